Background: an optimization exercise with open tools, aiming at a short achievable clock period and few clock cycles per item. Do not read the settings as production practice. At most, simulation tests tie the RTL to the original design; equivalence was not proved. Runs are listed by start time; runs that overlapped did not see each other's results, and the first one shown may already differ from the original design. Not every run is shown, and edits may drop behaviour that the tests do not exercise. Function not checked in run 2: the RTL went through the layout flow alone. Power is estimated from default activity; no workload was simulated.

--- flow/config.mk ---
export PLATFORM = sky130hd
export DESIGN_NAME = mtp40c_pe
export DESIGN_NICKNAME = mtp40c_pe
export VERILOG_FILES = /design/flow/design.v
export SDC_FILE = /design/flow/constraint.sdc
export NUM_CORES = 4
export LEC_CHECK = 0
export CAP_MARGIN = 20
export CORE_MARGIN = 2
export CORE_UTILIZATION = 40
export SLEW_MARGIN = 20
--- flow/constraint.sdc ---
create_clock -name core_clock -period 10.0 [get_ports {clk}]
set_input_delay 2.0000 -clock core_clock [delete_from_list [all_inputs] [get_ports {clk}]]
set_output_delay 2.0000 -clock core_clock [all_outputs]
set_load 0.01 [all_outputs]
--- flow/design.v ---
module mtp40c_crc_step (
    input  wire [7:0] hi_in,
    input  wire [7:0] lo_in,
    input  wire [7:0] data,
    output wire [7:0] hi_out,
    output wire [7:0] lo_out
);
    function [15:0] table_word;
        input [7:0] i;
        reg   [15:0] w;
        integer r;
        begin
            w = {8'd0, i};
            for (r = 0; r < 8; r = r + 1) begin
                if (w[0])
                    w = (w >> 1) ^ 16'hA001;
                else
                    w = w >> 1;
            end
            table_word = w;
        end
    endfunction
    wire [7:0]  idx   = lo_in ^ data;
    wire [15:0] entry = table_word(idx);
    assign lo_out = hi_in ^ entry[7:0];     
    assign hi_out = entry[15:8];            
endmodule
module mtp40c_pe (
    input  wire        clk,
    input  wire        rst,         
    input  wire        cmd_valid,
    output wire        cmd_ready,
    input  wire [39:0] cmd_word,
    output wire        done,
    output wire [31:0] result,
    output wire [2:0]  status,
    input  wire [31:0] now_ms,
    output wire        tx_valid,
    output wire [7:0]  tx_data,
    input  wire        tx_ready,
    input  wire        rx_valid,
    input  wire [7:0]  rx_data,
    output wire        rx_ready
);
    localparam [7:0]  TX_CAP       = 8'd24;
    localparam [7:0]  RESP_CAP     = 8'd24;
    localparam [7:0]  BROADCAST    = 8'hFE;
    localparam [7:0]  ADDR_MAX     = 8'd247;
    localparam [7:0]  DEFAULT_ADDR = 8'h01;
    localparam [7:0]  DEVICE_TYPE  = 8'h02;
    localparam [31:0] TIMEOUT_DEF  = 32'd100;
    localparam [31:0] RATE_WINDOW  = 32'd4000;
    localparam [31:0] APR_MIN      = 32'h442F0000;    
    localparam [31:0] APR_MAX      = 32'h44898000;    
    localparam [15:0] SPC_MIN      = 16'd400;
    localparam [15:0] SPC_MAX      = 16'd5000;
    localparam [15:0] HRS_MIN      = 16'd24;
    localparam [15:0] HRS_MAX      = 16'd720;
    localparam [31:0] F32_M999     = 32'hC479C000;    
    localparam [7:0] OP_BEGIN      = 8'h01;
    localparam [7:0] OP_GETADDR    = 8'h10;
    localparam [7:0] OP_SETADDR    = 8'h11;
    localparam [7:0] OP_SETGENERIC = 8'h12;
    localparam [7:0] OP_SETSPECIF  = 8'h13;
    localparam [7:0] OP_USESPECIF  = 8'h14;
    localparam [7:0] OP_GETAIRP    = 8'h20;
    localparam [7:0] OP_SETAIRP    = 8'h21;
    localparam [7:0] OP_GETGAS     = 8'h22;
    localparam [7:0] OP_SETSPC     = 8'h30;
    localparam [7:0] OP_SPCREADY   = 8'h31;
    localparam [7:0] OP_OPENSC     = 8'h32;
    localparam [7:0] OP_CLOSESC    = 8'h33;
    localparam [7:0] OP_SCSTATUS   = 8'h34;
    localparam [7:0] OP_SETHOURS   = 8'h35;
    localparam [7:0] OP_GETHOURS   = 8'h36;
    localparam [7:0] OP_SETTIMEOUT = 8'h40;
    localparam [7:0] OP_GETTIMEOUT = 8'h41;
    localparam [7:0] OP_SUPPRESS   = 8'h42;
    localparam [7:0] OP_GETSUPPR   = 8'h43;
    localparam [7:0] OP_LASTREAD   = 8'h44;
    localparam [7:0] OP_GETTYPE    = 8'h45;
    localparam [7:0] OP_LASTERROR  = 8'h46;
    localparam [7:0] OP_CRC16      = 8'h50;
    localparam [7:0] OP_REQUEST    = 8'h51;
    localparam [7:0] OP_WRBUF      = 8'h52;
    localparam [7:0] OP_RDBUF      = 8'h53;
    localparam [2:0] ST_OK       = 3'd0;
    localparam [2:0] ST_VALID    = 3'd1;
    localparam [2:0] ST_TIMEOUT  = 3'd2;
    localparam [2:0] ST_PROTOCOL = 3'd3;
    localparam [2:0] ST_ILLEGAL  = 3'd4;
    localparam [3:0] S_IDLE    = 4'd0;
    localparam [3:0] S_EXEC    = 4'd1;
    localparam [3:0] S_BUILD   = 4'd2;
    localparam [3:0] S_ADDR    = 4'd3;
    localparam [3:0] S_CRC     = 4'd4;
    localparam [3:0] S_APPEND  = 4'd5;
    localparam [3:0] S_TX      = 4'd6;
    localparam [3:0] S_RXSTART = 4'd7;
    localparam [3:0] S_RX      = 4'd8;
    localparam [3:0] S_DECODE  = 4'd9;
    localparam [3:0] S_DONE    = 4'd10;
    localparam [2:0] F_NONE  = 3'd0;    
    localparam [2:0] F_N     = 3'd1;    
    localparam [2:0] F_8     = 3'd2;    
    localparam [2:0] F_16    = 3'd3;    
    localparam [2:0] F_32    = 3'd4;    
    localparam [2:0] F_1     = 3'd5;    
    function [2:0] op_format;
        input [7:0] op;
        begin
            case (op)
                OP_BEGIN, OP_SETADDR, OP_CRC16, OP_RDBUF:
                    op_format = F_8;
                OP_GETADDR, OP_SETGENERIC, OP_SETSPECIF, OP_USESPECIF,
                OP_GETAIRP, OP_GETGAS, OP_SPCREADY, OP_OPENSC, OP_CLOSESC,
                OP_SCSTATUS, OP_GETHOURS, OP_GETTIMEOUT, OP_GETSUPPR,
                OP_LASTREAD, OP_GETTYPE, OP_LASTERROR:
                    op_format = F_N;
                OP_SETAIRP, OP_SETTIMEOUT:
                    op_format = F_32;
                OP_SETSPC, OP_SETHOURS, OP_REQUEST, OP_WRBUF:
                    op_format = F_16;
                OP_SUPPRESS:
                    op_format = F_1;
                default:
                    op_format = F_NONE;    
            endcase
        end
    endfunction
    function illegal_word;
        input [7:0]  op;
        input [31:0] v;
        begin
            case (op_format(op))
                F_N:     illegal_word = (v != 32'd0);
                F_8:     illegal_word = (v[31:8] != 24'd0);
                F_16:    illegal_word = (v[31:16] != 16'd0);
                F_32:    illegal_word = 1'b0;
                F_1:     illegal_word = (v[31:1] != 31'd0);
                default: illegal_word = 1'b1;
            endcase
        end
    endfunction
    function [7:0] tmpl_len;
        input [7:0] op;
        begin
            case (op)
                OP_GETADDR:  tmpl_len = 8'd8;
                OP_SETADDR:  tmpl_len = 8'd9;
                OP_GETAIRP:  tmpl_len = 8'd8;
                OP_SETAIRP:  tmpl_len = 8'd10;
                OP_GETGAS:   tmpl_len = 8'd8;
                OP_SETSPC:   tmpl_len = 8'd9;
                OP_SPCREADY: tmpl_len = 8'd6;
                OP_OPENSC:   tmpl_len = 8'd6;
                OP_CLOSESC:  tmpl_len = 8'd6;
                OP_SCSTATUS: tmpl_len = 8'd6;
                OP_SETHOURS: tmpl_len = 8'd8;
                OP_GETHOURS: tmpl_len = 8'd6;
                default:     tmpl_len = 8'd6;
            endcase
        end
    endfunction
    function [7:0] resp_len;
        input [7:0] op;
        begin
            case (op)
                OP_GETADDR:  resp_len = 8'd7;
                OP_SETADDR:  resp_len = 8'd8;
                OP_GETAIRP:  resp_len = 8'd10;
                OP_SETAIRP:  resp_len = 8'd10;
                OP_GETGAS:   resp_len = 8'd14;
                OP_SETSPC:   resp_len = 8'd10;
                OP_SPCREADY: resp_len = 8'd6;
                OP_OPENSC:   resp_len = 8'd6;
                OP_CLOSESC:  resp_len = 8'd6;
                OP_SCSTATUS: resp_len = 8'd6;
                OP_SETHOURS: resp_len = 8'd6;
                OP_GETHOURS: resp_len = 8'd9;
                default:     resp_len = 8'd6;
            endcase
        end
    endfunction
    function [7:0] tmpl_byte;
        input [7:0]  op;
        input [4:0]  i;
        input [31:0] v;
        begin
            tmpl_byte = 8'h00;
            case (op)
                OP_GETADDR: begin
                    if (i == 5'd1) tmpl_byte = 8'hA0;
                    if (i == 5'd5) tmpl_byte = 8'h01;
                end
                OP_SETADDR: begin
                    if (i == 5'd1) tmpl_byte = 8'hA1;
                    if (i == 5'd5) tmpl_byte = 8'h01;
                    if (i == 5'd6) tmpl_byte = v[7:0];
                end
                OP_GETAIRP: begin
                    if (i == 5'd1) tmpl_byte = 8'hA2;
                    if (i == 5'd5) tmpl_byte = 8'h02;
                end
                OP_SETAIRP: begin
                    if (i == 5'd1) tmpl_byte = 8'hA3;
                    if (i == 5'd4) tmpl_byte = v[7:0];
                    if (i == 5'd5) tmpl_byte = v[15:8];
                    if (i == 5'd6) tmpl_byte = v[23:16];
                    if (i == 5'd7) tmpl_byte = v[31:24];
                end
                OP_GETGAS: begin
                    if (i == 5'd1) tmpl_byte = 8'hA4;
                    if (i == 5'd5) tmpl_byte = 8'h03;
                end
                OP_SETSPC: begin
                    if (i == 5'd1) tmpl_byte = 8'hA5;
                    if (i == 5'd4) tmpl_byte = v[7:0];
                    if (i == 5'd5) tmpl_byte = v[15:8];
                end
                OP_SPCREADY: begin
                    if (i == 5'd1) tmpl_byte = 8'hA6;
                    if (i == 5'd3) tmpl_byte = 8'h01;
                end
                OP_OPENSC: begin
                    if (i == 5'd1) tmpl_byte = 8'hA7;
                    if (i == 5'd3) tmpl_byte = 8'h01;
                end
                OP_CLOSESC: begin
                    if (i == 5'd1) tmpl_byte = 8'hA7;
                end
                OP_SCSTATUS: begin
                    if (i == 5'd1) tmpl_byte = 8'hA8;
                end
                OP_SETHOURS: begin
                    if (i == 5'd1) tmpl_byte = 8'hA9;
                    if (i == 5'd4) tmpl_byte = v[7:0];
                    if (i == 5'd5) tmpl_byte = v[15:8];
                end
                OP_GETHOURS: begin
                    if (i == 5'd1) tmpl_byte = 8'hAA;
                end
                default: tmpl_byte = 8'h00;
            endcase
        end
    endfunction
    function [31:0] timeout_sentinel;
        input [7:0] op;
        begin
            case (op)
                OP_GETADDR:  timeout_sentinel = 32'h000000FF;
                OP_GETAIRP:  timeout_sentinel = F32_M999;
                OP_SCSTATUS: timeout_sentinel = 32'h00000002;
                OP_GETHOURS: timeout_sentinel = 32'h0000FFFF;
                default:     timeout_sentinel = 32'h00000000;
            endcase
        end
    endfunction
    reg [3:0]  phase;
    reg [39:0] cmd;
    reg [31:0] result_r;
    reg [2:0]  status_r;
    reg [7:0]  addr;
    reg        specific;
    reg [31:0] timeout;
    reg        suppress;
    reg [31:0] lastread;
    reg [15:0] gas;
    reg [31:0] airp;
    reg [7:0]  txbuf   [0:23];
    reg [7:0]  respbuf [0:23];
    reg [7:0]  txlen;
    reg [7:0]  rxlen;
    reg [7:0]  idx;         
    reg [7:0]  crc_len;
    reg        crc_only;    
    reg [7:0]  crchi;
    reg [7:0]  crclo;
    reg [7:0]  rxn;
    reg [31:0] tstart;
    wire [7:0]  opcode  = cmd[39:32];
    wire [31:0] operand = cmd[31:0];
    wire [7:0] crc_hi_next;
    wire [7:0] crc_lo_next;
    mtp40c_crc_step u_crc (
        .hi_in  (crchi),
        .lo_in  (crclo),
        .data   (txbuf[idx[4:0]]),
        .hi_out (crc_hi_next),
        .lo_out (crc_lo_next)
    );
    wire [31:0] elapsed   = now_ms - tstart;
    wire        timed_out = elapsed > timeout;
    assign cmd_ready = (phase == S_IDLE);
    assign done      = (phase == S_DONE);
    assign result    = result_r;
    assign status    = status_r;
    assign tx_valid  = (phase == S_TX);
    assign tx_data   = txbuf[idx[4:0]];
    assign rx_ready  = (phase == S_RX) && (rxn != rxlen) && !timed_out;
    always @(posedge clk) begin
        if (rst) begin
            phase    <= S_IDLE;
            cmd      <= 40'd0;
            result_r <= 32'd0;
            status_r <= ST_OK;
            addr     <= DEFAULT_ADDR;
            specific <= 1'b0;
            timeout  <= TIMEOUT_DEF;
            suppress <= 1'b0;
            lastread <= 32'd0;
            gas      <= 16'd0;
            airp     <= 32'd0;
            txlen    <= 8'd0;
            rxlen    <= 8'd0;
            idx      <= 8'd0;
            crc_len  <= 8'd0;
            crc_only <= 1'b0;
            crchi    <= 8'hFF;
            crclo    <= 8'hFF;
            rxn      <= 8'd0;
            tstart   <= 32'd0;
        end else begin
            case (phase)
                S_IDLE: begin
                    if (cmd_valid) begin
                        cmd   <= cmd_word;
                        phase <= S_EXEC;
                    end
                end
                S_EXEC: begin
                    phase    <= S_DONE;
                    result_r <= 32'd0;
                    status_r <= ST_OK;
                    if (illegal_word(opcode, operand)) begin
                        status_r <= ST_ILLEGAL;
                    end else begin
                        case (opcode)
                            OP_BEGIN: begin
                                if (operand[7:0] > ADDR_MAX) begin
                                    status_r <= ST_VALID;
                                end else begin
                                    addr     <= operand[7:0];
                                    result_r <= 32'd1;
                                end
                            end
                            OP_SETGENERIC: specific <= 1'b0;
                            OP_SETSPECIF:  specific <= 1'b1;
                            OP_USESPECIF:  result_r <= {31'd0, specific};
                            OP_SETTIMEOUT: timeout  <= operand;
                            OP_GETTIMEOUT: result_r <= timeout;
                            OP_SUPPRESS:   suppress <= operand[0];
                            OP_GETSUPPR:   result_r <= {31'd0, suppress};
                            OP_LASTREAD:   result_r <= lastread;
                            OP_GETTYPE:    result_r <= {24'd0, DEVICE_TYPE};
                            OP_LASTERROR: begin
                                result_r <= {29'd0, status_r};
                                status_r <= status_r;
                            end
                            OP_CRC16: begin
                                if (operand[7:0] > TX_CAP) begin
                                    status_r <= ST_ILLEGAL;
                                end else begin
                                    crchi    <= 8'hFF;
                                    crclo    <= 8'hFF;
                                    idx      <= 8'd0;
                                    crc_len  <= operand[7:0];
                                    crc_only <= 1'b1;
                                    phase    <= S_CRC;
                                end
                            end
                            OP_REQUEST: begin
                                if (operand[15:8] < 8'd4 || operand[15:8] > TX_CAP ||
                                    operand[7:0] > RESP_CAP) begin
                                    status_r <= ST_ILLEGAL;
                                end else begin
                                    txlen <= operand[15:8];
                                    rxlen <= operand[7:0];
                                    phase <= S_ADDR;
                                end
                            end
                            OP_WRBUF: begin
                                if (operand[15:8] >= TX_CAP)
                                    status_r <= ST_ILLEGAL;
                                else
                                    txbuf[operand[12:8]] <= operand[7:0];
                            end
                            OP_RDBUF: begin
                                if (operand[7:0] >= RESP_CAP)
                                    status_r <= ST_ILLEGAL;
                                else
                                    result_r <= {24'd0, respbuf[operand[4:0]]};
                            end
                            OP_SETADDR: begin
                                if (operand[7:0] > ADDR_MAX)
                                    status_r <= ST_VALID;
                                else
                                    phase <= S_BUILD;
                            end
                            OP_SETAIRP: begin
                                if (operand < APR_MIN || operand > APR_MAX)
                                    status_r <= ST_VALID;
                                else
                                    phase <= S_BUILD;
                            end
                            OP_SETSPC: begin
                                if (operand[15:0] < SPC_MIN || operand[15:0] > SPC_MAX)
                                    status_r <= ST_VALID;
                                else
                                    phase <= S_BUILD;
                            end
                            OP_SETHOURS: begin
                                if (operand[15:0] < HRS_MIN || operand[15:0] > HRS_MAX)
                                    status_r <= ST_VALID;
                                else
                                    phase <= S_BUILD;
                            end
                            OP_GETGAS, OP_GETAIRP: begin
                                if (now_ms - lastread < RATE_WINDOW) begin
                                    if (opcode == OP_GETGAS)
                                        result_r <= {16'd0, gas};
                                    else
                                        result_r <= airp;
                                end else begin
                                    lastread <= now_ms;
                                    phase    <= S_BUILD;
                                end
                            end
                            default: begin
                                phase <= S_BUILD;
                            end
                        endcase
                    end
                    idx <= 8'd0;
                end
                S_BUILD: begin
                    txbuf[idx[4:0]] <= tmpl_byte(opcode, idx[4:0], operand);
                    if (idx == tmpl_len(opcode) - 8'd1) begin
                        txlen <= tmpl_len(opcode);
                        rxlen <= resp_len(opcode);
                        phase <= S_ADDR;
                    end
                    idx <= idx + 8'd1;
                end
                S_ADDR: begin
                    txbuf[0] <= specific ? addr : BROADCAST;
                    crchi    <= 8'hFF;
                    crclo    <= 8'hFF;
                    idx      <= 8'd0;
                    crc_len  <= txlen - 8'd2;
                    crc_only <= 1'b0;
                    phase    <= S_CRC;
                end
                S_CRC: begin
                    if (idx == crc_len) begin
                        if (crc_only) begin
                            result_r <= {16'd0, crchi, crclo};
                            phase    <= S_DONE;
                        end else begin
                            phase    <= S_APPEND;
                        end
                    end else begin
                        crchi <= crc_hi_next;
                        crclo <= crc_lo_next;
                        idx   <= idx + 8'd1;
                    end
                end
                S_APPEND: begin
                    txbuf[crc_len[4:0]]        <= crclo;
                    txbuf[crc_len[4:0] + 5'd1] <= crchi;
                    idx   <= 8'd0;
                    phase <= S_TX;
                end
                S_TX: begin
                    if (tx_ready) begin
                        idx <= idx + 8'd1;
                        if (idx == txlen - 8'd1)
                            phase <= S_RXSTART;
                    end
                end
                S_RXSTART: begin
                    tstart <= now_ms;
                    rxn    <= 8'd0;
                    phase  <= S_RX;
                end
                S_RX: begin
                    if (rxn == rxlen) begin
                        phase <= S_DECODE;
                    end else if (timed_out) begin
                        result_r <= timeout_sentinel(opcode);
                        status_r <= ST_TIMEOUT;
                        phase    <= S_DONE;
                    end else if (rx_valid) begin
                        respbuf[rxn[4:0]] <= rx_data;
                        rxn <= rxn + 8'd1;
                    end
                end
                S_DECODE: begin
                    phase    <= S_DONE;
                    result_r <= 32'd1;
                    status_r <= ST_OK;
                    case (opcode)
                        OP_GETADDR:
                            result_r <= {24'd0, respbuf[3]};
                        OP_SETADDR:
                            addr <= operand[7:0];
                        OP_GETAIRP: begin
                            airp     <= {8'd0, respbuf[6], respbuf[5], respbuf[4]};
                            result_r <= {8'd0, respbuf[6], respbuf[5], respbuf[4]};
                        end
                        OP_GETGAS: begin
                            if (respbuf[8] != 8'd0 || respbuf[9] != 8'd0 ||
                                respbuf[10] != 8'd0 || respbuf[11] != 8'd0) begin
                                result_r <= 32'd0;
                                status_r <= ST_PROTOCOL;
                            end else begin
                                gas      <= {respbuf[5], respbuf[4]};
                                result_r <= {16'd0, respbuf[5], respbuf[4]};
                            end
                        end
                        OP_SETSPC: begin
                            if (respbuf[7] == 8'd0) begin
                                result_r <= 32'd0;
                                status_r <= ST_PROTOCOL;
                            end
                        end
                        OP_SPCREADY:
                            result_r <= {31'd0, respbuf[3] == 8'd0};
                        OP_SCSTATUS:
                            result_r <= {24'd0, respbuf[3]};
                        OP_SETHOURS: begin
                            if (respbuf[3] != 8'd0) begin
                                result_r <= 32'd0;
                                status_r <= ST_PROTOCOL;
                            end
                        end
                        OP_GETHOURS:
                            result_r <= {16'd0, respbuf[4], respbuf[3]};
                        default: ;    
                    endcase
                end
                S_DONE: begin
                    phase <= S_IDLE;
                end
                default: phase <= S_IDLE;
            endcase
        end
    end
endmodule
--- flow/run.sh ---
#!/bin/bash
# synth_recipe.tcl (not shown) runs the flow's synth.tcl, then flattens the netlist and writes it again
# the make line also repeats each setting of config.mk as NAME=value (left out here)
make -C /OpenROAD-flow-scripts/flow DESIGN_CONFIG=/design/flow/config.mk WORK_HOME=/design/flow/orfs CLKGATE_MAP_FILE= SYNTH_SCRIPT=/design/flow/synth_recipe.tcl finish
==> flow_summary.html, run 1 <==
<table>
<tr><th>Metric</th><th>Value</th></tr>
<tr><th colspan="2">Run status</th></tr>
<tr><td>Result of the run</td><td>finished clean</td></tr>
<tr><th colspan="2">Logic synthesis</th></tr>
<tr><td>Sequential fraction of the synthesis area</td><td>0.488</td></tr>
<tr><td>Cell types with the largest area share after synthesis</td><td>sky130_fd_sc_hd__edfxtp_1, sky130_fd_sc_hd__dfxtp_1, sky130_fd_sc_hd__mux4_2, sky130_fd_sc_hd__mux2_2, sky130_fd_sc_hd__nand2_1</td></tr>
<tr><td>Most used standard cell by instance count after synthesis</td><td>sky130_fd_sc_hd__edfxtp_1</td></tr>
<tr><td>Library cell occupying the most area in the post-synthesis netlist</td><td>sky130_fd_sc_hd__edfxtp_1</td></tr>
<tr><td>Number of warning messages in the yosys log</td><td>2</td></tr>
<tr><td>EDFF count, synth</td><td>448</td></tr>
<tr><td>Synth Register Bits</td><td>743</td></tr>
<tr><td>FFs w/ async S/R, synth</td><td>0</td></tr>
<tr><td>Area share of the largest cell type after synthesis</td><td>0.339</td></tr>
<tr><td>Syn avg cell area</td><td>10.8 sq um</td></tr>
<tr><td>Cell count after synthesis</td><td>3679</td></tr>
<tr><td>Most frequent cells after synthesis</td><td>sky130_fd_sc_hd__edfxtp_1, sky130_fd_sc_hd__nand2_1, sky130_fd_sc_hd__nor2_1, sky130_fd_sc_hd__dfxtp_1, sky130_fd_sc_hd__a21oi_1</td></tr>
<tr><td>Netlist area before placement</td><td>0.0397 sq mm</td></tr>
<tr><td>Ys flop type</td><td>sky130_fd_sc_hd__edfxtp_1</td></tr>
<tr><td>Unique cell type count in the Yosys netlist</td><td>98</td></tr>
<tr><th colspan="2">Placed design</th></tr>
<tr><td>Count of input and output buffers</td><td>131</td></tr>
<tr><td>DPL Wire Length</td><td>83500 microns</td></tr>
<tr><td>Number of placed cells counting well taps</td><td>4914</td></tr>
<tr><td>Final weighted congestion of routability-driven global placement</td><td>0.932</td></tr>
<tr><th colspan="2">STA</th></tr>
<tr><td>Number of slew-limit violations in the final report</td><td>0</td></tr>
<tr><td>Final critical-path required period</td><td>9.52 ns</td></tr>
<tr><td>Relative slew slack</td><td>0.257</td></tr>
<tr><td>Hold Violations, Final</td><td>0</td></tr>
<tr><td>Slew @ Worst Pin</td><td>1.11 ns</td></tr>
<tr><td>Final Skew</td><td>0.0353 ns</td></tr>
<tr><td>Setup tns final</td><td>0 ns</td></tr>
<tr><td>Maximum frequency from static timing analysis</td><td>105 MHz</td></tr>
<tr><td>Number of endpoints failing setup at the final stage</td><td>0</td></tr>
<tr><td>Setup repair after global routing missed its margin</td><td>no</td></tr>
<tr><td>Post-route fraction of the period consumed by the critical path</td><td>0.952</td></tr>
<tr><th colspan="2">Global routing</th></tr>
<tr><td>Pin count of the biggest net entering global routing</td><td>231</td></tr>
<tr><td>Vias in the first global route</td><td>28339</td></tr>
<tr><td>Global-route wire length before repair</td><td>182000 microns</td></tr>
<tr><td>Number of antenna violations at the first check in global routing</td><td>5</td></tr>
<tr><td>Total routing resource utilization after global routing</td><td>0.233</td></tr>
<tr><td>Overflow after GRT</td><td>0</td></tr>
<tr><th colspan="2">Route</th></tr>
<tr><td>Violation count after the first detailed-route iteration</td><td>3667</td></tr>
<tr><td>Final routed DRC violation total</td><td>0</td></tr>
<tr><td>Antenna Nets Post-Route</td><td>0</td></tr>
<tr><td>Initial DRT Pass Iterations</td><td>6</td></tr>
<tr><td>Drt wl/cell</td><td>23.7 microns</td></tr>
<tr><td>Via count normalized by instance count</td><td>5.85</td></tr>
<tr><td>Total wirelength of the detailed-routed design</td><td>120000 microns</td></tr>
<tr><td>Via total after detailed routing</td><td>29656</td></tr>
<tr><th colspan="2">Min path</th></tr>
<tr><td>HP Class</td><td>reg2reg</td></tr>
<tr><td>Hold Path Stages</td><td>2</td></tr>
<tr><th colspan="2">Worst setup path</th></tr>
<tr><td>Critical path fanouts, max</td><td>4</td></tr>
<tr><td>Data arrival time of the critical path</td><td>7.52 ns</td></tr>
<tr><td>Crit path capture</td><td>rx_ready</td></tr>
<tr><td>Register-to-Register Setup Slack</td><td>2.85 ns</td></tr>
<tr><td>Reg-to-Reg Start</td><td>tstart[0]$_SDFFE_PP0P_</td></tr>
<tr><td>Worst R2R Path Depth</td><td>28</td></tr>
<tr><td>CP Data Required Time</td><td>8.00 ns</td></tr>
<tr><td>R2r endpoint</td><td>respbuf[31][4]$_DFFE_PP_</td></tr>
<tr><td>Sort of element at the start of the critical path</td><td>primary input</td></tr>
<tr><td>Category of the critical setup timing path</td><td>in2out</td></tr>
<tr><td>Origin of the worst setup path</td><td>now_ms[0]</td></tr>
<tr><td>Crit end category</td><td>primary output</td></tr>
<tr><th colspan="2">Power and ir drop</th></tr>
<tr><td>IR Drop Worst-Case VDD</td><td>150 uV</td></tr>
<tr><td>P_leak</td><td>15.2 nW</td></tr>
<tr><td>PD cells</td><td>198 mW/mm^2</td></tr>
<tr><th colspan="2">Clocking</th></tr>
<tr><td>Post-CTS clock slew at the launch and capture registers of the worst setup and hold paths</td><td>0.06 ns</td></tr>
<tr><td>Clk Tree Root Cell</td><td>sky130_fd_sc_hd__clkbuf_16</td></tr>
<tr><td>CTS buffer count</td><td>83</td></tr>
<tr><td>Number of buffers between clock root and the deepest sink</td><td>3</td></tr>
<tr><td>Setup Fix Bufs, Post-CTS</td><td>0</td></tr>
<tr><td>CTS H-tree depth</td><td>3</td></tr>
<tr><td>Number of clock sinks</td><td>743</td></tr>
<tr><td>Clock network latency to the later pin of the worst-skew pair</td><td>0.68 ns</td></tr>
<tr><td>CTS tree</td><td>done</td></tr>
<tr><th colspan="2">Die</th></tr>
<tr><td>Row count</td><td>115</td></tr>
<tr><td>Die height</td><td>319 microns</td></tr>
<tr><td>Area of the die</td><td>0.102 sq mm</td></tr>
<tr><td>I/O pin count</td><td>132</td></tr>
<tr><td>X dimension of the die</td><td>319 microns</td></tr>
<tr><td>Core Region</td><td>0.0983 sq mm</td></tr>
<tr><td>Initial Util</td><td>0.404</td></tr>
<tr><th colspan="2">Cells and area</th></tr>
<tr><td>Relative area change from synthesis to final layout</td><td>13.4%</td></tr>
<tr><td>Fill count</td><td>9088</td></tr>
<tr><td>Share of final-layout standard cells stronger than drive strength 1</td><td>0.161</td></tr>
<tr><td>ANT cells</td><td>0</td></tr>
<tr><td>Count of nets after finishing</td><td>3910</td></tr>
<tr><td>Final std cells w/o fill</td><td>5069</td></tr>
<tr><th colspan="2">Job</th></tr>
<tr><td>Number of max-cap violations</td><td>0</td></tr>
</table>
-- registers in the layout, indices dropped and copies added (netlist names), named ones only --
name	flops
txbuf	192
status_r	3
cmd	40
idx	8
addr	8
specific	1
rxlen	8
crc_len	8
tstart	32
gas	16
suppress	1
timeout	32
crc_only	1
txlen	8
airp	24
rxn	8
respbuf	256
crchi	8
phase	4
result_r	32
crclo	8
lastread	32
-- routing by layer --
layer	global-route usage	up-vias	share of wire
li1	-	13635	-
met1	0.335	14604	0.44
met2	0.355	1207	0.45
met3	0.0453	208	0.082
met4	0.0687	2	0.028
met5	0	-	0.000067
-- worst max-delay path, stage by stage --
cell                              delay [ns]
sky130_fd_sc_hd__clkdlybuf4s50_1        0.43
sky130_fd_sc_hd__inv_1                  0.07
sky130_fd_sc_hd__ha_1                   0.14
sky130_fd_sc_hd__inv_1                  0.06
sky130_fd_sc_hd__fa_1                   0.41
sky130_fd_sc_hd__a21o_1                 0.18
sky130_fd_sc_hd__a21oi_1                0.27
sky130_fd_sc_hd__o21bai_1               0.14
sky130_fd_sc_hd__o31a_1                 0.27
sky130_fd_sc_hd__a211oi_1               0.26
sky130_fd_sc_hd__buf_4                  0.18
sky130_fd_sc_hd__o21ai_0                0.17
sky130_fd_sc_hd__a221oi_1               0.32
sky130_fd_sc_hd__buf_4                  0.18
sky130_fd_sc_hd__o2111ai_1              0.12
sky130_fd_sc_hd__a21oi_1                0.24
sky130_fd_sc_hd__o21ai_0                0.13
sky130_fd_sc_hd__xor2_1                 0.16
sky130_fd_sc_hd__ha_1                   0.29
sky130_fd_sc_hd__and4_1                 0.23
sky130_fd_sc_hd__and3_1                 0.19
sky130_fd_sc_hd__nand3_1                0.08
sky130_fd_sc_hd__a211oi_1               0.37
sky130_fd_sc_hd__o31ai_1                0.16
sky130_fd_sc_hd__and2_1                 0.24
sky130_fd_sc_hd__clkbuf_2               0.22
-- logic make-up after synthesis --
kind of cell / after synthesis / synth area share
and+or+nand+nor: 1172 / 0.138
DFF: 743 / 0.488
xor gates and xnor gates: 111 / 0.0249
muxes: 420 / 0.154
AOI/OAI and AO/OA: 745 / 0.123
buffers and inverters: 377 / 0.0374
adders and majority gates: 111 / 0.0351
-- cell type report --
cell class,count,area (sq um),area share
Sequential cell,743,19400,0.431
Clock inverter,49,470,0.0105
Multi-Input combinational cell,2559,18900,0.421
Clock buffer,103,2250,0.0501
Tap cell,1287,1610,0.0358
Timing Repair Buffer,200,1860,0.0413
Inverter,128,480,0.0107
-- where the power goes --
part	internal (mW)	switching, mW	total, mW	leakage [nW]
Clock	1.75	1.32	3.07	1.33
Sequential	3.42	0.224	3.64	6.46
Combinational	0.958	1.23	2.19	7.46
-- layout by cell type (no fill, tap or decap), types with 14 or more instances in the layout --
master                              n
sky130_fd_sc_hd__edfxtp_1         448
sky130_fd_sc_hd__nand2_1          438
sky130_fd_sc_hd__nor2_1           298
sky130_fd_sc_hd__dfxtp_1          289
sky130_fd_sc_hd__a21oi_1          265
sky130_fd_sc_hd__mux2_2           208
sky130_fd_sc_hd__mux4_2           130
sky130_fd_sc_hd__clkdlybuf4s50_1  129
sky130_fd_sc_hd__inv_1            128
sky130_fd_sc_hd__ha_1             109
sky130_fd_sc_hd__nand2b_1         100
sky130_fd_sc_hd__clkbuf_16         85
sky130_fd_sc_hd__mux2i_1           82
sky130_fd_sc_hd__o21ai_0           80
sky130_fd_sc_hd__buf_4             65
sky130_fd_sc_hd__nor3_1            63
sky130_fd_sc_hd__nand3_1           57
sky130_fd_sc_hd__xnor2_1           55
sky130_fd_sc_hd__xor2_1            55
sky130_fd_sc_hd__a21o_1            48
sky130_fd_sc_hd__a22oi_1           46
sky130_fd_sc_hd__a211oi_1          37
sky130_fd_sc_hd__nand4_1           34
sky130_fd_sc_hd__nor4_1            32
sky130_fd_sc_hd__o21bai_1          30
sky130_fd_sc_hd__a31oi_1           24
sky130_fd_sc_hd__and2_1            22
sky130_fd_sc_hd__a221oi_1          20
sky130_fd_sc_hd__and3_1            20
sky130_fd_sc_hd__clkinv_2          19
sky130_fd_sc_hd__a211o_1           18
sky130_fd_sc_hd__or2_2             17
sky130_fd_sc_hd__nor2b_1           17
sky130_fd_sc_hd__o21ai_1           17
sky130_fd_sc_hd__o22ai_1           16
sky130_fd_sc_hd__o21a_1            16
sky130_fd_sc_hd__o221ai_1          15
sky130_fd_sc_hd__or3_1             14
sky130_fd_sc_hd__a22o_1            14
-- worst min-delay path by stage --
stage | from | end | slack, ns
final | airp[8]$_SDFFE_PP0P_ | airp[8]$_SDFFE_PP0P_ | 0.45
after global routing | airp[9]$_SDFFE_PP0P_ | airp[9]$_SDFFE_PP0P_ | 0.47
after detailed placement | airp[8]$_SDFFE_PP0P_ | airp[8]$_SDFFE_PP0P_ | 0.45
after floorplan | airp[10]$_SDFFE_PP0P_ | airp[10]$_SDFFE_PP0P_ | 0.43
after global placement | airp[15]$_SDFFE_PP0P_ | airp[15]$_SDFFE_PP0P_ | 0.44
after CTS | airp[8]$_SDFFE_PP0P_ | airp[8]$_SDFFE_PP0P_ | 0.45
-- stage by stage --
stage          area, sq um  power (mW)  hold WS [ns]  setup WS [ns]  utilization
2_1_floorplan        39700        5.07         0.433           1.68            -
3_3_place_gp         42200        5.85         0.438          0.230        0.429
3_5_place_dp         42200        5.85         0.445          0.110        0.429
4_1_cts              44900        8.93         0.455         0.0496        0.457
5_1_grt              45000        9.25         0.471         0.0183        0.458
6_report             45000        8.90         0.453          0.484        0.458
-- timing repair --
item / CTS / global route
hold endpoints to repair: 0 / 0
endpoints found under the setup margin: 0 / 1
resized for setup: 0 / 2
hold buffers: 0 / 0
Testbench counts, summed over its fixed seeds: cycles 98,619, commands 4,800.
==> run 2: changes to the inputs <==
==> flow/design.v (replaced) <==
module mtp40c_crc_step (
    input  wire [7:0] hi_in,
    input  wire [7:0] lo_in,
    input  wire [7:0] data,
    output wire [7:0] hi_out,
    output wire [7:0] lo_out
);
    function [15:0] table_word;
        input [7:0] i;
        reg   [15:0] w;
        integer r;
        begin
            w = {8'd0, i};
            for (r = 0; r < 8; r = r + 1) begin
                if (w[0])
                    w = (w >> 1) ^ 16'hA001;
                else
                    w = w >> 1;
            end
            table_word = w;
        end
    endfunction
    wire [7:0]  idx   = lo_in ^ data;
    wire [15:0] entry = table_word(idx);
    assign lo_out = hi_in ^ entry[7:0];     
    assign hi_out = entry[15:8];            
endmodule
module mtp40c_crc_fold (
    input  wire [191:0] buf_in,     
    output wire [15:0]  y
);
    assign y[ 0] = ^(buf_in & 192'h920493e497a48e24db2525212139396968888cccd5550001);
    assign y[ 1] = ^(buf_in & 192'hb60db42db8ed926d6d6f6f63634b4bbbb99995557fff0002);
    assign y[ 2] = ^(buf_in & 192'h6c1b685b71db24dadadedec6c696977773332aaafffe0004);
    assign y[ 3] = ^(buf_in & 192'hd836d0b6e3b649b5b5bdbd8d8d2d2eeee6665555fffc0008);
    assign y[ 4] = ^(buf_in & 192'hb06da16dc76c936b6b7b7b1b1a5a5dddccccaaabfff80010);
    assign y[ 5] = ^(buf_in & 192'h60db42db8ed926d6d6f6f63634b4bbbb99995557fff00020);
    assign y[ 6] = ^(buf_in & 192'hc1b685b71db24dadadedec6c696977773332aaafffe00040);
    assign y[ 7] = ^(buf_in & 192'h836d0b6e3b649b5b5bdbd8d8d2d2eeee6665555fffc00080);
    assign y[ 8] = ^(buf_in & 192'h06da16dc76c936b6b7b7b1b1a5a5dddccccaaabfff800100);
    assign y[ 9] = ^(buf_in & 192'h0db42db8ed926d6d6f6f63634b4bbbb99995557fff000200);
    assign y[10] = ^(buf_in & 192'h1b685b71db24dadadedec6c696977773332aaafffe000400);
    assign y[11] = ^(buf_in & 192'h36d0b6e3b649b5b5bdbd8d8d2d2eeee6665555fffc000800);
    assign y[12] = ^(buf_in & 192'h6da16dc76c936b6b7b7b1b1a5a5dddccccaaabfff8001000);
    assign y[13] = ^(buf_in & 192'hdb42db8ed926d6d6f6f63634b4bbbb99995557fff0002000);
    assign y[14] = ^(buf_in & 192'h248124f925e9238936c94948484e4e5a5a22233335554000);
    assign y[15] = ^(buf_in & 192'h490249f24bd247126d929290909c9cb4b44446666aaa8000);
endmodule
module mtp40c_crc_finish (
    input  wire [15:0] y,
    input  wire [4:0]  n,           
    output reg  [15:0] crc
);
    wire [15:0] x = y ^ 16'hFFFF;
    always @(*) begin
        case (n)
            5'd0: crc = {^(x & 16'h8000), ^(x & 16'h4000), ^(x & 16'h2000), ^(x & 16'h1000), ^(x & 16'h0800), ^(x & 16'h0400), ^(x & 16'h0200), ^(x & 16'h0100), ^(x & 16'h0080), ^(x & 16'h0040), ^(x & 16'h0020), ^(x & 16'h0010), ^(x & 16'h0008), ^(x & 16'h0004), ^(x & 16'h0002), ^(x & 16'h0001)};
            5'd1: crc = {^(x & 16'h00ff), ^(x & 16'h007f), ^(x & 16'h00c0), ^(x & 16'h0060), ^(x & 16'h0030), ^(x & 16'h0018), ^(x & 16'h000c), ^(x & 16'h0006), ^(x & 16'h8003), ^(x & 16'h4001), ^(x & 16'h2000), ^(x & 16'h1000), ^(x & 16'h0800), ^(x & 16'h0400), ^(x & 16'h0200), ^(x & 16'h01ff)};
            5'd2: crc = {^(x & 16'hfffd), ^(x & 16'h7ffe), ^(x & 16'hc002), ^(x & 16'h6001), ^(x & 16'h3000), ^(x & 16'h1800), ^(x & 16'h0c00), ^(x & 16'h0600), ^(x & 16'h0300), ^(x & 16'h0180), ^(x & 16'h00c0), ^(x & 16'h0060), ^(x & 16'h0030), ^(x & 16'h0018), ^(x & 16'h000c), ^(x & 16'hfffb)};
            5'd3: crc = {^(x & 16'hfdff), ^(x & 16'hfeff), ^(x & 16'h0280), ^(x & 16'h0140), ^(x & 16'h00a0), ^(x & 16'h0050), ^(x & 16'h0028), ^(x & 16'h0014), ^(x & 16'h000a), ^(x & 16'h8005), ^(x & 16'hc002), ^(x & 16'h6001), ^(x & 16'h3000), ^(x & 16'h1800), ^(x & 16'h0c00), ^(x & 16'hfbff)};
            5'd4: crc = {^(x & 16'hfff3), ^(x & 16'hfff9), ^(x & 16'h800f), ^(x & 16'h4007), ^(x & 16'ha003), ^(x & 16'h5001), ^(x & 16'h2800), ^(x & 16'h1400), ^(x & 16'h0a00), ^(x & 16'h0500), ^(x & 16'h0280), ^(x & 16'h0140), ^(x & 16'h00a0), ^(x & 16'h0050), ^(x & 16'h0028), ^(x & 16'hffe7)};
            5'd5: crc = {^(x & 16'hf3ff), ^(x & 16'hf9ff), ^(x & 16'h0f00), ^(x & 16'h0780), ^(x & 16'h03c0), ^(x & 16'h01e0), ^(x & 16'h00f0), ^(x & 16'h0078), ^(x & 16'h003c), ^(x & 16'h001e), ^(x & 16'h800f), ^(x & 16'h4007), ^(x & 16'ha003), ^(x & 16'h5001), ^(x & 16'h2800), ^(x & 16'he7ff)};
            5'd6: crc = {^(x & 16'hffd7), ^(x & 16'hffeb), ^(x & 16'h0022), ^(x & 16'h8011), ^(x & 16'hc008), ^(x & 16'he004), ^(x & 16'hf002), ^(x & 16'h7801), ^(x & 16'h3c00), ^(x & 16'h1e00), ^(x & 16'h0f00), ^(x & 16'h0780), ^(x & 16'h03c0), ^(x & 16'h01e0), ^(x & 16'h00f0), ^(x & 16'hffaf)};
            5'd7: crc = {^(x & 16'hd7ff), ^(x & 16'hebff), ^(x & 16'h2200), ^(x & 16'h1100), ^(x & 16'h0880), ^(x & 16'h0440), ^(x & 16'h0220), ^(x & 16'h0110), ^(x & 16'h0088), ^(x & 16'h0044), ^(x & 16'h0022), ^(x & 16'h8011), ^(x & 16'hc008), ^(x & 16'he004), ^(x & 16'hf002), ^(x & 16'haffe)};
            5'd8: crc = {^(x & 16'hff0f), ^(x & 16'hff87), ^(x & 16'h00cc), ^(x & 16'h0066), ^(x & 16'h8033), ^(x & 16'h4019), ^(x & 16'h200c), ^(x & 16'h1006), ^(x & 16'h8803), ^(x & 16'h4401), ^(x & 16'h2200), ^(x & 16'h1100), ^(x & 16'h0880), ^(x & 16'h0440), ^(x & 16'h0220), ^(x & 16'hfe1f)};
            5'd9: crc = {^(x & 16'h0ffd), ^(x & 16'h87fe), ^(x & 16'hcc02), ^(x & 16'h6601), ^(x & 16'h3300), ^(x & 16'h1980), ^(x & 16'h0cc0), ^(x & 16'h0660), ^(x & 16'h0330), ^(x & 16'h0198), ^(x & 16'h00cc), ^(x & 16'h0066), ^(x & 16'h8033), ^(x & 16'h4019), ^(x & 16'h200c), ^(x & 16'h1ffb)};
            5'd10: crc = {^(x & 16'hfddf), ^(x & 16'hfeef), ^(x & 16'h02a8), ^(x & 16'h0154), ^(x & 16'h00aa), ^(x & 16'h8055), ^(x & 16'hc02a), ^(x & 16'h6015), ^(x & 16'h300a), ^(x & 16'h9805), ^(x & 16'hcc02), ^(x & 16'h6601), ^(x & 16'h3300), ^(x & 16'h1980), ^(x & 16'h0cc0), ^(x & 16'hfbbf)};
            5'd11: crc = {^(x & 16'hdff3), ^(x & 16'heff9), ^(x & 16'ha80f), ^(x & 16'h5407), ^(x & 16'haa03), ^(x & 16'h5501), ^(x & 16'h2a80), ^(x & 16'h1540), ^(x & 16'h0aa0), ^(x & 16'h0550), ^(x & 16'h02a8), ^(x & 16'h0154), ^(x & 16'h00aa), ^(x & 16'h8055), ^(x & 16'hc02a), ^(x & 16'hbfe6)};
            5'd12: crc = {^(x & 16'hf33f), ^(x & 16'hf99f), ^(x & 16'h0ff0), ^(x & 16'h07f8), ^(x & 16'h03fc), ^(x & 16'h01fe), ^(x & 16'h80ff), ^(x & 16'h407f), ^(x & 16'ha03f), ^(x & 16'h501f), ^(x & 16'ha80f), ^(x & 16'h5407), ^(x & 16'haa03), ^(x & 16'h5501), ^(x & 16'h2a80), ^(x & 16'he67f)};
            5'd13: crc = {^(x & 16'h3fd5), ^(x & 16'h9fea), ^(x & 16'hf020), ^(x & 16'hf810), ^(x & 16'hfc08), ^(x & 16'hfe04), ^(x & 16'hff02), ^(x & 16'h7f81), ^(x & 16'h3fc0), ^(x & 16'h1fe0), ^(x & 16'h0ff0), ^(x & 16'h07f8), ^(x & 16'h03fc), ^(x & 16'h01fe), ^(x & 16'h80ff), ^(x & 16'h7faa)};
            5'd14: crc = {^(x & 16'hd57f), ^(x & 16'heabf), ^(x & 16'h2020), ^(x & 16'h1010), ^(x & 16'h0808), ^(x & 16'h0404), ^(x & 16'h0202), ^(x & 16'h8101), ^(x & 16'hc080), ^(x & 16'he040), ^(x & 16'hf020), ^(x & 16'hf810), ^(x & 16'hfc08), ^(x & 16'hfe04), ^(x & 16'hff02), ^(x & 16'haafe)};
            5'd15: crc = {^(x & 16'h7f00), ^(x & 16'hbf80), ^(x & 16'h20c0), ^(x & 16'h1060), ^(x & 16'h0830), ^(x & 16'h0418), ^(x & 16'h020c), ^(x & 16'h0106), ^(x & 16'h8083), ^(x & 16'h4041), ^(x & 16'h2020), ^(x & 16'h1010), ^(x & 16'h0808), ^(x & 16'h0404), ^(x & 16'h0202), ^(x & 16'hfe01)};
            5'd16: crc = {^(x & 16'h00fd), ^(x & 16'h807e), ^(x & 16'hc0c2), ^(x & 16'h6061), ^(x & 16'h3030), ^(x & 16'h1818), ^(x & 16'h0c0c), ^(x & 16'h0606), ^(x & 16'h8303), ^(x & 16'h4181), ^(x & 16'h20c0), ^(x & 16'h1060), ^(x & 16'h0830), ^(x & 16'h0418), ^(x & 16'h020c), ^(x & 16'h01fb)};
            5'd17: crc = {^(x & 16'hfdfd), ^(x & 16'h7efe), ^(x & 16'hc282), ^(x & 16'h6141), ^(x & 16'h30a0), ^(x & 16'h1850), ^(x & 16'h0c28), ^(x & 16'h0614), ^(x & 16'h030a), ^(x & 16'h8185), ^(x & 16'hc0c2), ^(x & 16'h6061), ^(x & 16'h3030), ^(x & 16'h1818), ^(x & 16'h0c0c), ^(x & 16'hfbfb)};
            5'd18: crc = {^(x & 16'hfdf3), ^(x & 16'hfef9), ^(x & 16'h828f), ^(x & 16'h4147), ^(x & 16'ha0a3), ^(x & 16'h5051), ^(x & 16'h2828), ^(x & 16'h1414), ^(x & 16'h0a0a), ^(x & 16'h8505), ^(x & 16'hc282), ^(x & 16'h6141), ^(x & 16'h30a0), ^(x & 16'h1850), ^(x & 16'h0c28), ^(x & 16'hfbe7)};
            5'd19: crc = {^(x & 16'hf3f3), ^(x & 16'hf9f9), ^(x & 16'h8f0f), ^(x & 16'h4787), ^(x & 16'ha3c3), ^(x & 16'h51e1), ^(x & 16'h28f0), ^(x & 16'h1478), ^(x & 16'h0a3c), ^(x & 16'h051e), ^(x & 16'h828f), ^(x & 16'h4147), ^(x & 16'ha0a3), ^(x & 16'h5051), ^(x & 16'h2828), ^(x & 16'he7e7)};
            5'd20: crc = {^(x & 16'hf3d7), ^(x & 16'hf9eb), ^(x & 16'h0f22), ^(x & 16'h8791), ^(x & 16'hc3c8), ^(x & 16'he1e4), ^(x & 16'hf0f2), ^(x & 16'h7879), ^(x & 16'h3c3c), ^(x & 16'h1e1e), ^(x & 16'h8f0f), ^(x & 16'h4787), ^(x & 16'ha3c3), ^(x & 16'h51e1), ^(x & 16'h28f0), ^(x & 16'he7af)};
            5'd21: crc = {^(x & 16'hd7d7), ^(x & 16'hebeb), ^(x & 16'h2222), ^(x & 16'h9111), ^(x & 16'hc888), ^(x & 16'he444), ^(x & 16'hf222), ^(x & 16'h7911), ^(x & 16'h3c88), ^(x & 16'h1e44), ^(x & 16'h0f22), ^(x & 16'h8791), ^(x & 16'hc3c8), ^(x & 16'he1e4), ^(x & 16'hf0f2), ^(x & 16'hafae)};
            5'd22: crc = {^(x & 16'hd70f), ^(x & 16'heb87), ^(x & 16'h22cc), ^(x & 16'h1166), ^(x & 16'h88b3), ^(x & 16'h4459), ^(x & 16'h222c), ^(x & 16'h1116), ^(x & 16'h888b), ^(x & 16'h4445), ^(x & 16'h2222), ^(x & 16'h9111), ^(x & 16'hc888), ^(x & 16'he444), ^(x & 16'hf222), ^(x & 16'hae1e)};
            5'd23: crc = {^(x & 16'h0f0d), ^(x & 16'h8786), ^(x & 16'hccce), ^(x & 16'h6667), ^(x & 16'hb333), ^(x & 16'h5999), ^(x & 16'h2ccc), ^(x & 16'h1666), ^(x & 16'h8b33), ^(x & 16'h4599), ^(x & 16'h22cc), ^(x & 16'h1166), ^(x & 16'h88b3), ^(x & 16'h4459), ^(x & 16'h222c), ^(x & 16'h1e1b)};
            5'd24: crc = {^(x & 16'h0ddd), ^(x & 16'h86ee), ^(x & 16'hceaa), ^(x & 16'h6755), ^(x & 16'h33aa), ^(x & 16'h99d5), ^(x & 16'hccea), ^(x & 16'h6675), ^(x & 16'h333a), ^(x & 16'h999d), ^(x & 16'hccce), ^(x & 16'h6667), ^(x & 16'hb333), ^(x & 16'h5999), ^(x & 16'h2ccc), ^(x & 16'h1bbb)};
            default: crc = 16'h0000;
        endcase
    end
endmodule
module mtp40c_pe (
    input  wire        clk,
    input  wire        rst,         
    input  wire        cmd_valid,
    output wire        cmd_ready,
    input  wire [39:0] cmd_word,
    output wire        done,
    output wire [31:0] result,
    output wire [2:0]  status,
    input  wire [31:0] now_ms,
    output wire        tx_valid,
    output wire [7:0]  tx_data,
    input  wire        tx_ready,
    input  wire        rx_valid,
    input  wire [7:0]  rx_data,
    output wire        rx_ready
);
    localparam [7:0]  TX_CAP       = 8'd24;
    localparam [7:0]  RESP_CAP     = 8'd24;
    localparam [7:0]  BROADCAST    = 8'hFE;
    localparam [7:0]  ADDR_MAX     = 8'd247;
    localparam [7:0]  DEFAULT_ADDR = 8'h01;
    localparam [7:0]  DEVICE_TYPE  = 8'h02;
    localparam [31:0] TIMEOUT_DEF  = 32'd100;
    localparam [31:0] RATE_WINDOW  = 32'd4000;
    localparam [31:0] APR_MIN      = 32'h442F0000;    
    localparam [31:0] APR_MAX      = 32'h44898000;    
    localparam [15:0] SPC_MIN      = 16'd400;
    localparam [15:0] SPC_MAX      = 16'd5000;
    localparam [15:0] HRS_MIN      = 16'd24;
    localparam [15:0] HRS_MAX      = 16'd720;
    localparam [31:0] F32_M999     = 32'hC479C000;    
    localparam [7:0] OP_BEGIN      = 8'h01;
    localparam [7:0] OP_GETADDR    = 8'h10;
    localparam [7:0] OP_SETADDR    = 8'h11;
    localparam [7:0] OP_SETGENERIC = 8'h12;
    localparam [7:0] OP_SETSPECIF  = 8'h13;
    localparam [7:0] OP_USESPECIF  = 8'h14;
    localparam [7:0] OP_GETAIRP    = 8'h20;
    localparam [7:0] OP_SETAIRP    = 8'h21;
    localparam [7:0] OP_GETGAS     = 8'h22;
    localparam [7:0] OP_SETSPC     = 8'h30;
    localparam [7:0] OP_SPCREADY   = 8'h31;
    localparam [7:0] OP_OPENSC     = 8'h32;
    localparam [7:0] OP_CLOSESC    = 8'h33;
    localparam [7:0] OP_SCSTATUS   = 8'h34;
    localparam [7:0] OP_SETHOURS   = 8'h35;
    localparam [7:0] OP_GETHOURS   = 8'h36;
    localparam [7:0] OP_SETTIMEOUT = 8'h40;
    localparam [7:0] OP_GETTIMEOUT = 8'h41;
    localparam [7:0] OP_SUPPRESS   = 8'h42;
    localparam [7:0] OP_GETSUPPR   = 8'h43;
    localparam [7:0] OP_LASTREAD   = 8'h44;
    localparam [7:0] OP_GETTYPE    = 8'h45;
    localparam [7:0] OP_LASTERROR  = 8'h46;
    localparam [7:0] OP_CRC16      = 8'h50;
    localparam [7:0] OP_REQUEST    = 8'h51;
    localparam [7:0] OP_WRBUF      = 8'h52;
    localparam [7:0] OP_RDBUF      = 8'h53;
    localparam [2:0] ST_OK       = 3'd0;
    localparam [2:0] ST_VALID    = 3'd1;
    localparam [2:0] ST_TIMEOUT  = 3'd2;
    localparam [2:0] ST_PROTOCOL = 3'd3;
    localparam [2:0] ST_ILLEGAL  = 3'd4;
    function legal_word;
        input [7:0]  op;
        input [31:0] v;
        begin
            case (op)
                OP_BEGIN, OP_SETADDR, OP_CRC16, OP_RDBUF:
                    legal_word = (v[31:8] == 24'd0);
                OP_GETADDR, OP_SETGENERIC, OP_SETSPECIF, OP_USESPECIF,
                OP_GETAIRP, OP_GETGAS, OP_SPCREADY, OP_OPENSC, OP_CLOSESC,
                OP_SCSTATUS, OP_GETHOURS, OP_GETTIMEOUT, OP_GETSUPPR,
                OP_LASTREAD, OP_GETTYPE, OP_LASTERROR:
                    legal_word = (v == 32'd0);
                OP_SETAIRP, OP_SETTIMEOUT:
                    legal_word = 1'b1;
                OP_SETSPC, OP_SETHOURS, OP_REQUEST, OP_WRBUF:
                    legal_word = (v[31:16] == 16'd0);
                OP_SUPPRESS:
                    legal_word = (v[31:1] == 31'd0);
                default:
                    legal_word = 1'b0;    
            endcase
        end
    endfunction
    function [4:0] tmpl_len;
        input [7:0] op;
        begin
            case (op)
                OP_GETADDR:  tmpl_len = 5'd8;
                OP_SETADDR:  tmpl_len = 5'd9;
                OP_GETAIRP:  tmpl_len = 5'd8;
                OP_SETAIRP:  tmpl_len = 5'd10;
                OP_GETGAS:   tmpl_len = 5'd8;
                OP_SETSPC:   tmpl_len = 5'd9;
                OP_SPCREADY: tmpl_len = 5'd6;
                OP_OPENSC:   tmpl_len = 5'd6;
                OP_CLOSESC:  tmpl_len = 5'd6;
                OP_SCSTATUS: tmpl_len = 5'd6;
                OP_SETHOURS: tmpl_len = 5'd8;
                OP_GETHOURS: tmpl_len = 5'd6;
                default:     tmpl_len = 5'd6;
            endcase
        end
    endfunction
    function [4:0] resp_len;
        input [7:0] op;
        begin
            case (op)
                OP_GETADDR:  resp_len = 5'd7;
                OP_SETADDR:  resp_len = 5'd8;
                OP_GETAIRP:  resp_len = 5'd10;
                OP_SETAIRP:  resp_len = 5'd10;
                OP_GETGAS:   resp_len = 5'd14;
                OP_SETSPC:   resp_len = 5'd10;
                OP_SPCREADY: resp_len = 5'd6;
                OP_OPENSC:   resp_len = 5'd6;
                OP_CLOSESC:  resp_len = 5'd6;
                OP_SCSTATUS: resp_len = 5'd6;
                OP_SETHOURS: resp_len = 5'd6;
                OP_GETHOURS: resp_len = 5'd9;
                default:     resp_len = 5'd6;
            endcase
        end
    endfunction
    function [7:0] tmpl_byte;
        input [7:0]  op;
        input [4:0]  i;
        input [31:0] v;
        begin
            tmpl_byte = 8'h00;
            case (op)
                OP_GETADDR: begin
                    if (i == 5'd1) tmpl_byte = 8'hA0;
                    if (i == 5'd5) tmpl_byte = 8'h01;
                end
                OP_SETADDR: begin
                    if (i == 5'd1) tmpl_byte = 8'hA1;
                    if (i == 5'd5) tmpl_byte = 8'h01;
                    if (i == 5'd6) tmpl_byte = v[7:0];
                end
                OP_GETAIRP: begin
                    if (i == 5'd1) tmpl_byte = 8'hA2;
                    if (i == 5'd5) tmpl_byte = 8'h02;
                end
                OP_SETAIRP: begin
                    if (i == 5'd1) tmpl_byte = 8'hA3;
                    if (i == 5'd4) tmpl_byte = v[7:0];
                    if (i == 5'd5) tmpl_byte = v[15:8];
                    if (i == 5'd6) tmpl_byte = v[23:16];
                    if (i == 5'd7) tmpl_byte = v[31:24];
                end
                OP_GETGAS: begin
                    if (i == 5'd1) tmpl_byte = 8'hA4;
                    if (i == 5'd5) tmpl_byte = 8'h03;
                end
                OP_SETSPC: begin
                    if (i == 5'd1) tmpl_byte = 8'hA5;
                    if (i == 5'd4) tmpl_byte = v[7:0];
                    if (i == 5'd5) tmpl_byte = v[15:8];
                end
                OP_SPCREADY: begin
                    if (i == 5'd1) tmpl_byte = 8'hA6;
                    if (i == 5'd3) tmpl_byte = 8'h01;
                end
                OP_OPENSC: begin
                    if (i == 5'd1) tmpl_byte = 8'hA7;
                    if (i == 5'd3) tmpl_byte = 8'h01;
                end
                OP_CLOSESC: begin
                    if (i == 5'd1) tmpl_byte = 8'hA7;
                end
                OP_SCSTATUS: begin
                    if (i == 5'd1) tmpl_byte = 8'hA8;
                end
                OP_SETHOURS: begin
                    if (i == 5'd1) tmpl_byte = 8'hA9;
                    if (i == 5'd4) tmpl_byte = v[7:0];
                    if (i == 5'd5) tmpl_byte = v[15:8];
                end
                OP_GETHOURS: begin
                    if (i == 5'd1) tmpl_byte = 8'hAA;
                end
                default: tmpl_byte = 8'h00;
            endcase
        end
    endfunction
    function [31:0] timeout_sentinel;
        input [7:0] op;
        begin
            case (op)
                OP_GETADDR:  timeout_sentinel = 32'h000000FF;
                OP_GETAIRP:  timeout_sentinel = F32_M999;
                OP_SCSTATUS: timeout_sentinel = 32'h00000002;
                OP_GETHOURS: timeout_sentinel = 32'h0000FFFF;
                default:     timeout_sentinel = 32'h00000000;
            endcase
        end
    endfunction
    function [7:0] buf_byte;
        input [191:0] b;
        input [4:0]   i;
        begin
            case (i)
                5'd0:  buf_byte = b[  7:  0];
                5'd1:  buf_byte = b[ 15:  8];
                5'd2:  buf_byte = b[ 23: 16];
                5'd3:  buf_byte = b[ 31: 24];
                5'd4:  buf_byte = b[ 39: 32];
                5'd5:  buf_byte = b[ 47: 40];
                5'd6:  buf_byte = b[ 55: 48];
                5'd7:  buf_byte = b[ 63: 56];
                5'd8:  buf_byte = b[ 71: 64];
                5'd9:  buf_byte = b[ 79: 72];
                5'd10: buf_byte = b[ 87: 80];
                5'd11: buf_byte = b[ 95: 88];
                5'd12: buf_byte = b[103: 96];
                5'd13: buf_byte = b[111:104];
                5'd14: buf_byte = b[119:112];
                5'd15: buf_byte = b[127:120];
                5'd16: buf_byte = b[135:128];
                5'd17: buf_byte = b[143:136];
                5'd18: buf_byte = b[151:144];
                5'd19: buf_byte = b[159:152];
                5'd20: buf_byte = b[167:160];
                5'd21: buf_byte = b[175:168];
                5'd22: buf_byte = b[183:176];
                5'd23: buf_byte = b[191:184];
                default: buf_byte = 8'h00;
            endcase
        end
    endfunction
    reg        idle_r;      
    reg        dec_r;       
    reg        crc_r;       
    reg        tx_r;        
    reg        tx_first;    
    reg        rx_r;        
    reg        done_r;      
    reg        fast_r;      
    reg [39:0] cmd;
    reg [31:0] now_a;       
    reg [31:0] result_r;
    reg [2:0]  status_r;    
    reg [7:0]  addr;
    reg        specific;
    reg [31:0] timeout;
    reg        suppress;
    reg [31:0] lastread;
    reg [31:0] lr_end;      
    reg        lr_wrap;     
    reg [15:0] gas;
    reg [31:0] airp;
    reg [191:0] txbuf;
    reg [191:0] respbuf;
    reg [7:0]  tx_byte;     
    reg [4:0]  txi;         
    reg [4:0]  nxi;         
    reg [4:0]  trem;        
    reg [4:0]  rlen;        
    reg [15:0] crc;         
    reg        rx_rdy;      
    reg        rx_first;    
    reg [4:0]  rxn;         
    reg [4:0]  rrem;        
    reg [31:0] tstart;      
    reg [31:0] dline;       
    reg        dl_wrap;     
    reg [31:0] now_p;       
    reg [15:0] crc_y;
    reg [4:0]  crc_n;
    wire [7:0]  opcode  = cmd[39:32];
    wire [31:0] operand = cmd[31:0];
    wire        is_req  = (opcode == OP_REQUEST);
    wire        is_read = (opcode == OP_GETGAS) || (opcode == OP_GETAIRP);
    assign cmd_ready = idle_r;
    assign done      = done_r;
    assign result    = result_r;
    assign status    = status_r;
    assign tx_valid  = tx_r;
    assign tx_data   = tx_byte;
    assign rx_ready  = rx_rdy;
    wire [7:0]  w_op    = cmd_word[39:32];
    wire [31:0] w_v     = cmd_word[31:0];
    wire [7:0]  w_cl    = w_v[15:8];
    wire [7:0]  w_rl    = w_v[7:0];
    wire        w_legal = legal_word(w_op, w_v);
    wire w_cached = lr_wrap ? (now_ms >= lastread || now_ms < lr_end)
                            : (now_ms >= lastread && now_ms < lr_end);
    localparam [1:0] K_DONE = 2'd0;    
    localparam [1:0] K_TX   = 2'd1;    
    localparam [1:0] K_DEC  = 2'd2;    
    reg [1:0]  w_kind;
    reg [31:0] f_result;
    reg [2:0]  f_status;
    reg [4:0]  w_len;                  
    reg [4:0]  w_rlen;                 
    always @(*) begin
        w_kind   = K_DONE;
        f_result = 32'd0;
        f_status = ST_OK;
        w_len    = tmpl_len(w_op);
        w_rlen   = resp_len(w_op);
        if (!w_legal) begin
            f_status = ST_ILLEGAL;
        end else begin
            case (w_op)
                OP_BEGIN: begin
                    if (w_v[7:0] > ADDR_MAX) f_status = ST_VALID;
                    else                     f_result = 32'd1;
                end
                OP_USESPECIF:  f_result = {31'd0, specific};
                OP_GETTIMEOUT: f_result = timeout;
                OP_GETSUPPR:   f_result = {31'd0, suppress};
                OP_LASTREAD:   f_result = lastread;
                OP_GETTYPE:    f_result = {24'd0, DEVICE_TYPE};
                OP_LASTERROR: begin
                    f_result = {29'd0, status_r};
                    f_status = status_r;
                end
                OP_WRBUF: begin
                    if (w_v[15:8] >= TX_CAP) f_status = ST_ILLEGAL;
                end
                OP_RDBUF: begin
                    if (w_v[7:0] >= RESP_CAP) f_status = ST_ILLEGAL;
                    else                      w_kind   = K_DEC;
                end
                OP_CRC16: begin
                    if (w_v[7:0] > TX_CAP) f_status = ST_ILLEGAL;
                    else                   w_kind   = K_DEC;
                end
                OP_REQUEST: begin
                    if (w_cl < 8'd4 || w_cl > TX_CAP || w_rl > RESP_CAP)
                        f_status = ST_ILLEGAL;
                    else
                        w_kind = K_TX;
                    w_len  = w_cl[4:0];
                    w_rlen = w_rl[4:0];
                end
                OP_SETADDR: begin
                    if (w_v[7:0] > ADDR_MAX) f_status = ST_VALID;
                    else                     w_kind   = K_TX;
                end
                OP_SETAIRP: begin
                    if (w_v < APR_MIN || w_v > APR_MAX) f_status = ST_VALID;
                    else                                w_kind   = K_TX;
                end
                OP_SETSPC: begin
                    if (w_v[15:0] < SPC_MIN || w_v[15:0] > SPC_MAX) f_status = ST_VALID;
                    else                                            w_kind   = K_TX;
                end
                OP_SETHOURS: begin
                    if (w_v[15:0] < HRS_MIN || w_v[15:0] > HRS_MAX) f_status = ST_VALID;
                    else                                            w_kind   = K_TX;
                end
                OP_GETGAS: begin
                    f_result = {16'd0, gas};          
                    if (!w_cached) w_kind = K_TX;
                end
                OP_GETAIRP: begin
                    f_result = airp;                  
                    if (!w_cached) w_kind = K_TX;
                end
                OP_GETADDR, OP_SPCREADY, OP_OPENSC, OP_CLOSESC, OP_SCSTATUS,
                OP_GETHOURS:
                    w_kind = K_TX;
                default: ;    
            endcase
        end
    end
    wire [7:0] addr_byte = specific ? addr : BROADCAST;
    wire [32:0] lr_sum   = {1'b0, lastread} + {1'b0, RATE_WINDOW};
    reg [191:0] crc_mask;
    integer m;
    always @(*) begin
        for (m = 0; m < 24; m = m + 1)
            crc_mask[8*m +: 8] = (m < operand[4:0]) ? txbuf[8*m +: 8] : 8'h00;
    end
    wire [15:0] fold_y;
    mtp40c_crc_fold u_fold (.buf_in(crc_mask), .y(fold_y));
    wire [15:0] crc16_res;
    mtp40c_crc_finish u_finish (.y(crc_y), .n(crc_n), .crc(crc16_res));
    wire [7:0] crc_hi_next;
    wire [7:0] crc_lo_next;
    mtp40c_crc_step u_crc (
        .hi_in  (crc[15:8]),
        .lo_in  (crc[7:0]),
        .data   (tx_byte),
        .hi_out (crc_hi_next),
        .lo_out (crc_lo_next)
    );
    wire [7:0] frame_byte = is_req ? buf_byte(txbuf, nxi) : tmpl_byte(opcode, nxi, operand);
    wire [7:0] tx_next = (trem == 5'd2) ? crc_lo_next :
                         (trem == 5'd1) ? crc[15:8] : frame_byte;
    wire tx_go   = tx_r && tx_ready;
    wire tx_last = tx_go && (trem == 5'd0);
    wire take     = rx_rdy && rx_valid;
    wire now_same = (now_ms == now_p);
    wire late_p   = !rx_first &&
                    (dl_wrap ? (now_p > dline && now_p < tstart)
                             : (now_p > dline || now_p < tstart));
    wire rx_late  = now_same && late_p;             
    wire rx_ok    = now_same && !late_p;            
    wire rx_end   = take && (rrem == 5'd1);
    wire [32:0] dline_sum = {1'b0, tstart} + {1'b0, timeout};
    function [7:0] rb;
        input integer i;
        begin
            rb = respbuf[8*i +: 8];
        end
    endfunction
    reg [31:0] x_result;
    reg [2:0]  x_status;
    always @(*) begin
        x_result = 32'd1;
        x_status = ST_OK;
        case (opcode)
            OP_GETADDR:  x_result = {24'd0, rb(3)};
            OP_GETAIRP:  x_result = {8'd0, rb(6), rb(5), rb(4)};
            OP_GETGAS: begin
                if (rb(8) != 8'd0 || rb(9) != 8'd0 || rb(10) != 8'd0 || rb(11) != 8'd0) begin
                    x_result = 32'd0;
                    x_status = ST_PROTOCOL;
                end else begin
                    x_result = {16'd0, rb(5), rb(4)};
                end
            end
            OP_SETSPC: begin
                if (rb(7) == 8'd0) begin
                    x_result = 32'd0;
                    x_status = ST_PROTOCOL;
                end
            end
            OP_SPCREADY: x_result = {31'd0, rb(3) == 8'd0};
            OP_SCSTATUS: x_result = {24'd0, rb(3)};
            OP_SETHOURS: begin
                if (rb(3) != 8'd0) begin
                    x_result = 32'd0;
                    x_status = ST_PROTOCOL;
                end
            end
            OP_GETHOURS: x_result = {16'd0, rb(4), rb(3)};
            default: ;    
        endcase
    end
    wire x_ok = (tx_last && rlen == 5'd0) || (rx_r && rx_end);
    integer i;
    always @(posedge clk) begin
        now_p   <= now_ms;
        lr_end  <= lr_sum[31:0];
        lr_wrap <= lr_sum[32];
        if (idle_r) begin
            cmd      <= cmd_word;
            now_a    <= now_ms;
            result_r <= f_result;
        end
        if (rst) begin
            idle_r   <= 1'b1;
            dec_r    <= 1'b0;
            crc_r    <= 1'b0;
            tx_r     <= 1'b0;
            tx_first <= 1'b0;
            rx_r     <= 1'b0;
            done_r   <= 1'b0;
            fast_r   <= 1'b0;
            result_r <= 32'd0;
            status_r <= ST_OK;
            addr     <= DEFAULT_ADDR;
            specific <= 1'b0;
            timeout  <= TIMEOUT_DEF;
            suppress <= 1'b0;
            lastread <= 32'd0;
            lr_end   <= RATE_WINDOW;
            lr_wrap  <= 1'b0;
            gas      <= 16'd0;
            airp     <= 32'd0;
            tx_byte  <= 8'd0;
            txi      <= 5'd0;
            nxi      <= 5'd0;
            trem     <= 5'd0;
            rlen     <= 5'd0;
            crc      <= 16'hFFFF;
            rx_rdy   <= 1'b0;
            rx_first <= 1'b0;
            rxn      <= 5'd0;
            rrem     <= 5'd0;
            tstart   <= 32'd0;
            dline    <= 32'd0;
            dl_wrap  <= 1'b0;
            crc_y    <= 16'd0;
            crc_n    <= 5'd0;
        end else begin
            if (idle_r) begin
                tx_byte <= addr_byte;
                txi     <= 5'd0;
                nxi     <= 5'd1;
                trem    <= w_len - 5'd1;
                rlen    <= w_rlen;
                crc     <= 16'hFFFF;
            end
            if (idle_r && cmd_valid) begin
                idle_r   <= 1'b0;
                fast_r   <= (w_kind == K_DONE);
                status_r <= f_status;
                case (w_kind)
                    K_TX: begin
                        tx_r     <= 1'b1;
                        tx_first <= 1'b1;
                    end
                    K_DEC:
                        dec_r    <= 1'b1;
                    default:
                        done_r   <= 1'b1;
                endcase
            end
            if (dec_r) begin
                dec_r    <= 1'b0;
                result_r <= {24'd0, buf_byte(respbuf, operand[4:0])};
                crc_y    <= fold_y;
                crc_n    <= operand[4:0];
                if (opcode == OP_CRC16)
                    crc_r  <= 1'b1;
                else
                    done_r <= 1'b1;
            end
            if (crc_r) begin
                crc_r    <= 1'b0;
                result_r <= {16'd0, crc16_res};
                status_r <= ST_OK;
                done_r   <= 1'b1;
            end
            if (tx_first) begin
                tx_first   <= 1'b0;
                txbuf[7:0] <= addr_byte;
                if (!is_req) begin
                    for (i = 1; i < 24; i = i + 1)
                        if (i <= trem + txi)
                            txbuf[8*i +: 8] <= tmpl_byte(opcode, i[4:0], operand);
                end
                if (is_read)
                    lastread <= now_a;
            end
            if (tx_r && trem == 5'd1) begin
                txbuf[8*txi +: 8] <= crc[7:0];
                txbuf[8*nxi +: 8] <= crc[15:8];
            end
            if (tx_go) begin
                if (trem >= 5'd2)
                    crc <= {crc_hi_next, crc_lo_next};
                if (trem == 5'd0) begin
                    result_r <= timeout_sentinel(opcode);
                    status_r <= ST_TIMEOUT;
                    tx_r     <= 1'b0;
                    tstart   <= now_ms;
                    rxn      <= 5'd0;
                    rrem     <= rlen;
                    if (rlen != 5'd0) begin
                        rx_r     <= 1'b1;
                        rx_first <= 1'b1;
                        rx_rdy   <= rx_valid;
                    end
                end else begin
                    tx_byte <= tx_next;
                    txi     <= nxi;
                    nxi     <= nxi + 5'd1;
                    trem    <= trem - 5'd1;
                end
            end
            if (rx_r) begin
                rx_first <= 1'b0;
                if (rx_first) begin
                    dline   <= dline_sum[31:0];
                    dl_wrap <= dline_sum[32];
                end
                if (take) begin
                    respbuf[8*rxn +: 8] <= rx_data;
                    rxn  <= rxn + 5'd1;
                    rrem <= rrem - 5'd1;
                end
                if (rx_end) begin
                    rx_r   <= 1'b0;
                    rx_rdy <= 1'b0;
                end else if (rx_late) begin
                    rx_r     <= 1'b0;
                    rx_rdy   <= 1'b0;
                    done_r   <= 1'b1;
                end else begin
                    rx_rdy <= rx_ok && rx_valid;
                end
            end
            if (x_ok) begin
                result_r <= x_result;
                status_r <= x_status;
                done_r   <= 1'b1;
                if (x_status == ST_OK) begin
                    case (opcode)
                        OP_SETADDR: addr <= operand[7:0];
                        OP_GETAIRP: airp <= x_result;
                        OP_GETGAS:  gas  <= x_result[15:0];
                        default: ;
                    endcase
                end
            end
            if (done_r) begin
                done_r <= 1'b0;
                idle_r <= 1'b1;
                if (fast_r && legal_word(opcode, operand)) begin
                    case (opcode)
                        OP_BEGIN:      if (operand[7:0] <= ADDR_MAX) addr <= operand[7:0];
                        OP_SETGENERIC: specific <= 1'b0;
                        OP_SETSPECIF:  specific <= 1'b1;
                        OP_SETTIMEOUT: timeout  <= operand;
                        OP_SUPPRESS:   suppress <= operand[0];
                        OP_WRBUF:
                            if (operand[15:8] < TX_CAP)
                                txbuf[8*operand[12:8] +: 8] <= operand[7:0];
                        default: ;
                    endcase
                end
            end
        end
    end
endmodule
==> flow/flow/run.sh (new file) <==
#!/bin/bash
# The standard layout (standard.sh: unchanged synthesis, floorplan, power
# grid, placement, CTS and routing) with three repair settings changed:
#  - timing repair aims at 7 ns of setup slack instead of 0, so that it keeps
#    improving the critical paths past the point where the clock is met;
#  - the port buffers are buf_4 cells (the default pick here is a delay
#    cell), still one buffer on every input and output port;
#  - resizing may change a cell's footprint.
# make's full output goes to standard_flow.log in this folder; each ORFS
# step's own log stays under orfs/logs/.
set -uo pipefail
bash standard.sh SETUP_SLACK_MARGIN=7 MATCH_CELL_FOOTPRINT=0 \
    "BUFFER_PORTS_ARGS=-buffer_cell sky130_fd_sc_hd__buf_4" finish \
    > standard_flow.log 2>&1
==> flow/standard.sh (new file) <==
#!/bin/bash
# synth_recipe.tcl (not shown) runs the flow's synth.tcl, then flattens the netlist and writes it again
# the make line also repeats each setting of config.mk as NAME=value (left out here)
make -C /OpenROAD-flow-scripts/flow DESIGN_CONFIG=/design/flow/config.mk WORK_HOME=/design/flow/orfs CLKGATE_MAP_FILE= SYNTH_SCRIPT=/design/flow/synth_recipe.tcl "${@:-finish}"
--- a/flow/config.mk
+++ b/flow/config.mk
@@ -5,7 +5,9 @@
 export SDC_FILE = /design/flow/constraint.sdc
 export NUM_CORES = 4
 export LEC_CHECK = 0
+export ABC_CLOCK_PERIOD_IN_PS = 2500
 export CAP_MARGIN = 20
 export CORE_MARGIN = 2
 export CORE_UTILIZATION = 40
 export SLEW_MARGIN = 20
+export TNS_END_PERCENT = 100
removed: flow/run.sh
==> run 2 against run 1 <==
- still clean on timing, DRC and antenna
- clock power rose by about 20%
- sequential share of layout area fell by 16 points
- wire length rose to 2.6 times the previous value
- die area rose by 60%
- setup slack improved by 4.7 ns
- register-to-register slack improved by 2.9 ns
- final cell count rose by 92%
- worst hold slack got worse by 0.0025 ns
- final area rose by 74%
- synthesized area rose by 61%
- combinational power rose by 45%
- critical endpoint is now done_r$_SDFF_PP0_
==> flow_summary.html, run 2 <==
<table>
<tr><th>Metric</th><th>Value</th></tr>
<tr><th colspan="2">STA</th></tr>
<tr><td>Number of endpoints failing setup at the final stage</td><td>0</td></tr>
<tr><td>Post-route fraction of the period consumed by the critical path</td><td>0.485</td></tr>
<tr><td>Final Skew</td><td>0.0483 ns</td></tr>
<tr><td>Hold Violations, Final</td><td>0</td></tr>
<tr><td>Maximum frequency from static timing analysis</td><td>206 MHz</td></tr>
<tr><td>Number of slew-limit violations in the final report</td><td>0</td></tr>
<tr><td>Setup repair after global routing missed its margin</td><td>yes</td></tr>
<tr><td>Final hold slack</td><td>0.451 ns</td></tr>
<tr><td>Relative slew slack</td><td>0.132</td></tr>
<tr><td>Setup tns final</td><td>0 ns</td></tr>
<tr><td>Minimum setup slack in the final design</td><td>5.15 ns</td></tr>
<tr><td>Final critical-path required period</td><td>4.85 ns</td></tr>
<tr><td>Slew @ Worst Pin</td><td>1.30 ns</td></tr>
<tr><th colspan="2">Route</th></tr>
<tr><td>Total wirelength of the detailed-routed design</td><td>310000 microns</td></tr>
<tr><td>Final routed DRC violation total</td><td>0</td></tr>
<tr><td>Via total after detailed routing</td><td>63651</td></tr>
<tr><td>Antenna Nets Post-Route</td><td>0</td></tr>
<tr><td>Violation count after the first detailed-route iteration</td><td>10115</td></tr>
<tr><td>Initial DRT Pass Iterations</td><td>10</td></tr>
<tr><td>Via count normalized by instance count</td><td>6.54</td></tr>
<tr><td>Drt wl/cell</td><td>31.8 microns</td></tr>
<tr><th colspan="2">Global routing</th></tr>
<tr><td>Global-route wire length before repair</td><td>430000 microns</td></tr>
<tr><td>GR Layer Usage met1</td><td>0.465</td></tr>
<tr><td>Number of antenna violations at the first check in global routing</td><td>15</td></tr>
<tr><td>Most utilized layer in the global route result</td><td>met2</td></tr>
<tr><td>Vias in the first global route</td><td>58929</td></tr>
<tr><td>Met2 track demand over resource in global routing</td><td>0.524</td></tr>
<tr><td>Met3 demand-to-capacity share in global routing</td><td>0.123</td></tr>
<tr><td>Overflow after GRT</td><td>0</td></tr>
<tr><td>Pin count of the biggest net entering global routing</td><td>99</td></tr>
<tr><td>Total routing resource utilization after global routing</td><td>0.362</td></tr>
<tr><th colspan="2">Clocking</th></tr>
<tr><td>Number of buffers between clock root and the deepest sink</td><td>3</td></tr>
<tr><td>Post-CTS clock slew at the launch and capture registers of the worst setup and hold paths</td><td>0.06 ns</td></tr>
<tr><td>Post-CTS Hold Fix Bufs</td><td>0</td></tr>
<tr><td>CTS buffer count</td><td>91</td></tr>
<tr><td>Clk Tree Root Cell</td><td>sky130_fd_sc_hd__clkbuf_16</td></tr>
<tr><td>Number of clock sinks</td><td>820</td></tr>
<tr><td>Clock network latency to the later pin of the worst-skew pair</td><td>0.74 ns</td></tr>
<tr><td>CTS tree</td><td>done</td></tr>
<tr><td>CTS H-tree depth</td><td>3</td></tr>
<tr><th colspan="2">Worst setup path</th></tr>
<tr><td>Cells traversed along the worst timing path</td><td>buf_12 &gt; clkinv_8 &gt; ha_4 &gt; nand2b_4 &gt; a21o_1 &gt; a21o_1 &gt; a21o_1 &gt; a211oi_2 &gt; o21ai_2 &gt; a2111oi_4 &gt; o21ai_2 &gt; a2111oi_4 &gt; buf_6 &gt; a221oi_4 &gt; a21oi_1 &gt; ha_2 &gt; a311oi_1 &gt; nand2_1 &gt; o21ai_1 &gt; o21ai_1</td></tr>
<tr><td>Sort of element at the start of the critical path</td><td>primary input</td></tr>
<tr><td>Cell repeated most along the worst path</td><td>sky130_fd_sc_hd__a21o_1</td></tr>
<tr><td>Delay of the slowest critical-path stage</td><td>0.38 ns</td></tr>
<tr><td>Reg-to-Reg Start</td><td>lastread[0]$_SDFFE_PP0P_</td></tr>
<tr><td>Crit end category</td><td>flip-flop</td></tr>
<tr><td>Category of the critical setup timing path</td><td>in2reg</td></tr>
<tr><td>CP Data Required Time</td><td>10.63 ns</td></tr>
<tr><td>Data arrival time of the critical path</td><td>5.47 ns</td></tr>
<tr><td>Critical path fanouts, max</td><td>2</td></tr>
<tr><td>Slowest cell on crit path</td><td>sky130_fd_sc_hd__a2111oi_4</td></tr>
<tr><td>Origin of the worst setup path</td><td>now_ms[0]</td></tr>
<tr><th colspan="2">Cells and area</th></tr>
<tr><td>Relative area change from synthesis to final layout</td><td>22.8%</td></tr>
<tr><td>Most common library cell in the layout ignoring fill and taps</td><td>sky130_fd_sc_hd__nand2_1</td></tr>
<tr><td>Share of the core filled with cells in the final layout</td><td>0.494</td></tr>
<tr><td>Final Instance Area</td><td>0.0783 sq mm</td></tr>
<tr><td>Final std cells w/o fill</td><td>9740</td></tr>
<tr><td>Most frequent cells in the layout</td><td>sky130_fd_sc_hd__nand2_1, sky130_fd_sc_hd__xnor2_1, sky130_fd_sc_hd__nor2_1</td></tr>
<tr><td>Count of nets after finishing</td><td>7853</td></tr>
<tr><td>Share of final-layout standard cells stronger than drive strength 1</td><td>0.239</td></tr>
<tr><th colspan="2">Die</th></tr>
<tr><td>Row count</td><td>146</td></tr>
<tr><td>Die height</td><td>403 microns</td></tr>
<tr><td>X dimension of the die</td><td>403 microns</td></tr>
<tr><td>Core Region</td><td>0.158 sq mm</td></tr>
<tr><td>Initial Util</td><td>0.402</td></tr>
<tr><td>Area of the die</td><td>0.163 sq mm</td></tr>
<tr><td>I/O pin count</td><td>132</td></tr>
<tr><th colspan="2">Logic synthesis</th></tr>
<tr><td>Unique cell type count in the Yosys netlist</td><td>95</td></tr>
<tr><td>Number of warning messages in the yosys log</td><td>3</td></tr>
<tr><td>Most used standard cell by instance count after synthesis</td><td>sky130_fd_sc_hd__nand2_1</td></tr>
<tr><td>Most frequent cells after synthesis</td><td>sky130_fd_sc_hd__nand2_1, sky130_fd_sc_hd__xnor2_1, sky130_fd_sc_hd__nor2_1, sky130_fd_sc_hd__a21oi_1, sky130_fd_sc_hd__edfxtp_1</td></tr>
<tr><td>Sequential fraction of the synthesis area</td><td>0.329</td></tr>
<tr><td>Library cell occupying the most area in the post-synthesis netlist</td><td>sky130_fd_sc_hd__edfxtp_1</td></tr>
<tr><td>Ys flop type</td><td>sky130_fd_sc_hd__edfxtp_1</td></tr>
<tr><td>Synth Register Bits</td><td>820</td></tr>
<tr><td>FFs w/ async S/R, synth</td><td>0</td></tr>
<tr><td>Syn avg cell area</td><td>8.57 sq um</td></tr>
<tr><td>Cell types with the largest area share after synthesis</td><td>sky130_fd_sc_hd__edfxtp_1, sky130_fd_sc_hd__xnor2_1, sky130_fd_sc_hd__dfxtp_1, sky130_fd_sc_hd__mux2_2, sky130_fd_sc_hd__nand2_1</td></tr>
<tr><td>Cell count after synthesis</td><td>7433</td></tr>
<tr><td>Area share of the largest cell type after synthesis</td><td>0.215</td></tr>
<tr><td>Netlist area before placement</td><td>0.0637 sq mm</td></tr>
<tr><td>EDFF count, synth</td><td>456</td></tr>
<tr><th colspan="2">Placed design</th></tr>
<tr><td>Final weighted congestion of routability-driven global placement</td><td>1.07</td></tr>
<tr><td>Placed standard-cell area</td><td>0.0672 sq mm</td></tr>
<tr><td>Count of input and output buffers</td><td>131</td></tr>
<tr><td>Post-placement worst setup slack</td><td>3.26 ns</td></tr>
<tr><td>Number of placed cells counting well taps</td><td>9258</td></tr>
<tr><td>DPL Wire Length</td><td>213000 microns</td></tr>
<tr><th colspan="2">Job</th></tr>
<tr><td>Number of max-cap violations</td><td>0</td></tr>
<tr><th colspan="2">Run status</th></tr>
<tr><td>Result of the run</td><td>finished clean</td></tr>
<tr><th colspan="2">Power and ir drop</th></tr>
<tr><td>IR Drop Worst-Case VDD</td><td>160 uV</td></tr>
<tr><td>P_leak</td><td>26.5 nW</td></tr>
<tr><td>PD cells</td><td>137 mW/mm^2</td></tr>
<tr><td>Total power of the final layout</td><td>10.7 mW</td></tr>
<tr><th colspan="2">Min path</th></tr>
<tr><td>HP Class</td><td>reg2reg</td></tr>
<tr><td>Start point of the worst min-delay path</td><td>dline[5]$_SDFFE_PP0P_</td></tr>
</table>
-- run 2: repair_timing --
action                                  in CTS  in global routing
setup buffers                              185                 83
gates resized for setup                    765                357
endpoints found under the setup margin     919                724
hold endpoints to repair                     0                  0
pin swaps                                  205                191
gates cloned                                21                  9
-- run 2: cell type report --
type,instances,area (sq um)
inverter,173,673
timing repair buffer,590,6050
antenna,10,25.0
clock buffer,128,2610
tap,2072,2590
clock inverter,44,602
fill,14723,80100
sequential,820,21200
multi-input combinational,5903,44500
-- run 2: cell families after synthesis --
family,count (synthesis),share of synthesized area
fa+ha+maj,189,0.0373
flops,820,0.329
buf+inv,713,0.0429
compound gates,1811,0.186
xor+xnor,1229,0.172
mux,428,0.0734
simple gates,2243,0.158
-- run 2: critical path: cells and delay by family --
kind            cells  cell delay (ns)
compound gates     13             2.43
fa+ha+maj           2             0.50
buf+inv             3             0.32
simple gates        2             0.22
-- run 2: path summary, 6_finish.rpt --
kind | endpoint | slack, ns | cells after the start
worst max-delay path | done_r$_SDFF_PP0_ | 5.15 | 20
worst min-delay path | dline[5]$_SDFFE_PP0P_ | 0.45 | 2
worst max register to register | done_r$_SDFF_PP0_ | 5.72 | 18
worst min register to register | dline[5]$_SDFFE_PP0P_ | 0.45 | 2
-- run 2: power by group --
group / switching (mW) / internal (mW) / leakage (nW)
Clock: 1.60 / 2.08 / 1.56
Combinational: 1.73 / 1.45 / 18.0
Sequential: 0.222 / 3.63 / 7.00
-- run 2: routing by layer --
| layer | up-vias | wire length, microns |
|---|---|---|
| li1 | 26977 | - |
| met1 | 30613 | 116000 |
| met2 | 4793 | 128000 |
| met3 | 1260 | 44300 |
| met4 | 8 | 22200 |
| met5 | - | 51 |
==> run 3: changes to the inputs <==
--- a/flow/design.v
+++ b/flow/design.v
@@ -284,6 +284,44 @@
             endcase
         end
     endfunction
+    function gt32;
+        input [31:0] a;
+        input [31:0] b;
+        reg   [31:0] g;
+        reg   [31:0] e;
+        integer w, k;
+        begin
+            g = a & ~b;
+            e = ~(a ^ b);
+            for (w = 1; w < 32; w = w * 2) begin
+                for (k = 0; k + w < 32; k = k + 2 * w) begin
+                    g[k] = g[k + w] | (e[k + w] & g[k]);
+                    e[k] = e[k + w] & e[k];
+                end
+            end
+            gt32 = g[0];
+        end
+    endfunction
+    function [32:0] add32;
+        input [31:0] a;
+        input [31:0] b;
+        reg   [31:0] p;
+        reg   [31:0] gg;
+        reg   [31:0] pp;
+        integer w, k;
+        begin
+            p  = a ^ b;
+            gg = a & b;
+            pp = p;
+            for (w = 1; w < 32; w = w * 2) begin
+                for (k = 31; k >= w; k = k - 1) begin
+                    gg[k] = gg[k] | (pp[k] & gg[k - w]);
+                    pp[k] = pp[k] & pp[k - w];
+                end
+            end
+            add32 = {gg[31], p ^ {gg[30:0], 1'b0}};
+        end
+    endfunction
     function [7:0] buf_byte;
         input [191:0] b;
         input [4:0]   i;
@@ -372,8 +410,9 @@
     wire [7:0]  w_cl    = w_v[15:8];
     wire [7:0]  w_rl    = w_v[7:0];
     wire        w_legal = legal_word(w_op, w_v);
-    wire w_cached = lr_wrap ? (now_ms >= lastread || now_ms < lr_end)
-                            : (now_ms >= lastread && now_ms < lr_end);
+    wire w_after  = !gt32(lastread, now_ms);      
+    wire w_before = gt32(lr_end, now_ms);         
+    wire w_cached = lr_wrap ? (w_after || w_before) : (w_after && w_before);
     localparam [1:0] K_DONE = 2'd0;    
     localparam [1:0] K_TX   = 2'd1;    
     localparam [1:0] K_DEC  = 2'd2;    
@@ -429,15 +468,17 @@
                     else                     w_kind   = K_TX;
                 end
                 OP_SETAIRP: begin
-                    if (w_v < APR_MIN || w_v > APR_MAX) f_status = ST_VALID;
+                    if (gt32(APR_MIN, w_v) || gt32(w_v, APR_MAX)) f_status = ST_VALID;
                     else                                w_kind   = K_TX;
                 end
                 OP_SETSPC: begin
-                    if (w_v[15:0] < SPC_MIN || w_v[15:0] > SPC_MAX) f_status = ST_VALID;
+                    if (gt32({16'd0, SPC_MIN}, {16'd0, w_v[15:0]}) ||
+                        gt32({16'd0, w_v[15:0]}, {16'd0, SPC_MAX})) f_status = ST_VALID;
                     else                                            w_kind   = K_TX;
                 end
                 OP_SETHOURS: begin
-                    if (w_v[15:0] < HRS_MIN || w_v[15:0] > HRS_MAX) f_status = ST_VALID;
+                    if (gt32({16'd0, HRS_MIN}, {16'd0, w_v[15:0]}) ||
+                        gt32({16'd0, w_v[15:0]}, {16'd0, HRS_MAX})) f_status = ST_VALID;
                     else                                            w_kind   = K_TX;
                 end
                 OP_GETGAS: begin
@@ -456,7 +497,7 @@
         end
     end
     wire [7:0] addr_byte = specific ? addr : BROADCAST;
-    wire [32:0] lr_sum   = {1'b0, lastread} + {1'b0, RATE_WINDOW};
+    wire [32:0] lr_sum   = add32(lastread, RATE_WINDOW);
     reg [191:0] crc_mask;
     integer m;
     always @(*) begin
@@ -484,12 +525,12 @@
     wire take     = rx_rdy && rx_valid;
     wire now_same = (now_ms == now_p);
     wire late_p   = !rx_first &&
-                    (dl_wrap ? (now_p > dline && now_p < tstart)
-                             : (now_p > dline || now_p < tstart));
+                    (dl_wrap ? (gt32(now_p, dline) && gt32(tstart, now_p))
+                             : (gt32(now_p, dline) || gt32(tstart, now_p)));
     wire rx_late  = now_same && late_p;             
     wire rx_ok    = now_same && !late_p;            
     wire rx_end   = take && (rrem == 5'd1);
-    wire [32:0] dline_sum = {1'b0, tstart} + {1'b0, timeout};
+    wire [32:0] dline_sum = add32(tstart, timeout);
     function [7:0] rb;
         input integer i;
         begin
==> run 3 against run 2 <==
- still clean on timing, DRC and antenna
- setup slack gained 0.044 ns
- count of clock-buffer cells in the layout shrank 7
- register-to-register slack improved by 0.13 ns
- clock power barely moved
- critical endpoint unchanged
==> flow_summary.html, run 3 <==
<table>
<tr><th>Metric</th><th>Value</th></tr>
<tr><th colspan="2">Worst setup path</th></tr>
<tr><td>Critical path fanouts, max</td><td>2</td></tr>
<tr><td>Cells traversed along the worst timing path</td><td>buf_6 &gt; or3_4 &gt; nor4b_4 &gt; a41oi_4 &gt; o31ai_4 &gt; a31oi_4 &gt; nor3_4 &gt; a221oi_2 &gt; o221ai_2 &gt; o31a_1 &gt; ha_4 &gt; a221o_1 &gt; o21ai_1 &gt; o31ai_1 &gt; a21o_1</td></tr>
<tr><td>Data arrival time of the critical path</td><td>5.44 ns</td></tr>
<tr><td>Sort of element at the start of the critical path</td><td>primary input</td></tr>
<tr><td>CP Data Required Time</td><td>10.64 ns</td></tr>
<tr><td>Delay of the slowest critical-path stage</td><td>0.40 ns</td></tr>
<tr><td>Slowest cell on crit path</td><td>sky130_fd_sc_hd__or3_4</td></tr>
<tr><td>Crit end category</td><td>flip-flop</td></tr>
<tr><td>Category of the critical setup timing path</td><td>in2reg</td></tr>
<tr><th colspan="2">Logic synthesis</th></tr>
<tr><td>Synth Register Bits</td><td>820</td></tr>
<tr><td>Unique cell type count in the Yosys netlist</td><td>109</td></tr>
<tr><td>Sequential fraction of the synthesis area</td><td>0.326</td></tr>
<tr><td>Most frequent cells after synthesis</td><td>sky130_fd_sc_hd__nand2_1, sky130_fd_sc_hd__nor2_1, sky130_fd_sc_hd__xnor2_1, sky130_fd_sc_hd__a21oi_1, sky130_fd_sc_hd__edfxtp_1</td></tr>
<tr><td>Library cell occupying the most area in the post-synthesis netlist</td><td>sky130_fd_sc_hd__edfxtp_1</td></tr>
<tr><td>Syn avg cell area</td><td>8.55 sq um</td></tr>
<tr><td>Netlist area before placement</td><td>0.0643 sq mm</td></tr>
<tr><td>Most used standard cell by instance count after synthesis</td><td>sky130_fd_sc_hd__nand2_1</td></tr>
<tr><td>Area share of the largest cell type after synthesis</td><td>0.213</td></tr>
<tr><td>FFs w/ async S/R, synth</td><td>0</td></tr>
<tr><td>Cell count after synthesis</td><td>7519</td></tr>
<tr><td>Cell types with the largest area share after synthesis</td><td>sky130_fd_sc_hd__edfxtp_1, sky130_fd_sc_hd__dfxtp_1, sky130_fd_sc_hd__xnor2_1, sky130_fd_sc_hd__a21oi_1, sky130_fd_sc_hd__nand2_1</td></tr>
<tr><td>Number of warning messages in the yosys log</td><td>3</td></tr>
<tr><td>EDFF count, synth</td><td>456</td></tr>
<tr><td>Ys flop type</td><td>sky130_fd_sc_hd__edfxtp_1</td></tr>
<tr><th colspan="2">Global routing</th></tr>
<tr><td>Pin count of the biggest net entering global routing</td><td>97</td></tr>
<tr><td>Number of antenna violations at the first check in global routing</td><td>16</td></tr>
<tr><td>Vias in the first global route</td><td>60665</td></tr>
<tr><td>Global-route wire length before repair</td><td>470000 microns</td></tr>
<tr><td>Total routing resource utilization after global routing</td><td>0.400</td></tr>
<tr><td>Overflow after GRT</td><td>0</td></tr>
<tr><th colspan="2">Route</th></tr>
<tr><td>Via count normalized by instance count</td><td>6.63</td></tr>
<tr><td>Drt wl/cell</td><td>34.3 microns</td></tr>
<tr><td>Antenna Nets Post-Route</td><td>0</td></tr>
<tr><td>Total wirelength of the detailed-routed design</td><td>343000 microns</td></tr>
<tr><td>Initial DRT Pass Iterations</td><td>10</td></tr>
<tr><td>Violation count after the first detailed-route iteration</td><td>10641</td></tr>
<tr><td>Via total after detailed routing</td><td>66209</td></tr>
<tr><td>Final routed DRC violation total</td><td>0</td></tr>
<tr><th colspan="2">Cells and area</th></tr>
<tr><td>Most frequent cells in the layout</td><td>sky130_fd_sc_hd__nand2_1, sky130_fd_sc_hd__xnor2_1, sky130_fd_sc_hd__nor2_1</td></tr>
<tr><td>Relative area change from synthesis to final layout</td><td>28.3%</td></tr>
<tr><td>Share of final-layout standard cells stronger than drive strength 1</td><td>0.285</td></tr>
<tr><td>Final Instance Area</td><td>0.0825 sq mm</td></tr>
<tr><td>Most common library cell in the layout ignoring fill and taps</td><td>sky130_fd_sc_hd__nand2_1</td></tr>
<tr><td>Count of nets after finishing</td><td>8081</td></tr>
<tr><td>Share of the core filled with cells in the final layout</td><td>0.515</td></tr>
<tr><th colspan="2">STA</th></tr>
<tr><td>Setup repair after global routing missed its margin</td><td>yes</td></tr>
<tr><td>Setup tns final</td><td>0 ns</td></tr>
<tr><td>Final Skew</td><td>0.0542 ns</td></tr>
<tr><td>Slew @ Worst Pin</td><td>1.27 ns</td></tr>
<tr><td>Final hold slack</td><td>0.452 ns</td></tr>
<tr><td>Final critical-path required period</td><td>4.80 ns</td></tr>
<tr><td>Maximum frequency from static timing analysis</td><td>208 MHz</td></tr>
<tr><td>Number of endpoints failing setup at the final stage</td><td>0</td></tr>
<tr><td>Hold Violations, Final</td><td>0</td></tr>
<tr><td>Minimum setup slack in the final design</td><td>5.20 ns</td></tr>
<tr><td>Post-route fraction of the period consumed by the critical path</td><td>0.480</td></tr>
<tr><td>Number of slew-limit violations in the final report</td><td>0</td></tr>
<tr><td>Relative slew slack</td><td>0.154</td></tr>
<tr><th colspan="2">Placed design</th></tr>
<tr><td>Post-placement worst setup slack</td><td>3.75 ns</td></tr>
<tr><td>DPL Wire Length</td><td>231000 microns</td></tr>
<tr><td>Count of input and output buffers</td><td>131</td></tr>
<tr><td>Final weighted congestion of routability-driven global placement</td><td>1.02</td></tr>
<tr><td>Placed standard-cell area</td><td>0.0671 sq mm</td></tr>
<tr><th colspan="2">Clocking</th></tr>
<tr><td>CTS tree</td><td>done</td></tr>
<tr><td>CTS buffer count</td><td>94</td></tr>
<tr><td>Post-CTS clock slew at the launch and capture registers of the worst setup and hold paths</td><td>0.07 ns</td></tr>
<tr><td>Post-CTS Hold Fix Bufs</td><td>0</td></tr>
<tr><td>Number of clock sinks</td><td>820</td></tr>
<tr><td>Clock network latency to the later pin of the worst-skew pair</td><td>0.77 ns</td></tr>
<tr><td>Clk Tree Root Cell</td><td>sky130_fd_sc_hd__clkbuf_16</td></tr>
<tr><td>Number of buffers between clock root and the deepest sink</td><td>3</td></tr>
<tr><td>CTS H-tree depth</td><td>3</td></tr>
<tr><th colspan="2">Power and ir drop</th></tr>
<tr><td>P_leak</td><td>29.0 nW</td></tr>
<tr><td>IR Drop Worst-Case VDD</td><td>167 uV</td></tr>
<tr><td>PD cells</td><td>135 mW/mm^2</td></tr>
<tr><th colspan="2">Min path</th></tr>
<tr><td>HP Class</td><td>reg2reg</td></tr>
<tr><th colspan="2">Die</th></tr>
<tr><td>Core Region</td><td>0.160 sq mm</td></tr>
<tr><td>I/O pin count</td><td>132</td></tr>
<tr><td>Row count</td><td>147</td></tr>
<tr><td>Initial Util</td><td>0.402</td></tr>
<tr><td>Area of the die</td><td>0.164 sq mm</td></tr>
<tr><td>Die height</td><td>405 microns</td></tr>
<tr><td>X dimension of the die</td><td>405 microns</td></tr>
<tr><th colspan="2">Job</th></tr>
<tr><td>Number of max-cap violations</td><td>0</td></tr>
<tr><th colspan="2">Run status</th></tr>
<tr><td>Result of the run</td><td>finished clean</td></tr>
</table>
[run 3: per-stage QoR]
stage | power, mW | std cells
after floorplan | 5.79 | 7519
after global placement | 6.63 | 9320
after detailed placement | 6.65 | 9322
after CTS | 10.8 | 9872
after global routing | 11.4 | 9983
final | 11.2 | 9989
[run 3: repair_timing]
item / in CTS / in global routing
setup buffers: 321 / 102
endpoints found under the hold margin: 0 / 0
pin swaps: 337 / 293
cloned: 52 / 2
resized for setup: 1163 / 514
endpoints found under the setup margin: 992 / 739
[run 3: cell families after synthesis]
kind of cell | count (synthesis) | share of synthesized area
compound gates | 1937 | 0.198
xor+xnor | 1207 | 0.178
fa+ha+maj | 187 | 0.0366
buf+inv | 716 | 0.0447
flops | 820 | 0.326
mux | 326 | 0.0556
simple gates | 2326 | 0.160
[run 3: path summary, 6_finish.rpt]
kind	startpoint	end	cells after the start	slack, ns
hold reg to reg	dline[27]$_SDFFE_PP0P_	dline[27]$_SDFFE_PP0P_	2	0.45
setup reg to reg	lastread[1]$_SDFFE_PP0P_	done_r$_SDFF_PP0_	16	5.85
hold / removal	dline[27]$_SDFFE_PP0P_	dline[27]$_SDFFE_PP0P_	2	0.45
setup / recovery	cmd_word[0]	done_r$_SDFF_PP0_	15	5.20
[run 3: metal layers]
layer  routed length (microns)  share of wire  vias to the layer above  global-route usage
met5                       199        0.00058                        -             0.00327
met4                     23800          0.069                       14               0.221
met3                     50700           0.15                     1287               0.145
met2                    140000           0.41                     5175               0.572
met1                    129000           0.38                    32081               0.520
li1                          -              -                    27652                   -
[run 3: layout make-up]
class,count,area [sq um]
timing repair buffer,736,7570
inverter,152,624
clock inverter,56,636
antenna,13,32.5
clock buffer,121,2530
fill,14743,77500
multi-input combinational,6005,47300
tap,2086,2610
sequential,820,21200
[run 3: power breakdown]
part,internal (mW),total [mW],switching (mW),leakage [nW]
sequential,3.63,3.86,0.232,7.08
combinational,1.74,3.65,1.91,20.5
clock,1.99,3.65,1.66,1.51
total,7.36,11.2,3.80,29.0
[run 3: critical path, delay by kind of cell]
| kind | cells | cell delay [ns] |
|---|---|---|
| compound gates | 10 | 2.14 |
| simple gates | 3 | 0.96 |
| fa+ha+maj | 1 | 0.21 |
| buf+inv | 1 | 0.09 |
Testbench counts for the RTL of run 3, summed over its fixed seeds: cycles 49,071, commands 4,800.
==> run 4: changes to the inputs <==
--- a/flow/design.v
+++ b/flow/design.v
@@ -48,40 +48,60 @@
 endmodule
 module mtp40c_crc_finish (
     input  wire [15:0] y,
-    input  wire [4:0]  n,           
-    output reg  [15:0] crc
+    input  wire [24:0] sel,         
+    output wire [15:0] crc
 );
     wire [15:0] x = y ^ 16'hFFFF;
-    always @(*) begin
-        case (n)
-            5'd0: crc = {^(x & 16'h8000), ^(x & 16'h4000), ^(x & 16'h2000), ^(x & 16'h1000), ^(x & 16'h0800), ^(x & 16'h0400), ^(x & 16'h0200), ^(x & 16'h0100), ^(x & 16'h0080), ^(x & 16'h0040), ^(x & 16'h0020), ^(x & 16'h0010), ^(x & 16'h0008), ^(x & 16'h0004), ^(x & 16'h0002), ^(x & 16'h0001)};
-            5'd1: crc = {^(x & 16'h00ff), ^(x & 16'h007f), ^(x & 16'h00c0), ^(x & 16'h0060), ^(x & 16'h0030), ^(x & 16'h0018), ^(x & 16'h000c), ^(x & 16'h0006), ^(x & 16'h8003), ^(x & 16'h4001), ^(x & 16'h2000), ^(x & 16'h1000), ^(x & 16'h0800), ^(x & 16'h0400), ^(x & 16'h0200), ^(x & 16'h01ff)};
-            5'd2: crc = {^(x & 16'hfffd), ^(x & 16'h7ffe), ^(x & 16'hc002), ^(x & 16'h6001), ^(x & 16'h3000), ^(x & 16'h1800), ^(x & 16'h0c00), ^(x & 16'h0600), ^(x & 16'h0300), ^(x & 16'h0180), ^(x & 16'h00c0), ^(x & 16'h0060), ^(x & 16'h0030), ^(x & 16'h0018), ^(x & 16'h000c), ^(x & 16'hfffb)};
-            5'd3: crc = {^(x & 16'hfdff), ^(x & 16'hfeff), ^(x & 16'h0280), ^(x & 16'h0140), ^(x & 16'h00a0), ^(x & 16'h0050), ^(x & 16'h0028), ^(x & 16'h0014), ^(x & 16'h000a), ^(x & 16'h8005), ^(x & 16'hc002), ^(x & 16'h6001), ^(x & 16'h3000), ^(x & 16'h1800), ^(x & 16'h0c00), ^(x & 16'hfbff)};
-            5'd4: crc = {^(x & 16'hfff3), ^(x & 16'hfff9), ^(x & 16'h800f), ^(x & 16'h4007), ^(x & 16'ha003), ^(x & 16'h5001), ^(x & 16'h2800), ^(x & 16'h1400), ^(x & 16'h0a00), ^(x & 16'h0500), ^(x & 16'h0280), ^(x & 16'h0140), ^(x & 16'h00a0), ^(x & 16'h0050), ^(x & 16'h0028), ^(x & 16'hffe7)};
-            5'd5: crc = {^(x & 16'hf3ff), ^(x & 16'hf9ff), ^(x & 16'h0f00), ^(x & 16'h0780), ^(x & 16'h03c0), ^(x & 16'h01e0), ^(x & 16'h00f0), ^(x & 16'h0078), ^(x & 16'h003c), ^(x & 16'h001e), ^(x & 16'h800f), ^(x & 16'h4007), ^(x & 16'ha003), ^(x & 16'h5001), ^(x & 16'h2800), ^(x & 16'he7ff)};
-            5'd6: crc = {^(x & 16'hffd7), ^(x & 16'hffeb), ^(x & 16'h0022), ^(x & 16'h8011), ^(x & 16'hc008), ^(x & 16'he004), ^(x & 16'hf002), ^(x & 16'h7801), ^(x & 16'h3c00), ^(x & 16'h1e00), ^(x & 16'h0f00), ^(x & 16'h0780), ^(x & 16'h03c0), ^(x & 16'h01e0), ^(x & 16'h00f0), ^(x & 16'hffaf)};
-            5'd7: crc = {^(x & 16'hd7ff), ^(x & 16'hebff), ^(x & 16'h2200), ^(x & 16'h1100), ^(x & 16'h0880), ^(x & 16'h0440), ^(x & 16'h0220), ^(x & 16'h0110), ^(x & 16'h0088), ^(x & 16'h0044), ^(x & 16'h0022), ^(x & 16'h8011), ^(x & 16'hc008), ^(x & 16'he004), ^(x & 16'hf002), ^(x & 16'haffe)};
-            5'd8: crc = {^(x & 16'hff0f), ^(x & 16'hff87), ^(x & 16'h00cc), ^(x & 16'h0066), ^(x & 16'h8033), ^(x & 16'h4019), ^(x & 16'h200c), ^(x & 16'h1006), ^(x & 16'h8803), ^(x & 16'h4401), ^(x & 16'h2200), ^(x & 16'h1100), ^(x & 16'h0880), ^(x & 16'h0440), ^(x & 16'h0220), ^(x & 16'hfe1f)};
-            5'd9: crc = {^(x & 16'h0ffd), ^(x & 16'h87fe), ^(x & 16'hcc02), ^(x & 16'h6601), ^(x & 16'h3300), ^(x & 16'h1980), ^(x & 16'h0cc0), ^(x & 16'h0660), ^(x & 16'h0330), ^(x & 16'h0198), ^(x & 16'h00cc), ^(x & 16'h0066), ^(x & 16'h8033), ^(x & 16'h4019), ^(x & 16'h200c), ^(x & 16'h1ffb)};
-            5'd10: crc = {^(x & 16'hfddf), ^(x & 16'hfeef), ^(x & 16'h02a8), ^(x & 16'h0154), ^(x & 16'h00aa), ^(x & 16'h8055), ^(x & 16'hc02a), ^(x & 16'h6015), ^(x & 16'h300a), ^(x & 16'h9805), ^(x & 16'hcc02), ^(x & 16'h6601), ^(x & 16'h3300), ^(x & 16'h1980), ^(x & 16'h0cc0), ^(x & 16'hfbbf)};
-            5'd11: crc = {^(x & 16'hdff3), ^(x & 16'heff9), ^(x & 16'ha80f), ^(x & 16'h5407), ^(x & 16'haa03), ^(x & 16'h5501), ^(x & 16'h2a80), ^(x & 16'h1540), ^(x & 16'h0aa0), ^(x & 16'h0550), ^(x & 16'h02a8), ^(x & 16'h0154), ^(x & 16'h00aa), ^(x & 16'h8055), ^(x & 16'hc02a), ^(x & 16'hbfe6)};
-            5'd12: crc = {^(x & 16'hf33f), ^(x & 16'hf99f), ^(x & 16'h0ff0), ^(x & 16'h07f8), ^(x & 16'h03fc), ^(x & 16'h01fe), ^(x & 16'h80ff), ^(x & 16'h407f), ^(x & 16'ha03f), ^(x & 16'h501f), ^(x & 16'ha80f), ^(x & 16'h5407), ^(x & 16'haa03), ^(x & 16'h5501), ^(x & 16'h2a80), ^(x & 16'he67f)};
-            5'd13: crc = {^(x & 16'h3fd5), ^(x & 16'h9fea), ^(x & 16'hf020), ^(x & 16'hf810), ^(x & 16'hfc08), ^(x & 16'hfe04), ^(x & 16'hff02), ^(x & 16'h7f81), ^(x & 16'h3fc0), ^(x & 16'h1fe0), ^(x & 16'h0ff0), ^(x & 16'h07f8), ^(x & 16'h03fc), ^(x & 16'h01fe), ^(x & 16'h80ff), ^(x & 16'h7faa)};
-            5'd14: crc = {^(x & 16'hd57f), ^(x & 16'heabf), ^(x & 16'h2020), ^(x & 16'h1010), ^(x & 16'h0808), ^(x & 16'h0404), ^(x & 16'h0202), ^(x & 16'h8101), ^(x & 16'hc080), ^(x & 16'he040), ^(x & 16'hf020), ^(x & 16'hf810), ^(x & 16'hfc08), ^(x & 16'hfe04), ^(x & 16'hff02), ^(x & 16'haafe)};
-            5'd15: crc = {^(x & 16'h7f00), ^(x & 16'hbf80), ^(x & 16'h20c0), ^(x & 16'h1060), ^(x & 16'h0830), ^(x & 16'h0418), ^(x & 16'h020c), ^(x & 16'h0106), ^(x & 16'h8083), ^(x & 16'h4041), ^(x & 16'h2020), ^(x & 16'h1010), ^(x & 16'h0808), ^(x & 16'h0404), ^(x & 16'h0202), ^(x & 16'hfe01)};
-            5'd16: crc = {^(x & 16'h00fd), ^(x & 16'h807e), ^(x & 16'hc0c2), ^(x & 16'h6061), ^(x & 16'h3030), ^(x & 16'h1818), ^(x & 16'h0c0c), ^(x & 16'h0606), ^(x & 16'h8303), ^(x & 16'h4181), ^(x & 16'h20c0), ^(x & 16'h1060), ^(x & 16'h0830), ^(x & 16'h0418), ^(x & 16'h020c), ^(x & 16'h01fb)};
-            5'd17: crc = {^(x & 16'hfdfd), ^(x & 16'h7efe), ^(x & 16'hc282), ^(x & 16'h6141), ^(x & 16'h30a0), ^(x & 16'h1850), ^(x & 16'h0c28), ^(x & 16'h0614), ^(x & 16'h030a), ^(x & 16'h8185), ^(x & 16'hc0c2), ^(x & 16'h6061), ^(x & 16'h3030), ^(x & 16'h1818), ^(x & 16'h0c0c), ^(x & 16'hfbfb)};
-            5'd18: crc = {^(x & 16'hfdf3), ^(x & 16'hfef9), ^(x & 16'h828f), ^(x & 16'h4147), ^(x & 16'ha0a3), ^(x & 16'h5051), ^(x & 16'h2828), ^(x & 16'h1414), ^(x & 16'h0a0a), ^(x & 16'h8505), ^(x & 16'hc282), ^(x & 16'h6141), ^(x & 16'h30a0), ^(x & 16'h1850), ^(x & 16'h0c28), ^(x & 16'hfbe7)};
-            5'd19: crc = {^(x & 16'hf3f3), ^(x & 16'hf9f9), ^(x & 16'h8f0f), ^(x & 16'h4787), ^(x & 16'ha3c3), ^(x & 16'h51e1), ^(x & 16'h28f0), ^(x & 16'h1478), ^(x & 16'h0a3c), ^(x & 16'h051e), ^(x & 16'h828f), ^(x & 16'h4147), ^(x & 16'ha0a3), ^(x & 16'h5051), ^(x & 16'h2828), ^(x & 16'he7e7)};
-            5'd20: crc = {^(x & 16'hf3d7), ^(x & 16'hf9eb), ^(x & 16'h0f22), ^(x & 16'h8791), ^(x & 16'hc3c8), ^(x & 16'he1e4), ^(x & 16'hf0f2), ^(x & 16'h7879), ^(x & 16'h3c3c), ^(x & 16'h1e1e), ^(x & 16'h8f0f), ^(x & 16'h4787), ^(x & 16'ha3c3), ^(x & 16'h51e1), ^(x & 16'h28f0), ^(x & 16'he7af)};
-            5'd21: crc = {^(x & 16'hd7d7), ^(x & 16'hebeb), ^(x & 16'h2222), ^(x & 16'h9111), ^(x & 16'hc888), ^(x & 16'he444), ^(x & 16'hf222), ^(x & 16'h7911), ^(x & 16'h3c88), ^(x & 16'h1e44), ^(x & 16'h0f22), ^(x & 16'h8791), ^(x & 16'hc3c8), ^(x & 16'he1e4), ^(x & 16'hf0f2), ^(x & 16'hafae)};
-            5'd22: crc = {^(x & 16'hd70f), ^(x & 16'heb87), ^(x & 16'h22cc), ^(x & 16'h1166), ^(x & 16'h88b3), ^(x & 16'h4459), ^(x & 16'h222c), ^(x & 16'h1116), ^(x & 16'h888b), ^(x & 16'h4445), ^(x & 16'h2222), ^(x & 16'h9111), ^(x & 16'hc888), ^(x & 16'he444), ^(x & 16'hf222), ^(x & 16'hae1e)};
-            5'd23: crc = {^(x & 16'h0f0d), ^(x & 16'h8786), ^(x & 16'hccce), ^(x & 16'h6667), ^(x & 16'hb333), ^(x & 16'h5999), ^(x & 16'h2ccc), ^(x & 16'h1666), ^(x & 16'h8b33), ^(x & 16'h4599), ^(x & 16'h22cc), ^(x & 16'h1166), ^(x & 16'h88b3), ^(x & 16'h4459), ^(x & 16'h222c), ^(x & 16'h1e1b)};
-            5'd24: crc = {^(x & 16'h0ddd), ^(x & 16'h86ee), ^(x & 16'hceaa), ^(x & 16'h6755), ^(x & 16'h33aa), ^(x & 16'h99d5), ^(x & 16'hccea), ^(x & 16'h6675), ^(x & 16'h333a), ^(x & 16'h999d), ^(x & 16'hccce), ^(x & 16'h6667), ^(x & 16'hb333), ^(x & 16'h5999), ^(x & 16'h2ccc), ^(x & 16'h1bbb)};
-            default: crc = 16'h0000;
-        endcase
-    end
+    wire [15:0] p0 = {^(x & 16'h8000), ^(x & 16'h4000), ^(x & 16'h2000), ^(x & 16'h1000), ^(x & 16'h0800), ^(x & 16'h0400), ^(x & 16'h0200), ^(x & 16'h0100), ^(x & 16'h0080), ^(x & 16'h0040), ^(x & 16'h0020), ^(x & 16'h0010), ^(x & 16'h0008), ^(x & 16'h0004), ^(x & 16'h0002), ^(x & 16'h0001)};
+    wire [15:0] p1 = {^(x & 16'h00ff), ^(x & 16'h007f), ^(x & 16'h00c0), ^(x & 16'h0060), ^(x & 16'h0030), ^(x & 16'h0018), ^(x & 16'h000c), ^(x & 16'h0006), ^(x & 16'h8003), ^(x & 16'h4001), ^(x & 16'h2000), ^(x & 16'h1000), ^(x & 16'h0800), ^(x & 16'h0400), ^(x & 16'h0200), ^(x & 16'h01ff)};
+    wire [15:0] p2 = {^(x & 16'hfffd), ^(x & 16'h7ffe), ^(x & 16'hc002), ^(x & 16'h6001), ^(x & 16'h3000), ^(x & 16'h1800), ^(x & 16'h0c00), ^(x & 16'h0600), ^(x & 16'h0300), ^(x & 16'h0180), ^(x & 16'h00c0), ^(x & 16'h0060), ^(x & 16'h0030), ^(x & 16'h0018), ^(x & 16'h000c), ^(x & 16'hfffb)};
+    wire [15:0] p3 = {^(x & 16'hfdff), ^(x & 16'hfeff), ^(x & 16'h0280), ^(x & 16'h0140), ^(x & 16'h00a0), ^(x & 16'h0050), ^(x & 16'h0028), ^(x & 16'h0014), ^(x & 16'h000a), ^(x & 16'h8005), ^(x & 16'hc002), ^(x & 16'h6001), ^(x & 16'h3000), ^(x & 16'h1800), ^(x & 16'h0c00), ^(x & 16'hfbff)};
+    wire [15:0] p4 = {^(x & 16'hfff3), ^(x & 16'hfff9), ^(x & 16'h800f), ^(x & 16'h4007), ^(x & 16'ha003), ^(x & 16'h5001), ^(x & 16'h2800), ^(x & 16'h1400), ^(x & 16'h0a00), ^(x & 16'h0500), ^(x & 16'h0280), ^(x & 16'h0140), ^(x & 16'h00a0), ^(x & 16'h0050), ^(x & 16'h0028), ^(x & 16'hffe7)};
+    wire [15:0] p5 = {^(x & 16'hf3ff), ^(x & 16'hf9ff), ^(x & 16'h0f00), ^(x & 16'h0780), ^(x & 16'h03c0), ^(x & 16'h01e0), ^(x & 16'h00f0), ^(x & 16'h0078), ^(x & 16'h003c), ^(x & 16'h001e), ^(x & 16'h800f), ^(x & 16'h4007), ^(x & 16'ha003), ^(x & 16'h5001), ^(x & 16'h2800), ^(x & 16'he7ff)};
+    wire [15:0] p6 = {^(x & 16'hffd7), ^(x & 16'hffeb), ^(x & 16'h0022), ^(x & 16'h8011), ^(x & 16'hc008), ^(x & 16'he004), ^(x & 16'hf002), ^(x & 16'h7801), ^(x & 16'h3c00), ^(x & 16'h1e00), ^(x & 16'h0f00), ^(x & 16'h0780), ^(x & 16'h03c0), ^(x & 16'h01e0), ^(x & 16'h00f0), ^(x & 16'hffaf)};
+    wire [15:0] p7 = {^(x & 16'hd7ff), ^(x & 16'hebff), ^(x & 16'h2200), ^(x & 16'h1100), ^(x & 16'h0880), ^(x & 16'h0440), ^(x & 16'h0220), ^(x & 16'h0110), ^(x & 16'h0088), ^(x & 16'h0044), ^(x & 16'h0022), ^(x & 16'h8011), ^(x & 16'hc008), ^(x & 16'he004), ^(x & 16'hf002), ^(x & 16'haffe)};
+    wire [15:0] p8 = {^(x & 16'hff0f), ^(x & 16'hff87), ^(x & 16'h00cc), ^(x & 16'h0066), ^(x & 16'h8033), ^(x & 16'h4019), ^(x & 16'h200c), ^(x & 16'h1006), ^(x & 16'h8803), ^(x & 16'h4401), ^(x & 16'h2200), ^(x & 16'h1100), ^(x & 16'h0880), ^(x & 16'h0440), ^(x & 16'h0220), ^(x & 16'hfe1f)};
+    wire [15:0] p9 = {^(x & 16'h0ffd), ^(x & 16'h87fe), ^(x & 16'hcc02), ^(x & 16'h6601), ^(x & 16'h3300), ^(x & 16'h1980), ^(x & 16'h0cc0), ^(x & 16'h0660), ^(x & 16'h0330), ^(x & 16'h0198), ^(x & 16'h00cc), ^(x & 16'h0066), ^(x & 16'h8033), ^(x & 16'h4019), ^(x & 16'h200c), ^(x & 16'h1ffb)};
+    wire [15:0] p10 = {^(x & 16'hfddf), ^(x & 16'hfeef), ^(x & 16'h02a8), ^(x & 16'h0154), ^(x & 16'h00aa), ^(x & 16'h8055), ^(x & 16'hc02a), ^(x & 16'h6015), ^(x & 16'h300a), ^(x & 16'h9805), ^(x & 16'hcc02), ^(x & 16'h6601), ^(x & 16'h3300), ^(x & 16'h1980), ^(x & 16'h0cc0), ^(x & 16'hfbbf)};
+    wire [15:0] p11 = {^(x & 16'hdff3), ^(x & 16'heff9), ^(x & 16'ha80f), ^(x & 16'h5407), ^(x & 16'haa03), ^(x & 16'h5501), ^(x & 16'h2a80), ^(x & 16'h1540), ^(x & 16'h0aa0), ^(x & 16'h0550), ^(x & 16'h02a8), ^(x & 16'h0154), ^(x & 16'h00aa), ^(x & 16'h8055), ^(x & 16'hc02a), ^(x & 16'hbfe6)};
+    wire [15:0] p12 = {^(x & 16'hf33f), ^(x & 16'hf99f), ^(x & 16'h0ff0), ^(x & 16'h07f8), ^(x & 16'h03fc), ^(x & 16'h01fe), ^(x & 16'h80ff), ^(x & 16'h407f), ^(x & 16'ha03f), ^(x & 16'h501f), ^(x & 16'ha80f), ^(x & 16'h5407), ^(x & 16'haa03), ^(x & 16'h5501), ^(x & 16'h2a80), ^(x & 16'he67f)};
+    wire [15:0] p13 = {^(x & 16'h3fd5), ^(x & 16'h9fea), ^(x & 16'hf020), ^(x & 16'hf810), ^(x & 16'hfc08), ^(x & 16'hfe04), ^(x & 16'hff02), ^(x & 16'h7f81), ^(x & 16'h3fc0), ^(x & 16'h1fe0), ^(x & 16'h0ff0), ^(x & 16'h07f8), ^(x & 16'h03fc), ^(x & 16'h01fe), ^(x & 16'h80ff), ^(x & 16'h7faa)};
+    wire [15:0] p14 = {^(x & 16'hd57f), ^(x & 16'heabf), ^(x & 16'h2020), ^(x & 16'h1010), ^(x & 16'h0808), ^(x & 16'h0404), ^(x & 16'h0202), ^(x & 16'h8101), ^(x & 16'hc080), ^(x & 16'he040), ^(x & 16'hf020), ^(x & 16'hf810), ^(x & 16'hfc08), ^(x & 16'hfe04), ^(x & 16'hff02), ^(x & 16'haafe)};
+    wire [15:0] p15 = {^(x & 16'h7f00), ^(x & 16'hbf80), ^(x & 16'h20c0), ^(x & 16'h1060), ^(x & 16'h0830), ^(x & 16'h0418), ^(x & 16'h020c), ^(x & 16'h0106), ^(x & 16'h8083), ^(x & 16'h4041), ^(x & 16'h2020), ^(x & 16'h1010), ^(x & 16'h0808), ^(x & 16'h0404), ^(x & 16'h0202), ^(x & 16'hfe01)};
+    wire [15:0] p16 = {^(x & 16'h00fd), ^(x & 16'h807e), ^(x & 16'hc0c2), ^(x & 16'h6061), ^(x & 16'h3030), ^(x & 16'h1818), ^(x & 16'h0c0c), ^(x & 16'h0606), ^(x & 16'h8303), ^(x & 16'h4181), ^(x & 16'h20c0), ^(x & 16'h1060), ^(x & 16'h0830), ^(x & 16'h0418), ^(x & 16'h020c), ^(x & 16'h01fb)};
+    wire [15:0] p17 = {^(x & 16'hfdfd), ^(x & 16'h7efe), ^(x & 16'hc282), ^(x & 16'h6141), ^(x & 16'h30a0), ^(x & 16'h1850), ^(x & 16'h0c28), ^(x & 16'h0614), ^(x & 16'h030a), ^(x & 16'h8185), ^(x & 16'hc0c2), ^(x & 16'h6061), ^(x & 16'h3030), ^(x & 16'h1818), ^(x & 16'h0c0c), ^(x & 16'hfbfb)};
+    wire [15:0] p18 = {^(x & 16'hfdf3), ^(x & 16'hfef9), ^(x & 16'h828f), ^(x & 16'h4147), ^(x & 16'ha0a3), ^(x & 16'h5051), ^(x & 16'h2828), ^(x & 16'h1414), ^(x & 16'h0a0a), ^(x & 16'h8505), ^(x & 16'hc282), ^(x & 16'h6141), ^(x & 16'h30a0), ^(x & 16'h1850), ^(x & 16'h0c28), ^(x & 16'hfbe7)};
+    wire [15:0] p19 = {^(x & 16'hf3f3), ^(x & 16'hf9f9), ^(x & 16'h8f0f), ^(x & 16'h4787), ^(x & 16'ha3c3), ^(x & 16'h51e1), ^(x & 16'h28f0), ^(x & 16'h1478), ^(x & 16'h0a3c), ^(x & 16'h051e), ^(x & 16'h828f), ^(x & 16'h4147), ^(x & 16'ha0a3), ^(x & 16'h5051), ^(x & 16'h2828), ^(x & 16'he7e7)};
+    wire [15:0] p20 = {^(x & 16'hf3d7), ^(x & 16'hf9eb), ^(x & 16'h0f22), ^(x & 16'h8791), ^(x & 16'hc3c8), ^(x & 16'he1e4), ^(x & 16'hf0f2), ^(x & 16'h7879), ^(x & 16'h3c3c), ^(x & 16'h1e1e), ^(x & 16'h8f0f), ^(x & 16'h4787), ^(x & 16'ha3c3), ^(x & 16'h51e1), ^(x & 16'h28f0), ^(x & 16'he7af)};
+    wire [15:0] p21 = {^(x & 16'hd7d7), ^(x & 16'hebeb), ^(x & 16'h2222), ^(x & 16'h9111), ^(x & 16'hc888), ^(x & 16'he444), ^(x & 16'hf222), ^(x & 16'h7911), ^(x & 16'h3c88), ^(x & 16'h1e44), ^(x & 16'h0f22), ^(x & 16'h8791), ^(x & 16'hc3c8), ^(x & 16'he1e4), ^(x & 16'hf0f2), ^(x & 16'hafae)};
+    wire [15:0] p22 = {^(x & 16'hd70f), ^(x & 16'heb87), ^(x & 16'h22cc), ^(x & 16'h1166), ^(x & 16'h88b3), ^(x & 16'h4459), ^(x & 16'h222c), ^(x & 16'h1116), ^(x & 16'h888b), ^(x & 16'h4445), ^(x & 16'h2222), ^(x & 16'h9111), ^(x & 16'hc888), ^(x & 16'he444), ^(x & 16'hf222), ^(x & 16'hae1e)};
+    wire [15:0] p23 = {^(x & 16'h0f0d), ^(x & 16'h8786), ^(x & 16'hccce), ^(x & 16'h6667), ^(x & 16'hb333), ^(x & 16'h5999), ^(x & 16'h2ccc), ^(x & 16'h1666), ^(x & 16'h8b33), ^(x & 16'h4599), ^(x & 16'h22cc), ^(x & 16'h1166), ^(x & 16'h88b3), ^(x & 16'h4459), ^(x & 16'h222c), ^(x & 16'h1e1b)};
+    wire [15:0] p24 = {^(x & 16'h0ddd), ^(x & 16'h86ee), ^(x & 16'hceaa), ^(x & 16'h6755), ^(x & 16'h33aa), ^(x & 16'h99d5), ^(x & 16'hccea), ^(x & 16'h6675), ^(x & 16'h333a), ^(x & 16'h999d), ^(x & 16'hccce), ^(x & 16'h6667), ^(x & 16'hb333), ^(x & 16'h5999), ^(x & 16'h2ccc), ^(x & 16'h1bbb)};
+    assign crc = ({16{sel[0]}} & p0) |
+                 ({16{sel[1]}} & p1) |
+                 ({16{sel[2]}} & p2) |
+                 ({16{sel[3]}} & p3) |
+                 ({16{sel[4]}} & p4) |
+                 ({16{sel[5]}} & p5) |
+                 ({16{sel[6]}} & p6) |
+                 ({16{sel[7]}} & p7) |
+                 ({16{sel[8]}} & p8) |
+                 ({16{sel[9]}} & p9) |
+                 ({16{sel[10]}} & p10) |
+                 ({16{sel[11]}} & p11) |
+                 ({16{sel[12]}} & p12) |
+                 ({16{sel[13]}} & p13) |
+                 ({16{sel[14]}} & p14) |
+                 ({16{sel[15]}} & p15) |
+                 ({16{sel[16]}} & p16) |
+                 ({16{sel[17]}} & p17) |
+                 ({16{sel[18]}} & p18) |
+                 ({16{sel[19]}} & p19) |
+                 ({16{sel[20]}} & p20) |
+                 ({16{sel[21]}} & p21) |
+                 ({16{sel[22]}} & p22) |
+                 ({16{sel[23]}} & p23) |
+                 ({16{sel[24]}} & p24);
 endmodule
 module mtp40c_pe (
     input  wire        clk,
@@ -288,15 +308,15 @@
         input [31:0] a;
         input [31:0] b;
         reg   [31:0] g;
-        reg   [31:0] e;
+        reg   [31:0] p;
         integer w, k;
         begin
             g = a & ~b;
-            e = ~(a ^ b);
+            p = a | ~b;
             for (w = 1; w < 32; w = w * 2) begin
                 for (k = 0; k + w < 32; k = k + 2 * w) begin
-                    g[k] = g[k + w] | (e[k + w] & g[k]);
-                    e[k] = e[k + w] & e[k];
+                    g[k] = g[k + w] | (p[k + w] & g[k]);
+                    p[k] = p[k + w] & p[k];
                 end
             end
             gt32 = g[0];
@@ -322,6 +342,13 @@
             add32 = {gg[31], p ^ {gg[30:0], 1'b0}};
         end
     endfunction
+    function gt8;
+        input [7:0] a;
+        input [7:0] b;
+        begin
+            gt8 = gt32({24'd0, a}, {24'd0, b});
+        end
+    endfunction
     function [7:0] buf_byte;
         input [191:0] b;
         input [4:0]   i;
@@ -362,7 +389,9 @@
     reg        tx_first;    
     reg        rx_r;        
     reg        done_r;      
-    reg        fast_r;      
+    reg        legal_q;     
+    reg        upd_addr, upd_gen, upd_spc, upd_tmo, upd_sup, upd_wr;
+    reg [23:0] wr_sel;      
     reg [39:0] cmd;
     reg [31:0] now_a;       
     reg [31:0] result_r;
@@ -381,7 +410,7 @@
     reg [7:0]  tx_byte;     
     reg [4:0]  txi;         
     reg [4:0]  nxi;         
-    reg [4:0]  trem;        
+    reg [4:0]  tleft;       
     reg [4:0]  rlen;        
     reg [15:0] crc;         
     reg        rx_rdy;      
@@ -392,8 +421,9 @@
     reg [31:0] dline;       
     reg        dl_wrap;     
     reg [31:0] now_p;       
+    reg        rxv_p;       
     reg [15:0] crc_y;
-    reg [4:0]  crc_n;
+    reg [24:0] crc_sel;     
     wire [7:0]  opcode  = cmd[39:32];
     wire [31:0] operand = cmd[31:0];
     wire        is_req  = (opcode == OP_REQUEST);
@@ -409,105 +439,116 @@
     wire [31:0] w_v     = cmd_word[31:0];
     wire [7:0]  w_cl    = w_v[15:8];
     wire [7:0]  w_rl    = w_v[7:0];
-    wire        w_legal = legal_word(w_op, w_v);
-    wire w_after  = !gt32(lastread, now_ms);      
-    wire w_before = gt32(lr_end, now_ms);         
-    wire w_cached = lr_wrap ? (w_after || w_before) : (w_after && w_before);
-    localparam [1:0] K_DONE = 2'd0;    
-    localparam [1:0] K_TX   = 2'd1;    
-    localparam [1:0] K_DEC  = 2'd2;    
-    reg [1:0]  w_kind;
-    reg [31:0] f_result;
-    reg [2:0]  f_status;
-    reg [4:0]  w_len;                  
-    reg [4:0]  w_rlen;                 
+    wire d_after  = !gt32(lastread, now_a);       
+    wire d_before = gt32(lr_end, now_a);          
+    wire d_cached = lr_wrap ? (d_after || d_before) : (d_after && d_before);
+    wire o_begin  = (w_op == OP_BEGIN);
+    wire o_getadr = (w_op == OP_GETADDR);
+    wire o_setadr = (w_op == OP_SETADDR);
+    wire o_setgen = (w_op == OP_SETGENERIC);
+    wire o_setspc = (w_op == OP_SETSPECIF);
+    wire o_usespc = (w_op == OP_USESPECIF);
+    wire o_getapr = (w_op == OP_GETAIRP);
+    wire o_setapr = (w_op == OP_SETAIRP);
+    wire o_getgas = (w_op == OP_GETGAS);
+    wire o_setcor = (w_op == OP_SETSPC);
+    wire o_corrdy = (w_op == OP_SPCREADY);
+    wire o_opensc = (w_op == OP_OPENSC);
+    wire o_clossc = (w_op == OP_CLOSESC);
+    wire o_scstat = (w_op == OP_SCSTATUS);
+    wire o_sethrs = (w_op == OP_SETHOURS);
+    wire o_gethrs = (w_op == OP_GETHOURS);
+    wire o_settmo = (w_op == OP_SETTIMEOUT);
+    wire o_gettmo = (w_op == OP_GETTIMEOUT);
+    wire o_supp   = (w_op == OP_SUPPRESS);
+    wire o_getsup = (w_op == OP_GETSUPPR);
+    wire o_lastrd = (w_op == OP_LASTREAD);
+    wire o_gettyp = (w_op == OP_GETTYPE);
+    wire o_lasterr= (w_op == OP_LASTERROR);
+    wire o_crc16  = (w_op == OP_CRC16);
+    wire o_req    = (w_op == OP_REQUEST);
+    wire o_wrbuf  = (w_op == OP_WRBUF);
+    wire o_rdbuf  = (w_op == OP_RDBUF);
+    wire z_31_16 = (w_v[31:16] == 16'd0);
+    wire z_15_8  = (w_v[15:8] == 8'd0);
+    wire z_7_1   = (w_v[7:1] == 7'd0);
+    wire z_31_8  = z_31_16 && z_15_8;
+    wire z_31_1  = z_31_8 && z_7_1;
+    wire z_31_0  = z_31_1 && !w_v[0];
+    wire f_n  = o_getadr | o_setgen | o_setspc | o_usespc | o_getapr | o_getgas |
+                o_corrdy | o_opensc | o_clossc | o_scstat | o_gethrs | o_gettmo |
+                o_getsup | o_lastrd | o_gettyp | o_lasterr;
+    wire f_8  = o_begin | o_setadr | o_crc16 | o_rdbuf;
+    wire f_16 = o_setcor | o_sethrs | o_req | o_wrbuf;
+    wire f_32 = o_setapr | o_settmo;
+    wire w_legal = (f_n && z_31_0) || (f_8 && z_31_8) || (f_16 && z_31_16) ||
+                   f_32 || (o_supp && z_31_1);
+    wire a_bad = gt8(w_v[7:0], ADDR_MAX);                
+    wire i_bad = gt8(w_v[15:8], TX_CAP - 8'd1);          
+    wire r_bad = gt8(w_v[7:0], RESP_CAP - 8'd1);         
+    wire n_bad = gt8(w_v[7:0], TX_CAP);                  
+    wire q_bad = gt8(8'd4, w_cl) || gt8(w_cl, TX_CAP) || gt8(w_rl, RESP_CAP);
+    wire w_tx   = w_legal && (o_getadr || o_corrdy || o_opensc || o_clossc ||
+                              o_scstat || o_gethrs || (o_setadr && !a_bad) ||
+                              (o_req && !q_bad));
+    wire o_more = o_getadr | o_setadr | o_getapr | o_setapr | o_getgas |
+                  o_setcor | o_corrdy | o_opensc | o_clossc | o_scstat |
+                  o_sethrs | o_gethrs | o_crc16 | o_req | o_rdbuf;
+    wire w_done = w_legal && !o_more;
+    wire w_dec  = !w_done && !w_tx;
+    wire w_upd_addr = w_legal && o_begin && !a_bad;
+    wire w_upd_gen  = w_legal && o_setgen;
+    wire w_upd_spc  = w_legal && o_setspc;
+    wire w_upd_tmo  = w_legal && o_settmo;
+    wire w_upd_sup  = w_legal && o_supp;
+    wire w_upd_wr   = w_legal && o_wrbuf && !i_bad;
+    reg  [23:0] w_wr_sel;                
+    integer q;
     always @(*) begin
-        w_kind   = K_DONE;
-        f_result = 32'd0;
-        f_status = ST_OK;
-        w_len    = tmpl_len(w_op);
-        w_rlen   = resp_len(w_op);
-        if (!w_legal) begin
-            f_status = ST_ILLEGAL;
-        end else begin
-            case (w_op)
-                OP_BEGIN: begin
-                    if (w_v[7:0] > ADDR_MAX) f_status = ST_VALID;
-                    else                     f_result = 32'd1;
-                end
-                OP_USESPECIF:  f_result = {31'd0, specific};
-                OP_GETTIMEOUT: f_result = timeout;
-                OP_GETSUPPR:   f_result = {31'd0, suppress};
-                OP_LASTREAD:   f_result = lastread;
-                OP_GETTYPE:    f_result = {24'd0, DEVICE_TYPE};
-                OP_LASTERROR: begin
-                    f_result = {29'd0, status_r};
-                    f_status = status_r;
-                end
-                OP_WRBUF: begin
-                    if (w_v[15:8] >= TX_CAP) f_status = ST_ILLEGAL;
-                end
-                OP_RDBUF: begin
-                    if (w_v[7:0] >= RESP_CAP) f_status = ST_ILLEGAL;
-                    else                      w_kind   = K_DEC;
-                end
-                OP_CRC16: begin
-                    if (w_v[7:0] > TX_CAP) f_status = ST_ILLEGAL;
-                    else                   w_kind   = K_DEC;
-                end
-                OP_REQUEST: begin
-                    if (w_cl < 8'd4 || w_cl > TX_CAP || w_rl > RESP_CAP)
-                        f_status = ST_ILLEGAL;
-                    else
-                        w_kind = K_TX;
-                    w_len  = w_cl[4:0];
-                    w_rlen = w_rl[4:0];
-                end
-                OP_SETADDR: begin
-                    if (w_v[7:0] > ADDR_MAX) f_status = ST_VALID;
-                    else                     w_kind   = K_TX;
-                end
-                OP_SETAIRP: begin
-                    if (gt32(APR_MIN, w_v) || gt32(w_v, APR_MAX)) f_status = ST_VALID;
-                    else                                w_kind   = K_TX;
-                end
-                OP_SETSPC: begin
-                    if (gt32({16'd0, SPC_MIN}, {16'd0, w_v[15:0]}) ||
-                        gt32({16'd0, w_v[15:0]}, {16'd0, SPC_MAX})) f_status = ST_VALID;
-                    else                                            w_kind   = K_TX;
-                end
-                OP_SETHOURS: begin
-                    if (gt32({16'd0, HRS_MIN}, {16'd0, w_v[15:0]}) ||
-                        gt32({16'd0, w_v[15:0]}, {16'd0, HRS_MAX})) f_status = ST_VALID;
-                    else                                            w_kind   = K_TX;
-                end
-                OP_GETGAS: begin
-                    f_result = {16'd0, gas};          
-                    if (!w_cached) w_kind = K_TX;
-                end
-                OP_GETAIRP: begin
-                    f_result = airp;                  
-                    if (!w_cached) w_kind = K_TX;
-                end
-                OP_GETADDR, OP_SPCREADY, OP_OPENSC, OP_CLOSESC, OP_SCSTATUS,
-                OP_GETHOURS:
-                    w_kind = K_TX;
-                default: ;    
-            endcase
-        end
+        for (q = 0; q < 24; q = q + 1)
+            w_wr_sel[q] = (w_v[12:8] == q);
     end
+    wire [31:0] f_result =
+        (
+            ({32{o_begin && !a_bad}} & 32'd1) |
+            ({32{o_usespc}} & {31'd0, specific}) |
+            ({32{o_gettmo}} & timeout) |
+            ({32{o_getsup}} & {31'd0, suppress}) |
+            ({32{o_lastrd}} & lastread) |
+            ({32{o_gettyp}} & {24'd0, DEVICE_TYPE}) |
+            ({32{o_lasterr}} & {29'd0, status_r}) |
+            ({32{o_getgas}} & {16'd0, gas}) |                
+            ({32{o_getapr}} & airp));                        
+    wire [2:0] f_status =
+        (o_begin && a_bad)     ? ST_VALID   :
+        (o_wrbuf && i_bad)     ? ST_ILLEGAL :
+        o_lasterr              ? status_r   : ST_OK;
+    wire [4:0] w_len  = o_req ? w_cl[4:0] : tmpl_len(w_op);
+    wire [4:0] w_rlen = o_req ? w_rl[4:0] : resp_len(w_op);
+    wire d_illegal = !legal_q ||
+        (opcode == OP_RDBUF   && gt8(operand[7:0], RESP_CAP - 8'd1)) ||
+        (opcode == OP_CRC16   && gt8(operand[7:0], TX_CAP)) ||
+        (opcode == OP_REQUEST && (gt8(8'd4, operand[15:8]) || gt8(operand[15:8], TX_CAP) ||
+                                  gt8(operand[7:0], RESP_CAP)));
+    wire d_valerr =
+        (opcode == OP_SETADDR  && gt8(operand[7:0], ADDR_MAX)) ||
+        (opcode == OP_SETAIRP  && (gt32(APR_MIN, operand) || gt32(operand, APR_MAX))) ||
+        (opcode == OP_SETSPC   && (gt32({16'd0, SPC_MIN}, {16'd0, operand[15:0]}) ||
+                                   gt32({16'd0, operand[15:0]}, {16'd0, SPC_MAX}))) ||
+        (opcode == OP_SETHOURS && (gt32({16'd0, HRS_MIN}, {16'd0, operand[15:0]}) ||
+                                   gt32({16'd0, operand[15:0]}, {16'd0, HRS_MAX})));
     wire [7:0] addr_byte = specific ? addr : BROADCAST;
     wire [32:0] lr_sum   = add32(lastread, RATE_WINDOW);
     reg [191:0] crc_mask;
     integer m;
     always @(*) begin
         for (m = 0; m < 24; m = m + 1)
-            crc_mask[8*m +: 8] = (m < operand[4:0]) ? txbuf[8*m +: 8] : 8'h00;
+            crc_mask[8*m +: 8] = gt8({3'd0, operand[4:0]}, m) ? txbuf[8*m +: 8] : 8'h00;
     end
     wire [15:0] fold_y;
     mtp40c_crc_fold u_fold (.buf_in(crc_mask), .y(fold_y));
     wire [15:0] crc16_res;
-    mtp40c_crc_finish u_finish (.y(crc_y), .n(crc_n), .crc(crc16_res));
+    mtp40c_crc_finish u_finish (.y(crc_y), .sel(crc_sel), .crc(crc16_res));
     wire [7:0] crc_hi_next;
     wire [7:0] crc_lo_next;
     mtp40c_crc_step u_crc (
@@ -518,17 +559,14 @@
         .lo_out (crc_lo_next)
     );
     wire [7:0] frame_byte = is_req ? buf_byte(txbuf, nxi) : tmpl_byte(opcode, nxi, operand);
-    wire [7:0] tx_next = (trem == 5'd2) ? crc_lo_next :
-                         (trem == 5'd1) ? crc[15:8] : frame_byte;
+    wire [7:0] tx_next = (tleft == 5'd3) ? crc_lo_next :
+                         (tleft == 5'd2) ? crc[15:8] : frame_byte;
     wire tx_go   = tx_r && tx_ready;
-    wire tx_last = tx_go && (trem == 5'd0);
+    wire tx_last = tx_go && (tleft == 5'd1);
     wire take     = rx_rdy && rx_valid;
-    wire now_same = (now_ms == now_p);
     wire late_p   = !rx_first &&
                     (dl_wrap ? (gt32(now_p, dline) && gt32(tstart, now_p))
                              : (gt32(now_p, dline) || gt32(tstart, now_p)));
-    wire rx_late  = now_same && late_p;             
-    wire rx_ok    = now_same && !late_p;            
     wire rx_end   = take && (rrem == 5'd1);
     wire [32:0] dline_sum = add32(tstart, timeout);
     function [7:0] rb;
@@ -575,12 +613,15 @@
     integer i;
     always @(posedge clk) begin
         now_p   <= now_ms;
+        rxv_p   <= rx_valid;
         lr_end  <= lr_sum[31:0];
         lr_wrap <= lr_sum[32];
         if (idle_r) begin
             cmd      <= cmd_word;
             now_a    <= now_ms;
             result_r <= f_result;
+            legal_q  <= w_legal;
+            wr_sel   <= w_wr_sel;
         end
         if (rst) begin
             idle_r   <= 1'b1;
@@ -590,7 +631,12 @@
             tx_first <= 1'b0;
             rx_r     <= 1'b0;
             done_r   <= 1'b0;
-            fast_r   <= 1'b0;
+            upd_addr <= 1'b0;
+            upd_gen  <= 1'b0;
+            upd_spc  <= 1'b0;
+            upd_tmo  <= 1'b0;
+            upd_sup  <= 1'b0;
+            upd_wr   <= 1'b0;
             result_r <= 32'd0;
             status_r <= ST_OK;
             addr     <= DEFAULT_ADDR;
@@ -605,7 +651,7 @@
             tx_byte  <= 8'd0;
             txi      <= 5'd0;
             nxi      <= 5'd0;
-            trem     <= 5'd0;
+            tleft    <= 5'd0;
             rlen     <= 5'd0;
             crc      <= 16'hFFFF;
             rx_rdy   <= 1'b0;
@@ -616,40 +662,56 @@
             dline    <= 32'd0;
             dl_wrap  <= 1'b0;
             crc_y    <= 16'd0;
-            crc_n    <= 5'd0;
+            crc_sel  <= 25'd0;
         end else begin
             if (idle_r) begin
                 tx_byte <= addr_byte;
                 txi     <= 5'd0;
                 nxi     <= 5'd1;
-                trem    <= w_len - 5'd1;
+                tleft   <= w_len;
                 rlen    <= w_rlen;
                 crc     <= 16'hFFFF;
             end
             if (idle_r && cmd_valid) begin
                 idle_r   <= 1'b0;
-                fast_r   <= (w_kind == K_DONE);
+                upd_addr <= w_upd_addr;
+                upd_gen  <= w_upd_gen;
+                upd_spc  <= w_upd_spc;
+                upd_tmo  <= w_upd_tmo;
+                upd_sup  <= w_upd_sup;
+                upd_wr   <= w_upd_wr;
                 status_r <= f_status;
-                case (w_kind)
-                    K_TX: begin
-                        tx_r     <= 1'b1;
-                        tx_first <= 1'b1;
-                    end
-                    K_DEC:
-                        dec_r    <= 1'b1;
-                    default:
-                        done_r   <= 1'b1;
-                endcase
+                tx_r     <= w_tx;
+                tx_first <= w_tx;
+                dec_r    <= w_dec;
+                done_r   <= w_done;
             end
             if (dec_r) begin
                 dec_r    <= 1'b0;
-                result_r <= {24'd0, buf_byte(respbuf, operand[4:0])};
                 crc_y    <= fold_y;
-                crc_n    <= operand[4:0];
-                if (opcode == OP_CRC16)
-                    crc_r  <= 1'b1;
-                else
-                    done_r <= 1'b1;
+                for (i = 0; i < 25; i = i + 1)
+                    crc_sel[i] <= (operand[4:0] == i);
+                if (d_illegal) begin
+                    result_r <= 32'd0;
+                    status_r <= ST_ILLEGAL;
+                    done_r   <= 1'b1;
+                end else if (opcode == OP_CRC16) begin
+                    crc_r    <= 1'b1;
+                end else if (opcode == OP_RDBUF) begin
+                    result_r <= {24'd0, buf_byte(respbuf, operand[4:0])};
+                    status_r <= ST_OK;
+                    done_r   <= 1'b1;
+                end else if (d_valerr) begin
+                    result_r <= 32'd0;
+                    status_r <= ST_VALID;
+                    done_r   <= 1'b1;
+                end else if (is_read && d_cached) begin
+                    status_r <= ST_OK;
+                    done_r   <= 1'b1;             
+                end else begin
+                    tx_r     <= 1'b1;
+                    tx_first <= 1'b1;
+                end
             end
             if (crc_r) begin
                 crc_r    <= 1'b0;
@@ -662,20 +724,20 @@
                 txbuf[7:0] <= addr_byte;
                 if (!is_req) begin
                     for (i = 1; i < 24; i = i + 1)
-                        if (i <= trem + txi)
+                        if (gt8({3'd0, tleft}, i))
                             txbuf[8*i +: 8] <= tmpl_byte(opcode, i[4:0], operand);
                 end
                 if (is_read)
                     lastread <= now_a;
             end
-            if (tx_r && trem == 5'd1) begin
+            if (tx_r && tleft == 5'd2) begin
                 txbuf[8*txi +: 8] <= crc[7:0];
                 txbuf[8*nxi +: 8] <= crc[15:8];
             end
             if (tx_go) begin
-                if (trem >= 5'd2)
+                if (tleft != 5'd1 && tleft != 5'd2)
                     crc <= {crc_hi_next, crc_lo_next};
-                if (trem == 5'd0) begin
+                if (tleft == 5'd1) begin
                     result_r <= timeout_sentinel(opcode);
                     status_r <= ST_TIMEOUT;
                     tx_r     <= 1'b0;
@@ -691,7 +753,7 @@
                     tx_byte <= tx_next;
                     txi     <= nxi;
                     nxi     <= nxi + 5'd1;
-                    trem    <= trem - 5'd1;
+                    tleft   <= tleft - 5'd1;
                 end
             end
             if (rx_r) begin
@@ -708,12 +770,12 @@
                 if (rx_end) begin
                     rx_r   <= 1'b0;
                     rx_rdy <= 1'b0;
-                end else if (rx_late) begin
+                end else if (late_p) begin
                     rx_r     <= 1'b0;
                     rx_rdy   <= 1'b0;
                     done_r   <= 1'b1;
                 end else begin
-                    rx_rdy <= rx_ok && rx_valid;
+                    rx_rdy <= rxv_p;
                 end
             end
             if (x_ok) begin
@@ -730,21 +792,22 @@
                 end
             end
             if (done_r) begin
-                done_r <= 1'b0;
-                idle_r <= 1'b1;
-                if (fast_r && legal_word(opcode, operand)) begin
-                    case (opcode)
-                        OP_BEGIN:      if (operand[7:0] <= ADDR_MAX) addr <= operand[7:0];
-                        OP_SETGENERIC: specific <= 1'b0;
-                        OP_SETSPECIF:  specific <= 1'b1;
-                        OP_SETTIMEOUT: timeout  <= operand;
-                        OP_SUPPRESS:   suppress <= operand[0];
-                        OP_WRBUF:
-                            if (operand[15:8] < TX_CAP)
-                                txbuf[8*operand[12:8] +: 8] <= operand[7:0];
-                        default: ;
-                    endcase
-                end
+                done_r   <= 1'b0;
+                idle_r   <= 1'b1;
+                upd_addr <= 1'b0;
+                upd_gen  <= 1'b0;
+                upd_spc  <= 1'b0;
+                upd_tmo  <= 1'b0;
+                upd_sup  <= 1'b0;
+                upd_wr   <= 1'b0;
+                if (upd_addr) addr     <= operand[7:0];
+                if (upd_gen)  specific <= 1'b0;
+                if (upd_spc)  specific <= 1'b1;
+                if (upd_tmo)  timeout  <= operand;
+                if (upd_sup)  suppress <= operand[0];
+                for (i = 0; i < 24; i = i + 1)
+                    if (upd_wr && wr_sel[i])
+                        txbuf[8*i +: 8] <= operand[7:0];
             end
         end
     end
--- a/flow/config.mk
+++ b/flow/config.mk
@@ -5,7 +5,7 @@
 export SDC_FILE = /design/flow/constraint.sdc
 export NUM_CORES = 4
 export LEC_CHECK = 0
-export ABC_CLOCK_PERIOD_IN_PS = 2500
+export ABC_CLOCK_PERIOD_IN_PS = 1000
 export CAP_MARGIN = 20
 export CORE_MARGIN = 2
 export CORE_UTILIZATION = 40
==> run 4 against run 3 <==
- fmax rose by 33%
- highest routed layer unchanged
- first-iteration DRC count is 3.1% higher
- combinational power is 81% higher
- core utilization shrank 0.95 points
- worst hold slack worse by 0.0020 ns
- sequential share of layout area grew 2.7 points
- wire length down 6.1%
- register-to-register slack better by 0.53 ns
- largest cell class unchanged
- final area down 4.0%
- largest power group is now combinational cells
- final cell count shrank 1.3%
- still clean
- clock skew grew 0.042 ns
- die area shrank 1.7%
==> flow_summary.html, run 4 <==
<table>
<tr><th>Metric</th><th>Value</th></tr>
<tr><th colspan="2">Min path</th></tr>
<tr><td>Start point of the worst min-delay path</td><td>dline[17]$_SDFFE_PP0P_</td></tr>
<tr><td>Hold Path Stages</td><td>2</td></tr>
<tr><td>Worst Hold Path EP</td><td>dline[17]$_SDFFE_PP0P_</td></tr>
<tr><td>HP Class</td><td>reg2reg</td></tr>
<tr><th colspan="2">Logic synthesis</th></tr>
<tr><td>Cell count after synthesis</td><td>7493</td></tr>
<tr><td>Sequential fraction of the synthesis area</td><td>0.352</td></tr>
<tr><td>Netlist area before placement</td><td>0.0632 sq mm</td></tr>
<tr><td>Most frequent cells after synthesis</td><td>sky130_fd_sc_hd__xnor2_1, sky130_fd_sc_hd__nor2_1, sky130_fd_sc_hd__nand2_1, sky130_fd_sc_hd__a21oi_1, sky130_fd_sc_hd__clkbuf_1</td></tr>
<tr><td>Area share of the largest cell type after synthesis</td><td>0.229</td></tr>
<tr><td>Number of warning messages in the yosys log</td><td>2</td></tr>
<tr><td>Synth Register Bits</td><td>871</td></tr>
<tr><td>Most used standard cell by instance count after synthesis</td><td>sky130_fd_sc_hd__xnor2_1</td></tr>
<tr><td>Cell types with the largest area share after synthesis</td><td>sky130_fd_sc_hd__edfxtp_1, sky130_fd_sc_hd__dfxtp_1, sky130_fd_sc_hd__xnor2_1, sky130_fd_sc_hd__nor2_1, sky130_fd_sc_hd__a21oi_1</td></tr>
<tr><td>Library cell occupying the most area in the post-synthesis netlist</td><td>sky130_fd_sc_hd__edfxtp_1</td></tr>
<tr><td>Unique cell type count in the Yosys netlist</td><td>93</td></tr>
<tr><td>Ys flop type</td><td>sky130_fd_sc_hd__edfxtp_1</td></tr>
<tr><td>FFs w/ async S/R, synth</td><td>0</td></tr>
<tr><td>EDFF count, synth</td><td>481</td></tr>
<tr><td>Syn avg cell area</td><td>8.43 sq um</td></tr>
<tr><th colspan="2">Route</th></tr>
<tr><td>Via total after detailed routing</td><td>65426</td></tr>
<tr><td>Antenna Nets Post-Route</td><td>0</td></tr>
<tr><td>Final routed DRC violation total</td><td>0</td></tr>
<tr><td>Violation count after the first detailed-route iteration</td><td>10976</td></tr>
<tr><td>Via count normalized by instance count</td><td>6.63</td></tr>
<tr><td>Initial DRT Pass Iterations</td><td>14</td></tr>
<tr><td>Drt wl/cell</td><td>32.6 microns</td></tr>
<tr><td>Total wirelength of the detailed-routed design</td><td>322000 microns</td></tr>
<tr><th colspan="2">Die</th></tr>
<tr><td>I/O pin count</td><td>132</td></tr>
<tr><td>Core Region</td><td>0.157 sq mm</td></tr>
<tr><td>Area of the die</td><td>0.161 sq mm</td></tr>
<tr><td>Die height</td><td>401 microns</td></tr>
<tr><td>X dimension of the die</td><td>401 microns</td></tr>
<tr><td>Initial Util</td><td>0.403</td></tr>
<tr><td>Row count</td><td>145</td></tr>
<tr><th colspan="2">STA</th></tr>
<tr><td>Relative slew slack</td><td>0.176</td></tr>
<tr><td>Number of endpoints failing setup at the final stage</td><td>0</td></tr>
<tr><td>Setup repair after global routing missed its margin</td><td>yes</td></tr>
<tr><td>Maximum frequency from static timing analysis</td><td>276 MHz</td></tr>
<tr><td>Final Skew</td><td>0.0963 ns</td></tr>
<tr><td>Hold Violations, Final</td><td>0</td></tr>
<tr><td>Slew @ Worst Pin</td><td>1.23 ns</td></tr>
<tr><td>Final hold slack</td><td>0.450 ns</td></tr>
<tr><td>Final critical-path required period</td><td>3.62 ns</td></tr>
<tr><td>Post-route fraction of the period consumed by the critical path</td><td>0.362</td></tr>
<tr><td>Number of slew-limit violations in the final report</td><td>0</td></tr>
<tr><td>Setup tns final</td><td>0 ns</td></tr>
<tr><th colspan="2">Placed design</th></tr>
<tr><td>Final weighted congestion of routability-driven global placement</td><td>1.09</td></tr>
<tr><td>Count of input and output buffers</td><td>131</td></tr>
<tr><td>DPL Wire Length</td><td>222000 microns</td></tr>
<tr><th colspan="2">Cells and area</th></tr>
<tr><td>Share of the core filled with cells in the final layout</td><td>0.506</td></tr>
<tr><td>Fill count</td><td>14461</td></tr>
<tr><td>Count of nets after finishing</td><td>7855</td></tr>
<tr><td>Most frequent cells in the layout</td><td>sky130_fd_sc_hd__nand2_1, sky130_fd_sc_hd__nor2_1, sky130_fd_sc_hd__xnor2_1</td></tr>
<tr><td>Combined area of the multi-input logic cells</td><td>0.0432 sq mm</td></tr>
<tr><td>Total area of sequential cells</td><td>0.0225 sq mm</td></tr>
<tr><td>Relative area change from synthesis to final layout</td><td>25.4%</td></tr>
<tr><td>Most common library cell in the layout ignoring fill and taps</td><td>sky130_fd_sc_hd__nand2_1</td></tr>
<tr><td>Share of final-layout standard cells stronger than drive strength 1</td><td>0.256</td></tr>
<tr><th colspan="2">Clocking</th></tr>
<tr><td>Number of buffers between clock root and the deepest sink</td><td>3</td></tr>
<tr><td>Number of clock sinks</td><td>871</td></tr>
<tr><td>CTS buffer count</td><td>101</td></tr>
<tr><td>CTS H-tree depth</td><td>3</td></tr>
<tr><td>Clk Tree Root Cell</td><td>sky130_fd_sc_hd__clkbuf_16</td></tr>
<tr><td>CTS tree</td><td>done</td></tr>
<tr><td>Post-CTS clock slew at the launch and capture registers of the worst setup and hold paths</td><td>0.06 ns</td></tr>
<tr><td>Clock network latency to the later pin of the worst-skew pair</td><td>0.78 ns</td></tr>
<tr><th colspan="2">Worst setup path</th></tr>
<tr><td>Register-to-Register Setup Slack</td><td>6.38 ns</td></tr>
<tr><td>Critical path fanouts, max</td><td>5</td></tr>
<tr><td>Data arrival time of the critical path</td><td>4.24 ns</td></tr>
<tr><td>CP Data Required Time</td><td>10.62 ns</td></tr>
<tr><td>Crit end category</td><td>flip-flop</td></tr>
<tr><td>Reg-to-Reg Start</td><td>cmd[12]$_DFFE_PP_</td></tr>
<tr><td>Category of the critical setup timing path</td><td>reg2reg</td></tr>
<tr><td>R2r endpoint</td><td>result_r[25]$_SDFF_PP0_</td></tr>
<tr><td>Sort of element at the start of the critical path</td><td>flip-flop</td></tr>
<tr><td>Worst R2R Path Depth</td><td>10</td></tr>
<tr><th colspan="2">Power and ir drop</th></tr>
<tr><td>P_leak</td><td>26.8 nW</td></tr>
<tr><td>IR Drop Worst-Case VDD</td><td>160 uV</td></tr>
<tr><td>PD cells</td><td>184 mW/mm^2</td></tr>
<tr><th colspan="2">Global routing</th></tr>
<tr><td>Total routing resource utilization after global routing</td><td>0.376</td></tr>
<tr><td>Overflow after GRT</td><td>0</td></tr>
<tr><td>Number of antenna violations at the first check in global routing</td><td>13</td></tr>
<tr><td>Pin count of the biggest net entering global routing</td><td>109</td></tr>
<tr><td>Vias in the first global route</td><td>59217</td></tr>
<tr><td>Global-route wire length before repair</td><td>442000 microns</td></tr>
<tr><th colspan="2">Job</th></tr>
<tr><td>Number of max-cap violations</td><td>0</td></tr>
<tr><th colspan="2">Run status</th></tr>
<tr><td>Result of the run</td><td>finished clean</td></tr>
</table>
-- run 4: through the flow --
| stage | std cells | instance area [sq um] | power (mW) | worst slack [ns] |
|---|---|---|---|---|
| final | 9864 | 79200 | 14.6 | 6.38 |
| after global placement | 9247 | 65800 | 9.47 | 5.26 |
| after floorplan | 7493 | 63200 | 8.04 | 4.39 |
| after CTS | 9676 | 75400 | 14.0 | 6.38 |
| after global routing | 9858 | 79200 | 15.0 | 6.34 |
| after detailed placement | 9247 | 65800 | 9.50 | 5.17 |
-- run 4: layer usage --
layer  track usage  part of all wire  vias to the layer above
met5             0           0.00021                        -
met4         0.235             0.081                       12
met3         0.139              0.15                     1351
met2         0.530              0.40                     5220
met1         0.483              0.37                    31564
li1              -                 -                    27279
-- run 4: cell type report --
type                            instances  area share
Inverter                              169     0.00886
Sequential cell                       871       0.284
Multi-Input combinational cell       5857       0.545
Clock buffer                          132      0.0344
Timing Repair Buffer                  713      0.0867
Antenna cell                            7    0.000221
Clock inverter                         56     0.00780
Tap cell                             2058      0.0325
Timing Repair inverter                  1    0.000142
-- run 4: worst max path at each step --
stage               slack (ns)  depth (start not counted)                      end              start
CTS                       6.38                         10  result_r[28]$_SDFF_PP0_  cmd[11]$_DFFE_PP_
finish                    6.38                         10  result_r[25]$_SDFF_PP0_  cmd[12]$_DFFE_PP_
global route              6.34                         10  result_r[28]$_SDFF_PP0_  cmd[12]$_DFFE_PP_
global placement          5.26                          9      gas[6]$_SDFFE_PP0P_           rx_valid
detailed placement        5.17                         11   status_r[1]$_SDFF_PP0_       cmd_word[34]
floorplan                 4.39                          4     respbuf[0]$_DFFE_PP_                rst
-- run 4: critical path: stages (launching register included) --
cell and delay, ns:
sky130_fd_sc_hd__edfxtp_1 0.53, sky130_fd_sc_hd__or3_4 0.44, sky130_fd_sc_hd__or3_1 0.30, sky130_fd_sc_hd__o311a_1 0.30, sky130_fd_sc_hd__o31ai_2 0.20, sky130_fd_sc_hd__a21oi_2 0.10, sky130_fd_sc_hd__or3_4 0.36, sky130_fd_sc_hd__o31a_4 0.37
sky130_fd_sc_hd__or2_4 0.25, sky130_fd_sc_hd__or3_4 0.41, sky130_fd_sc_hd__nor3_2 0.18
-- run 4: repair_timing --
item                       4_1_cts  5_1_grt
setup endpoints to repair      866      603
setup buffers                  220      168
pin swaps                      218      296
gates resized for setup        935      474
hold buffers                     0        0
cloned                          21       13
hold endpoints to repair         0        0
-- run 4: logic make-up (layout without fill, tap and decap cells) --
group,count (synthesis),after routing,synth area share
buffers and inverters,775,1071,0.0467
muxes,257,257,0.0446
adders and majority gates,81,81,0.0152
other,0,7,0
AOI/OAI and AO/OA,1967,1967,0.208
xor gates and xnor gates,1224,1224,0.173
and+or+nand+nor,2318,2328,0.160
DFF,871,871,0.352
-- run 4: report_power, final --
part	switching (mW)	leakage [nW]	total [mW]	internal, mW
clock network	1.70	1.61	3.81	2.10
logic	3.64	17.6	6.60	2.97
registers	0.288	7.68	4.17	3.89
total	5.63	26.8	14.6	8.96
Testbench counts for the RTL of run 4, summed over its fixed seeds: cycles 51,246, commands 4,800.
==> run 5: changes to the inputs <==
--- a/flow/design.v
+++ b/flow/design.v
@@ -389,7 +389,6 @@
     reg        tx_first;    
     reg        rx_r;        
     reg        done_r;      
-    reg        legal_q;     
     reg        upd_addr, upd_gen, upd_spc, upd_tmo, upd_sup, upd_wr;
     reg [23:0] wr_sel;      
     reg [39:0] cmd;
@@ -435,115 +434,61 @@
     assign tx_valid  = tx_r;
     assign tx_data   = tx_byte;
     assign rx_ready  = rx_rdy;
-    wire [7:0]  w_op    = cmd_word[39:32];
-    wire [31:0] w_v     = cmd_word[31:0];
-    wire [7:0]  w_cl    = w_v[15:8];
-    wire [7:0]  w_rl    = w_v[7:0];
+    reg         d_illegal, d_valerr;
+    reg  [23:0] rd_sel;
+    reg  [23:0] crc_bytes;
     wire d_after  = !gt32(lastread, now_a);       
     wire d_before = gt32(lr_end, now_a);          
     wire d_cached = lr_wrap ? (d_after || d_before) : (d_after && d_before);
-    wire o_begin  = (w_op == OP_BEGIN);
-    wire o_getadr = (w_op == OP_GETADDR);
-    wire o_setadr = (w_op == OP_SETADDR);
-    wire o_setgen = (w_op == OP_SETGENERIC);
-    wire o_setspc = (w_op == OP_SETSPECIF);
-    wire o_usespc = (w_op == OP_USESPECIF);
-    wire o_getapr = (w_op == OP_GETAIRP);
-    wire o_setapr = (w_op == OP_SETAIRP);
-    wire o_getgas = (w_op == OP_GETGAS);
-    wire o_setcor = (w_op == OP_SETSPC);
-    wire o_corrdy = (w_op == OP_SPCREADY);
-    wire o_opensc = (w_op == OP_OPENSC);
-    wire o_clossc = (w_op == OP_CLOSESC);
-    wire o_scstat = (w_op == OP_SCSTATUS);
-    wire o_sethrs = (w_op == OP_SETHOURS);
-    wire o_gethrs = (w_op == OP_GETHOURS);
-    wire o_settmo = (w_op == OP_SETTIMEOUT);
-    wire o_gettmo = (w_op == OP_GETTIMEOUT);
-    wire o_supp   = (w_op == OP_SUPPRESS);
-    wire o_getsup = (w_op == OP_GETSUPPR);
-    wire o_lastrd = (w_op == OP_LASTREAD);
-    wire o_gettyp = (w_op == OP_GETTYPE);
-    wire o_lasterr= (w_op == OP_LASTERROR);
-    wire o_crc16  = (w_op == OP_CRC16);
-    wire o_req    = (w_op == OP_REQUEST);
-    wire o_wrbuf  = (w_op == OP_WRBUF);
-    wire o_rdbuf  = (w_op == OP_RDBUF);
-    wire z_31_16 = (w_v[31:16] == 16'd0);
-    wire z_15_8  = (w_v[15:8] == 8'd0);
-    wire z_7_1   = (w_v[7:1] == 7'd0);
-    wire z_31_8  = z_31_16 && z_15_8;
-    wire z_31_1  = z_31_8 && z_7_1;
-    wire z_31_0  = z_31_1 && !w_v[0];
-    wire f_n  = o_getadr | o_setgen | o_setspc | o_usespc | o_getapr | o_getgas |
-                o_corrdy | o_opensc | o_clossc | o_scstat | o_gethrs | o_gettmo |
-                o_getsup | o_lastrd | o_gettyp | o_lasterr;
-    wire f_8  = o_begin | o_setadr | o_crc16 | o_rdbuf;
-    wire f_16 = o_setcor | o_sethrs | o_req | o_wrbuf;
-    wire f_32 = o_setapr | o_settmo;
-    wire w_legal = (f_n && z_31_0) || (f_8 && z_31_8) || (f_16 && z_31_16) ||
-                   f_32 || (o_supp && z_31_1);
-    wire a_bad = gt8(w_v[7:0], ADDR_MAX);                
-    wire i_bad = gt8(w_v[15:8], TX_CAP - 8'd1);          
-    wire r_bad = gt8(w_v[7:0], RESP_CAP - 8'd1);         
-    wire n_bad = gt8(w_v[7:0], TX_CAP);                  
-    wire q_bad = gt8(8'd4, w_cl) || gt8(w_cl, TX_CAP) || gt8(w_rl, RESP_CAP);
-    wire w_tx   = w_legal && (o_getadr || o_corrdy || o_opensc || o_clossc ||
-                              o_scstat || o_gethrs || (o_setadr && !a_bad) ||
-                              (o_req && !q_bad));
-    wire o_more = o_getadr | o_setadr | o_getapr | o_setapr | o_getgas |
-                  o_setcor | o_corrdy | o_opensc | o_clossc | o_scstat |
-                  o_sethrs | o_gethrs | o_crc16 | o_req | o_rdbuf;
-    wire w_done = w_legal && !o_more;
-    wire w_dec  = !w_done && !w_tx;
-    wire w_upd_addr = w_legal && o_begin && !a_bad;
-    wire w_upd_gen  = w_legal && o_setgen;
-    wire w_upd_spc  = w_legal && o_setspc;
-    wire w_upd_tmo  = w_legal && o_settmo;
-    wire w_upd_sup  = w_legal && o_supp;
-    wire w_upd_wr   = w_legal && o_wrbuf && !i_bad;
-    reg  [23:0] w_wr_sel;                
-    integer q;
-    always @(*) begin
-        for (q = 0; q < 24; q = q + 1)
-            w_wr_sel[q] = (w_v[12:8] == q);
-    end
-    wire [31:0] f_result =
-        (
-            ({32{o_begin && !a_bad}} & 32'd1) |
-            ({32{o_usespc}} & {31'd0, specific}) |
-            ({32{o_gettmo}} & timeout) |
-            ({32{o_getsup}} & {31'd0, suppress}) |
-            ({32{o_lastrd}} & lastread) |
-            ({32{o_gettyp}} & {24'd0, DEVICE_TYPE}) |
-            ({32{o_lasterr}} & {29'd0, status_r}) |
-            ({32{o_getgas}} & {16'd0, gas}) |                
-            ({32{o_getapr}} & airp));                        
-    wire [2:0] f_status =
-        (o_begin && a_bad)     ? ST_VALID   :
-        (o_wrbuf && i_bad)     ? ST_ILLEGAL :
-        o_lasterr              ? status_r   : ST_OK;
-    wire [4:0] w_len  = o_req ? w_cl[4:0] : tmpl_len(w_op);
-    wire [4:0] w_rlen = o_req ? w_rl[4:0] : resp_len(w_op);
-    wire d_illegal = !legal_q ||
-        (opcode == OP_RDBUF   && gt8(operand[7:0], RESP_CAP - 8'd1)) ||
-        (opcode == OP_CRC16   && gt8(operand[7:0], TX_CAP)) ||
-        (opcode == OP_REQUEST && (gt8(8'd4, operand[15:8]) || gt8(operand[15:8], TX_CAP) ||
-                                  gt8(operand[7:0], RESP_CAP)));
-    wire d_valerr =
-        (opcode == OP_SETADDR  && gt8(operand[7:0], ADDR_MAX)) ||
-        (opcode == OP_SETAIRP  && (gt32(APR_MIN, operand) || gt32(operand, APR_MAX))) ||
-        (opcode == OP_SETSPC   && (gt32({16'd0, SPC_MIN}, {16'd0, operand[15:0]}) ||
-                                   gt32({16'd0, operand[15:0]}, {16'd0, SPC_MAX}))) ||
-        (opcode == OP_SETHOURS && (gt32({16'd0, HRS_MIN}, {16'd0, operand[15:0]}) ||
-                                   gt32({16'd0, operand[15:0]}, {16'd0, HRS_MAX})));
+    wire        w_tx, w_done, w_dec;
+    wire        w_upd_addr, w_upd_gen, w_upd_spc, w_upd_tmo, w_upd_sup, w_upd_wr;
+    wire [23:0] w_wr_sel, w_rd_sel, w_crc_mask;
+    wire [31:0] f_result;
+    wire [2:0]  f_status;
+    wire [4:0]  w_len, w_rlen;
+    wire        w_illegal, w_valerr;
+    mtp40c_decode u_dec (
+        .cmd_word   (cmd_word),
+        .specific   (specific),
+        .suppress   (suppress),
+        .timeout    (timeout),
+        .lastread   (lastread),
+        .status_q   (status_r),
+        .gas        (gas),
+        .airp       (airp),
+        .w_tx       (w_tx),
+        .w_done     (w_done),
+        .w_dec      (w_dec),
+        .w_upd_addr (w_upd_addr),
+        .w_upd_gen  (w_upd_gen),
+        .w_upd_spc  (w_upd_spc),
+        .w_upd_tmo  (w_upd_tmo),
+        .w_upd_sup  (w_upd_sup),
+        .w_upd_wr   (w_upd_wr),
+        .w_wr_sel   (w_wr_sel),
+        .f_result   (f_result),
+        .f_status   (f_status),
+        .w_len      (w_len),
+        .w_rlen     (w_rlen),
+        .w_illegal  (w_illegal),
+        .w_valerr   (w_valerr),
+        .w_rd_sel   (w_rd_sel),
+        .w_crc_mask (w_crc_mask)
+    );
     wire [7:0] addr_byte = specific ? addr : BROADCAST;
     wire [32:0] lr_sum   = add32(lastread, RATE_WINDOW);
+    reg [7:0] rd_byte;
+    integer r;
+    always @(*) begin
+        rd_byte = 8'h00;
+        for (r = 0; r < 24; r = r + 1)
+            rd_byte = rd_byte | ({8{rd_sel[r]}} & respbuf[8*r +: 8]);
+    end
     reg [191:0] crc_mask;
     integer m;
     always @(*) begin
         for (m = 0; m < 24; m = m + 1)
-            crc_mask[8*m +: 8] = gt8({3'd0, operand[4:0]}, m) ? txbuf[8*m +: 8] : 8'h00;
+            crc_mask[8*m +: 8] = crc_bytes[m] ? txbuf[8*m +: 8] : 8'h00;
     end
     wire [15:0] fold_y;
     mtp40c_crc_fold u_fold (.buf_in(crc_mask), .y(fold_y));
@@ -616,12 +561,20 @@
         rxv_p   <= rx_valid;
         lr_end  <= lr_sum[31:0];
         lr_wrap <= lr_sum[32];
+        upd_addr  <= idle_r && w_upd_addr;
+        upd_gen   <= idle_r && w_upd_gen;
+        upd_spc   <= idle_r && w_upd_spc;
+        upd_tmo   <= idle_r && w_upd_tmo;
+        upd_sup   <= idle_r && w_upd_sup;
+        upd_wr    <= idle_r && w_upd_wr;
+        wr_sel    <= w_wr_sel;
+        d_illegal <= w_illegal;
+        d_valerr  <= w_valerr;
+        rd_sel    <= w_rd_sel;
+        crc_bytes <= w_crc_mask;
         if (idle_r) begin
-            cmd      <= cmd_word;
-            now_a    <= now_ms;
-            result_r <= f_result;
-            legal_q  <= w_legal;
-            wr_sel   <= w_wr_sel;
+            cmd       <= cmd_word;
+            now_a     <= now_ms;
         end
         if (rst) begin
             idle_r   <= 1'b1;
@@ -631,12 +584,6 @@
             tx_first <= 1'b0;
             rx_r     <= 1'b0;
             done_r   <= 1'b0;
-            upd_addr <= 1'b0;
-            upd_gen  <= 1'b0;
-            upd_spc  <= 1'b0;
-            upd_tmo  <= 1'b0;
-            upd_sup  <= 1'b0;
-            upd_wr   <= 1'b0;
             result_r <= 32'd0;
             status_r <= ST_OK;
             addr     <= DEFAULT_ADDR;
@@ -664,28 +611,6 @@
             crc_y    <= 16'd0;
             crc_sel  <= 25'd0;
         end else begin
-            if (idle_r) begin
-                tx_byte <= addr_byte;
-                txi     <= 5'd0;
-                nxi     <= 5'd1;
-                tleft   <= w_len;
-                rlen    <= w_rlen;
-                crc     <= 16'hFFFF;
-            end
-            if (idle_r && cmd_valid) begin
-                idle_r   <= 1'b0;
-                upd_addr <= w_upd_addr;
-                upd_gen  <= w_upd_gen;
-                upd_spc  <= w_upd_spc;
-                upd_tmo  <= w_upd_tmo;
-                upd_sup  <= w_upd_sup;
-                upd_wr   <= w_upd_wr;
-                status_r <= f_status;
-                tx_r     <= w_tx;
-                tx_first <= w_tx;
-                dec_r    <= w_dec;
-                done_r   <= w_done;
-            end
             if (dec_r) begin
                 dec_r    <= 1'b0;
                 crc_y    <= fold_y;
@@ -698,7 +623,7 @@
                 end else if (opcode == OP_CRC16) begin
                     crc_r    <= 1'b1;
                 end else if (opcode == OP_RDBUF) begin
-                    result_r <= {24'd0, buf_byte(respbuf, operand[4:0])};
+                    result_r <= {24'd0, rd_byte};
                     status_r <= ST_OK;
                     done_r   <= 1'b1;
                 end else if (d_valerr) begin
@@ -794,12 +719,6 @@
             if (done_r) begin
                 done_r   <= 1'b0;
                 idle_r   <= 1'b1;
-                upd_addr <= 1'b0;
-                upd_gen  <= 1'b0;
-                upd_spc  <= 1'b0;
-                upd_tmo  <= 1'b0;
-                upd_sup  <= 1'b0;
-                upd_wr   <= 1'b0;
                 if (upd_addr) addr     <= operand[7:0];
                 if (upd_gen)  specific <= 1'b0;
                 if (upd_spc)  specific <= 1'b1;
@@ -809,6 +728,270 @@
                     if (upd_wr && wr_sel[i])
                         txbuf[8*i +: 8] <= operand[7:0];
             end
+            if (idle_r) begin
+                result_r <= f_result;
+                tx_byte <= addr_byte;
+                txi     <= 5'd0;
+                nxi     <= 5'd1;
+                tleft   <= w_len;
+                rlen    <= w_rlen;
+                crc     <= 16'hFFFF;
+            end
+            if (idle_r && cmd_valid) begin
+                idle_r   <= 1'b0;
+                status_r <= f_status;
+                tx_r     <= w_tx;
+                tx_first <= w_tx;
+                dec_r    <= w_dec;
+                done_r   <= w_done;
+            end
+        end
+    end
+endmodule
+module mtp40c_decode (
+    input  wire [39:0] cmd_word,
+    input  wire        specific,
+    input  wire        suppress,
+    input  wire [31:0] timeout,
+    input  wire [31:0] lastread,
+    input  wire [2:0]  status_q,
+    input  wire [15:0] gas,
+    input  wire [31:0] airp,
+    output wire        w_tx,          
+    output wire        w_done,        
+    output wire        w_dec,         
+    output wire        w_upd_addr,    
+    output wire        w_upd_gen,
+    output wire        w_upd_spc,
+    output wire        w_upd_tmo,
+    output wire        w_upd_sup,
+    output wire        w_upd_wr,
+    output reg  [23:0] w_wr_sel,      
+    output wire [31:0] f_result,      
+    output wire [2:0]  f_status,      
+    output wire [4:0]  w_len,         
+    output wire [4:0]  w_rlen,        
+    output wire        w_illegal,     
+    output wire        w_valerr,      
+    output reg  [23:0] w_rd_sel,      
+    output reg  [23:0] w_crc_mask     
+);
+    localparam [7:0]  TX_CAP       = 8'd24;
+    localparam [7:0]  RESP_CAP     = 8'd24;
+    localparam [7:0]  BROADCAST    = 8'hFE;
+    localparam [7:0]  ADDR_MAX     = 8'd247;
+    localparam [7:0]  DEFAULT_ADDR = 8'h01;
+    localparam [7:0]  DEVICE_TYPE  = 8'h02;
+    localparam [31:0] TIMEOUT_DEF  = 32'd100;
+    localparam [31:0] RATE_WINDOW  = 32'd4000;
+    localparam [31:0] APR_MIN      = 32'h442F0000;    
+    localparam [31:0] APR_MAX      = 32'h44898000;    
+    localparam [15:0] SPC_MIN      = 16'd400;
+    localparam [15:0] SPC_MAX      = 16'd5000;
+    localparam [15:0] HRS_MIN      = 16'd24;
+    localparam [15:0] HRS_MAX      = 16'd720;
+    localparam [31:0] F32_M999     = 32'hC479C000;    
+    localparam [7:0] OP_BEGIN      = 8'h01;
+    localparam [7:0] OP_GETADDR    = 8'h10;
+    localparam [7:0] OP_SETADDR    = 8'h11;
+    localparam [7:0] OP_SETGENERIC = 8'h12;
+    localparam [7:0] OP_SETSPECIF  = 8'h13;
+    localparam [7:0] OP_USESPECIF  = 8'h14;
+    localparam [7:0] OP_GETAIRP    = 8'h20;
+    localparam [7:0] OP_SETAIRP    = 8'h21;
+    localparam [7:0] OP_GETGAS     = 8'h22;
+    localparam [7:0] OP_SETSPC     = 8'h30;
+    localparam [7:0] OP_SPCREADY   = 8'h31;
+    localparam [7:0] OP_OPENSC     = 8'h32;
+    localparam [7:0] OP_CLOSESC    = 8'h33;
+    localparam [7:0] OP_SCSTATUS   = 8'h34;
+    localparam [7:0] OP_SETHOURS   = 8'h35;
+    localparam [7:0] OP_GETHOURS   = 8'h36;
+    localparam [7:0] OP_SETTIMEOUT = 8'h40;
+    localparam [7:0] OP_GETTIMEOUT = 8'h41;
+    localparam [7:0] OP_SUPPRESS   = 8'h42;
+    localparam [7:0] OP_GETSUPPR   = 8'h43;
+    localparam [7:0] OP_LASTREAD   = 8'h44;
+    localparam [7:0] OP_GETTYPE    = 8'h45;
+    localparam [7:0] OP_LASTERROR  = 8'h46;
+    localparam [7:0] OP_CRC16      = 8'h50;
+    localparam [7:0] OP_REQUEST    = 8'h51;
+    localparam [7:0] OP_WRBUF      = 8'h52;
+    localparam [7:0] OP_RDBUF      = 8'h53;
+    localparam [2:0] ST_OK       = 3'd0;
+    localparam [2:0] ST_VALID    = 3'd1;
+    localparam [2:0] ST_TIMEOUT  = 3'd2;
+    localparam [2:0] ST_PROTOCOL = 3'd3;
+    localparam [2:0] ST_ILLEGAL  = 3'd4;
+    function [4:0] tmpl_len;
+        input [7:0] op;
+        begin
+            case (op)
+                OP_GETADDR:  tmpl_len = 5'd8;
+                OP_SETADDR:  tmpl_len = 5'd9;
+                OP_GETAIRP:  tmpl_len = 5'd8;
+                OP_SETAIRP:  tmpl_len = 5'd10;
+                OP_GETGAS:   tmpl_len = 5'd8;
+                OP_SETSPC:   tmpl_len = 5'd9;
+                OP_SPCREADY: tmpl_len = 5'd6;
+                OP_OPENSC:   tmpl_len = 5'd6;
+                OP_CLOSESC:  tmpl_len = 5'd6;
+                OP_SCSTATUS: tmpl_len = 5'd6;
+                OP_SETHOURS: tmpl_len = 5'd8;
+                OP_GETHOURS: tmpl_len = 5'd6;
+                default:     tmpl_len = 5'd6;
+            endcase
+        end
+    endfunction
+    function [4:0] resp_len;
+        input [7:0] op;
+        begin
+            case (op)
+                OP_GETADDR:  resp_len = 5'd7;
+                OP_SETADDR:  resp_len = 5'd8;
+                OP_GETAIRP:  resp_len = 5'd10;
+                OP_SETAIRP:  resp_len = 5'd10;
+                OP_GETGAS:   resp_len = 5'd14;
+                OP_SETSPC:   resp_len = 5'd10;
+                OP_SPCREADY: resp_len = 5'd6;
+                OP_OPENSC:   resp_len = 5'd6;
+                OP_CLOSESC:  resp_len = 5'd6;
+                OP_SCSTATUS: resp_len = 5'd6;
+                OP_SETHOURS: resp_len = 5'd6;
+                OP_GETHOURS: resp_len = 5'd9;
+                default:     resp_len = 5'd6;
+            endcase
+        end
+    endfunction
+    function gt32;
+        input [31:0] a;
+        input [31:0] b;
+        reg   [31:0] g;
+        reg   [31:0] p;
+        integer w, k;
+        begin
+            g = a & ~b;
+            p = a | ~b;
+            for (w = 1; w < 32; w = w * 2) begin
+                for (k = 0; k + w < 32; k = k + 2 * w) begin
+                    g[k] = g[k + w] | (p[k + w] & g[k]);
+                    p[k] = p[k + w] & p[k];
+                end
+            end
+            gt32 = g[0];
+        end
+    endfunction
+    function gt8;
+        input [7:0] a;
+        input [7:0] b;
+        begin
+            gt8 = gt32({24'd0, a}, {24'd0, b});
+        end
+    endfunction
+    wire [7:0]  w_op    = cmd_word[39:32];
+    wire [31:0] w_v     = cmd_word[31:0];
+    wire [7:0]  w_cl    = w_v[15:8];
+    wire [7:0]  w_rl    = w_v[7:0];
+    wire [2:0]  status_r = status_q;
+    wire o_begin  = (w_op == OP_BEGIN);
+    wire o_getadr = (w_op == OP_GETADDR);
+    wire o_setadr = (w_op == OP_SETADDR);
+    wire o_setgen = (w_op == OP_SETGENERIC);
+    wire o_setspc = (w_op == OP_SETSPECIF);
+    wire o_usespc = (w_op == OP_USESPECIF);
+    wire o_getapr = (w_op == OP_GETAIRP);
+    wire o_setapr = (w_op == OP_SETAIRP);
+    wire o_getgas = (w_op == OP_GETGAS);
+    wire o_setcor = (w_op == OP_SETSPC);
+    wire o_corrdy = (w_op == OP_SPCREADY);
+    wire o_opensc = (w_op == OP_OPENSC);
+    wire o_clossc = (w_op == OP_CLOSESC);
+    wire o_scstat = (w_op == OP_SCSTATUS);
+    wire o_sethrs = (w_op == OP_SETHOURS);
+    wire o_gethrs = (w_op == OP_GETHOURS);
+    wire o_settmo = (w_op == OP_SETTIMEOUT);
+    wire o_gettmo = (w_op == OP_GETTIMEOUT);
+    wire o_supp   = (w_op == OP_SUPPRESS);
+    wire o_getsup = (w_op == OP_GETSUPPR);
+    wire o_lastrd = (w_op == OP_LASTREAD);
+    wire o_gettyp = (w_op == OP_GETTYPE);
+    wire o_lasterr= (w_op == OP_LASTERROR);
+    wire o_crc16  = (w_op == OP_CRC16);
+    wire o_req    = (w_op == OP_REQUEST);
+    wire o_wrbuf  = (w_op == OP_WRBUF);
+    wire o_rdbuf  = (w_op == OP_RDBUF);
+    wire z_31_16 = (w_v[31:16] == 16'd0);
+    wire z_15_8  = (w_v[15:8] == 8'd0);
+    wire z_7_1   = (w_v[7:1] == 7'd0);
+    wire z_31_8  = z_31_16 && z_15_8;
+    wire z_31_1  = z_31_8 && z_7_1;
+    wire z_31_0  = z_31_1 && !w_v[0];
+    wire f_n  = o_getadr | o_setgen | o_setspc | o_usespc | o_getapr | o_getgas |
+                o_corrdy | o_opensc | o_clossc | o_scstat | o_gethrs | o_gettmo |
+                o_getsup | o_lastrd | o_gettyp | o_lasterr;
+    wire f_8  = o_begin | o_setadr | o_crc16 | o_rdbuf;
+    wire f_16 = o_setcor | o_sethrs | o_req | o_wrbuf;
+    wire f_32 = o_setapr | o_settmo;
+    wire w_legal = (f_n && z_31_0) || (f_8 && z_31_8) || (f_16 && z_31_16) ||
+                   f_32 || (o_supp && z_31_1);
+    wire a_bad = gt8(w_v[7:0], ADDR_MAX);                
+    wire i_bad = gt8(w_v[15:8], TX_CAP - 8'd1);          
+    wire r_bad = gt8(w_v[7:0], RESP_CAP - 8'd1);         
+    wire n_bad = gt8(w_v[7:0], TX_CAP);                  
+    wire q_bad = gt8(8'd4, w_cl) || gt8(w_cl, TX_CAP) || gt8(w_rl, RESP_CAP);
+    assign w_tx   = ((o_getadr || o_corrdy || o_opensc || o_clossc || o_scstat ||
+                    o_gethrs) && z_31_0) ||
+                  (o_setadr && z_31_8 && !a_bad) ||
+                  (o_req && z_31_16 && !q_bad);
+    wire o_more = o_getadr | o_setadr | o_getapr | o_setapr | o_getgas |
+                  o_setcor | o_corrdy | o_opensc | o_clossc | o_scstat |
+                  o_sethrs | o_gethrs | o_crc16 | o_req | o_rdbuf;
+    assign w_done = ((o_setgen || o_setspc || o_usespc || o_gettmo || o_getsup ||
+                    o_lastrd || o_gettyp || o_lasterr) && z_31_0) ||
+                  (o_begin && z_31_8) || (o_wrbuf && z_31_16) || o_settmo ||
+                  (o_supp && z_31_1);
+    assign w_dec  = !w_done && !w_tx;
+    assign w_upd_addr = w_legal && o_begin && !a_bad;
+    assign w_upd_gen  = w_legal && o_setgen;
+    assign w_upd_spc  = w_legal && o_setspc;
+    assign w_upd_tmo  = w_legal && o_settmo;
+    assign w_upd_sup  = w_legal && o_supp;
+    assign w_upd_wr   = w_legal && o_wrbuf && !i_bad;
+    integer q;
+    always @(*) begin
+        for (q = 0; q < 24; q = q + 1)
+            w_wr_sel[q] = (w_v[12:8] == q);
+    end
+    assign f_result =
+        (
+            ({32{o_begin && !a_bad}} & 32'd1) |
+            ({32{o_usespc}} & {31'd0, specific}) |
+            ({32{o_gettmo}} & timeout) |
+            ({32{o_getsup}} & {31'd0, suppress}) |
+            ({32{o_lastrd}} & lastread) |
+            ({32{o_gettyp}} & {24'd0, DEVICE_TYPE}) |
+            ({32{o_lasterr}} & {29'd0, status_r}) |
+            ({32{o_getgas}} & {16'd0, gas}) |                
+            ({32{o_getapr}} & airp));                        
+    assign f_status =
+        (o_begin && a_bad)     ? ST_VALID   :
+        (o_wrbuf && i_bad)     ? ST_ILLEGAL :
+        o_lasterr              ? status_r   : ST_OK;
+    assign w_len  = o_req ? w_cl[4:0] : tmpl_len(w_op);
+    assign w_rlen = o_req ? w_rl[4:0] : resp_len(w_op);
+    assign w_illegal = !w_legal || (o_rdbuf && r_bad) || (o_crc16 && n_bad) ||
+                     (o_req && q_bad);
+    assign w_valerr  =
+        (o_setadr && a_bad) ||
+        (o_setapr && (gt32(APR_MIN, w_v) || gt32(w_v, APR_MAX))) ||
+        (o_setcor && (gt32({16'd0, SPC_MIN}, {16'd0, w_v[15:0]}) ||
+                      gt32({16'd0, w_v[15:0]}, {16'd0, SPC_MAX}))) ||
+        (o_sethrs && (gt32({16'd0, HRS_MIN}, {16'd0, w_v[15:0]}) ||
+                      gt32({16'd0, w_v[15:0]}, {16'd0, HRS_MAX})));
+    always @(*) begin
+        for (q = 0; q < 24; q = q + 1) begin
+            w_rd_sel[q]   = (w_v[4:0] == q);
+            w_crc_mask[q] = gt8({3'd0, w_v[4:0]}, q);
         end
     end
 endmodule
--- a/flow/config.mk
+++ b/flow/config.mk
@@ -10,4 +10,5 @@
 export CORE_MARGIN = 2
 export CORE_UTILIZATION = 40
 export SLEW_MARGIN = 20
+export SYNTH_HIERARCHICAL = 1
 export TNS_END_PERCENT = 100
==> run 5 against run 4 <==
- global-route usage grew 0.13 points
- final cell count up 0.71%
- register-to-register slack worse by 0.08 ns
- sequential power up 2%
- fmax shrank 2.2%
- count of clock-buffer cells in the layout increased by 12
- critical endpoint is now result_r[0]$_SDFF_PP0_
- highest routed layer unchanged
==> flow_summary.html, run 5 <==
<table>
<tr><th>Metric</th><th>Value</th></tr>
<tr><th colspan="2">Placed design</th></tr>
<tr><td>Count of input and output buffers</td><td>131</td></tr>
<tr><td>Post-placement worst setup slack</td><td>5.21 ns</td></tr>
<tr><td>Final weighted congestion of routability-driven global placement</td><td>1.05</td></tr>
<tr><td>DPL Wire Length</td><td>221000 microns</td></tr>
<tr><td>Placed standard-cell area</td><td>0.0670 sq mm</td></tr>
<tr><td>Number of placed cells counting well taps</td><td>8981</td></tr>
<tr><th colspan="2">Clocking</th></tr>
<tr><td>Post-CTS clock slew at the launch and capture registers of the worst setup and hold paths</td><td>0.07 ns</td></tr>
<tr><td>Clock network latency to the later pin of the worst-skew pair</td><td>0.80 ns</td></tr>
<tr><td>Clk Tree Root Cell</td><td>sky130_fd_sc_hd__clkbuf_16</td></tr>
<tr><td>CTS H-tree depth</td><td>3</td></tr>
<tr><td>CTS buffer count</td><td>102</td></tr>
<tr><td>Number of clock sinks</td><td>920</td></tr>
<tr><td>CTS tree</td><td>done</td></tr>
<tr><td>Number of buffers between clock root and the deepest sink</td><td>3</td></tr>
<tr><th colspan="2">Worst setup path</th></tr>
<tr><td>Origin of the worst setup path</td><td>crc_y[7]$_SDFFE_PP0P_</td></tr>
<tr><td>Critical path fanouts, max</td><td>4</td></tr>
<tr><td>Sort of element at the start of the critical path</td><td>flip-flop</td></tr>
<tr><td>Register-to-Register Setup Slack</td><td>6.30 ns</td></tr>
<tr><td>Crit path capture</td><td>result_r[0]$_SDFF_PP0_</td></tr>
<tr><td>Worst R2R Path Depth</td><td>14</td></tr>
<tr><td>Reg-to-Reg Start</td><td>crc_y[7]$_SDFFE_PP0P_</td></tr>
<tr><td>Data arrival time of the critical path</td><td>4.35 ns</td></tr>
<tr><td>CP Data Required Time</td><td>10.65 ns</td></tr>
<tr><td>R2r endpoint</td><td>result_r[0]$_SDFF_PP0_</td></tr>
<tr><td>Category of the critical setup timing path</td><td>reg2reg</td></tr>
<tr><td>Crit end category</td><td>flip-flop</td></tr>
<tr><th colspan="2">Logic synthesis</th></tr>
<tr><td>Most frequent cells after synthesis</td><td>sky130_fd_sc_hd__nand2_1, sky130_fd_sc_hd__xnor2_1, sky130_fd_sc_hd__nor2_1, sky130_fd_sc_hd__a21oi_1, sky130_fd_sc_hd__dfxtp_1</td></tr>
<tr><td>Number of warning messages in the yosys log</td><td>9</td></tr>
<tr><td>EDFF count, synth</td><td>456</td></tr>
<tr><td>Sequential fraction of the synthesis area</td><td>0.357</td></tr>
<tr><td>Ys flop type</td><td>sky130_fd_sc_hd__dfxtp_1</td></tr>
<tr><td>FFs w/ async S/R, synth</td><td>0</td></tr>
<tr><td>Synth Register Bits</td><td>920</td></tr>
<tr><td>Syn avg cell area</td><td>9.09 sq um</td></tr>
<tr><td>Area share of the largest cell type after synthesis</td><td>0.213</td></tr>
<tr><td>Library cell occupying the most area in the post-synthesis netlist</td><td>sky130_fd_sc_hd__edfxtp_1</td></tr>
<tr><td>Unique cell type count in the Yosys netlist</td><td>122</td></tr>
<tr><td>Cell types with the largest area share after synthesis</td><td>sky130_fd_sc_hd__edfxtp_1, sky130_fd_sc_hd__dfxtp_1, sky130_fd_sc_hd__xnor2_1, sky130_fd_sc_hd__a21oi_1, sky130_fd_sc_hd__a22oi_1</td></tr>
<tr><td>Netlist area before placement</td><td>0.0643 sq mm</td></tr>
<tr><td>Most used standard cell by instance count after synthesis</td><td>sky130_fd_sc_hd__nand2_1</td></tr>
<tr><td>Cell count after synthesis</td><td>7072</td></tr>
<tr><th colspan="2">Cells and area</th></tr>
<tr><td>Combined area of the multi-input logic cells</td><td>0.0444 sq mm</td></tr>
<tr><td>Most frequent cells in the layout</td><td>sky130_fd_sc_hd__buf_4, sky130_fd_sc_hd__nand2_1, sky130_fd_sc_hd__nor2_1</td></tr>
<tr><td>Fill count</td><td>14403</td></tr>
<tr><td>Total area of sequential cells</td><td>0.0233 sq mm</td></tr>
<tr><td>Share of the core filled with cells in the final layout</td><td>0.525</td></tr>
<tr><td>Relative area change from synthesis to final layout</td><td>30.7%</td></tr>
<tr><td>Final std cells w/o fill</td><td>9934</td></tr>
<tr><td>Count of nets after finishing</td><td>7806</td></tr>
<tr><td>Most common library cell in the layout ignoring fill and taps</td><td>sky130_fd_sc_hd__buf_4</td></tr>
<tr><td>Share of final-layout standard cells stronger than drive strength 1</td><td>0.301</td></tr>
<tr><td>Final Instance Area</td><td>0.0841 sq mm</td></tr>
<tr><th colspan="2">Route</th></tr>
<tr><td>Final routed DRC violation total</td><td>0</td></tr>
<tr><td>Drt wl/cell</td><td>32.9 microns</td></tr>
<tr><td>Via count normalized by instance count</td><td>6.47</td></tr>
<tr><td>Violation count after the first detailed-route iteration</td><td>9954</td></tr>
<tr><td>Antenna Nets Post-Route</td><td>0</td></tr>
<tr><td>Total wirelength of the detailed-routed design</td><td>327000 microns</td></tr>
<tr><td>Via total after detailed routing</td><td>64247</td></tr>
<tr><td>Initial DRT Pass Iterations</td><td>9</td></tr>
<tr><th colspan="2">STA</th></tr>
<tr><td>Setup tns final</td><td>0 ns</td></tr>
<tr><td>Setup repair after global routing missed its margin</td><td>yes</td></tr>
<tr><td>Hold Violations, Final</td><td>0</td></tr>
<tr><td>Final critical-path required period</td><td>3.70 ns</td></tr>
<tr><td>Final Skew</td><td>0.114 ns</td></tr>
<tr><td>Final hold slack</td><td>0.452 ns</td></tr>
<tr><td>Number of endpoints failing setup at the final stage</td><td>0</td></tr>
<tr><td>Post-route fraction of the period consumed by the critical path</td><td>0.370</td></tr>
<tr><td>Relative slew slack</td><td>0.145</td></tr>
<tr><td>Slew @ Worst Pin</td><td>1.28 ns</td></tr>
<tr><td>Number of slew-limit violations in the final report</td><td>0</td></tr>
<tr><td>Minimum setup slack in the final design</td><td>6.30 ns</td></tr>
<tr><td>Maximum frequency from static timing analysis</td><td>270 MHz</td></tr>
<tr><th colspan="2">Power and ir drop</th></tr>
<tr><td>P_leak</td><td>30.5 nW</td></tr>
<tr><td>Switching Power</td><td>6.68 mW</td></tr>
<tr><td>IR Drop Worst-Case VDD</td><td>245 uV</td></tr>
<tr><td>PD cells</td><td>212 mW/mm^2</td></tr>
<tr><td>Seq pwr share</td><td>0.239</td></tr>
<tr><td>Share of power burned in the clock network</td><td>0.225</td></tr>
<tr><td>Internal power component</td><td>11.1 mW</td></tr>
<tr><td>Proportion of power drawn by combinational gates</td><td>0.536</td></tr>
<tr><td>Net switching share of the total power</td><td>0.375</td></tr>
<tr><td>Total power of the final layout</td><td>17.8 mW</td></tr>
<tr><th colspan="2">Die</th></tr>
<tr><td>Area of the die</td><td>0.164 sq mm</td></tr>
<tr><td>Core Region</td><td>0.160 sq mm</td></tr>
<tr><td>X dimension of the die</td><td>405 microns</td></tr>
<tr><td>I/O pin count</td><td>132</td></tr>
<tr><td>Die height</td><td>405 microns</td></tr>
<tr><td>Row count</td><td>147</td></tr>
<tr><td>Initial Util</td><td>0.401</td></tr>
<tr><th colspan="2">Run status</th></tr>
<tr><td>Result of the run</td><td>finished clean</td></tr>
<tr><th colspan="2">Global routing</th></tr>
<tr><td>Number of antenna violations at the first check in global routing</td><td>17</td></tr>
<tr><td>Total routing resource utilization after global routing</td><td>0.377</td></tr>
<tr><td>Pin count of the biggest net entering global routing</td><td>188</td></tr>
<tr><td>Global-route wire length before repair</td><td>445000 microns</td></tr>
<tr><td>Vias in the first global route</td><td>58454</td></tr>
<tr><td>Overflow after GRT</td><td>0</td></tr>
<tr><th colspan="2">Min path</th></tr>
<tr><td>HP Class</td><td>reg2reg</td></tr>
<tr><th colspan="2">Job</th></tr>
<tr><td>Number of max-cap violations</td><td>0</td></tr>
</table>
## run 5: cell count changes after synthesis, sizes merged, moves of 39 or more
cell and change:
xnor3 +108, and2 +204, xnor2 -166, o21ai -39, xor2 -123, nor2 -238
a21oi -52, buf +58, nand2 -85, clkbuf -157, dfxtp +74
## run 5: area by class of cell
| cell class | instances | area share |
|---|---|---|
| clock inverter | 50 | 0.00726 |
| clock buffer | 144 | 0.0344 |
| multi-input combinational | 5493 | 0.528 |
| timing repair buffer | 985 | 0.113 |
| inverter | 163 | 0.00760 |
| antenna | 19 | 0.000566 |
| sequential | 920 | 0.277 |
| tap | 2160 | 0.0321 |
## run 5: layer usage
metal | up-vias | GRT usage | share of wire | routed length, microns
li1 | 26856 | - | - | -
met4 | 18 | 0.235 | 0.080 | 26100
met3 | 1330 | 0.110 | 0.13 | 41700
met5 | - | 0.00862 | 0.00088 | 289
met2 | 4861 | 0.560 | 0.42 | 137000
met1 | 31182 | 0.479 | 0.37 | 121000
## run 5: how the worst min path moves through the flow
stage	startpoint	to	slack [ns]	cells after the start
after floorplan	lastread[5]$_SDFFE_PP0P_	lr_end[5]$_SDFF_PP1_	0.43	1
after global placement	airp[21]$_SDFFE_PP0P_	airp[21]$_SDFFE_PP0P_	0.44	2
after detailed placement	dline[23]$_SDFFE_PP0P_	dline[23]$_SDFFE_PP0P_	0.44	2
after CTS	dline[23]$_SDFFE_PP0P_	dline[23]$_SDFFE_PP0P_	0.45	2
after global routing	airp[12]$_SDFFE_PP0P_	airp[12]$_SDFFE_PP0P_	0.47	2
final	dline[23]$_SDFFE_PP0P_	dline[23]$_SDFFE_PP0P_	0.45	2
## run 5: per-module statistics from Yosys (local to each module, per instance)
module | copies in the design | area [sq um] | cells
mtp40c_crc_step | 1 | 251 | 26
mtp40c_crc_finish | 1 | 6960 | 842
mtp40c_decode | 1 | 2280 | 413
mtp40c_pe | 1 | 48300 | 5208
mtp40c_crc_fold | 1 | 6520 | 583
## run 5: worst max-delay path, stage by stage (launching register included)
cell	delay, ns
sky130_fd_sc_hd__dfxtp_4	0.36
sky130_fd_sc_hd__buf_12	0.13
sky130_fd_sc_hd__clkbuf_16	0.16
sky130_fd_sc_hd__buf_4	0.17
sky130_fd_sc_hd__xnor2_1	0.30
sky130_fd_sc_hd__xnor2_1	0.24
sky130_fd_sc_hd__xor2_1	0.39
sky130_fd_sc_hd__nor2_1	0.12
sky130_fd_sc_hd__a221oi_1	0.29
sky130_fd_sc_hd__o2111a_1	0.27
sky130_fd_sc_hd__nand4_1	0.46
sky130_fd_sc_hd__mux2i_1	0.31
sky130_fd_sc_hd__a21oi_1	0.09
sky130_fd_sc_hd__a211oi_1	0.24
sky130_fd_sc_hd__nor3_1	0.07
## run 5: timing repair
action,in CTS,in global routing
hold buffers,0,0
setup buffers,388,315
cloned,23,14
pin swaps,254,296
gates resized for setup,947,530
setup endpoints to repair,755,769
## run 5: cell families (layout without fill, tap and decap cells)
family / count (synthesis) / count (layout) / share of synthesized area
compound gates: 1849 / 1850 / 0.195
xor+xnor: 1057 / 1057 / 0.178
fa+ha+maj: 77 / 77 / 0.0143
buf+inv: 670 / 1342 / 0.0418
flops: 920 / 920 / 0.357
mux: 291 / 291 / 0.0492
other cells: 1 / 27 / 0.0000583
simple gates: 2207 / 2210 / 0.165
## run 5: power groups by stage
stage / registers, mW / logic, mW / clock network (mW)
floorplan: 4.22 / 5.09 / 0
global placement: 4.32 / 6.95 / 0
detailed placement: 4.32 / 6.88 / 0
CTS: 4.24 / 8.21 / 4.02
global route: 4.24 / 9.81 / 4.15
finish: 4.25 / 9.54 / 4.00
Testbench counts for the RTL of run 5, summed over its fixed seeds: cycles 51,246, commands 4,800.
==> run 6: changes to the inputs <==
--- a/flow/design.v
+++ b/flow/design.v
@@ -385,6 +385,7 @@
     reg        idle_r;      
     reg        dec_r;       
     reg        crc_r;       
+    reg        crc_r2;      
     reg        tx_r;        
     reg        tx_first;    
     reg        rx_r;        
@@ -423,6 +424,7 @@
     reg        rxv_p;       
     reg [15:0] crc_y;
     reg [24:0] crc_sel;     
+    reg [15:0] crc_res;     
     wire [7:0]  opcode  = cmd[39:32];
     wire [31:0] operand = cmd[31:0];
     wire        is_req  = (opcode == OP_REQUEST);
@@ -561,12 +563,13 @@
         rxv_p   <= rx_valid;
         lr_end  <= lr_sum[31:0];
         lr_wrap <= lr_sum[32];
-        upd_addr  <= idle_r && w_upd_addr;
-        upd_gen   <= idle_r && w_upd_gen;
-        upd_spc   <= idle_r && w_upd_spc;
-        upd_tmo   <= idle_r && w_upd_tmo;
-        upd_sup   <= idle_r && w_upd_sup;
-        upd_wr    <= idle_r && w_upd_wr;
+        crc_res   <= crc16_res;
+        upd_addr  <= !rst && idle_r && cmd_valid && w_upd_addr;
+        upd_gen   <= !rst && idle_r && cmd_valid && w_upd_gen;
+        upd_spc   <= !rst && idle_r && cmd_valid && w_upd_spc;
+        upd_tmo   <= !rst && idle_r && cmd_valid && w_upd_tmo;
+        upd_sup   <= !rst && idle_r && cmd_valid && w_upd_sup;
+        upd_wr    <= !rst && idle_r && cmd_valid && w_upd_wr;
         wr_sel    <= w_wr_sel;
         d_illegal <= w_illegal;
         d_valerr  <= w_valerr;
@@ -580,6 +583,7 @@
             idle_r   <= 1'b1;
             dec_r    <= 1'b0;
             crc_r    <= 1'b0;
+            crc_r2   <= 1'b0;
             tx_r     <= 1'b0;
             tx_first <= 1'b0;
             rx_r     <= 1'b0;
@@ -640,7 +644,11 @@
             end
             if (crc_r) begin
                 crc_r    <= 1'b0;
-                result_r <= {16'd0, crc16_res};
+                crc_r2   <= 1'b1;
+            end
+            if (crc_r2) begin
+                crc_r2   <= 1'b0;
+                result_r <= {16'd0, crc_res};
                 status_r <= ST_OK;
                 done_r   <= 1'b1;
             end
@@ -719,15 +727,15 @@
             if (done_r) begin
                 done_r   <= 1'b0;
                 idle_r   <= 1'b1;
-                if (upd_addr) addr     <= operand[7:0];
-                if (upd_gen)  specific <= 1'b0;
-                if (upd_spc)  specific <= 1'b1;
-                if (upd_tmo)  timeout  <= operand;
-                if (upd_sup)  suppress <= operand[0];
-                for (i = 0; i < 24; i = i + 1)
-                    if (upd_wr && wr_sel[i])
-                        txbuf[8*i +: 8] <= operand[7:0];
             end
+            if (upd_addr) addr     <= operand[7:0];
+            if (upd_gen)  specific <= 1'b0;
+            if (upd_spc)  specific <= 1'b1;
+            if (upd_tmo)  timeout  <= operand;
+            if (upd_sup)  suppress <= operand[0];
+            for (i = 0; i < 24; i = i + 1)
+                if (upd_wr && wr_sel[i])
+                    txbuf[8*i +: 8] <= operand[7:0];
             if (idle_r) begin
                 result_r <= f_result;
                 tx_byte <= addr_byte;
==> run 6 against run 5 <==
- core utilization fell by 0.87 points
- sequential share of layout area up 0.80 points
- register-to-register slack better by 0.35 ns
- highest routed layer unchanged
- clock power rose by 4%
- final cell count down 1.1%
==> flow_summary.html, run 6 <==
<table>
<tr><th>Metric</th><th>Value</th></tr>
<tr><th colspan="2">Logic synthesis</th></tr>
<tr><td>Synth Register Bits</td><td>937</td></tr>
<tr><td>Netlist area before placement</td><td>0.0647 sq mm</td></tr>
<tr><td>FFs w/ async S/R, synth</td><td>0</td></tr>
<tr><td>Cell types with the largest area share after synthesis</td><td>sky130_fd_sc_hd__edfxtp_1, sky130_fd_sc_hd__dfxtp_1, sky130_fd_sc_hd__xnor2_1, sky130_fd_sc_hd__nand2_1, sky130_fd_sc_hd__a21oi_1</td></tr>
<tr><td>Number of warning messages in the yosys log</td><td>9</td></tr>
<tr><td>Sequential fraction of the synthesis area</td><td>0.361</td></tr>
<tr><td>EDFF count, synth</td><td>456</td></tr>
<tr><td>Syn avg cell area</td><td>9.11 sq um</td></tr>
<tr><td>Most used standard cell by instance count after synthesis</td><td>sky130_fd_sc_hd__nand2_1</td></tr>
<tr><td>Unique cell type count in the Yosys netlist</td><td>119</td></tr>
<tr><td>Ys flop type</td><td>sky130_fd_sc_hd__dfxtp_1</td></tr>
<tr><td>Library cell occupying the most area in the post-synthesis netlist</td><td>sky130_fd_sc_hd__edfxtp_1</td></tr>
<tr><td>Cell count after synthesis</td><td>7104</td></tr>
<tr><td>Area share of the largest cell type after synthesis</td><td>0.212</td></tr>
<tr><td>Most frequent cells after synthesis</td><td>sky130_fd_sc_hd__nand2_1, sky130_fd_sc_hd__xnor2_1, sky130_fd_sc_hd__nor2_1, sky130_fd_sc_hd__a21oi_1, sky130_fd_sc_hd__dfxtp_1</td></tr>
<tr><th colspan="2">Worst setup path</th></tr>
<tr><td>Register-to-Register Setup Slack</td><td>6.65 ns</td></tr>
<tr><td>Critical path fanouts, max</td><td>3</td></tr>
<tr><td>Sort of element at the start of the critical path</td><td>flip-flop</td></tr>
<tr><td>Crit end category</td><td>flip-flop</td></tr>
<tr><td>Worst path top cell family by delay</td><td>compound AO/OA/AOI/OAI gates</td></tr>
<tr><td>Cells traversed along the worst timing path</td><td>ha_4 &gt; inv_2 &gt; fa_2 &gt; nor2b_4 &gt; o31ai_4 &gt; a21oi_2 &gt; a221o_1 &gt; a21bo_2 &gt; a211oi_4 &gt; o221ai_2 &gt; a221o_1 &gt; or4b_1 &gt; o311ai_1</td></tr>
<tr><td>Category of the critical setup timing path</td><td>reg2reg</td></tr>
<tr><td>Data arrival time of the critical path</td><td>4.05 ns</td></tr>
<tr><td>CP Data Required Time</td><td>10.69 ns</td></tr>
<tr><td>Buffering stage count on the worst path with inverters included</td><td>1</td></tr>
<tr><td>Cell repeated most along the worst path</td><td>sky130_fd_sc_hd__a221o_1</td></tr>
<tr><td>Slowest cell on crit path</td><td>sky130_fd_sc_hd__or4b_1</td></tr>
<tr><td>Delay of the slowest critical-path stage</td><td>0.49 ns</td></tr>
<tr><th colspan="2">Cells and area</th></tr>
<tr><td>Count of nets after finishing</td><td>7700</td></tr>
<tr><td>Share of final-layout standard cells stronger than drive strength 1</td><td>0.293</td></tr>
<tr><td>Most common library cell in the layout ignoring fill and taps</td><td>sky130_fd_sc_hd__nand2_1</td></tr>
<tr><td>Relative area change from synthesis to final layout</td><td>28.1%</td></tr>
<tr><td>Most frequent cells in the layout</td><td>sky130_fd_sc_hd__nand2_1, sky130_fd_sc_hd__buf_4, sky130_fd_sc_hd__xnor2_1</td></tr>
<tr><td>Final std cells w/o fill</td><td>9823</td></tr>
<tr><th colspan="2">Min path</th></tr>
<tr><td>HP Class</td><td>reg2reg</td></tr>
<tr><th colspan="2">Global routing</th></tr>
<tr><td>Global-route wire length before repair</td><td>433000 microns</td></tr>
<tr><td>Number of antenna violations at the first check in global routing</td><td>20</td></tr>
<tr><td>Pin count of the biggest net entering global routing</td><td>97</td></tr>
<tr><td>Total routing resource utilization after global routing</td><td>0.362</td></tr>
<tr><td>Vias in the first global route</td><td>57565</td></tr>
<tr><td>Overflow after GRT</td><td>0</td></tr>
<tr><th colspan="2">STA</th></tr>
<tr><td>Final critical-path required period</td><td>3.35 ns</td></tr>
<tr><td>Post-route fraction of the period consumed by the critical path</td><td>0.335</td></tr>
<tr><td>Slew @ Worst Pin</td><td>1.37 ns</td></tr>
<tr><td>Maximum frequency from static timing analysis</td><td>298 MHz</td></tr>
<tr><td>Relative slew slack</td><td>0.0898</td></tr>
<tr><td>Final Skew</td><td>0.0498 ns</td></tr>
<tr><td>Setup tns final</td><td>0 ns</td></tr>
<tr><td>Number of slew-limit violations in the final report</td><td>0</td></tr>
<tr><td>Final hold slack</td><td>0.437 ns</td></tr>
<tr><td>Setup repair after global routing missed its margin</td><td>yes</td></tr>
<tr><td>Hold Violations, Final</td><td>0</td></tr>
<tr><td>Number of endpoints failing setup at the final stage</td><td>0</td></tr>
<tr><th colspan="2">Die</th></tr>
<tr><td>X dimension of the die</td><td>406 microns</td></tr>
<tr><td>Core Region</td><td>0.161 sq mm</td></tr>
<tr><td>I/O pin count</td><td>132</td></tr>
<tr><td>Row count</td><td>147</td></tr>
<tr><td>Initial Util</td><td>0.403</td></tr>
<tr><td>Die height</td><td>406 microns</td></tr>
<tr><td>Area of the die</td><td>0.165 sq mm</td></tr>
<tr><th colspan="2">Route</th></tr>
<tr><td>Total wirelength of the detailed-routed design</td><td>314000 microns</td></tr>
<tr><td>Violation count after the first detailed-route iteration</td><td>9891</td></tr>
<tr><td>Via count normalized by instance count</td><td>6.47</td></tr>
<tr><td>Final routed DRC violation total</td><td>0</td></tr>
<tr><td>Via total after detailed routing</td><td>63519</td></tr>
<tr><td>Antenna Nets Post-Route</td><td>0</td></tr>
<tr><td>Initial DRT Pass Iterations</td><td>7</td></tr>
<tr><td>Drt wl/cell</td><td>32.0 microns</td></tr>
<tr><th colspan="2">Clocking</th></tr>
<tr><td>CTS H-tree depth</td><td>3</td></tr>
<tr><td>Post-CTS Hold Fix Bufs</td><td>0</td></tr>
<tr><td>CTS tree</td><td>done</td></tr>
<tr><td>Number of buffers between clock root and the deepest sink</td><td>3</td></tr>
<tr><td>Number of clock sinks</td><td>937</td></tr>
<tr><td>Clock network latency to the later pin of the worst-skew pair</td><td>0.80 ns</td></tr>
<tr><td>CTS buffer count</td><td>106</td></tr>
<tr><td>Post-CTS clock slew at the launch and capture registers of the worst setup and hold paths</td><td>0.06 ns</td></tr>
<tr><td>Clk Tree Root Cell</td><td>sky130_fd_sc_hd__clkbuf_16</td></tr>
<tr><th colspan="2">Power and ir drop</th></tr>
<tr><td>PD cells</td><td>186 mW/mm^2</td></tr>
<tr><td>IR Drop Worst-Case VDD</td><td>239 uV</td></tr>
<tr><td>P_leak</td><td>30.0 nW</td></tr>
<tr><th colspan="2">Placed design</th></tr>
<tr><td>DPL Wire Length</td><td>215000 microns</td></tr>
<tr><td>Number of placed cells counting well taps</td><td>9017</td></tr>
<tr><td>Count of input and output buffers</td><td>131</td></tr>
<tr><td>Final weighted congestion of routability-driven global placement</td><td>1.11</td></tr>
<tr><th colspan="2">Run status</th></tr>
<tr><td>Result of the run</td><td>finished clean</td></tr>
<tr><th colspan="2">Job</th></tr>
<tr><td>Number of max-cap violations</td><td>0</td></tr>
</table>
[run 6: per-layer routing]
metal | GRT usage | part of all wire | up-vias
met1 | 0.472 | 0.38 | 30971
met3 | 0.0881 | 0.12 | 1259
met4 | 0.220 | 0.080 | 18
li1 | - | - | 26672
met5 | 0 | 0.00081 | -
met2 | 0.540 | 0.42 | 4599
[run 6: area by class of cell]
cell class                      count  area [sq um]
Fill cell                       14526         77700
Tap cell                         2160          2700
Multi-Input combinational cell   5501         44200
Antenna cell                        8          20.0
Sequential cell                   937         23600
Clock inverter                     47           618
Clock buffer                      154          3070
Timing Repair inverter              1          5.00
Inverter                          168           658
Timing Repair Buffer              847          8000
[run 6: through the flow]
stage          total power [mW]  utilization  setup slack, ns  cell area, sq um
4_1_cts                    14.8        0.481             6.65             77200
3_3_place_gp               10.1        0.421             5.40             67600
3_5_place_dp               10.1        0.421             5.39             67600
2_1_floorplan              8.51            -             4.39             65100
5_1_grt                    15.8        0.516             6.59             82900
6_report                   15.4        0.516             6.65             82900
[run 6: cell families after synthesis]
| family | synth area share |
|---|---|
| simple gates | 0.162 |
| compound gates | 0.190 |
| xor+xnor | 0.176 |
| flops | 0.361 |
| buf+inv | 0.0417 |
| mux | 0.0560 |
| fa+ha+maj | 0.0143 |
| other cells | 0.0000580 |
[run 6: final timing paths]
path / startpoint / end / cells after the start
worst max-delay path: timeout[0]$_SDFFE_PP0P_ / dline[30]$_SDFFE_PP0P_ / 13
worst min-delay path: upd_spc$_DFF_P_ / specific$_SDFFE_PP0P_ / 2
worst max register to register: timeout[0]$_SDFFE_PP0P_ / dline[30]$_SDFFE_PP0P_ / 13
worst min register to register: upd_spc$_DFF_P_ / specific$_SDFFE_PP0P_ / 2
[run 6: worst reg2reg max path: stages, from the launching register on]
cell	delay, ns
sky130_fd_sc_hd__dfxtp_4	0.38
sky130_fd_sc_hd__ha_4	0.17
sky130_fd_sc_hd__inv_2	0.05
sky130_fd_sc_hd__fa_2	0.22
sky130_fd_sc_hd__nor2b_4	0.05
sky130_fd_sc_hd__o31ai_4	0.28
sky130_fd_sc_hd__a21oi_2	0.11
sky130_fd_sc_hd__a221o_1	0.36
sky130_fd_sc_hd__a21bo_2	0.25
sky130_fd_sc_hd__a211oi_4	0.29
sky130_fd_sc_hd__o221ai_2	0.16
sky130_fd_sc_hd__a221o_1	0.36
sky130_fd_sc_hd__or4b_1	0.49
sky130_fd_sc_hd__o311ai_1	0.09
[run 6: what timing repair did]
item / 4_1_cts / 5_1_grt
setup buffers: 286 / 282
resized for setup: 811 / 702
pin swaps: 172 / 347
setup endpoints to repair: 798 / 772
cloned: 11 / 16
[run 6: power breakdown]
part           leakage [nW]  internal [mW]  switching, mW  total, mW
clock network          1.78           2.40           1.78       4.18
logic                  20.0           3.37           3.47       6.84
registers              8.20           4.16          0.233       4.39
[run 6: modules after synthesis (local to each module, per instance)]
module             cells inside  copies in the design  area [sq um]  flip-flops and latches
mtp40c_crc_finish           842                     1          6960                       0
mtp40c_crc_fold             583                     1          6520                       0
mtp40c_crc_step              26                     1           251                       0
mtp40c_decode               413                     1          2280                       0
mtp40c_pe                  5240                     1         48700                     937
Testbench counts for the RTL of run 6, summed over its fixed seeds: cycles 51,443, commands 4,800.
==> run 7: changes to the inputs <==
--- a/flow/config.mk
+++ b/flow/config.mk
@@ -8,7 +8,8 @@
 export ABC_CLOCK_PERIOD_IN_PS = 1000
 export CAP_MARGIN = 20
 export CORE_MARGIN = 2
-export CORE_UTILIZATION = 40
+export CORE_UTILIZATION = 55
+export PLACE_DENSITY = 0.7
 export SLEW_MARGIN = 20
 export SYNTH_HIERARCHICAL = 1
 export TNS_END_PERCENT = 100
==> run 7 against run 6 <==
- still clean
- via count is 1.5% higher
- setup slack worse by 0.14 ns
- synthesized area stayed put
- sequential power hardly changed
- final area is 1.7% lower
- register-to-register slack worse by 0.14 ns
- combinational power is 2% lower
- sequential cell count stayed put
- largest power group unchanged
==> flow_summary.html, run 7 <==
<table>
<tr><th>Metric</th><th>Value</th></tr>
<tr><th colspan="2">Logic synthesis</th></tr>
<tr><td>Area share of the largest cell type after synthesis</td><td>0.212</td></tr>
<tr><td>Syn avg cell area</td><td>9.11 sq um</td></tr>
<tr><td>Synth Register Bits</td><td>937</td></tr>
<tr><td>Netlist area before placement</td><td>0.0647 sq mm</td></tr>
<tr><td>Unique cell type count in the Yosys netlist</td><td>119</td></tr>
<tr><td>FFs w/ async S/R, synth</td><td>0</td></tr>
<tr><td>EDFF count, synth</td><td>456</td></tr>
<tr><td>Most frequent cells after synthesis</td><td>sky130_fd_sc_hd__nand2_1, sky130_fd_sc_hd__xnor2_1, sky130_fd_sc_hd__nor2_1, sky130_fd_sc_hd__a21oi_1, sky130_fd_sc_hd__dfxtp_1</td></tr>
<tr><td>Library cell occupying the most area in the post-synthesis netlist</td><td>sky130_fd_sc_hd__edfxtp_1</td></tr>
<tr><td>Cell count after synthesis</td><td>7104</td></tr>
<tr><td>Cell types with the largest area share after synthesis</td><td>sky130_fd_sc_hd__edfxtp_1, sky130_fd_sc_hd__dfxtp_1, sky130_fd_sc_hd__xnor2_1, sky130_fd_sc_hd__nand2_1, sky130_fd_sc_hd__a21oi_1</td></tr>
<tr><td>Ys flop type</td><td>sky130_fd_sc_hd__dfxtp_1</td></tr>
<tr><td>Number of warning messages in the yosys log</td><td>9</td></tr>
<tr><td>Sequential fraction of the synthesis area</td><td>0.361</td></tr>
<tr><td>Most used standard cell by instance count after synthesis</td><td>sky130_fd_sc_hd__nand2_1</td></tr>
<tr><th colspan="2">Worst setup path</th></tr>
<tr><td>Data arrival time of the critical path</td><td>4.15 ns</td></tr>
<tr><td>Register-to-Register Setup Slack</td><td>6.51 ns</td></tr>
<tr><td>Cells traversed along the worst timing path</td><td>ha_4 &gt; nor2b_4 &gt; o31ai_4 &gt; a21oi_2 &gt; a221o_1 &gt; a21bo_4 &gt; a211oi_4 &gt; o221ai_2 &gt; a221o_1 &gt; or4b_1 &gt; o311ai_1</td></tr>
<tr><td>Buffering stage count on the worst path with inverters included</td><td>0</td></tr>
<tr><td>Crit end category</td><td>flip-flop</td></tr>
<tr><td>Worst path top cell family by delay</td><td>compound AO/OA/AOI/OAI gates</td></tr>
<tr><td>Sort of element at the start of the critical path</td><td>flip-flop</td></tr>
<tr><td>Delay of the slowest critical-path stage</td><td>0.52 ns</td></tr>
<tr><td>Category of the critical setup timing path</td><td>reg2reg</td></tr>
<tr><td>Critical path fanouts, max</td><td>4</td></tr>
<tr><td>Cell repeated most along the worst path</td><td>sky130_fd_sc_hd__a221o_1</td></tr>
<tr><td>Slowest cell on crit path</td><td>sky130_fd_sc_hd__or4b_1</td></tr>
<tr><td>CP Data Required Time</td><td>10.66 ns</td></tr>
<tr><th colspan="2">Global routing</th></tr>
<tr><td>Overflow after GRT</td><td>0</td></tr>
<tr><td>Global-route wire length before repair</td><td>418000 microns</td></tr>
<tr><td>Vias in the first global route</td><td>58518</td></tr>
<tr><td>Total routing resource utilization after global routing</td><td>0.474</td></tr>
<tr><td>Pin count of the biggest net entering global routing</td><td>99</td></tr>
<tr><td>Number of antenna violations at the first check in global routing</td><td>13</td></tr>
<tr><th colspan="2">Clocking</th></tr>
<tr><td>CTS H-tree depth</td><td>3</td></tr>
<tr><td>CTS buffer count</td><td>106</td></tr>
<tr><td>Post-CTS clock slew at the launch and capture registers of the worst setup and hold paths</td><td>0.06 ns</td></tr>
<tr><td>Number of buffers between clock root and the deepest sink</td><td>3</td></tr>
<tr><td>Number of clock sinks</td><td>937</td></tr>
<tr><td>Clock network latency to the later pin of the worst-skew pair</td><td>0.76 ns</td></tr>
<tr><td>Clk Tree Root Cell</td><td>sky130_fd_sc_hd__clkbuf_16</td></tr>
<tr><td>Post-CTS Hold Fix Bufs</td><td>0</td></tr>
<tr><td>CTS tree</td><td>done</td></tr>
<tr><th colspan="2">Route</th></tr>
<tr><td>Violation count after the first detailed-route iteration</td><td>10866</td></tr>
<tr><td>Initial DRT Pass Iterations</td><td>13</td></tr>
<tr><td>Antenna Nets Post-Route</td><td>0</td></tr>
<tr><td>Total wirelength of the detailed-routed design</td><td>305000 microns</td></tr>
<tr><td>Via count normalized by instance count</td><td>7.05</td></tr>
<tr><td>Via total after detailed routing</td><td>64451</td></tr>
<tr><td>Final routed DRC violation total</td><td>0</td></tr>
<tr><td>Drt wl/cell</td><td>33.3 microns</td></tr>
<tr><th colspan="2">STA</th></tr>
<tr><td>Slew @ Worst Pin</td><td>1.32 ns</td></tr>
<tr><td>Final Skew</td><td>0.0440 ns</td></tr>
<tr><td>Setup tns final</td><td>0 ns</td></tr>
<tr><td>Number of slew-limit violations in the final report</td><td>0</td></tr>
<tr><td>Maximum frequency from static timing analysis</td><td>286 MHz</td></tr>
<tr><td>Post-route fraction of the period consumed by the critical path</td><td>0.349</td></tr>
<tr><td>Setup repair after global routing missed its margin</td><td>yes</td></tr>
<tr><td>Relative slew slack</td><td>0.119</td></tr>
<tr><td>Final critical-path required period</td><td>3.49 ns</td></tr>
<tr><td>Hold Violations, Final</td><td>0</td></tr>
<tr><td>Number of endpoints failing setup at the final stage</td><td>0</td></tr>
<tr><th colspan="2">Power and ir drop</th></tr>
<tr><td>IR Drop Worst-Case VDD</td><td>348 uV</td></tr>
<tr><td>P_leak</td><td>29.8 nW</td></tr>
<tr><td>Total power of the final layout</td><td>15.2 mW</td></tr>
<tr><td>PD cells</td><td>186 mW/mm^2</td></tr>
<tr><th colspan="2">Die</th></tr>
<tr><td>Die height</td><td>347 microns</td></tr>
<tr><td>Initial Util</td><td>0.556</td></tr>
<tr><td>X dimension of the die</td><td>347 microns</td></tr>
<tr><td>Row count</td><td>125</td></tr>
<tr><td>Area of the die</td><td>0.120 sq mm</td></tr>
<tr><td>I/O pin count</td><td>132</td></tr>
<tr><td>Core Region</td><td>0.116 sq mm</td></tr>
<tr><th colspan="2">Job</th></tr>
<tr><td>Number of max-cap violations</td><td>0</td></tr>
<tr><th colspan="2">Cells and area</th></tr>
<tr><td>Most frequent cells in the layout</td><td>sky130_fd_sc_hd__nand2_1, sky130_fd_sc_hd__buf_4, sky130_fd_sc_hd__xnor2_1</td></tr>
<tr><td>Relative area change from synthesis to final layout</td><td>26.0%</td></tr>
<tr><td>Count of nets after finishing</td><td>7658</td></tr>
<tr><td>Most common library cell in the layout ignoring fill and taps</td><td>sky130_fd_sc_hd__nand2_1</td></tr>
<tr><td>Share of final-layout standard cells stronger than drive strength 1</td><td>0.283</td></tr>
<tr><th colspan="2">Min path</th></tr>
<tr><td>HP Class</td><td>reg2reg</td></tr>
<tr><th colspan="2">Run status</th></tr>
<tr><td>Result of the run</td><td>finished clean</td></tr>
<tr><th colspan="2">Placed design</th></tr>
<tr><td>Final weighted congestion of routability-driven global placement</td><td>1.12</td></tr>
<tr><td>DPL Wire Length</td><td>206000 microns</td></tr>
<tr><td>Count of input and output buffers</td><td>131</td></tr>
</table>
-- run 7: cell type report --
cell class | count | area (sq um)
Fill cell | 8859 | 34900
Clock buffer | 152 | 3030
Tap cell | 1524 | 1910
Sequential cell | 937 | 23600
Multi-Input combinational cell | 5503 | 44000
Timing Repair Buffer | 804 | 7660
Clock inverter | 49 | 544
Antenna cell | 10 | 25.0
Inverter | 168 | 662
-- run 7: report_power, final --
part | total [mW] | switching [mW] | internal [mW]
clock network | 4.05 | 1.76 | 2.28
logic | 6.71 | 3.36 | 3.35
registers | 4.40 | 0.242 | 4.16
-- run 7: metrics by stage --
step                utilization  area [sq um]  cells  setup slack, ns  hold WS [ns]
floorplan                     -         65100   7111             4.39         0.411
global placement          0.573         66700   8361             5.31         0.429
detailed placement        0.573         66700   8361             5.29         0.433
CTS                       0.657         76400   8874             6.51         0.448
global route              0.700         81500   9137             6.47         0.481
finish                    0.700         81500   9147             6.51         0.455
-- run 7: final timing paths --
| kind | from | end | cells after the start |
|---|---|---|---|
| worst min register to register | upd_spc$_DFF_P_ | specific$_SDFFE_PP0P_ | 2 |
| worst min-delay path | upd_spc$_DFF_P_ | specific$_SDFFE_PP0P_ | 2 |
| worst max register to register | timeout[2]$_SDFFE_PP1P_ | dline[30]$_SDFFE_PP0P_ | 11 |
| worst max-delay path | timeout[2]$_SDFFE_PP1P_ | dline[30]$_SDFFE_PP0P_ | 11 |
-- run 7: modules after synthesis, one instance, submodules excluded --
module	cell area [sq um]	cells	times used
mtp40c_crc_finish	6960	842	1
mtp40c_crc_step	251	26	1
mtp40c_pe	48700	5240	1
mtp40c_crc_fold	6520	583	1
mtp40c_decode	2280	413	1
-- run 7: timing repair --
action,4_1_cts,5_1_grt
setup endpoints to repair,924,776
setup buffers,297,249
gates resized for setup,821,624
pin swaps,181,300
gates cloned,15,14
-- run 7: kinds of logic after synthesis --
logic type      count (synthesis)  synth area share
simple gates                 2213             0.162
fa+ha+maj                      78            0.0143
flops                         937             0.361
compound gates               1810             0.190
mux                           336            0.0560
xor+xnor                     1049             0.176
other cells                     1         0.0000580
buf+inv                       680            0.0417
-- run 7: layer usage --
| layer | GRT usage | up-vias | wire length (microns) |
|---|---|---|---|
| li1 | - | 26594 | - |
| met1 | 0.593 | 30779 | 106000 |
| met2 | 0.692 | 5440 | 125000 |
| met3 | 0.159 | 1626 | 44600 |
| met4 | 0.327 | 12 | 28900 |
| met5 | 0 | - | 93 |
-- run 7: worst min-delay path, stage by stage (launching register included) --
cell                      delay (ns)
sky130_fd_sc_hd__dfxtp_1        0.31
sky130_fd_sc_hd__a21oi_1        0.04
sky130_fd_sc_hd__nor2_1         0.07
==> run 8: changes to the inputs <==
--- a/flow/design.v
+++ b/flow/design.v
@@ -408,14 +408,16 @@
     reg [191:0] txbuf;
     reg [191:0] respbuf;
     reg [7:0]  tx_byte;     
-    reg [4:0]  txi;         
-    reg [4:0]  nxi;         
+    reg [23:0] tx_oh;       
+    reg [23:0] nx_oh;       
     reg [4:0]  tleft;       
     reg [4:0]  rlen;        
     reg [15:0] crc;         
     reg        rx_rdy;      
     reg        rx_first;    
-    reg [4:0]  rxn;         
+    reg        rx_second;   
+    reg [32:0] np_tmo;      
+    reg [23:0] rx_oh;       
     reg [4:0]  rrem;        
     reg [31:0] tstart;      
     reg [31:0] dline;       
@@ -505,17 +507,27 @@
         .hi_out (crc_hi_next),
         .lo_out (crc_lo_next)
     );
-    wire [7:0] frame_byte = is_req ? buf_byte(txbuf, nxi) : tmpl_byte(opcode, nxi, operand);
+    reg [7:0] nx_buf;
+    integer t;
+    always @(*) begin
+        nx_buf = 8'h00;
+        for (t = 0; t < 24; t = t + 1)
+            nx_buf = nx_buf | ({8{nx_oh[t]}} & txbuf[8*t +: 8]);
+    end
+    wire [7:0] frame_byte = (tx_first && !is_req) ? tmpl_byte(opcode, 5'd1, operand) : nx_buf;
     wire [7:0] tx_next = (tleft == 5'd3) ? crc_lo_next :
                          (tleft == 5'd2) ? crc[15:8] : frame_byte;
     wire tx_go   = tx_r && tx_ready;
     wire tx_last = tx_go && (tleft == 5'd1);
     wire take     = rx_rdy && rx_valid;
+    wire [31:0] dl_now   = rx_second ? np_tmo[31:0] : dline;
+    wire        dl_wrapn = rx_second ? np_tmo[32]   : dl_wrap;
     wire late_p   = !rx_first &&
-                    (dl_wrap ? (gt32(now_p, dline) && gt32(tstart, now_p))
-                             : (gt32(now_p, dline) || gt32(tstart, now_p)));
+                    (dl_wrapn ? (gt32(now_p, dl_now) && gt32(tstart, now_p))
+                              : (gt32(now_p, dl_now) || gt32(tstart, now_p)));
+    wire [32:0] np_sum;
+    mtp40c_add32 u_add (.a(now_p), .b(timeout), .s(np_sum));
     wire rx_end   = take && (rrem == 5'd1);
-    wire [32:0] dline_sum = add32(tstart, timeout);
     function [7:0] rb;
         input integer i;
         begin
@@ -560,6 +572,7 @@
     integer i;
     always @(posedge clk) begin
         now_p   <= now_ms;
+        np_tmo  <= np_sum;
         rxv_p   <= rx_valid;
         lr_end  <= lr_sum[31:0];
         lr_wrap <= lr_sum[32];
@@ -600,14 +613,15 @@
             gas      <= 16'd0;
             airp     <= 32'd0;
             tx_byte  <= 8'd0;
-            txi      <= 5'd0;
-            nxi      <= 5'd0;
+            tx_oh    <= 24'd1;
+            nx_oh    <= 24'd2;
             tleft    <= 5'd0;
             rlen     <= 5'd0;
             crc      <= 16'hFFFF;
             rx_rdy   <= 1'b0;
             rx_first <= 1'b0;
-            rxn      <= 5'd0;
+            rx_second <= 1'b0;
+            rx_oh    <= 24'd1;
             rrem     <= 5'd0;
             tstart   <= 32'd0;
             dline    <= 32'd0;
@@ -664,8 +678,10 @@
                     lastread <= now_a;
             end
             if (tx_r && tleft == 5'd2) begin
-                txbuf[8*txi +: 8] <= crc[7:0];
-                txbuf[8*nxi +: 8] <= crc[15:8];
+                for (i = 0; i < 24; i = i + 1) begin
+                    if (tx_oh[i]) txbuf[8*i +: 8] <= crc[7:0];
+                    if (nx_oh[i]) txbuf[8*i +: 8] <= crc[15:8];
+                end
             end
             if (tx_go) begin
                 if (tleft != 5'd1 && tleft != 5'd2)
@@ -675,7 +691,7 @@
                     status_r <= ST_TIMEOUT;
                     tx_r     <= 1'b0;
                     tstart   <= now_ms;
-                    rxn      <= 5'd0;
+                    rx_oh    <= 24'd1;
                     rrem     <= rlen;
                     if (rlen != 5'd0) begin
                         rx_r     <= 1'b1;
@@ -684,21 +700,23 @@
                     end
                 end else begin
                     tx_byte <= tx_next;
-                    txi     <= nxi;
-                    nxi     <= nxi + 5'd1;
+                    tx_oh   <= nx_oh;
+                    nx_oh   <= {nx_oh[22:0], 1'b0};
                     tleft   <= tleft - 5'd1;
                 end
             end
             if (rx_r) begin
-                rx_first <= 1'b0;
-                if (rx_first) begin
-                    dline   <= dline_sum[31:0];
-                    dl_wrap <= dline_sum[32];
+                rx_first  <= 1'b0;
+                rx_second <= rx_first;
+                if (rx_second) begin
+                    dline   <= np_tmo[31:0];
+                    dl_wrap <= np_tmo[32];
                 end
                 if (take) begin
-                    respbuf[8*rxn +: 8] <= rx_data;
-                    rxn  <= rxn + 5'd1;
-                    rrem <= rrem - 5'd1;
+                    for (i = 0; i < 24; i = i + 1)
+                        if (rx_oh[i]) respbuf[8*i +: 8] <= rx_data;
+                    rx_oh <= {rx_oh[22:0], 1'b0};
+                    rrem  <= rrem - 5'd1;
                 end
                 if (rx_end) begin
                     rx_r   <= 1'b0;
@@ -739,8 +757,8 @@
             if (idle_r) begin
                 result_r <= f_result;
                 tx_byte <= addr_byte;
-                txi     <= 5'd0;
-                nxi     <= 5'd1;
+                tx_oh   <= 24'd1;
+                nx_oh   <= 24'd2;
                 tleft   <= w_len;
                 rlen    <= w_rlen;
                 crc     <= 16'hFFFF;
@@ -1003,3 +1021,24 @@
         end
     end
 endmodule
+module mtp40c_add32 (
+    input  wire [31:0] a,
+    input  wire [31:0] b,
+    output wire [32:0] s
+);
+    wire [31:0] p = a ^ b;
+    reg  [31:0] gg;
+    reg  [31:0] pp;
+    integer w, k;
+    always @(*) begin
+        gg = a & b;
+        pp = p;
+        for (w = 1; w < 32; w = w * 2) begin
+            for (k = 31; k >= w; k = k - 1) begin
+                gg[k] = gg[k] | (pp[k] & gg[k - w]);
+                pp[k] = pp[k] & pp[k - w];
+            end
+        end
+    end
+    assign s = {gg[31], p ^ {gg[30:0], 1'b0}};
+endmodule
--- a/flow/config.mk
+++ b/flow/config.mk
@@ -8,8 +8,7 @@
 export ABC_CLOCK_PERIOD_IN_PS = 1000
 export CAP_MARGIN = 20
 export CORE_MARGIN = 2
-export CORE_UTILIZATION = 55
-export PLACE_DENSITY = 0.7
+export CORE_UTILIZATION = 40
 export SLEW_MARGIN = 20
 export SYNTH_HIERARCHICAL = 1
 export TNS_END_PERCENT = 100
==> run 8 against run 7 <==
- wire length is 0.15% lower
- register-to-register slack improved by 0.34 ns
- global-route usage shrank 11 points
- largest cell class unchanged
- highest routed layer unchanged
- critical path type is now reg2out
==> flow_summary.html, run 8 <==
<table>
<tr><th>Metric</th><th>Value</th></tr>
<tr><th colspan="2">Placed design</th></tr>
<tr><td>DPL Wire Length</td><td>211000 microns</td></tr>
<tr><td>Count of input and output buffers</td><td>131</td></tr>
<tr><td>Number of placed cells counting well taps</td><td>8745</td></tr>
<tr><td>Post-placement worst setup slack</td><td>5.40 ns</td></tr>
<tr><td>Placed standard-cell area</td><td>0.0662 sq mm</td></tr>
<tr><td>Final weighted congestion of routability-driven global placement</td><td>1.04</td></tr>
<tr><th colspan="2">Logic synthesis</th></tr>
<tr><td>Netlist area before placement</td><td>0.0633 sq mm</td></tr>
<tr><td>Synth Register Bits</td><td>1004</td></tr>
<tr><td>Sequential fraction of the synthesis area</td><td>0.389</td></tr>
<tr><td>Ys flop type</td><td>sky130_fd_sc_hd__dfxtp_1</td></tr>
<tr><td>FFs w/ async S/R, synth</td><td>0</td></tr>
<tr><td>EDFF count, synth</td><td>456</td></tr>
<tr><td>Unique cell type count in the Yosys netlist</td><td>117</td></tr>
<tr><td>Most frequent cells after synthesis</td><td>sky130_fd_sc_hd__nor2_1, sky130_fd_sc_hd__xnor2_1, sky130_fd_sc_hd__nand2_1, sky130_fd_sc_hd__dfxtp_1, sky130_fd_sc_hd__a21oi_1</td></tr>
<tr><td>Cell types with the largest area share after synthesis</td><td>sky130_fd_sc_hd__edfxtp_1, sky130_fd_sc_hd__dfxtp_1, sky130_fd_sc_hd__xnor2_1, sky130_fd_sc_hd__a22oi_1, sky130_fd_sc_hd__a21oi_1</td></tr>
<tr><td>Area share of the largest cell type after synthesis</td><td>0.216</td></tr>
<tr><td>Most used standard cell by instance count after synthesis</td><td>sky130_fd_sc_hd__nor2_1</td></tr>
<tr><td>Library cell occupying the most area in the post-synthesis netlist</td><td>sky130_fd_sc_hd__edfxtp_1</td></tr>
<tr><td>Number of warning messages in the yosys log</td><td>10</td></tr>
<tr><td>Cell count after synthesis</td><td>6926</td></tr>
<tr><td>Syn avg cell area</td><td>9.15 sq um</td></tr>
<tr><th colspan="2">Route</th></tr>
<tr><td>Via count normalized by instance count</td><td>6.39</td></tr>
<tr><td>Initial DRT Pass Iterations</td><td>8</td></tr>
<tr><td>Antenna Nets Post-Route</td><td>0</td></tr>
<tr><td>Via total after detailed routing</td><td>59695</td></tr>
<tr><td>Total wirelength of the detailed-routed design</td><td>304000 microns</td></tr>
<tr><td>Final routed DRC violation total</td><td>0</td></tr>
<tr><td>Drt wl/cell</td><td>32.6 microns</td></tr>
<tr><td>Violation count after the first detailed-route iteration</td><td>9046</td></tr>
<tr><th colspan="2">Worst setup path</th></tr>
<tr><td>CP Data Required Time</td><td>8.00 ns</td></tr>
<tr><td>Delay of the slowest critical-path stage</td><td>0.39 ns</td></tr>
<tr><td>Slowest cell on crit path</td><td>sky130_fd_sc_hd__dfxtp_4</td></tr>
<tr><td>Category of the critical setup timing path</td><td>reg2out</td></tr>
<tr><td>Buffering stage count on the worst path with inverters included</td><td>1</td></tr>
<tr><td>Sort of element at the start of the critical path</td><td>flip-flop</td></tr>
<tr><td>Worst path top cell family by delay</td><td>flip-flops</td></tr>
<tr><td>Critical path fanouts, max</td><td>2</td></tr>
<tr><td>Cells traversed along the worst timing path</td><td>buf_6</td></tr>
<tr><td>Data arrival time of the critical path</td><td>1.32 ns</td></tr>
<tr><td>Crit end category</td><td>primary output</td></tr>
<tr><th colspan="2">Cells and area</th></tr>
<tr><td>Most common library cell in the layout ignoring fill and taps</td><td>sky130_fd_sc_hd__nor2_1</td></tr>
<tr><td>Share of final-layout standard cells stronger than drive strength 1</td><td>0.222</td></tr>
<tr><td>Final Instance Area</td><td>0.0777 sq mm</td></tr>
<tr><td>Relative area change from synthesis to final layout</td><td>22.7%</td></tr>
<tr><td>Final std cells w/o fill</td><td>9341</td></tr>
<tr><td>Most frequent cells in the layout</td><td>sky130_fd_sc_hd__nor2_1, sky130_fd_sc_hd__nand2_1, sky130_fd_sc_hd__xnor2_1</td></tr>
<tr><td>Fill count</td><td>14707</td></tr>
<tr><td>Count of nets after finishing</td><td>7293</td></tr>
<tr><th colspan="2">Power and ir drop</th></tr>
<tr><td>P_leak</td><td>28.0 nW</td></tr>
<tr><td>Proportion of power drawn by combinational gates</td><td>0.446</td></tr>
<tr><td>Net switching share of the total power</td><td>0.359</td></tr>
<tr><td>IR Drop Worst-Case VDD</td><td>219 uV</td></tr>
<tr><td>Switching Power</td><td>5.73 mW</td></tr>
<tr><td>PD cells</td><td>206 mW/mm^2</td></tr>
<tr><td>Seq pwr share</td><td>0.288</td></tr>
<tr><td>Internal power component</td><td>10.3 mW</td></tr>
<tr><td>Share of power burned in the clock network</td><td>0.266</td></tr>
<tr><th colspan="2">Global routing</th></tr>
<tr><td>Number of antenna violations at the first check in global routing</td><td>20</td></tr>
<tr><td>Global-route wire length before repair</td><td>419000 microns</td></tr>
<tr><td>Overflow after GRT</td><td>0</td></tr>
<tr><td>Pin count of the biggest net entering global routing</td><td>85</td></tr>
<tr><td>Vias in the first global route</td><td>53850</td></tr>
<tr><td>Total routing resource utilization after global routing</td><td>0.360</td></tr>
<tr><th colspan="2">STA</th></tr>
<tr><td>Hold Violations, Final</td><td>0</td></tr>
<tr><td>Slew @ Worst Pin</td><td>1.18 ns</td></tr>
<tr><td>Number of endpoints failing setup at the final stage</td><td>0</td></tr>
<tr><td>Post-route fraction of the period consumed by the critical path</td><td>0.332</td></tr>
<tr><td>Final Skew</td><td>0.108 ns</td></tr>
<tr><td>Minimum setup slack in the final design</td><td>6.68 ns</td></tr>
<tr><td>Relative slew slack</td><td>0.213</td></tr>
<tr><td>Final critical-path required period</td><td>3.32 ns</td></tr>
<tr><td>Final hold slack</td><td>0.425 ns</td></tr>
<tr><td>Number of slew-limit violations in the final report</td><td>0</td></tr>
<tr><td>Maximum frequency from static timing analysis</td><td>301 MHz</td></tr>
<tr><td>Setup repair after global routing missed its margin</td><td>yes</td></tr>
<tr><td>Setup tns final</td><td>0 ns</td></tr>
<tr><th colspan="2">Clocking</th></tr>
<tr><td>Number of clock sinks</td><td>1004</td></tr>
<tr><td>Clock network latency to the later pin of the worst-skew pair</td><td>0.81 ns</td></tr>
<tr><td>Post-CTS Hold Fix Bufs</td><td>0</td></tr>
<tr><td>CTS H-tree depth</td><td>3</td></tr>
<tr><td>CTS tree</td><td>done</td></tr>
<tr><td>CTS buffer count</td><td>107</td></tr>
<tr><td>Number of buffers between clock root and the deepest sink</td><td>3</td></tr>
<tr><td>Clk Tree Root Cell</td><td>sky130_fd_sc_hd__clkbuf_16</td></tr>
<tr><td>Post-CTS clock slew at the launch and capture registers of the worst setup and hold paths</td><td>0.07 ns</td></tr>
<tr><th colspan="2">Die</th></tr>
<tr><td>Initial Util</td><td>0.401</td></tr>
<tr><td>Core Region</td><td>0.158 sq mm</td></tr>
<tr><td>X dimension of the die</td><td>402 microns</td></tr>
<tr><td>Area of the die</td><td>0.162 sq mm</td></tr>
<tr><td>Row count</td><td>146</td></tr>
<tr><td>I/O pin count</td><td>132</td></tr>
<tr><td>Die height</td><td>402 microns</td></tr>
<tr><th colspan="2">Min path</th></tr>
<tr><td>HP Class</td><td>reg2reg</td></tr>
<tr><th colspan="2">Job</th></tr>
<tr><td>Number of max-cap violations</td><td>0</td></tr>
<tr><th colspan="2">Run status</th></tr>
<tr><td>Result of the run</td><td>finished clean</td></tr>
</table>
run 8: power by group through the flow:
| stage | clock (mW) | sequential (mW) | combinational (mW) |
|---|---|---|---|
| 2_1_floorplan | 0 | 4.58 | 4.45 |
| 3_5_place_dp | 0 | 4.71 | 5.96 |
| 5_1_grt | 4.45 | 4.60 | 7.37 |
| 4_1_cts | 4.27 | 4.60 | 6.65 |
| 3_3_place_gp | 0 | 4.71 | 5.97 |
| 6_report | 4.25 | 4.61 | 7.13 |
run 8: kinds of logic (layout without fill, tap and decap cells):
group | Yosys count | after routing | synth area share
fa+ha+maj | 63 | 63 | 0.0117
other cells | 1 | 15 | 0.0000592
buf+inv | 665 | 988 | 0.0424
compound gates | 1836 | 1837 | 0.197
flops | 1004 | 1004 | 0.389
mux | 133 | 133 | 0.0213
xor+xnor | 1052 | 1052 | 0.180
simple gates | 2172 | 2177 | 0.159
run 8: final timing paths:
kind / slack, ns / depth (start not counted) / to / from
worst max-delay path: 6.68 / 1 / result[3] / result_r[3]$_SDFF_PP0_
worst max register to register: 6.85 / 9 / tx_byte[2]$_SDFFE_PP0P_ / tx_oh[12]$_SDFFE_PP0P_
worst min register to register: 0.43 / 2 / dline[9]$_SDFFE_PP0P_ / np_tmo[9]$_DFF_P_
worst min-delay path: 0.43 / 2 / dline[9]$_SDFFE_PP0P_ / np_tmo[9]$_DFF_P_
run 8: Yosys stat by module, one instance, submodules excluded:
module             cells  times used
mtp40c_add32         234           1
mtp40c_crc_finish    842           1
mtp40c_crc_fold      583           1
mtp40c_crc_step       26           1
mtp40c_decode        409           1
mtp40c_pe           4832           1
run 8: metrics by stage:
stage	total power, mW	utilization
floorplan	9.03	-
global placement	10.7	0.419
detailed placement	10.7	0.419
CTS	15.5	0.475
global route	16.4	0.492
finish	16.0	0.492
run 8: timing repair:
action	CTS	global route
endpoints found under the setup margin	577	289
gates resized for setup	702	351
pin swaps	171	234
cloned	12	9
setup buffers	236	128
run 8: metal layers:
| layer | global-route usage | vias to the layer above | wire length, microns |
|---|---|---|---|
| met5 | 0 | - | 211 |
| met4 | 0.206 | 24 | 22600 |
| met3 | 0.0864 | 961 | 34900 |
| met2 | 0.538 | 4168 | 129000 |
| met1 | 0.476 | 29096 | 118000 |
| li1 | - | 25446 | - |
run 8: layout make-up:
type | instances | area [sq um] | share of cell area
multi-input combinational | 5270 | 39900 | 0.514
sequential | 1004 | 24900 | 0.321
tap | 2072 | 2590 | 0.0334
inverter | 138 | 544 | 0.00700
timing repair buffer | 645 | 5900 | 0.0758
timing repair inverter | 1 | 11.3 | 0.000145
clock inverter | 68 | 746 | 0.00959
antenna | 7 | 17.5 | 0.000225
clock buffer | 136 | 3050 | 0.0392
Testbench counts for the RTL of run 8, summed over its fixed seeds: cycles 51,443, commands 4,800.
==> run 9: changes to the inputs <==
==> flow/flow/run.sh (replaced) <==
#!/bin/bash
# The standard layout (standard.sh: unchanged synthesis, floorplan, power
# grid, placement, CTS and routing) with three repair settings changed:
#  - timing repair aims at 6.8 ns of setup slack instead of 0, so that it keeps
#    improving the critical paths past the point where the clock is met;
#  - the port buffers are buf_4 cells (the default pick here is a delay
#    cell), still one buffer on every input and output port;
#  - resizing may change a cell's footprint.
# make's full output goes to standard_flow.log in this folder; each ORFS
# step's own log stays under orfs/logs/.
set -uo pipefail
bash standard.sh SETUP_SLACK_MARGIN=6.8 MATCH_CELL_FOOTPRINT=0 \
    "BUFFER_PORTS_ARGS=-buffer_cell sky130_fd_sc_hd__buf_4" finish \
    > standard_flow.log 2>&1
==> run 9 against run 8 <==
- clock skew is 0.026 ns lower
- synthesized cell count stayed put
- sequential power hardly changed
- non-clock buffer count is 167 lower
- largest cell class unchanged
- setup slack worse by 0.035 ns
- power is 1.7% lower
- core utilization is 2.1 points lower
- synthesized area stayed put
- largest power group unchanged
- still clean
- sequential share of layout area is 1.3 points higher
- sequential cell count stayed put
- via count is 2.5% lower
- worst hold slack better by 0.027 ns
==> flow_summary.html, run 9 <==
<table>
<tr><th>Metric</th><th>Value</th></tr>
<tr><th colspan="2">STA</th></tr>
<tr><td>Slew @ Worst Pin</td><td>1.11 ns</td></tr>
<tr><td>Number of endpoints failing setup at the final stage</td><td>0</td></tr>
<tr><td>Number of slew-limit violations in the final report</td><td>0</td></tr>
<tr><td>Minimum setup slack in the final design</td><td>6.65 ns</td></tr>
<tr><td>Hold Violations, Final</td><td>0</td></tr>
<tr><td>Relative slew slack</td><td>0.257</td></tr>
<tr><td>Post-route fraction of the period consumed by the critical path</td><td>0.335</td></tr>
<tr><td>Maximum frequency from static timing analysis</td><td>298 MHz</td></tr>
<tr><td>Final Skew</td><td>0.0822 ns</td></tr>
<tr><td>Final critical-path required period</td><td>3.35 ns</td></tr>
<tr><td>Setup repair after global routing missed its margin</td><td>yes</td></tr>
<tr><td>Setup tns final</td><td>0 ns</td></tr>
<tr><th colspan="2">Cells and area</th></tr>
<tr><td>Share of the core filled with cells in the final layout</td><td>0.472</td></tr>
<tr><td>Fill count</td><td>14942</td></tr>
<tr><td>Final std cells w/o fill</td><td>9176</td></tr>
<tr><td>Share of final-layout standard cells stronger than drive strength 1</td><td>0.169</td></tr>
<tr><td>Count of nets after finishing</td><td>7126</td></tr>
<tr><td>Relative area change from synthesis to final layout</td><td>17.6%</td></tr>
<tr><td>Most frequent cells in the layout</td><td>sky130_fd_sc_hd__nand2_1, sky130_fd_sc_hd__nor2_1, sky130_fd_sc_hd__xnor2_1</td></tr>
<tr><th colspan="2">Clocking</th></tr>
<tr><td>CTS buffer count</td><td>107</td></tr>
<tr><td>Number of clock sinks</td><td>1004</td></tr>
<tr><td>Clk Tree Root Cell</td><td>sky130_fd_sc_hd__clkbuf_16</td></tr>
<tr><td>Post-CTS Hold Fix Bufs</td><td>0</td></tr>
<tr><td>Clock network latency to the later pin of the worst-skew pair</td><td>0.79 ns</td></tr>
<tr><td>Number of buffers between clock root and the deepest sink</td><td>3</td></tr>
<tr><td>CTS H-tree depth</td><td>3</td></tr>
<tr><td>CTS tree</td><td>done</td></tr>
<tr><td>Post-CTS clock slew at the launch and capture registers of the worst setup and hold paths</td><td>0.07 ns</td></tr>
<tr><th colspan="2">Die</th></tr>
<tr><td>Core Region</td><td>0.158 sq mm</td></tr>
<tr><td>I/O pin count</td><td>132</td></tr>
<tr><td>X dimension of the die</td><td>402 microns</td></tr>
<tr><td>Initial Util</td><td>0.401</td></tr>
<tr><td>Row count</td><td>146</td></tr>
<tr><td>Area of the die</td><td>0.162 sq mm</td></tr>
<tr><td>Die height</td><td>402 microns</td></tr>
<tr><th colspan="2">Route</th></tr>
<tr><td>Initial DRT Pass Iterations</td><td>9</td></tr>
<tr><td>Via count normalized by instance count</td><td>6.34</td></tr>
<tr><td>Total wirelength of the detailed-routed design</td><td>292000 microns</td></tr>
<tr><td>Violation count after the first detailed-route iteration</td><td>8567</td></tr>
<tr><td>Drt wl/cell</td><td>31.9 microns</td></tr>
<tr><td>Antenna Nets Post-Route</td><td>0</td></tr>
<tr><td>Via total after detailed routing</td><td>58208</td></tr>
<tr><td>Final routed DRC violation total</td><td>0</td></tr>
<tr><th colspan="2">Worst setup path</th></tr>
<tr><td>Crit end category</td><td>primary output</td></tr>
<tr><td>CP Data Required Time</td><td>8.00 ns</td></tr>
<tr><td>Delay of the slowest critical-path stage</td><td>0.45 ns</td></tr>
<tr><td>Sort of element at the start of the critical path</td><td>flip-flop</td></tr>
<tr><td>Category of the critical setup timing path</td><td>reg2out</td></tr>
<tr><td>Worst path top cell family by delay</td><td>flip-flops</td></tr>
<tr><td>Slowest cell on crit path</td><td>sky130_fd_sc_hd__dfxtp_4</td></tr>
<tr><td>Data arrival time of the critical path</td><td>1.35 ns</td></tr>
<tr><td>Buffering stage count on the worst path with inverters included</td><td>1</td></tr>
<tr><td>Critical path fanouts, max</td><td>3</td></tr>
<tr><td>Cells traversed along the worst timing path</td><td>buf_6</td></tr>
<tr><th colspan="2">Logic synthesis</th></tr>
<tr><td>Cell count after synthesis</td><td>6926</td></tr>
<tr><td>Sequential fraction of the synthesis area</td><td>0.389</td></tr>
<tr><td>FFs w/ async S/R, synth</td><td>0</td></tr>
<tr><td>Netlist area before placement</td><td>0.0633 sq mm</td></tr>
<tr><td>Cell types with the largest area share after synthesis</td><td>sky130_fd_sc_hd__edfxtp_1, sky130_fd_sc_hd__dfxtp_1, sky130_fd_sc_hd__xnor2_1, sky130_fd_sc_hd__a22oi_1, sky130_fd_sc_hd__a21oi_1</td></tr>
<tr><td>Syn avg cell area</td><td>9.15 sq um</td></tr>
<tr><td>Ys flop type</td><td>sky130_fd_sc_hd__dfxtp_1</td></tr>
<tr><td>Most frequent cells after synthesis</td><td>sky130_fd_sc_hd__nor2_1, sky130_fd_sc_hd__xnor2_1, sky130_fd_sc_hd__nand2_1, sky130_fd_sc_hd__dfxtp_1, sky130_fd_sc_hd__a21oi_1</td></tr>
<tr><td>Most used standard cell by instance count after synthesis</td><td>sky130_fd_sc_hd__nor2_1</td></tr>
<tr><td>EDFF count, synth</td><td>456</td></tr>
<tr><td>Area share of the largest cell type after synthesis</td><td>0.216</td></tr>
<tr><td>Synth Register Bits</td><td>1004</td></tr>
<tr><td>Unique cell type count in the Yosys netlist</td><td>117</td></tr>
<tr><td>Number of warning messages in the yosys log</td><td>10</td></tr>
<tr><td>Library cell occupying the most area in the post-synthesis netlist</td><td>sky130_fd_sc_hd__edfxtp_1</td></tr>
<tr><th colspan="2">Min path</th></tr>
<tr><td>HP Class</td><td>reg2reg</td></tr>
<tr><th colspan="2">Placed design</th></tr>
<tr><td>Final weighted congestion of routability-driven global placement</td><td>1.04</td></tr>
<tr><td>Count of input and output buffers</td><td>131</td></tr>
<tr><td>Post-placement worst setup slack</td><td>5.41 ns</td></tr>
<tr><td>DPL Wire Length</td><td>209000 microns</td></tr>
<tr><td>Number of placed cells counting well taps</td><td>8742</td></tr>
<tr><th colspan="2">Job</th></tr>
<tr><td>Number of max-cap violations</td><td>0</td></tr>
<tr><th colspan="2">Global routing</th></tr>
<tr><td>Most utilized layer in the global route result</td><td>met2</td></tr>
<tr><td>Overflow after GRT</td><td>0</td></tr>
<tr><td>Met2 track demand over resource in global routing</td><td>0.523</td></tr>
<tr><td>Vias in the first global route</td><td>53708</td></tr>
<tr><td>Global-route wire length before repair</td><td>408000 microns</td></tr>
<tr><td>Met3 demand-to-capacity share in global routing</td><td>0.0792</td></tr>
<tr><td>Pin count of the biggest net entering global routing</td><td>93</td></tr>
<tr><td>Number of antenna violations at the first check in global routing</td><td>19</td></tr>
<tr><td>GR Layer Usage met1</td><td>0.463</td></tr>
<tr><td>Total routing resource utilization after global routing</td><td>0.348</td></tr>
<tr><th colspan="2">Power and ir drop</th></tr>
<tr><td>PD cells</td><td>211 mW/mm^2</td></tr>
<tr><td>IR Drop Worst-Case VDD</td><td>203 uV</td></tr>
<tr><td>Total power of the final layout</td><td>15.7 mW</td></tr>
<tr><td>P_leak</td><td>26.5 nW</td></tr>
<tr><th colspan="2">Run status</th></tr>
<tr><td>Result of the run</td><td>finished clean</td></tr>
</table>
## run 9: cell types whose count changed in the layout (fill, tap and decap cells not counted), sizes merged
cell	previous run	this run
buf	634	471
clkinv	51	44
diode	7	12
bufinv	7	10
clkinvlp	7	4
inv	142	139
clkbuf	147	149
and2	242	243
nand2	692	691
nor3	75	76
## run 9: cells by family (layout without fill, tap and decap cells)
family | Yosys count | in the layout | share of synthesized area
and+or+nand+nor | 2172 | 2178 | 0.159
muxes | 133 | 133 | 0.0213
adders and majority gates | 63 | 63 | 0.0117
xor gates and xnor gates | 1052 | 1052 | 0.180
other | 1 | 20 | 0.0000592
buffers and inverters | 665 | 817 | 0.0424
AOI/OAI and AO/OA | 1836 | 1837 | 0.197
DFF | 1004 | 1004 | 0.389
## run 9: path summary, 6_finish.rpt
kind                                      startpoint                     end  slack (ns)  depth (start not counted)
worst min register to register    np_tmo[16]$_DFF_P_  dline[16]$_SDFFE_PP0P_        0.45                          2
worst min-delay path              np_tmo[16]$_DFF_P_  dline[16]$_SDFFE_PP0P_        0.45                          2
worst max register to register  txbuf[158]$_DFFE_PN_   crc_y[8]$_SDFFE_PP0P_        6.75                          9
worst max-delay path                 tx_r$_SDFF_PP0_                tx_valid        6.65                          1
## run 9: layout make-up
cell class,instances,area [sq um],share of cell area
Clock inverter,59,742,0.00996
Sequential cell,1004,24900,0.334
Inverter,138,526,0.00706
Clock buffer,142,3080,0.0413
Tap cell,2072,2590,0.0348
Multi-Input combinational cell,5271,38400,0.516
Timing Repair Buffer,478,4210,0.0566
Antenna cell,12,30.0,0.000403
## run 9: worst register-to-register path, stage by stage (launching register included)
cell and delay [ns]:
sky130_fd_sc_hd__edfxtp_1 0.51, sky130_fd_sc_hd__and2_4 0.31, sky130_fd_sc_hd__xnor3_2 0.45, sky130_fd_sc_hd__xnor3_1 0.44, sky130_fd_sc_hd__xnor2_2 0.26, sky130_fd_sc_hd__xnor3_1 0.31, sky130_fd_sc_hd__xnor3_1 0.42, sky130_fd_sc_hd__xnor2_2 0.18
sky130_fd_sc_hd__mux2i_1 0.15, sky130_fd_sc_hd__nor2_1 0.06
## run 9: per-stage QoR
step           hold slack, ns  cell area, sq um
3_5_place_dp            0.442             66100
6_report                0.452             74500
5_1_grt                 0.462             74500
2_1_floorplan           0.413             63700
4_1_cts                 0.452             72600
3_3_place_gp            0.433             66100
## run 9: what timing repair did
action,in CTS,in global routing
setup buffers,113,95
pin swaps,54,87
endpoints found under the setup margin,529,427
cloned,8,5
gates resized for setup,418,224
## run 9: power by group
group | switching, mW | total (mW) | internal [mW]
logic | 3.56 | 6.78 | 3.22
registers | 0.208 | 4.63 | 4.42
clock network | 1.86 | 4.31 | 2.45
## run 9: layer usage
metal,share of wire,vias to the layer above
met5,0.0012,-
met4,0.070,18
met3,0.11,904
met2,0.43,3988
met1,0.39,28194
li1,-,25104
## run 9: Yosys stat by module (local to each module, per instance)
module	copies in the design	area (sq um)	flops+latches	cells inside
mtp40c_pe	1	45700	1004	4832
mtp40c_decode	1	2250	0	409
mtp40c_crc_step	1	251	0	26
mtp40c_crc_finish	1	6960	0	842
mtp40c_crc_fold	1	6520	0	583
mtp40c_add32	1	1670	0	234
==> run 10: changes to the inputs <==
==> flow/flow/run.sh (replaced) <==
#!/bin/bash
# The standard layout (standard.sh: unchanged synthesis, floorplan, power
# grid, placement, CTS and routing) with three repair settings changed:
#  - timing repair aims at 7 ns of setup slack instead of 0, so that it keeps
#    improving the critical paths past the point where the clock is met;
#  - the port buffers are buf_4 cells (the default pick here is a delay
#    cell), still one buffer on every input and output port;
#  - resizing may change a cell's footprint.
# make's full output goes to standard_flow.log in this folder; each ORFS
# step's own log stays under orfs/logs/.
set -uo pipefail
bash standard.sh SETUP_SLACK_MARGIN=7 MATCH_CELL_FOOTPRINT=0 \
    "BUFFER_PORTS_ARGS=-buffer_cell sky130_fd_sc_hd__buf_4" finish \
    > standard_flow.log 2>&1
--- a/flow/config.mk
+++ b/flow/config.mk
@@ -8,7 +8,7 @@
 export ABC_CLOCK_PERIOD_IN_PS = 1000
 export CAP_MARGIN = 20
 export CORE_MARGIN = 2
-export CORE_UTILIZATION = 40
+export CORE_UTILIZATION = 45
 export SLEW_MARGIN = 20
 export SYNTH_HIERARCHICAL = 1
 export TNS_END_PERCENT = 100
==> run 10 against run 9 <==
- sequential share of layout area is 1.6 points lower
- largest power group unchanged
- combinational power grew 0.9%
- still clean on timing, DRC and antenna
- critical path type unchanged
- final cell count increased by 0.39%
==> flow_summary.html, run 10 <==
<table>
<tr><th>Metric</th><th>Value</th></tr>
<tr><th colspan="2">Route</th></tr>
<tr><td>Total wirelength of the detailed-routed design</td><td>307000 microns</td></tr>
<tr><td>Violation count after the first detailed-route iteration</td><td>9132</td></tr>
<tr><td>Via total after detailed routing</td><td>60087</td></tr>
<tr><td>Final routed DRC violation total</td><td>0</td></tr>
<tr><td>Via count normalized by instance count</td><td>6.52</td></tr>
<tr><td>Drt wl/cell</td><td>33.4 microns</td></tr>
<tr><td>Initial DRT Pass Iterations</td><td>7</td></tr>
<tr><td>Antenna Nets Post-Route</td><td>0</td></tr>
<tr><th colspan="2">Global routing</th></tr>
<tr><td>Vias in the first global route</td><td>55053</td></tr>
<tr><td>Overflow after GRT</td><td>0</td></tr>
<tr><td>Total routing resource utilization after global routing</td><td>0.416</td></tr>
<tr><td>Pin count of the biggest net entering global routing</td><td>82</td></tr>
<tr><td>Number of antenna violations at the first check in global routing</td><td>26</td></tr>
<tr><td>Global-route wire length before repair</td><td>426000 microns</td></tr>
<tr><th colspan="2">Worst setup path</th></tr>
<tr><td>Worst path top cell family by delay</td><td>flip-flops</td></tr>
<tr><td>Delay of the slowest critical-path stage</td><td>0.35 ns</td></tr>
<tr><td>Data arrival time of the critical path</td><td>1.34 ns</td></tr>
<tr><td>Critical path fanouts, max</td><td>2</td></tr>
<tr><td>Buffering stage count on the worst path with inverters included</td><td>2</td></tr>
<tr><td>Crit end category</td><td>primary output</td></tr>
<tr><td>Category of the critical setup timing path</td><td>reg2out</td></tr>
<tr><td>CP Data Required Time</td><td>8.00 ns</td></tr>
<tr><td>Sort of element at the start of the critical path</td><td>flip-flop</td></tr>
<tr><td>Cells traversed along the worst timing path</td><td>buf_6 &gt; buf_6</td></tr>
<tr><td>Cell repeated most along the worst path</td><td>sky130_fd_sc_hd__buf_6</td></tr>
<tr><td>Slowest cell on crit path</td><td>sky130_fd_sc_hd__dfxtp_2</td></tr>
<tr><th colspan="2">Die</th></tr>
<tr><td>Area of the die</td><td>0.144 sq mm</td></tr>
<tr><td>X dimension of the die</td><td>379 microns</td></tr>
<tr><td>Initial Util</td><td>0.453</td></tr>
<tr><td>Die height</td><td>379 microns</td></tr>
<tr><td>Core Region</td><td>0.140 sq mm</td></tr>
<tr><td>I/O pin count</td><td>132</td></tr>
<tr><td>Row count</td><td>137</td></tr>
<tr><th colspan="2">Logic synthesis</th></tr>
<tr><td>Most used standard cell by instance count after synthesis</td><td>sky130_fd_sc_hd__nor2_1</td></tr>
<tr><td>Cell count after synthesis</td><td>6926</td></tr>
<tr><td>FFs w/ async S/R, synth</td><td>0</td></tr>
<tr><td>Cell types with the largest area share after synthesis</td><td>sky130_fd_sc_hd__edfxtp_1, sky130_fd_sc_hd__dfxtp_1, sky130_fd_sc_hd__xnor2_1, sky130_fd_sc_hd__a22oi_1, sky130_fd_sc_hd__a21oi_1</td></tr>
<tr><td>Netlist area before placement</td><td>0.0633 sq mm</td></tr>
<tr><td>Synth Register Bits</td><td>1004</td></tr>
<tr><td>EDFF count, synth</td><td>456</td></tr>
<tr><td>Unique cell type count in the Yosys netlist</td><td>117</td></tr>
<tr><td>Ys flop type</td><td>sky130_fd_sc_hd__dfxtp_1</td></tr>
<tr><td>Most frequent cells after synthesis</td><td>sky130_fd_sc_hd__nor2_1, sky130_fd_sc_hd__xnor2_1, sky130_fd_sc_hd__nand2_1, sky130_fd_sc_hd__dfxtp_1, sky130_fd_sc_hd__a21oi_1</td></tr>
<tr><td>Sequential fraction of the synthesis area</td><td>0.389</td></tr>
<tr><td>Area share of the largest cell type after synthesis</td><td>0.216</td></tr>
<tr><td>Library cell occupying the most area in the post-synthesis netlist</td><td>sky130_fd_sc_hd__edfxtp_1</td></tr>
<tr><td>Syn avg cell area</td><td>9.15 sq um</td></tr>
<tr><td>Number of warning messages in the yosys log</td><td>10</td></tr>
<tr><th colspan="2">Clocking</th></tr>
<tr><td>Number of clock sinks</td><td>1004</td></tr>
<tr><td>CTS buffer count</td><td>110</td></tr>
<tr><td>Post-CTS clock slew at the launch and capture registers of the worst setup and hold paths</td><td>0.06 ns</td></tr>
<tr><td>Clk Tree Root Cell</td><td>sky130_fd_sc_hd__clkbuf_16</td></tr>
<tr><td>CTS H-tree depth</td><td>3</td></tr>
<tr><td>CTS tree</td><td>done</td></tr>
<tr><td>Clock network latency to the later pin of the worst-skew pair</td><td>0.82 ns</td></tr>
<tr><td>Number of buffers between clock root and the deepest sink</td><td>3</td></tr>
<tr><th colspan="2">Run status</th></tr>
<tr><td>Result of the run</td><td>finished clean</td></tr>
<tr><th colspan="2">Cells and area</th></tr>
<tr><td>Most common library cell in the layout ignoring fill and taps</td><td>sky130_fd_sc_hd__nand2_1</td></tr>
<tr><td>Count of nets after finishing</td><td>7349</td></tr>
<tr><td>Relative area change from synthesis to final layout</td><td>23.3%</td></tr>
<tr><td>Most frequent cells in the layout</td><td>sky130_fd_sc_hd__nand2_1, sky130_fd_sc_hd__nor2_1, sky130_fd_sc_hd__xnor2_1</td></tr>
<tr><td>Share of final-layout standard cells stronger than drive strength 1</td><td>0.226</td></tr>
<tr><td>Final Instance Area</td><td>0.0781 sq mm</td></tr>
<tr><th colspan="2">STA</th></tr>
<tr><td>Slew @ Worst Pin</td><td>1.14 ns</td></tr>
<tr><td>Hold Violations, Final</td><td>0</td></tr>
<tr><td>Final Skew</td><td>0.0899 ns</td></tr>
<tr><td>Relative slew slack</td><td>0.241</td></tr>
<tr><td>Post-route fraction of the period consumed by the critical path</td><td>0.334</td></tr>
<tr><td>Number of slew-limit violations in the final report</td><td>0</td></tr>
<tr><td>Final critical-path required period</td><td>3.34 ns</td></tr>
<tr><td>Setup repair after global routing missed its margin</td><td>yes</td></tr>
<tr><td>Number of endpoints failing setup at the final stage</td><td>0</td></tr>
<tr><td>Maximum frequency from static timing analysis</td><td>300 MHz</td></tr>
<tr><td>Setup tns final</td><td>0 ns</td></tr>
<tr><th colspan="2">Placed design</th></tr>
<tr><td>DPL Wire Length</td><td>208000 microns</td></tr>
<tr><td>Count of input and output buffers</td><td>131</td></tr>
<tr><td>Placed standard-cell area</td><td>0.0660 sq mm</td></tr>
<tr><td>Final weighted congestion of routability-driven global placement</td><td>1.06</td></tr>
<tr><th colspan="2">Min path</th></tr>
<tr><td>HP Class</td><td>reg2reg</td></tr>
<tr><th colspan="2">Power and ir drop</th></tr>
<tr><td>IR Drop Worst-Case VDD</td><td>178 uV</td></tr>
<tr><td>P_leak</td><td>28.3 nW</td></tr>
<tr><td>PD cells</td><td>203 mW/mm^2</td></tr>
<tr><th colspan="2">Job</th></tr>
<tr><td>Number of max-cap violations</td><td>0</td></tr>
</table>
run 10: cell counts after synthesis:
No cell type changed its count.
run 10: power by group:
group	switching, mW	total, mW	leakage, nW	internal, mW
clock	1.88	4.43	1.93	2.55
combinational	3.46	6.84	17.8	3.38
sequential	0.199	4.62	8.60	4.42
total	5.54	15.9	28.3	10.3
run 10: Yosys stat by module, one instance, submodules excluded:
module	flip-flops and latches	cell area, sq um	copies in the design	cells inside
mtp40c_decode	0	2250	1	409
mtp40c_crc_fold	0	6520	1	583
mtp40c_add32	0	1670	1	234
mtp40c_crc_finish	0	6960	1	842
mtp40c_pe	1004	45700	1	4832
mtp40c_crc_step	0	251	1	26
run 10: kinds of logic after synthesis:
group	share of synthesized area
and+or+nand+nor	0.159
AOI/OAI and AO/OA	0.197
xor gates and xnor gates	0.180
DFF	0.389
buffers and inverters	0.0424
muxes	0.0213
adders and majority gates	0.0117
other	0.0000592
run 10: tightest hold or removal path, cell delays in order, from the launching register on:
cell and delay (ns):
sky130_fd_sc_hd__dfxtp_1 0.31, sky130_fd_sc_hd__nand2_1 0.05, sky130_fd_sc_hd__a21oi_1 0.05
run 10: routing by layer:
layer,vias up,share of wire,GRT usage
li1,25571,-,-
met1,29082,0.38,0.529
met2,4225,0.42,0.622
met3,1187,0.12,0.117
met4,22,0.084,0.259
met5,-,0.00046,0
run 10: repair_timing:
action / in CTS / in global routing
resized for setup: 720 / 329
hold buffers: 0 / 0
pin swaps: 169 / 209
setup buffers: 260 / 158
gates cloned: 14 / 8
setup endpoints to repair: 560 / 401
run 10: final timing paths:
kind / start / to / slack (ns) / cells past startpoint
max: tx_r$_SDFF_PP0_ / tx_valid / 6.66 / 2
min: np_tmo[32]$_DFF_P_ / dl_wrap$_SDFFE_PP0P_ / 0.42 / 2
max reg2reg: rx_second$_SDFFE_PP0P_ / done_r$_SDFF_PP0_ / 6.80 / 12
min reg2reg: np_tmo[32]$_DFF_P_ / dl_wrap$_SDFFE_PP0P_ / 0.42 / 2
run 10: area by class of cell:
| class | instances | area (sq um) |
|---|---|---|
| flip-flops and latches | 1004 | 24900 |
| clock buffers | 157 | 3220 |
| repair inverters | 1 | 11.3 |
| repair buffers | 697 | 6410 |
| multi-input cells | 5271 | 39900 |
| inverters | 138 | 544 |
| clock inverters | 52 | 734 |
| well taps | 1876 | 2350 |
| diodes | 16 | 40.0 |
| fillers | 12445 | 61600 |
run 10: stage by stage:
| step | setup slack [ns] | hold WS, ns | utilization | total power, mW | std cells |
|---|---|---|---|---|---|
| 5_1_grt | 6.64 | 0.438 | 0.559 | 16.3 | 9196 |
| 2_1_floorplan | 6.27 | 0.413 | - | 9.03 | 6933 |
| 3_5_place_dp | 5.37 | 0.438 | 0.472 | 10.5 | 8547 |
| 3_3_place_gp | 5.40 | 0.423 | 0.472 | 10.5 | 8545 |
| 4_1_cts | 6.65 | 0.407 | 0.538 | 15.4 | 9030 |
| 6_report | 6.66 | 0.421 | 0.559 | 15.9 | 9212 |
==> run 11: changes to the inputs <==
--- a/flow/design.v
+++ b/flow/design.v
@@ -629,6 +629,7 @@
             crc_y    <= 16'd0;
             crc_sel  <= 25'd0;
         end else begin
+            result_r <= timeout_sentinel(opcode);
             if (dec_r) begin
                 dec_r    <= 1'b0;
                 crc_y    <= fold_y;
@@ -649,6 +650,7 @@
                     status_r <= ST_VALID;
                     done_r   <= 1'b1;
                 end else if (is_read && d_cached) begin
+                    result_r <= (opcode == OP_GETGAS) ? {16'd0, gas} : airp;
                     status_r <= ST_OK;
                     done_r   <= 1'b1;             
                 end else begin
@@ -687,7 +689,6 @@
                 if (tleft != 5'd1 && tleft != 5'd2)
                     crc <= {crc_hi_next, crc_lo_next};
                 if (tleft == 5'd1) begin
-                    result_r <= timeout_sentinel(opcode);
                     status_r <= ST_TIMEOUT;
                     tx_r     <= 1'b0;
                     tstart   <= now_ms;
--- a/flow/config.mk
+++ b/flow/config.mk
@@ -8,7 +8,7 @@
 export ABC_CLOCK_PERIOD_IN_PS = 1000
 export CAP_MARGIN = 20
 export CORE_MARGIN = 2
-export CORE_UTILIZATION = 45
+export CORE_UTILIZATION = 40
 export SLEW_MARGIN = 20
 export SYNTH_HIERARCHICAL = 1
 export TNS_END_PERCENT = 100
==> run 11 against run 10 <==
- final area is 0.25% higher
- clock power is 3% lower
- setup slack worse by 0.013 ns
- critical path depth is 9 higher
- via count is 0.38% higher
- synthesized cell count is 0.53% higher
- largest cell class unchanged
==> flow_summary.html, run 11 <==
<table>
<tr><th>Metric</th><th>Value</th></tr>
<tr><th colspan="2">Clocking</th></tr>
<tr><td>Post-CTS Hold Fix Bufs</td><td>0</td></tr>
<tr><td>CTS H-tree depth</td><td>3</td></tr>
<tr><td>Number of clock sinks</td><td>1004</td></tr>
<tr><td>Clock network latency to the later pin of the worst-skew pair</td><td>0.78 ns</td></tr>
<tr><td>Number of buffers between clock root and the deepest sink</td><td>3</td></tr>
<tr><td>Post-CTS clock slew at the launch and capture registers of the worst setup and hold paths</td><td>0.07 ns</td></tr>
<tr><td>Clk Tree Root Cell</td><td>sky130_fd_sc_hd__clkbuf_16</td></tr>
<tr><td>CTS tree</td><td>done</td></tr>
<tr><td>CTS buffer count</td><td>109</td></tr>
<tr><th colspan="2">Global routing</th></tr>
<tr><td>Number of antenna violations at the first check in global routing</td><td>21</td></tr>
<tr><td>Global-route wire length before repair</td><td>429000 microns</td></tr>
<tr><td>Vias in the first global route</td><td>54637</td></tr>
<tr><td>Overflow after GRT</td><td>0</td></tr>
<tr><td>Total routing resource utilization after global routing</td><td>0.370</td></tr>
<tr><td>Pin count of the biggest net entering global routing</td><td>102</td></tr>
<tr><th colspan="2">Die</th></tr>
<tr><td>Area of the die</td><td>0.162 sq mm</td></tr>
<tr><td>Initial Util</td><td>0.402</td></tr>
<tr><td>I/O pin count</td><td>132</td></tr>
<tr><td>Die height</td><td>402 microns</td></tr>
<tr><td>Row count</td><td>146</td></tr>
<tr><td>X dimension of the die</td><td>402 microns</td></tr>
<tr><td>Core Region</td><td>0.158 sq mm</td></tr>
<tr><th colspan="2">STA</th></tr>
<tr><td>Number of slew-limit violations in the final report</td><td>0</td></tr>
<tr><td>Relative slew slack</td><td>0.114</td></tr>
<tr><td>Final Skew</td><td>0.0616 ns</td></tr>
<tr><td>Setup tns final</td><td>0 ns</td></tr>
<tr><td>Hold Violations, Final</td><td>0</td></tr>
<tr><td>Number of endpoints failing setup at the final stage</td><td>0</td></tr>
<tr><td>Setup repair after global routing missed its margin</td><td>yes</td></tr>
<tr><td>Post-route fraction of the period consumed by the critical path</td><td>0.335</td></tr>
<tr><td>Slew @ Worst Pin</td><td>1.33 ns</td></tr>
<tr><td>Minimum setup slack in the final design</td><td>6.65 ns</td></tr>
<tr><td>Final critical-path required period</td><td>3.35 ns</td></tr>
<tr><td>Maximum frequency from static timing analysis</td><td>298 MHz</td></tr>
<tr><th colspan="2">Power and ir drop</th></tr>
<tr><td>P_leak</td><td>28.1 nW</td></tr>
<tr><td>PD cells</td><td>200 mW/mm^2</td></tr>
<tr><td>IR Drop Worst-Case VDD</td><td>223 uV</td></tr>
<tr><th colspan="2">Logic synthesis</th></tr>
<tr><td>Most used standard cell by instance count after synthesis</td><td>sky130_fd_sc_hd__nand2_1</td></tr>
<tr><td>Cell types with the largest area share after synthesis</td><td>sky130_fd_sc_hd__edfxtp_1, sky130_fd_sc_hd__dfxtp_1, sky130_fd_sc_hd__xnor2_1, sky130_fd_sc_hd__a22oi_1, sky130_fd_sc_hd__nand2_1</td></tr>
<tr><td>Sequential fraction of the synthesis area</td><td>0.389</td></tr>
<tr><td>EDFF count, synth</td><td>456</td></tr>
<tr><td>Ys flop type</td><td>sky130_fd_sc_hd__dfxtp_1</td></tr>
<tr><td>FFs w/ async S/R, synth</td><td>0</td></tr>
<tr><td>Cell count after synthesis</td><td>6963</td></tr>
<tr><td>Synth Register Bits</td><td>1004</td></tr>
<tr><td>Most frequent cells after synthesis</td><td>sky130_fd_sc_hd__nand2_1, sky130_fd_sc_hd__xnor2_1, sky130_fd_sc_hd__nor2_1, sky130_fd_sc_hd__dfxtp_1, sky130_fd_sc_hd__a21oi_1</td></tr>
<tr><td>Netlist area before placement</td><td>0.0634 sq mm</td></tr>
<tr><td>Unique cell type count in the Yosys netlist</td><td>114</td></tr>
<tr><td>Syn avg cell area</td><td>9.10 sq um</td></tr>
<tr><td>Area share of the largest cell type after synthesis</td><td>0.216</td></tr>
<tr><td>Number of warning messages in the yosys log</td><td>10</td></tr>
<tr><td>Library cell occupying the most area in the post-synthesis netlist</td><td>sky130_fd_sc_hd__edfxtp_1</td></tr>
<tr><th colspan="2">Job</th></tr>
<tr><td>Number of max-cap violations</td><td>0</td></tr>
<tr><th colspan="2">Route</th></tr>
<tr><td>Violation count after the first detailed-route iteration</td><td>9459</td></tr>
<tr><td>Initial DRT Pass Iterations</td><td>8</td></tr>
<tr><td>Via count normalized by instance count</td><td>6.41</td></tr>
<tr><td>Via total after detailed routing</td><td>60317</td></tr>
<tr><td>Total wirelength of the detailed-routed design</td><td>314000 microns</td></tr>
<tr><td>Antenna Nets Post-Route</td><td>0</td></tr>
<tr><td>Final routed DRC violation total</td><td>0</td></tr>
<tr><td>Drt wl/cell</td><td>33.4 microns</td></tr>
<tr><th colspan="2">Worst setup path</th></tr>
<tr><td>Cells traversed along the worst timing path</td><td>nor2b_1 &gt; maj3_2 &gt; maj3_2 &gt; or4b_4 &gt; a221oi_4 &gt; o21ai_2 &gt; maj3_2 &gt; a211oi_4 &gt; buf_4 &gt; o211a_1 &gt; o22ai_1</td></tr>
<tr><td>Data arrival time of the critical path</td><td>3.97 ns</td></tr>
<tr><td>Crit end category</td><td>flip-flop</td></tr>
<tr><td>Critical path fanouts, max</td><td>4</td></tr>
<tr><td>Slowest cell on crit path</td><td>sky130_fd_sc_hd__or4b_4</td></tr>
<tr><td>Category of the critical setup timing path</td><td>reg2reg</td></tr>
<tr><td>CP Data Required Time</td><td>10.62 ns</td></tr>
<tr><td>Delay of the slowest critical-path stage</td><td>0.53 ns</td></tr>
<tr><td>Sort of element at the start of the critical path</td><td>flip-flop</td></tr>
<tr><td>Cell repeated most along the worst path</td><td>sky130_fd_sc_hd__maj3_2</td></tr>
<tr><th colspan="2">Placed design</th></tr>
<tr><td>Count of input and output buffers</td><td>131</td></tr>
<tr><td>Post-placement worst setup slack</td><td>5.27 ns</td></tr>
<tr><td>Number of placed cells counting well taps</td><td>8776</td></tr>
<tr><td>Final weighted congestion of routability-driven global placement</td><td>1.03</td></tr>
<tr><td>DPL Wire Length</td><td>218000 microns</td></tr>
<tr><th colspan="2">Cells and area</th></tr>
<tr><td>Most frequent cells in the layout</td><td>sky130_fd_sc_hd__nand2_1, sky130_fd_sc_hd__nor2_1, sky130_fd_sc_hd__xnor2_1</td></tr>
<tr><td>Fill count</td><td>14701</td></tr>
<tr><td>Relative area change from synthesis to final layout</td><td>23.6%</td></tr>
<tr><td>Share of final-layout standard cells stronger than drive strength 1</td><td>0.222</td></tr>
<tr><td>Final std cells w/o fill</td><td>9412</td></tr>
<tr><td>Count of nets after finishing</td><td>7356</td></tr>
<tr><td>Most common library cell in the layout ignoring fill and taps</td><td>sky130_fd_sc_hd__nand2_1</td></tr>
<tr><th colspan="2">Min path</th></tr>
<tr><td>HP Class</td><td>reg2reg</td></tr>
<tr><th colspan="2">Run status</th></tr>
<tr><td>Result of the run</td><td>finished clean</td></tr>
</table>
==> run 11: cell types whose count changed after synthesis, moves of 11 or more <==
cell	previous run	this run
sky130_fd_sc_hd__nand3_1	129	110
sky130_fd_sc_hd__a211oi_1	106	95
sky130_fd_sc_hd__a21oi_1	530	473
sky130_fd_sc_hd__o21ai_0	189	360
sky130_fd_sc_hd__a22o_1	44	32
sky130_fd_sc_hd__a222oi_1	38	52
sky130_fd_sc_hd__nand2_1	689	734
sky130_fd_sc_hd__and3_1	52	21
sky130_fd_sc_hd__a22oi_1	403	376
sky130_fd_sc_hd__a32oi_1	13	35
sky130_fd_sc_hd__a221oi_1	143	100
sky130_fd_sc_hd__nor2_1	701	625
sky130_fd_sc_hd__o22ai_1	76	91
==> run 11: layer usage <==
layer / vias to the layer above / wire length (microns) / track usage
met5: - / 148 / 0
met4: 14 / 26200 / 0.239
met3: 1055 / 34700 / 0.0790
met2: 4254 / 131000 / 0.544
met1: 29362 / 122000 / 0.491
li1: 25632 / - / -
==> run 11: worst max-delay path, delay by kind of cell (launching register included) <==
| kind | cells | cell delay [ns] |
|---|---|---|
| buffers and inverters | 1 | 0.19 |
| DFF | 1 | 0.31 |
| and+or+nand+nor | 2 | 0.65 |
| adders and majority gates | 3 | 1.00 |
| AOI/OAI and AO/OA | 5 | 1.02 |
==> run 11: area by class of cell <==
class                   instances  area (sq um)  area share
diodes                         14          35.0    0.000447
repair buffers                668          6130      0.0782
well taps                    2072          2590      0.0331
clock buffers                 152          3080      0.0394
flip-flops and latches       1004         24900       0.318
clock inverters                55           716     0.00914
inverters                     146           574     0.00733
multi-input cells            5301         40300       0.514
==> run 11: through the flow <==
stage	hold WS, ns	power, mW	util	cell area [sq um]
after floorplan	0.391	8.70	-	64000
after global placement	0.416	10.1	0.420	66200
after detailed placement	0.411	10.1	0.420	66300
after CTS	0.426	14.9	0.473	74600
after global routing	0.458	16.1	0.496	78300
final	0.429	15.6	0.496	78300
==> run 11: final timing paths <==
kind,from,cells after the start,to,slack (ns)
worst max register to register,lr_end[4]$_SDFF_PP0_,11,done_r$_SDFF_PP0_,6.65
worst max-delay path,lr_end[4]$_SDFF_PP0_,11,done_r$_SDFF_PP0_,6.65
worst min register to register,crc_r$_SDFF_PP0_,1,crc_r$_SDFF_PP0_,0.43
worst min-delay path,crc_r$_SDFF_PP0_,1,crc_r$_SDFF_PP0_,0.43
==> run 11: kinds of logic after synthesis <==
kind of cell / count (synthesis) / synth area share
and+or+nand+nor: 2111 / 0.154
AOI/OAI and AO/OA: 1932 / 0.203
xor gates and xnor gates: 1054 / 0.180
DFF: 1004 / 0.389
buffers and inverters: 672 / 0.0421
muxes: 125 / 0.0199
adders and majority gates: 64 / 0.0119
other: 1 / 0.0000592
==> run 11: modules after synthesis, one instance, submodules excluded <==
module,flops+latches,cell area [sq um]
mtp40c_add32,0,1670
mtp40c_crc_finish,0,6960
mtp40c_crc_fold,0,6520
mtp40c_crc_step,0,251
mtp40c_decode,0,2280
mtp40c_pe,1004,45700
==> run 11: power by group <==
| part | switching (mW) | internal (mW) |
|---|---|---|
| logic | 3.33 | 3.35 |
| clock network | 1.87 | 2.44 |
| registers | 0.218 | 4.43 |
==> run 11: timing repair <==
item / in CTS / in global routing
resized for setup: 691 / 415
setup buffers: 190 / 206
gates cloned: 7 / 12
pin swaps: 115 / 194
endpoints found under the setup margin: 734 / 311
Testbench counts for the RTL of run 11, summed over its fixed seeds: cycles 51,443, commands 4,800.

[afterwards: timing with drivers on the ports]
The flow's constraints put no driver on any port. The routed layouts listed below were extracted and timed again, unchanged, in two steps.
Step 1, drivers: a clkbuf_16 drives clk and a buf_2 each remaining input, both assumed.
Step 2 also shifts input and output timing later by t, the mid clock arrival at the registers, as if the neighbouring blocks saw the same clock.
Slacks: ideal / step 1 / step 2; pairs: ideal / step 1.
run	shift t [ns]	setup slack, ns	hold slack, ns
run 1	0.726	0.484 / 0.462 / 0.462	0.453 / 0.453 / 0.453
run 2	0.804	5.153 / 5.170 / 4.365	0.451 / 0.451 / 0.451
run 3	0.820	5.196 / 5.242 / 4.422	0.452 / 0.452 / 0.452
run 4	0.826	6.380 / 6.380 / 5.685	0.450 / 0.450 / 0.450
run 5	0.830	6.299 / 6.299 / 5.910	0.452 / 0.452 / 0.452
run 6	0.854	6.649 / 6.588 / 6.020	0.437 / 0.437 / 0.437
run 7	0.812	6.509 / 6.509 / 5.951	0.455 / 0.455 / 0.455
run 8	0.849	6.680 / 6.594 / 5.900	0.425 / 0.425 / 0.425
run 9	0.837	6.646 / 6.566 / 5.904	0.452 / 0.452 / 0.452
run 10	0.851	6.662 / 6.582 / 5.916	0.421 / 0.421 / 0.421
run 11	0.834	6.649 / 6.590 / 5.949	0.429 / 0.429 / 0.429
After both steps setup and hold are still met in every run listed. The setup slack of run 2, which loses most, moves by +0.017 ns with the drivers and by -0.788 ns with both steps.
